Source: an optimization exercise on an open RTL-to-GDS flow (aim: small area, a short achievable clock period and few clock cycles). Production flows keep margins and buffers that such runs may drop. Where RTL was checked, it was by simulation tests only, not by an equivalence proof against the original. Runs are listed by start time; runs that overlapped did not see each other's results, and the first one shown may already differ from the original design. Not every run is shown, and edits may drop behaviour that the tests do not exercise. Only the layout flow was run in run 2; the RTL was not checked for function there. No activity file was given, so power comes from the tool's default toggle rates.

$ cat run.sh
#!/bin/bash
# synth_recipe.tcl (not shown) runs the flow's synth.tcl, then flattens the netlist and writes it again
# the make line also repeats each setting of config.mk as NAME=value (left out here)
make -C /OpenROAD-flow-scripts/flow DESIGN_CONFIG=/design/flow/config.mk WORK_HOME=/design/flow/orfs CLKGATE_MAP_FILE= SYNTH_SCRIPT=/design/flow/synth_recipe.tcl finish
$ cat config.mk
export PLATFORM = sky130hd
export DESIGN_NAME = dkc
export DESIGN_NICKNAME = dkc
export VERILOG_FILES = /design/flow/design.v
export SDC_FILE = /design/flow/constraint.sdc
export NUM_CORES = 8
export LEC_CHECK = 0
export CAP_MARGIN = 20
export CORE_MARGIN = 2
export CORE_UTILIZATION = 30
export SLEW_MARGIN = 20
$ cat constraint.sdc
create_clock -name core_clock -period 8.0 [get_ports {clk}]
set_input_delay 1.6000 -clock core_clock [delete_from_list [all_inputs] [get_ports {clk}]]
set_output_delay 1.6000 -clock core_clock [all_outputs]
set_load 0.01 [all_outputs]
$ cat design.v
module dkc_perm #(
    parameter integer N_IN  = 64,
    parameter integer N_OUT = 64,
    parameter [8*N_OUT-1:0] TABLE = {8*N_OUT{1'b0}}
) (
    input  wire [N_IN-1:0]  x,
    output wire [N_OUT-1:0] y
);
    genvar i;
    generate
        for (i = 0; i < N_OUT; i = i + 1) begin : g_bit
            assign y[N_OUT-1-i] = x[N_IN - TABLE[8*(N_OUT-1-i) +: 8]];
        end
    endgenerate
endmodule
module dkc_des_sboxes (
    input  wire [47:0] x,
    output reg  [31:0] y
);
    always @(*) begin
        case (x[47:42])
            6'd0: y[31:28] = 4'd14;
            6'd1: y[31:28] = 4'd0;
            6'd2: y[31:28] = 4'd4;
            6'd3: y[31:28] = 4'd15;
            6'd4: y[31:28] = 4'd13;
            6'd5: y[31:28] = 4'd7;
            6'd6: y[31:28] = 4'd1;
            6'd7: y[31:28] = 4'd4;
            6'd8: y[31:28] = 4'd2;
            6'd9: y[31:28] = 4'd14;
            6'd10: y[31:28] = 4'd15;
            6'd11: y[31:28] = 4'd2;
            6'd12: y[31:28] = 4'd11;
            6'd13: y[31:28] = 4'd13;
            6'd14: y[31:28] = 4'd8;
            6'd15: y[31:28] = 4'd1;
            6'd16: y[31:28] = 4'd3;
            6'd17: y[31:28] = 4'd10;
            6'd18: y[31:28] = 4'd10;
            6'd19: y[31:28] = 4'd6;
            6'd20: y[31:28] = 4'd6;
            6'd21: y[31:28] = 4'd12;
            6'd22: y[31:28] = 4'd12;
            6'd23: y[31:28] = 4'd11;
            6'd24: y[31:28] = 4'd5;
            6'd25: y[31:28] = 4'd9;
            6'd26: y[31:28] = 4'd9;
            6'd27: y[31:28] = 4'd5;
            6'd28: y[31:28] = 4'd0;
            6'd29: y[31:28] = 4'd3;
            6'd30: y[31:28] = 4'd7;
            6'd31: y[31:28] = 4'd8;
            6'd32: y[31:28] = 4'd4;
            6'd33: y[31:28] = 4'd15;
            6'd34: y[31:28] = 4'd1;
            6'd35: y[31:28] = 4'd12;
            6'd36: y[31:28] = 4'd14;
            6'd37: y[31:28] = 4'd8;
            6'd38: y[31:28] = 4'd8;
            6'd39: y[31:28] = 4'd2;
            6'd40: y[31:28] = 4'd13;
            6'd41: y[31:28] = 4'd4;
            6'd42: y[31:28] = 4'd6;
            6'd43: y[31:28] = 4'd9;
            6'd44: y[31:28] = 4'd2;
            6'd45: y[31:28] = 4'd1;
            6'd46: y[31:28] = 4'd11;
            6'd47: y[31:28] = 4'd7;
            6'd48: y[31:28] = 4'd15;
            6'd49: y[31:28] = 4'd5;
            6'd50: y[31:28] = 4'd12;
            6'd51: y[31:28] = 4'd11;
            6'd52: y[31:28] = 4'd9;
            6'd53: y[31:28] = 4'd3;
            6'd54: y[31:28] = 4'd7;
            6'd55: y[31:28] = 4'd14;
            6'd56: y[31:28] = 4'd3;
            6'd57: y[31:28] = 4'd10;
            6'd58: y[31:28] = 4'd10;
            6'd59: y[31:28] = 4'd0;
            6'd60: y[31:28] = 4'd5;
            6'd61: y[31:28] = 4'd6;
            6'd62: y[31:28] = 4'd0;
            6'd63: y[31:28] = 4'd13;
            default: y[31:28] = 4'd0;
        endcase
    end
    always @(*) begin
        case (x[41:36])
            6'd0: y[27:24] = 4'd15;
            6'd1: y[27:24] = 4'd3;
            6'd2: y[27:24] = 4'd1;
            6'd3: y[27:24] = 4'd13;
            6'd4: y[27:24] = 4'd8;
            6'd5: y[27:24] = 4'd4;
            6'd6: y[27:24] = 4'd14;
            6'd7: y[27:24] = 4'd7;
            6'd8: y[27:24] = 4'd6;
            6'd9: y[27:24] = 4'd15;
            6'd10: y[27:24] = 4'd11;
            6'd11: y[27:24] = 4'd2;
            6'd12: y[27:24] = 4'd3;
            6'd13: y[27:24] = 4'd8;
            6'd14: y[27:24] = 4'd4;
            6'd15: y[27:24] = 4'd14;
            6'd16: y[27:24] = 4'd9;
            6'd17: y[27:24] = 4'd12;
            6'd18: y[27:24] = 4'd7;
            6'd19: y[27:24] = 4'd0;
            6'd20: y[27:24] = 4'd2;
            6'd21: y[27:24] = 4'd1;
            6'd22: y[27:24] = 4'd13;
            6'd23: y[27:24] = 4'd10;
            6'd24: y[27:24] = 4'd12;
            6'd25: y[27:24] = 4'd6;
            6'd26: y[27:24] = 4'd0;
            6'd27: y[27:24] = 4'd9;
            6'd28: y[27:24] = 4'd5;
            6'd29: y[27:24] = 4'd11;
            6'd30: y[27:24] = 4'd10;
            6'd31: y[27:24] = 4'd5;
            6'd32: y[27:24] = 4'd0;
            6'd33: y[27:24] = 4'd13;
            6'd34: y[27:24] = 4'd14;
            6'd35: y[27:24] = 4'd8;
            6'd36: y[27:24] = 4'd7;
            6'd37: y[27:24] = 4'd10;
            6'd38: y[27:24] = 4'd11;
            6'd39: y[27:24] = 4'd1;
            6'd40: y[27:24] = 4'd10;
            6'd41: y[27:24] = 4'd3;
            6'd42: y[27:24] = 4'd4;
            6'd43: y[27:24] = 4'd15;
            6'd44: y[27:24] = 4'd13;
            6'd45: y[27:24] = 4'd4;
            6'd46: y[27:24] = 4'd1;
            6'd47: y[27:24] = 4'd2;
            6'd48: y[27:24] = 4'd5;
            6'd49: y[27:24] = 4'd11;
            6'd50: y[27:24] = 4'd8;
            6'd51: y[27:24] = 4'd6;
            6'd52: y[27:24] = 4'd12;
            6'd53: y[27:24] = 4'd7;
            6'd54: y[27:24] = 4'd6;
            6'd55: y[27:24] = 4'd12;
            6'd56: y[27:24] = 4'd9;
            6'd57: y[27:24] = 4'd0;
            6'd58: y[27:24] = 4'd3;
            6'd59: y[27:24] = 4'd5;
            6'd60: y[27:24] = 4'd2;
            6'd61: y[27:24] = 4'd14;
            6'd62: y[27:24] = 4'd15;
            6'd63: y[27:24] = 4'd9;
            default: y[27:24] = 4'd0;
        endcase
    end
    always @(*) begin
        case (x[35:30])
            6'd0: y[23:20] = 4'd10;
            6'd1: y[23:20] = 4'd13;
            6'd2: y[23:20] = 4'd0;
            6'd3: y[23:20] = 4'd7;
            6'd4: y[23:20] = 4'd9;
            6'd5: y[23:20] = 4'd0;
            6'd6: y[23:20] = 4'd14;
            6'd7: y[23:20] = 4'd9;
            6'd8: y[23:20] = 4'd6;
            6'd9: y[23:20] = 4'd3;
            6'd10: y[23:20] = 4'd3;
            6'd11: y[23:20] = 4'd4;
            6'd12: y[23:20] = 4'd15;
            6'd13: y[23:20] = 4'd6;
            6'd14: y[23:20] = 4'd5;
            6'd15: y[23:20] = 4'd10;
            6'd16: y[23:20] = 4'd1;
            6'd17: y[23:20] = 4'd2;
            6'd18: y[23:20] = 4'd13;
            6'd19: y[23:20] = 4'd8;
            6'd20: y[23:20] = 4'd12;
            6'd21: y[23:20] = 4'd5;
            6'd22: y[23:20] = 4'd7;
            6'd23: y[23:20] = 4'd14;
            6'd24: y[23:20] = 4'd11;
            6'd25: y[23:20] = 4'd12;
            6'd26: y[23:20] = 4'd4;
            6'd27: y[23:20] = 4'd11;
            6'd28: y[23:20] = 4'd2;
            6'd29: y[23:20] = 4'd15;
            6'd30: y[23:20] = 4'd8;
            6'd31: y[23:20] = 4'd1;
            6'd32: y[23:20] = 4'd13;
            6'd33: y[23:20] = 4'd1;
            6'd34: y[23:20] = 4'd6;
            6'd35: y[23:20] = 4'd10;
            6'd36: y[23:20] = 4'd4;
            6'd37: y[23:20] = 4'd13;
            6'd38: y[23:20] = 4'd9;
            6'd39: y[23:20] = 4'd0;
            6'd40: y[23:20] = 4'd8;
            6'd41: y[23:20] = 4'd6;
            6'd42: y[23:20] = 4'd15;
            6'd43: y[23:20] = 4'd9;
            6'd44: y[23:20] = 4'd3;
            6'd45: y[23:20] = 4'd8;
            6'd46: y[23:20] = 4'd0;
            6'd47: y[23:20] = 4'd7;
            6'd48: y[23:20] = 4'd11;
            6'd49: y[23:20] = 4'd4;
            6'd50: y[23:20] = 4'd1;
            6'd51: y[23:20] = 4'd15;
            6'd52: y[23:20] = 4'd2;
            6'd53: y[23:20] = 4'd14;
            6'd54: y[23:20] = 4'd12;
            6'd55: y[23:20] = 4'd3;
            6'd56: y[23:20] = 4'd5;
            6'd57: y[23:20] = 4'd11;
            6'd58: y[23:20] = 4'd10;
            6'd59: y[23:20] = 4'd5;
            6'd60: y[23:20] = 4'd14;
            6'd61: y[23:20] = 4'd2;
            6'd62: y[23:20] = 4'd7;
            6'd63: y[23:20] = 4'd12;
            default: y[23:20] = 4'd0;
        endcase
    end
    always @(*) begin
        case (x[29:24])
            6'd0: y[19:16] = 4'd7;
            6'd1: y[19:16] = 4'd13;
            6'd2: y[19:16] = 4'd13;
            6'd3: y[19:16] = 4'd8;
            6'd4: y[19:16] = 4'd14;
            6'd5: y[19:16] = 4'd11;
            6'd6: y[19:16] = 4'd3;
            6'd7: y[19:16] = 4'd5;
            6'd8: y[19:16] = 4'd0;
            6'd9: y[19:16] = 4'd6;
            6'd10: y[19:16] = 4'd6;
            6'd11: y[19:16] = 4'd15;
            6'd12: y[19:16] = 4'd9;
            6'd13: y[19:16] = 4'd0;
            6'd14: y[19:16] = 4'd10;
            6'd15: y[19:16] = 4'd3;
            6'd16: y[19:16] = 4'd1;
            6'd17: y[19:16] = 4'd4;
            6'd18: y[19:16] = 4'd2;
            6'd19: y[19:16] = 4'd7;
            6'd20: y[19:16] = 4'd8;
            6'd21: y[19:16] = 4'd2;
            6'd22: y[19:16] = 4'd5;
            6'd23: y[19:16] = 4'd12;
            6'd24: y[19:16] = 4'd11;
            6'd25: y[19:16] = 4'd1;
            6'd26: y[19:16] = 4'd12;
            6'd27: y[19:16] = 4'd10;
            6'd28: y[19:16] = 4'd4;
            6'd29: y[19:16] = 4'd14;
            6'd30: y[19:16] = 4'd15;
            6'd31: y[19:16] = 4'd9;
            6'd32: y[19:16] = 4'd10;
            6'd33: y[19:16] = 4'd3;
            6'd34: y[19:16] = 4'd6;
            6'd35: y[19:16] = 4'd15;
            6'd36: y[19:16] = 4'd9;
            6'd37: y[19:16] = 4'd0;
            6'd38: y[19:16] = 4'd0;
            6'd39: y[19:16] = 4'd6;
            6'd40: y[19:16] = 4'd12;
            6'd41: y[19:16] = 4'd10;
            6'd42: y[19:16] = 4'd11;
            6'd43: y[19:16] = 4'd1;
            6'd44: y[19:16] = 4'd7;
            6'd45: y[19:16] = 4'd13;
            6'd46: y[19:16] = 4'd13;
            6'd47: y[19:16] = 4'd8;
            6'd48: y[19:16] = 4'd15;
            6'd49: y[19:16] = 4'd9;
            6'd50: y[19:16] = 4'd1;
            6'd51: y[19:16] = 4'd4;
            6'd52: y[19:16] = 4'd3;
            6'd53: y[19:16] = 4'd5;
            6'd54: y[19:16] = 4'd14;
            6'd55: y[19:16] = 4'd11;
            6'd56: y[19:16] = 4'd5;
            6'd57: y[19:16] = 4'd12;
            6'd58: y[19:16] = 4'd2;
            6'd59: y[19:16] = 4'd7;
            6'd60: y[19:16] = 4'd8;
            6'd61: y[19:16] = 4'd2;
            6'd62: y[19:16] = 4'd4;
            6'd63: y[19:16] = 4'd14;
            default: y[19:16] = 4'd0;
        endcase
    end
    always @(*) begin
        case (x[23:18])
            6'd0: y[15:12] = 4'd2;
            6'd1: y[15:12] = 4'd14;
            6'd2: y[15:12] = 4'd12;
            6'd3: y[15:12] = 4'd11;
            6'd4: y[15:12] = 4'd4;
            6'd5: y[15:12] = 4'd2;
            6'd6: y[15:12] = 4'd1;
            6'd7: y[15:12] = 4'd12;
            6'd8: y[15:12] = 4'd7;
            6'd9: y[15:12] = 4'd4;
            6'd10: y[15:12] = 4'd10;
            6'd11: y[15:12] = 4'd7;
            6'd12: y[15:12] = 4'd11;
            6'd13: y[15:12] = 4'd13;
            6'd14: y[15:12] = 4'd6;
            6'd15: y[15:12] = 4'd1;
            6'd16: y[15:12] = 4'd8;
            6'd17: y[15:12] = 4'd5;
            6'd18: y[15:12] = 4'd5;
            6'd19: y[15:12] = 4'd0;
            6'd20: y[15:12] = 4'd3;
            6'd21: y[15:12] = 4'd15;
            6'd22: y[15:12] = 4'd15;
            6'd23: y[15:12] = 4'd10;
            6'd24: y[15:12] = 4'd13;
            6'd25: y[15:12] = 4'd3;
            6'd26: y[15:12] = 4'd0;
            6'd27: y[15:12] = 4'd9;
            6'd28: y[15:12] = 4'd14;
            6'd29: y[15:12] = 4'd8;
            6'd30: y[15:12] = 4'd9;
            6'd31: y[15:12] = 4'd6;
            6'd32: y[15:12] = 4'd4;
            6'd33: y[15:12] = 4'd11;
            6'd34: y[15:12] = 4'd2;
            6'd35: y[15:12] = 4'd8;
            6'd36: y[15:12] = 4'd1;
            6'd37: y[15:12] = 4'd12;
            6'd38: y[15:12] = 4'd11;
            6'd39: y[15:12] = 4'd7;
            6'd40: y[15:12] = 4'd10;
            6'd41: y[15:12] = 4'd1;
            6'd42: y[15:12] = 4'd13;
            6'd43: y[15:12] = 4'd14;
            6'd44: y[15:12] = 4'd7;
            6'd45: y[15:12] = 4'd2;
            6'd46: y[15:12] = 4'd8;
            6'd47: y[15:12] = 4'd13;
            6'd48: y[15:12] = 4'd15;
            6'd49: y[15:12] = 4'd6;
            6'd50: y[15:12] = 4'd9;
            6'd51: y[15:12] = 4'd15;
            6'd52: y[15:12] = 4'd12;
            6'd53: y[15:12] = 4'd0;
            6'd54: y[15:12] = 4'd5;
            6'd55: y[15:12] = 4'd9;
            6'd56: y[15:12] = 4'd6;
            6'd57: y[15:12] = 4'd10;
            6'd58: y[15:12] = 4'd3;
            6'd59: y[15:12] = 4'd4;
            6'd60: y[15:12] = 4'd0;
            6'd61: y[15:12] = 4'd5;
            6'd62: y[15:12] = 4'd14;
            6'd63: y[15:12] = 4'd3;
            default: y[15:12] = 4'd0;
        endcase
    end
    always @(*) begin
        case (x[17:12])
            6'd0: y[11:8] = 4'd12;
            6'd1: y[11:8] = 4'd10;
            6'd2: y[11:8] = 4'd1;
            6'd3: y[11:8] = 4'd15;
            6'd4: y[11:8] = 4'd10;
            6'd5: y[11:8] = 4'd4;
            6'd6: y[11:8] = 4'd15;
            6'd7: y[11:8] = 4'd2;
            6'd8: y[11:8] = 4'd9;
            6'd9: y[11:8] = 4'd7;
            6'd10: y[11:8] = 4'd2;
            6'd11: y[11:8] = 4'd12;
            6'd12: y[11:8] = 4'd6;
            6'd13: y[11:8] = 4'd9;
            6'd14: y[11:8] = 4'd8;
            6'd15: y[11:8] = 4'd5;
            6'd16: y[11:8] = 4'd0;
            6'd17: y[11:8] = 4'd6;
            6'd18: y[11:8] = 4'd13;
            6'd19: y[11:8] = 4'd1;
            6'd20: y[11:8] = 4'd3;
            6'd21: y[11:8] = 4'd13;
            6'd22: y[11:8] = 4'd4;
            6'd23: y[11:8] = 4'd14;
            6'd24: y[11:8] = 4'd14;
            6'd25: y[11:8] = 4'd0;
            6'd26: y[11:8] = 4'd7;
            6'd27: y[11:8] = 4'd11;
            6'd28: y[11:8] = 4'd5;
            6'd29: y[11:8] = 4'd3;
            6'd30: y[11:8] = 4'd11;
            6'd31: y[11:8] = 4'd8;
            6'd32: y[11:8] = 4'd9;
            6'd33: y[11:8] = 4'd4;
            6'd34: y[11:8] = 4'd14;
            6'd35: y[11:8] = 4'd3;
            6'd36: y[11:8] = 4'd15;
            6'd37: y[11:8] = 4'd2;
            6'd38: y[11:8] = 4'd5;
            6'd39: y[11:8] = 4'd12;
            6'd40: y[11:8] = 4'd2;
            6'd41: y[11:8] = 4'd9;
            6'd42: y[11:8] = 4'd8;
            6'd43: y[11:8] = 4'd5;
            6'd44: y[11:8] = 4'd12;
            6'd45: y[11:8] = 4'd15;
            6'd46: y[11:8] = 4'd3;
            6'd47: y[11:8] = 4'd10;
            6'd48: y[11:8] = 4'd7;
            6'd49: y[11:8] = 4'd11;
            6'd50: y[11:8] = 4'd0;
            6'd51: y[11:8] = 4'd14;
            6'd52: y[11:8] = 4'd4;
            6'd53: y[11:8] = 4'd1;
            6'd54: y[11:8] = 4'd10;
            6'd55: y[11:8] = 4'd7;
            6'd56: y[11:8] = 4'd1;
            6'd57: y[11:8] = 4'd6;
            6'd58: y[11:8] = 4'd13;
            6'd59: y[11:8] = 4'd0;
            6'd60: y[11:8] = 4'd11;
            6'd61: y[11:8] = 4'd8;
            6'd62: y[11:8] = 4'd6;
            6'd63: y[11:8] = 4'd13;
            default: y[11:8] = 4'd0;
        endcase
    end
    always @(*) begin
        case (x[11:6])
            6'd0: y[7:4] = 4'd4;
            6'd1: y[7:4] = 4'd13;
            6'd2: y[7:4] = 4'd11;
            6'd3: y[7:4] = 4'd0;
            6'd4: y[7:4] = 4'd2;
            6'd5: y[7:4] = 4'd11;
            6'd6: y[7:4] = 4'd14;
            6'd7: y[7:4] = 4'd7;
            6'd8: y[7:4] = 4'd15;
            6'd9: y[7:4] = 4'd4;
            6'd10: y[7:4] = 4'd0;
            6'd11: y[7:4] = 4'd9;
            6'd12: y[7:4] = 4'd8;
            6'd13: y[7:4] = 4'd1;
            6'd14: y[7:4] = 4'd13;
            6'd15: y[7:4] = 4'd10;
            6'd16: y[7:4] = 4'd3;
            6'd17: y[7:4] = 4'd14;
            6'd18: y[7:4] = 4'd12;
            6'd19: y[7:4] = 4'd3;
            6'd20: y[7:4] = 4'd9;
            6'd21: y[7:4] = 4'd5;
            6'd22: y[7:4] = 4'd7;
            6'd23: y[7:4] = 4'd12;
            6'd24: y[7:4] = 4'd5;
            6'd25: y[7:4] = 4'd2;
            6'd26: y[7:4] = 4'd10;
            6'd27: y[7:4] = 4'd15;
            6'd28: y[7:4] = 4'd6;
            6'd29: y[7:4] = 4'd8;
            6'd30: y[7:4] = 4'd1;
            6'd31: y[7:4] = 4'd6;
            6'd32: y[7:4] = 4'd1;
            6'd33: y[7:4] = 4'd6;
            6'd34: y[7:4] = 4'd4;
            6'd35: y[7:4] = 4'd11;
            6'd36: y[7:4] = 4'd11;
            6'd37: y[7:4] = 4'd13;
            6'd38: y[7:4] = 4'd13;
            6'd39: y[7:4] = 4'd8;
            6'd40: y[7:4] = 4'd12;
            6'd41: y[7:4] = 4'd1;
            6'd42: y[7:4] = 4'd3;
            6'd43: y[7:4] = 4'd4;
            6'd44: y[7:4] = 4'd7;
            6'd45: y[7:4] = 4'd10;
            6'd46: y[7:4] = 4'd14;
            6'd47: y[7:4] = 4'd7;
            6'd48: y[7:4] = 4'd10;
            6'd49: y[7:4] = 4'd9;
            6'd50: y[7:4] = 4'd15;
            6'd51: y[7:4] = 4'd5;
            6'd52: y[7:4] = 4'd6;
            6'd53: y[7:4] = 4'd0;
            6'd54: y[7:4] = 4'd8;
            6'd55: y[7:4] = 4'd15;
            6'd56: y[7:4] = 4'd0;
            6'd57: y[7:4] = 4'd14;
            6'd58: y[7:4] = 4'd5;
            6'd59: y[7:4] = 4'd2;
            6'd60: y[7:4] = 4'd9;
            6'd61: y[7:4] = 4'd3;
            6'd62: y[7:4] = 4'd2;
            6'd63: y[7:4] = 4'd12;
            default: y[7:4] = 4'd0;
        endcase
    end
    always @(*) begin
        case (x[5:0])
            6'd0: y[3:0] = 4'd13;
            6'd1: y[3:0] = 4'd1;
            6'd2: y[3:0] = 4'd2;
            6'd3: y[3:0] = 4'd15;
            6'd4: y[3:0] = 4'd8;
            6'd5: y[3:0] = 4'd13;
            6'd6: y[3:0] = 4'd4;
            6'd7: y[3:0] = 4'd8;
            6'd8: y[3:0] = 4'd6;
            6'd9: y[3:0] = 4'd10;
            6'd10: y[3:0] = 4'd15;
            6'd11: y[3:0] = 4'd3;
            6'd12: y[3:0] = 4'd11;
            6'd13: y[3:0] = 4'd7;
            6'd14: y[3:0] = 4'd1;
            6'd15: y[3:0] = 4'd4;
            6'd16: y[3:0] = 4'd10;
            6'd17: y[3:0] = 4'd12;
            6'd18: y[3:0] = 4'd9;
            6'd19: y[3:0] = 4'd5;
            6'd20: y[3:0] = 4'd3;
            6'd21: y[3:0] = 4'd6;
            6'd22: y[3:0] = 4'd14;
            6'd23: y[3:0] = 4'd11;
            6'd24: y[3:0] = 4'd5;
            6'd25: y[3:0] = 4'd0;
            6'd26: y[3:0] = 4'd0;
            6'd27: y[3:0] = 4'd14;
            6'd28: y[3:0] = 4'd12;
            6'd29: y[3:0] = 4'd9;
            6'd30: y[3:0] = 4'd7;
            6'd31: y[3:0] = 4'd2;
            6'd32: y[3:0] = 4'd7;
            6'd33: y[3:0] = 4'd2;
            6'd34: y[3:0] = 4'd11;
            6'd35: y[3:0] = 4'd1;
            6'd36: y[3:0] = 4'd4;
            6'd37: y[3:0] = 4'd14;
            6'd38: y[3:0] = 4'd1;
            6'd39: y[3:0] = 4'd7;
            6'd40: y[3:0] = 4'd9;
            6'd41: y[3:0] = 4'd4;
            6'd42: y[3:0] = 4'd12;
            6'd43: y[3:0] = 4'd10;
            6'd44: y[3:0] = 4'd14;
            6'd45: y[3:0] = 4'd8;
            6'd46: y[3:0] = 4'd2;
            6'd47: y[3:0] = 4'd13;
            6'd48: y[3:0] = 4'd0;
            6'd49: y[3:0] = 4'd15;
            6'd50: y[3:0] = 4'd6;
            6'd51: y[3:0] = 4'd12;
            6'd52: y[3:0] = 4'd10;
            6'd53: y[3:0] = 4'd9;
            6'd54: y[3:0] = 4'd13;
            6'd55: y[3:0] = 4'd0;
            6'd56: y[3:0] = 4'd15;
            6'd57: y[3:0] = 4'd3;
            6'd58: y[3:0] = 4'd3;
            6'd59: y[3:0] = 4'd5;
            6'd60: y[3:0] = 4'd5;
            6'd61: y[3:0] = 4'd6;
            6'd62: y[3:0] = 4'd8;
            6'd63: y[3:0] = 4'd11;
            default: y[3:0] = 4'd0;
        endcase
    end
endmodule
module dkc_des (
    input  wire        clk,
    input  wire        rst_n,
    input  wire        start,      
    input  wire        decrypt,    
    input  wire [63:0] key,
    input  wire [63:0] din,
    output reg         done,       
    output wire [63:0] dout
);
    localparam [511:0] IP_T = {
        8'd58, 8'd50, 8'd42, 8'd34, 8'd26, 8'd18, 8'd10, 8'd2,
        8'd60, 8'd52, 8'd44, 8'd36, 8'd28, 8'd20, 8'd12, 8'd4,
        8'd62, 8'd54, 8'd46, 8'd38, 8'd30, 8'd22, 8'd14, 8'd6,
        8'd64, 8'd56, 8'd48, 8'd40, 8'd32, 8'd24, 8'd16, 8'd8,
        8'd57, 8'd49, 8'd41, 8'd33, 8'd25, 8'd17, 8'd9, 8'd1,
        8'd59, 8'd51, 8'd43, 8'd35, 8'd27, 8'd19, 8'd11, 8'd3,
        8'd61, 8'd53, 8'd45, 8'd37, 8'd29, 8'd21, 8'd13, 8'd5,
        8'd63, 8'd55, 8'd47, 8'd39, 8'd31, 8'd23, 8'd15, 8'd7
    };
    localparam [511:0] FP_T = {
        8'd40, 8'd8, 8'd48, 8'd16, 8'd56, 8'd24, 8'd64, 8'd32,
        8'd39, 8'd7, 8'd47, 8'd15, 8'd55, 8'd23, 8'd63, 8'd31,
        8'd38, 8'd6, 8'd46, 8'd14, 8'd54, 8'd22, 8'd62, 8'd30,
        8'd37, 8'd5, 8'd45, 8'd13, 8'd53, 8'd21, 8'd61, 8'd29,
        8'd36, 8'd4, 8'd44, 8'd12, 8'd52, 8'd20, 8'd60, 8'd28,
        8'd35, 8'd3, 8'd43, 8'd11, 8'd51, 8'd19, 8'd59, 8'd27,
        8'd34, 8'd2, 8'd42, 8'd10, 8'd50, 8'd18, 8'd58, 8'd26,
        8'd33, 8'd1, 8'd41, 8'd9, 8'd49, 8'd17, 8'd57, 8'd25
    };
    localparam [383:0] E_T = {
        8'd32, 8'd1, 8'd2, 8'd3, 8'd4, 8'd5, 8'd4, 8'd5,
        8'd6, 8'd7, 8'd8, 8'd9, 8'd8, 8'd9, 8'd10, 8'd11,
        8'd12, 8'd13, 8'd12, 8'd13, 8'd14, 8'd15, 8'd16, 8'd17,
        8'd16, 8'd17, 8'd18, 8'd19, 8'd20, 8'd21, 8'd20, 8'd21,
        8'd22, 8'd23, 8'd24, 8'd25, 8'd24, 8'd25, 8'd26, 8'd27,
        8'd28, 8'd29, 8'd28, 8'd29, 8'd30, 8'd31, 8'd32, 8'd1
    };
    localparam [255:0] P_T = {
        8'd16, 8'd7, 8'd20, 8'd21, 8'd29, 8'd12, 8'd28, 8'd17,
        8'd1, 8'd15, 8'd23, 8'd26, 8'd5, 8'd18, 8'd31, 8'd10,
        8'd2, 8'd8, 8'd24, 8'd14, 8'd32, 8'd27, 8'd3, 8'd9,
        8'd19, 8'd13, 8'd30, 8'd6, 8'd22, 8'd11, 8'd4, 8'd25
    };
    localparam [447:0] PC1_T = {
        8'd57, 8'd49, 8'd41, 8'd33, 8'd25, 8'd17, 8'd9, 8'd1,
        8'd58, 8'd50, 8'd42, 8'd34, 8'd26, 8'd18, 8'd10, 8'd2,
        8'd59, 8'd51, 8'd43, 8'd35, 8'd27, 8'd19, 8'd11, 8'd3,
        8'd60, 8'd52, 8'd44, 8'd36, 8'd63, 8'd55, 8'd47, 8'd39,
        8'd31, 8'd23, 8'd15, 8'd7, 8'd62, 8'd54, 8'd46, 8'd38,
        8'd30, 8'd22, 8'd14, 8'd6, 8'd61, 8'd53, 8'd45, 8'd37,
        8'd29, 8'd21, 8'd13, 8'd5, 8'd28, 8'd20, 8'd12, 8'd4
    };
    localparam [383:0] PC2_T = {
        8'd14, 8'd17, 8'd11, 8'd24, 8'd1, 8'd5, 8'd3, 8'd28,
        8'd15, 8'd6, 8'd21, 8'd10, 8'd23, 8'd19, 8'd12, 8'd4,
        8'd26, 8'd8, 8'd16, 8'd7, 8'd27, 8'd20, 8'd13, 8'd2,
        8'd41, 8'd52, 8'd31, 8'd37, 8'd47, 8'd55, 8'd30, 8'd40,
        8'd51, 8'd45, 8'd33, 8'd48, 8'd44, 8'd49, 8'd39, 8'd56,
        8'd34, 8'd53, 8'd46, 8'd42, 8'd50, 8'd36, 8'd29, 8'd32
    };
    reg        busy;
    reg        dec_q;
    reg [3:0]  rnd;
    reg [31:0] l_q, r_q;
    reg [27:0] c_q, d_q;
    wire [63:0] ip_out;
    wire [55:0] pc1_out;
    dkc_perm #(.N_IN(64), .N_OUT(64), .TABLE(IP_T))  u_ip  (.x(din), .y(ip_out));
    dkc_perm #(.N_IN(64), .N_OUT(56), .TABLE(PC1_T)) u_pc1 (.x(key), .y(pc1_out));
    reg [27:0] c_n, d_n;
    always @(*) begin
        if (!dec_q) begin
            if (rnd == 4'd0 || rnd == 4'd1 || rnd == 4'd8 || rnd == 4'd15) begin
                c_n = {c_q[26:0], c_q[27]};
                d_n = {d_q[26:0], d_q[27]};
            end else begin
                c_n = {c_q[25:0], c_q[27:26]};
                d_n = {d_q[25:0], d_q[27:26]};
            end
        end else begin
            if (rnd == 4'd0) begin
                c_n = c_q;
                d_n = d_q;
            end else if (rnd == 4'd1 || rnd == 4'd8 || rnd == 4'd15) begin
                c_n = {c_q[0], c_q[27:1]};
                d_n = {d_q[0], d_q[27:1]};
            end else begin
                c_n = {c_q[1:0], c_q[27:2]};
                d_n = {d_q[1:0], d_q[27:2]};
            end
        end
    end
    wire [47:0] round_key;
    wire [47:0] e_out;
    wire [31:0] s_out;
    wire [31:0] f_out;
    dkc_perm #(.N_IN(56), .N_OUT(48), .TABLE(PC2_T)) u_pc2 (.x({c_n, d_n}), .y(round_key));
    dkc_perm #(.N_IN(32), .N_OUT(48), .TABLE(E_T))   u_e   (.x(r_q), .y(e_out));
    dkc_des_sboxes u_sbox (.x(e_out ^ round_key), .y(s_out));
    dkc_perm #(.N_IN(32), .N_OUT(32), .TABLE(P_T))   u_p   (.x(s_out), .y(f_out));
    dkc_perm #(.N_IN(64), .N_OUT(64), .TABLE(FP_T))  u_fp  (.x({r_q, l_q}), .y(dout));
    always @(posedge clk) begin
        if (!rst_n) begin
            busy  <= 1'b0;
            done  <= 1'b0;
            dec_q <= 1'b0;
            rnd   <= 4'd0;
            l_q   <= 32'd0;
            r_q   <= 32'd0;
            c_q   <= 28'd0;
            d_q   <= 28'd0;
        end else begin
            done <= 1'b0;
            if (start) begin
                busy  <= 1'b1;
                dec_q <= decrypt;
                rnd   <= 4'd0;
                l_q   <= ip_out[63:32];
                r_q   <= ip_out[31:0];
                c_q   <= pc1_out[55:28];
                d_q   <= pc1_out[27:0];
            end else if (busy) begin
                l_q <= r_q;
                r_q <= l_q ^ f_out;
                c_q <= c_n;
                d_q <= d_n;
                rnd <= rnd + 4'd1;
                if (rnd == 4'd15) begin
                    busy <= 1'b0;
                    done <= 1'b1;
                end
            end
        end
    end
endmodule
module dkc_tdes (
    input  wire         clk,
    input  wire         rst_n,
    input  wire         start,
    input  wire         decrypt,
    input  wire [191:0] key,
    input  wire [63:0]  din,
    output reg          done,      
    output wire [63:0]  dout
);
    reg       busy;
    reg       dec_q;
    reg [1:0] stage;               
    reg       des_start;
    wire [63:0] k1 = key[191:128];
    wire [63:0] k2 = key[127:64];
    wire [63:0] k3 = key[63:0];
    wire [63:0] des_key = (stage == 2'd1) ? k2 :
                          (stage == 2'd0) ? (dec_q ? k3 : k1) :
                                            (dec_q ? k1 : k3);
    wire        des_dec = (stage == 2'd1) ? ~dec_q : dec_q;
    wire [63:0] des_din = (stage == 2'd0) ? din : dout;
    wire        des_done;
    dkc_des u_des (
        .clk     (clk),
        .rst_n   (rst_n),
        .start   (des_start),
        .decrypt (des_dec),
        .key     (des_key),
        .din     (des_din),
        .done    (des_done),
        .dout    (dout)
    );
    always @(posedge clk) begin
        if (!rst_n) begin
            busy      <= 1'b0;
            dec_q     <= 1'b0;
            stage     <= 2'd0;
            des_start <= 1'b0;
            done      <= 1'b0;
        end else begin
            des_start <= 1'b0;
            done      <= 1'b0;
            if (start) begin
                busy      <= 1'b1;
                dec_q     <= decrypt;
                stage     <= 2'd0;
                des_start <= 1'b1;
            end else if (busy && des_done) begin
                if (stage == 2'd2) begin
                    busy <= 1'b0;
                    done <= 1'b1;
                end else begin
                    stage     <= stage + 2'd1;
                    des_start <= 1'b1;
                end
            end
        end
    end
endmodule
module dkc (
    input  wire        clk,
    input  wire        rst_n,         
    input  wire        host_we,
    input  wire        host_re,
    input  wire [8:0]  host_addr,
    input  wire [7:0]  host_wdata,
    output reg  [7:0]  host_rdata,    
    input  wire        cmd_valid,
    input  wire [15:0] cmd_word,
    output reg         rsp_valid,     
    output wire [7:0]  rsp_status
);
    localparam [3:0] OP_KEXP = 4'h1, OP_TENC = 4'h2, OP_TDEC = 4'h3,
                     OP_XOR  = 4'h4, OP_MSKI = 4'h5, OP_MSKR = 4'h6,
                     OP_IPEK = 4'h7, OP_SKR  = 4'h8, OP_DTK  = 4'h9;
    localparam [2:0] E_OK = 3'd0, E_KEYLEN = 3'd1, E_BLKLEN = 3'd2,
                     E_MISMATCH = 3'd3, E_KSNLEN = 3'd5, E_ILLEGAL = 3'd6;
    localparam [63:0] IPEK_VARIANT  = 64'hC0C0C0C0_00000000;
    localparam [63:0] ROUND_VARIANT = 64'hFFFFFFFF_00000000;
    localparam [63:0] ROUND_KSN_AND = 64'hFFFFFFFF_FFE00000;
    localparam [3:0] S_IDLE    = 4'd0,
                     S_DECODE  = 4'd1,
                     S_TDES    = 4'd2,
                     S_FOLD_A  = 4'd3,
                     S_WAIT_A  = 4'd4,
                     S_WAIT_B  = 4'd5,
                     S_DTK     = 4'd6,
                     S_WRITE   = 4'd7;
    reg [8*192-1:0] buf_data;
    reg [8*5-1:0]   buf_len;
    reg [2:0]       status_err;
    wire         eng_we;             
    wire [2:0]   eng_idx;
    wire [4:0]   eng_len;
    wire [191:0] eng_data;
    genvar n;
    integer j;
    generate
        for (n = 0; n < 8; n = n + 1) begin : g_buf
            always @(posedge clk) begin
                if (!rst_n) begin
                    buf_data[n*192 +: 192] <= 192'd0;
                    buf_len[n*5 +: 5]      <= 5'd0;
                end else if (eng_we && eng_idx == n) begin
                    buf_data[n*192 +: 192] <= eng_data;
                    buf_len[n*5 +: 5]      <= eng_len;
                end else if (host_we && host_addr[8] == 1'b0 && host_addr[7:5] == n) begin
                    for (j = 0; j < 24; j = j + 1)
                        if (host_addr[4:0] == j)
                            buf_data[n*192 + (23-j)*8 +: 8] <= host_wdata;
                    if (host_addr[4:0] == 5'd24 && host_wdata <= 8'd24)
                        buf_len[n*5 +: 5] <= host_wdata[4:0];
                end
            end
        end
    endgenerate
    wire [191:0] rd_buf  = buf_data[host_addr[7:5]*192 +: 192];
    wire [4:0]   rd_len  = buf_len[host_addr[7:5]*5 +: 5];
    always @(posedge clk) begin
        if (!rst_n) begin
            host_rdata <= 8'd0;
        end else if (host_re) begin
            if (host_addr == 9'h100)
                host_rdata <= {5'd0, status_err};
            else if (host_addr[8] == 1'b1)
                host_rdata <= 8'd0;
            else if (host_addr[4:0] < 5'd24)
                host_rdata <= rd_buf[(23 - host_addr[4:0])*8 +: 8];
            else if (host_addr[4:0] == 5'd24)
                host_rdata <= {3'd0, rd_len};
            else
                host_rdata <= 8'd0;
        end
    end
    assign rsp_status = {5'd0, status_err};
    reg  [15:0] cw;
    wire [3:0]  op  = cw[15:12];
    wire [2:0]  rd  = cw[11:9];
    wire [2:0]  rs1 = cw[8:6];
    wire [2:0]  rs2 = cw[5:3];
    wire [191:0] a_data = buf_data[rs1*192 +: 192];
    wire [4:0]   a_len  = buf_len[rs1*5 +: 5];
    wire [191:0] b_data = buf_data[rs2*192 +: 192];
    wire [4:0]   b_len  = buf_len[rs2*5 +: 5];
    wire two_operand = (op == OP_KEXP) || (op == OP_MSKI) || (op == OP_MSKR);
    wire illegal = (cw[2:0] != 3'd0) || (op == 4'h0) || (op > OP_DTK) ||
                   (two_operand && rs2 != 3'd0);
    wire a_key_ok   = (a_len == 5'd16) || (a_len == 5'd24);
    wire a_is_16    = (a_len == 5'd16);
    wire b_ksn8_10  = (b_len == 5'd8) || (b_len == 5'd10);
    reg [2:0] err;
    always @(*) begin
        err = E_OK;
        if (illegal)
            err = E_ILLEGAL;
        else begin
            case (op)
                OP_KEXP: if (!a_key_ok) err = E_KEYLEN;
                OP_TENC, OP_TDEC: begin
                    if (!a_key_ok)           err = E_KEYLEN;
                    else if (b_len != 5'd8)  err = E_BLKLEN;
                end
                OP_XOR:  if (a_len != b_len) err = E_MISMATCH;
                OP_MSKI: if (a_len < 5'd8)   err = E_KSNLEN;
                OP_MSKR: if (!(a_len == 5'd8 || a_len == 5'd10)) err = E_KSNLEN;
                OP_IPEK: begin
                    if (!a_is_16)            err = E_KEYLEN;
                    else if (b_len < 5'd8)   err = E_KSNLEN;
                end
                OP_SKR, OP_DTK: begin
                    if (!a_is_16)            err = E_KEYLEN;
                    else if (!b_ksn8_10)     err = E_KSNLEN;
                end
                default: err = E_ILLEGAL;
            endcase
        end
    end
    wire [63:0] a_ksn8    = (a_len == 5'd10) ? a_data[175:112] : a_data[191:128];
    wire [63:0] b_ksn8    = (b_len == 5'd10) ? b_data[175:112] : b_data[191:128];
    wire [63:0] a_mski    = {a_data[191:136], a_data[135:128] & 8'hE0};
    wire [63:0] b_mski    = {b_data[191:136], b_data[135:128] & 8'hE0};
    wire [63:0] a_mskr    = a_ksn8 & ROUND_KSN_AND;
    wire [63:0] b_mskr    = b_ksn8 & ROUND_KSN_AND;
    wire [20:0] b_counter = b_ksn8[20:0];
    wire [191:0] xor_keep = ~({192{1'b1}} >> (a_len * 8));
    wire [191:0] xor_res  = (a_data ^ b_data) & xor_keep;
    wire [191:0] kexp_res = a_is_16 ? {a_data[191:64], a_data[191:128]} : a_data;
    reg  [3:0]   state;
    reg  [127:0] cur;        
    reg  [63:0]  blk;        
    reg  [63:0]  variant;
    reg  [63:0]  half_a;
    reg  [20:0]  ctr;
    reg  [4:0]   shift;
    reg          final_round;
    reg          key_sel;    
    reg          tdes_start;
    wire [63:0]  tdes_dout;
    wire         tdes_done;
    wire [127:0] cur_variant = cur ^ {variant, variant};
    wire [127:0] fold_key    = key_sel ? cur_variant : cur;
    wire         fold_mode   = (op == OP_IPEK) || (op == OP_SKR) || (op == OP_DTK);
    wire [191:0] tdes_key    = fold_mode ? {fold_key, fold_key[127:64]} : kexp_res;
    wire [63:0]  tdes_din    = fold_mode ? blk : b_data[191:128];
    dkc_tdes u_tdes (
        .clk     (clk),
        .rst_n   (rst_n),
        .start   (tdes_start),
        .decrypt (op == OP_TDEC),
        .key     (tdes_key),
        .din     (tdes_din),
        .done    (tdes_done),
        .dout    (tdes_dout)
    );
    always @(posedge clk) begin
        if (!rst_n) begin
            state       <= S_IDLE;
            cw          <= 16'd0;
            status_err  <= E_OK;
            rsp_valid   <= 1'b0;
            cur         <= 128'd0;
            blk         <= 64'd0;
            variant     <= 64'd0;
            half_a      <= 64'd0;
            ctr         <= 21'd0;
            shift       <= 5'd0;
            final_round <= 1'b0;
            key_sel     <= 1'b0;
            tdes_start  <= 1'b0;
        end else begin
            rsp_valid  <= 1'b0;
            tdes_start <= 1'b0;
            case (state)
                S_IDLE: begin
                    if (cmd_valid) begin
                        cw    <= cmd_word;
                        state <= S_DECODE;
                    end
                end
                S_DECODE: begin
                    final_round <= 1'b0;
                    shift       <= 5'd0;
                    ctr         <= b_counter;
                    cur         <= a_data[191:64];
                    if (err != E_OK) begin
                        status_err <= err;
                        rsp_valid  <= 1'b1;
                        state      <= S_IDLE;
                    end else begin
                        case (op)
                            OP_TENC, OP_TDEC: begin
                                tdes_start <= 1'b1;
                                state      <= S_TDES;
                            end
                            OP_IPEK: begin
                                blk     <= b_mski;
                                variant <= IPEK_VARIANT;
                                state   <= S_FOLD_A;
                            end
                            OP_SKR: begin
                                blk         <= b_mskr;
                                variant     <= ROUND_VARIANT;
                                final_round <= 1'b1;
                                state       <= S_FOLD_A;
                            end
                            OP_DTK: begin
                                blk     <= b_mskr;
                                variant <= ROUND_VARIANT;
                                state   <= S_DTK;
                            end
                            default: state <= S_WRITE;
                        endcase
                    end
                end
                S_TDES: begin
                    if (tdes_done)
                        state <= S_WRITE;
                end
                S_FOLD_A: begin
                    key_sel    <= 1'b0;
                    tdes_start <= 1'b1;
                    state      <= S_WAIT_A;
                end
                S_WAIT_A: begin
                    if (tdes_done) begin
                        half_a     <= tdes_dout;
                        key_sel    <= 1'b1;
                        tdes_start <= 1'b1;
                        state      <= S_WAIT_B;
                    end
                end
                S_WAIT_B: begin
                    if (tdes_done) begin
                        cur <= {half_a, tdes_dout};
                        if (op == OP_DTK && !final_round)
                            state <= S_DTK;
                        else
                            state <= S_WRITE;
                    end
                end
                S_DTK: begin
                    if (shift == 5'd21) begin
                        final_round <= 1'b1;
                        state       <= S_FOLD_A;
                    end else begin
                        shift <= shift + 5'd1;
                        if (ctr[shift])
                            state <= S_FOLD_A;
                    end
                end
                S_WRITE: begin
                    status_err <= E_OK;
                    rsp_valid  <= 1'b1;
                    state      <= S_IDLE;
                end
                default: state <= S_IDLE;
            endcase
        end
    end
    reg [191:0] result;
    reg [4:0]   result_len;
    always @(*) begin
        case (op)
            OP_KEXP: begin result = kexp_res;                   result_len = 5'd24; end
            OP_TENC,
            OP_TDEC: begin result = {tdes_dout, 128'd0};        result_len = 5'd8;  end
            OP_XOR:  begin result = xor_res;                    result_len = a_len; end
            OP_MSKI: begin result = {a_mski, 128'd0};           result_len = 5'd8;  end
            OP_MSKR: begin result = {a_mskr, 128'd0};           result_len = 5'd8;  end
            default: begin result = {cur, 64'd0};               result_len = 5'd16; end
        endcase
    end
    assign eng_we   = (state == S_WRITE);
    assign eng_idx  = rd;
    assign eng_len  = result_len;
    assign eng_data = result;
endmodule
==> results.cfg, run 1 <==
[run_status]
status = finished clean

[worst_setup_path]
end_kind = flip-flop
cp_max_fo = 31
setup.worst_path.start = cw[6]
regToRegSetupSlack_ns = 1.70
critical_path_arrival_ns = 7.10
critPathKind = reg -> reg
cp-start-kind = flip-flop
max_stage_delay_ns = 0.99
critical_path.reg2reg.startpoint = cw[6]
cp_slowest_cell = a222oi_1
r2r_end = buf_data[178]
crit_required_ns = 8.80
path_cells = mux4_2 > mux2i_4 > inv_2 > nor2_1 > buf_4 > nand3_1 > nor2_4 > buf_4 > mux2i_1 > a222oi_1 > o211ai_1 > nor2_1 > a311oi_1
r2r_cells = 13

[place]
dp_slack_ns = 2.22
portBuffers = 49
hpwlAfterDp_um = 464000
gp_congestion = 1.07

[layout]
final_cell_mix = a211oi_1, dfxtp_1, mux4_2, nand2_1, nor2_1
final_nets = 14225
final_common_cell = a211oi_1
drive_gt1_share_pct = 18.2
area_delta_synth_final_pct = 11.0

[power_and_ir_drop]
p_sw_share_pct = 33.7
switchingPower_mw = 9.26
p_comb_share_pct = 20.2
p_seq_share_pct = 37.9
ir_drop_mv = 0.271
total_leakage_power_nw = 50.6
powerDensity_nw_per_um2 = 175
pwr-share-clk_pct = 41.9
p_int_mw = 18.2

[sta]
setup_viol = 0
rsz0062_at_grt = false
drv_slew = 0
hold_violations = 0
period_share_pct = 78.8
layout_setup_ws_ns = 1.70
maxSlewHeadroom_pct = 8.04
fmax_mhz = 159
worst_pin_slew_ns = 1.34
holdWs_ns = 0.449
tns_ns = 0
skew_ns = 0.0860
min_period_ns = 6.30

[clock_network]
cts_buffers = 234
ctsResizeCount = 0
htree_levels = 4
cts_hold_buf = 0
cts_tree = done
clock_latency_ns = 1.01
clkTransAtPathRegs_ns = 0.06
cts.sinks = 2022
postCtsSetupRepairBufs = 0
clockRootBuffer = clkbuf_16
cts_buffer_depth = 4

[synth]
synth_area_um2 = 142000
synth_warnings = 4
synthFlopType = dfxtp_1
async_reset_ff_share_pct = 0
synth-seq-cells = 2022
synthCells = 15015
syn_area_per_cell_um2 = 9.43
synth.distinct_cells = 94
synth_seq_area_share_pct = 28.6
synth-edff-count = 0

[drt]
viasPerCell = 6.83
drt-met1-wl_um = 260000
drc = 0
vias = 140590
drt-wirelength-per-cell_um = 35.0
finalWirelength_um = 722000
drtIter0Drc = 23684
met3_length_um = 111000
dr_wl_met2_um = 287000
top_layer_used = met5
first_pass_iters = 7
drtAntennaViolNets = 0

[floorplan]
coreArea_um2 = 470000
ios = 55
dieArea_um2 = 477000
die_h_um = 691
row_count = 252
die_w_um = 691
initial_utilization_pct = 30.1

[global_routing]
overflow = 0
track_usage_pct = 28.7
grt_pass1_wl_um = 1010000
grt_max_degree = 192
grt_pass1_vias = 126482
antenna_found_initial = 79

[min_path]
hold_depth = 2
hold_start = ctr[1]
hold_path_class = reg -> reg
min_to = ctr[1]

[run]
max-cap-violations = 0
==> per-layer routing <==
layer,up-vias,track usage [%]
met5,-,0.450
met4,60,20.3
met3,2527,12.1
met2,11096,39.3
met1,69548,35.8
li1,57359,-
==> Yosys cell counts, types with 11 or more instances <==
library cell	count	share of area (%)
a21oi_1	646	2.3
a221oi_1	136	0.84
o211ai_1	169	0.90
inv_1	96	0.25
o2111ai_1	18	0.11
xnor2_1	125	0.77
o22a_1	11	0.068
o21ai_0	283	1.0
a32oi_1	88	0.54
nor4_1	12	0.053
mux2i_1	694	4.9
dfxtp_1	2022	29
mux4_2	1289	21
o31ai_1	27	0.14
xor2_1	142	0.88
or2_2	15	0.066
a22oi_1	21	0.11
a211oi_1	2821	15
nand3_1	270	0.95
nand2b_1	22	0.097
and3_1	774	3.4
a31oi_1	27	0.12
mux2_2	82	0.65
buf_2	201	0.71
nand3b_1	18	0.095
a311oi_1	192	1.2
a2111oi_0	11	0.068
o221ai_1	88	0.54
o21ai_1	34	0.12
o22ai_1	44	0.19
o32a_1	15	0.11
and2_1	14	0.062
clkbuf_1	1423	3.8
o311ai_0	12	0.074
buf_1	170	0.45
nor2b_1	612	2.7
a222oi_1	31	0.22
nand2_1	1138	3.0
o21a_1	12	0.064
ha_1	64	0.57
nor2_1	876	2.3
nor3_1	94	0.33
==> registers in the layout, indices dropped and copies added (netlist names), 8 cells and up <==
signal            count
ctr                  21
buf_len              40
buf_data           1536
blk                  59
u_tdes.u_des.r_q     32
cur                 128
cw                   16
half_a               64
u_tdes.u_des.c_q     28
u_tdes.u_des.d_q     28
u_tdes.u_des.l_q     32
host_rdata            8
==> kinds of logic after synthesis <==
kind of cell / Yosys count / share of synthesized area (%)
compound gates: 4792 / 24.4
simple gates: 3884 / 13.3
mux: 2066 / 26.1
flops: 2022 / 28.6
buf+inv: 1908 / 5.26
xor+xnor: 278 / 1.79
fa+ha+maj: 64 / 0.566
other cells: 1 / 0.00265
==> final cells by class <==
type                       instances  area (um2)
fill                           47805      313000
multi-input combinational      11089       94500
sequential                      2022       40500
tap                             6223        7790
clock buffer                     358        7080
timing repair buffer             672        5980
clock inverter                    65         790
inverter                         104         410
antenna                           60         150
==> worst max-delay path by stage <==
stage                      to  slack [ns]  cells after the start
3_3_place_gp    host_rdata[0]        1.80                     11
6_report        buf_data[178]        1.70                     13
3_5_place_dp    buf_data[155]        2.22                     13
5_1_grt         buf_data[178]        1.86                     13
2_1_floorplan   host_rdata[2]        3.42                     13
4_1_cts        buf_data[1307]        2.19                     13
==> power by group through the flow <==
stage	clock network [mW]	logic, mW	registers [mW]
floorplan	0	3.37	10.4
global placement	0	5.25	10.6
detailed placement	0	5.26	10.6
CTS	11.5	5.27	10.4
global route	11.8	5.55	10.4
finish	11.5	5.54	10.4
==> per-stage QoR <==
stage | total power [mW] | utilization [%] | std cells | cell area [um2]
floorplan | 13.8 | - | 15019 | 142000
global placement | 15.9 | 31.6 | 20058 | 149000
detailed placement | 15.9 | 31.6 | 20073 | 149000
CTS | 27.1 | 33.3 | 20496 | 157000
global route | 27.8 | 33.4 | 20540 | 157000
finish | 27.5 | 33.4 | 20593 | 157000
==> critical path: cells and delay by family, from the launching register on <==
family          cells  cell delay [ns]
simple gates        4             1.50
buf+inv             3             0.83
mux                 3             1.21
compound gates      3             1.68
flops               1             0.81
Testbench counts, summed over its fixed seeds: cycles 142,283.
==> run 2, diff against run 1 <==
--- a/design.v
+++ b/design.v
@@ -570,36 +570,10 @@
         endcase
     end
 endmodule
-module dkc_des (
-    input  wire        clk,
-    input  wire        rst_n,
-    input  wire        start,      
-    input  wire        decrypt,    
-    input  wire [63:0] key,
-    input  wire [63:0] din,
-    output reg         done,       
-    output wire [63:0] dout
+module dkc_des_e (
+    input  wire [31:0] r,
+    output wire [47:0] e
 );
-    localparam [511:0] IP_T = {
-        8'd58, 8'd50, 8'd42, 8'd34, 8'd26, 8'd18, 8'd10, 8'd2,
-        8'd60, 8'd52, 8'd44, 8'd36, 8'd28, 8'd20, 8'd12, 8'd4,
-        8'd62, 8'd54, 8'd46, 8'd38, 8'd30, 8'd22, 8'd14, 8'd6,
-        8'd64, 8'd56, 8'd48, 8'd40, 8'd32, 8'd24, 8'd16, 8'd8,
-        8'd57, 8'd49, 8'd41, 8'd33, 8'd25, 8'd17, 8'd9, 8'd1,
-        8'd59, 8'd51, 8'd43, 8'd35, 8'd27, 8'd19, 8'd11, 8'd3,
-        8'd61, 8'd53, 8'd45, 8'd37, 8'd29, 8'd21, 8'd13, 8'd5,
-        8'd63, 8'd55, 8'd47, 8'd39, 8'd31, 8'd23, 8'd15, 8'd7
-    };
-    localparam [511:0] FP_T = {
-        8'd40, 8'd8, 8'd48, 8'd16, 8'd56, 8'd24, 8'd64, 8'd32,
-        8'd39, 8'd7, 8'd47, 8'd15, 8'd55, 8'd23, 8'd63, 8'd31,
-        8'd38, 8'd6, 8'd46, 8'd14, 8'd54, 8'd22, 8'd62, 8'd30,
-        8'd37, 8'd5, 8'd45, 8'd13, 8'd53, 8'd21, 8'd61, 8'd29,
-        8'd36, 8'd4, 8'd44, 8'd12, 8'd52, 8'd20, 8'd60, 8'd28,
-        8'd35, 8'd3, 8'd43, 8'd11, 8'd51, 8'd19, 8'd59, 8'd27,
-        8'd34, 8'd2, 8'd42, 8'd10, 8'd50, 8'd18, 8'd58, 8'd26,
-        8'd33, 8'd1, 8'd41, 8'd9, 8'd49, 8'd17, 8'd57, 8'd25
-    };
     localparam [383:0] E_T = {
         8'd32, 8'd1, 8'd2, 8'd3, 8'd4, 8'd5, 8'd4, 8'd5,
         8'd6, 8'd7, 8'd8, 8'd9, 8'd8, 8'd9, 8'd10, 8'd11,
@@ -608,162 +582,79 @@
         8'd22, 8'd23, 8'd24, 8'd25, 8'd24, 8'd25, 8'd26, 8'd27,
         8'd28, 8'd29, 8'd28, 8'd29, 8'd30, 8'd31, 8'd32, 8'd1
     };
+    dkc_perm #(.N_IN(32), .N_OUT(48), .TABLE(E_T)) u_e (.x(r), .y(e));
+endmodule
+module dkc_des_f (
+    input  wire [47:0] x,
+    output wire [31:0] f
+);
     localparam [255:0] P_T = {
         8'd16, 8'd7, 8'd20, 8'd21, 8'd29, 8'd12, 8'd28, 8'd17,
         8'd1, 8'd15, 8'd23, 8'd26, 8'd5, 8'd18, 8'd31, 8'd10,
         8'd2, 8'd8, 8'd24, 8'd14, 8'd32, 8'd27, 8'd3, 8'd9,
         8'd19, 8'd13, 8'd30, 8'd6, 8'd22, 8'd11, 8'd4, 8'd25
     };
-    localparam [447:0] PC1_T = {
-        8'd57, 8'd49, 8'd41, 8'd33, 8'd25, 8'd17, 8'd9, 8'd1,
-        8'd58, 8'd50, 8'd42, 8'd34, 8'd26, 8'd18, 8'd10, 8'd2,
-        8'd59, 8'd51, 8'd43, 8'd35, 8'd27, 8'd19, 8'd11, 8'd3,
-        8'd60, 8'd52, 8'd44, 8'd36, 8'd63, 8'd55, 8'd47, 8'd39,
-        8'd31, 8'd23, 8'd15, 8'd7, 8'd62, 8'd54, 8'd46, 8'd38,
-        8'd30, 8'd22, 8'd14, 8'd6, 8'd61, 8'd53, 8'd45, 8'd37,
-        8'd29, 8'd21, 8'd13, 8'd5, 8'd28, 8'd20, 8'd12, 8'd4
-    };
-    localparam [383:0] PC2_T = {
-        8'd14, 8'd17, 8'd11, 8'd24, 8'd1, 8'd5, 8'd3, 8'd28,
-        8'd15, 8'd6, 8'd21, 8'd10, 8'd23, 8'd19, 8'd12, 8'd4,
-        8'd26, 8'd8, 8'd16, 8'd7, 8'd27, 8'd20, 8'd13, 8'd2,
-        8'd41, 8'd52, 8'd31, 8'd37, 8'd47, 8'd55, 8'd30, 8'd40,
-        8'd51, 8'd45, 8'd33, 8'd48, 8'd44, 8'd49, 8'd39, 8'd56,
-        8'd34, 8'd53, 8'd46, 8'd42, 8'd50, 8'd36, 8'd29, 8'd32
-    };
-    reg        busy;
-    reg        dec_q;
-    reg [3:0]  rnd;
-    reg [31:0] l_q, r_q;
-    reg [27:0] c_q, d_q;
-    wire [63:0] ip_out;
-    wire [55:0] pc1_out;
-    dkc_perm #(.N_IN(64), .N_OUT(64), .TABLE(IP_T))  u_ip  (.x(din), .y(ip_out));
-    dkc_perm #(.N_IN(64), .N_OUT(56), .TABLE(PC1_T)) u_pc1 (.x(key), .y(pc1_out));
-    reg [27:0] c_n, d_n;
-    always @(*) begin
-        if (!dec_q) begin
-            if (rnd == 4'd0 || rnd == 4'd1 || rnd == 4'd8 || rnd == 4'd15) begin
-                c_n = {c_q[26:0], c_q[27]};
-                d_n = {d_q[26:0], d_q[27]};
-            end else begin
-                c_n = {c_q[25:0], c_q[27:26]};
-                d_n = {d_q[25:0], d_q[27:26]};
-            end
-        end else begin
-            if (rnd == 4'd0) begin
-                c_n = c_q;
-                d_n = d_q;
-            end else if (rnd == 4'd1 || rnd == 4'd8 || rnd == 4'd15) begin
-                c_n = {c_q[0], c_q[27:1]};
-                d_n = {d_q[0], d_q[27:1]};
-            end else begin
-                c_n = {c_q[1:0], c_q[27:2]};
-                d_n = {d_q[1:0], d_q[27:2]};
-            end
-        end
-    end
-    wire [47:0] round_key;
-    wire [47:0] e_out;
     wire [31:0] s_out;
-    wire [31:0] f_out;
-    dkc_perm #(.N_IN(56), .N_OUT(48), .TABLE(PC2_T)) u_pc2 (.x({c_n, d_n}), .y(round_key));
-    dkc_perm #(.N_IN(32), .N_OUT(48), .TABLE(E_T))   u_e   (.x(r_q), .y(e_out));
-    dkc_des_sboxes u_sbox (.x(e_out ^ round_key), .y(s_out));
-    dkc_perm #(.N_IN(32), .N_OUT(32), .TABLE(P_T))   u_p   (.x(s_out), .y(f_out));
-    dkc_perm #(.N_IN(64), .N_OUT(64), .TABLE(FP_T))  u_fp  (.x({r_q, l_q}), .y(dout));
-    always @(posedge clk) begin
-        if (!rst_n) begin
-            busy  <= 1'b0;
-            done  <= 1'b0;
-            dec_q <= 1'b0;
-            rnd   <= 4'd0;
-            l_q   <= 32'd0;
-            r_q   <= 32'd0;
-            c_q   <= 28'd0;
-            d_q   <= 28'd0;
-        end else begin
-            done <= 1'b0;
-            if (start) begin
-                busy  <= 1'b1;
-                dec_q <= decrypt;
-                rnd   <= 4'd0;
-                l_q   <= ip_out[63:32];
-                r_q   <= ip_out[31:0];
-                c_q   <= pc1_out[55:28];
-                d_q   <= pc1_out[27:0];
-            end else if (busy) begin
-                l_q <= r_q;
-                r_q <= l_q ^ f_out;
-                c_q <= c_n;
-                d_q <= d_n;
-                rnd <= rnd + 4'd1;
-                if (rnd == 4'd15) begin
-                    busy <= 1'b0;
-                    done <= 1'b1;
-                end
-            end
-        end
-    end
+    dkc_des_sboxes u_s (.x(x), .y(s_out));
+    dkc_perm #(.N_IN(32), .N_OUT(32), .TABLE(P_T)) u_p (.x(s_out), .y(f));
 endmodule
-module dkc_tdes (
-    input  wire         clk,
-    input  wire         rst_n,
-    input  wire         start,
-    input  wire         decrypt,
-    input  wire [191:0] key,
-    input  wire [63:0]  din,
-    output reg          done,      
-    output wire [63:0]  dout
+module dkc_ksched (
+    input  wire [55:0]     cd,
+    input  wire            dir,
+    input  wire [2:0]      c,
+    output reg  [95:0]    ks,
+    output reg  [55:0]     cd_rot
 );
-    reg       busy;
-    reg       dec_q;
-    reg [1:0] stage;               
-    reg       des_start;
-    wire [63:0] k1 = key[191:128];
-    wire [63:0] k2 = key[127:64];
-    wire [63:0] k3 = key[63:0];
-    wire [63:0] des_key = (stage == 2'd1) ? k2 :
-                          (stage == 2'd0) ? (dec_q ? k3 : k1) :
-                                            (dec_q ? k1 : k3);
-    wire        des_dec = (stage == 2'd1) ? ~dec_q : dec_q;
-    wire [63:0] des_din = (stage == 2'd0) ? din : dout;
-    wire        des_done;
-    dkc_des u_des (
-        .clk     (clk),
-        .rst_n   (rst_n),
-        .start   (des_start),
-        .decrypt (des_dec),
-        .key     (des_key),
-        .din     (des_din),
-        .done    (des_done),
-        .dout    (dout)
-    );
-    always @(posedge clk) begin
-        if (!rst_n) begin
-            busy      <= 1'b0;
-            dec_q     <= 1'b0;
-            stage     <= 2'd0;
-            des_start <= 1'b0;
-            done      <= 1'b0;
-        end else begin
-            des_start <= 1'b0;
-            done      <= 1'b0;
-            if (start) begin
-                busy      <= 1'b1;
-                dec_q     <= decrypt;
-                stage     <= 2'd0;
-                des_start <= 1'b1;
-            end else if (busy && des_done) begin
-                if (stage == 2'd2) begin
-                    busy <= 1'b0;
-                    done <= 1'b1;
-                end else begin
-                    stage     <= stage + 2'd1;
-                    des_start <= 1'b1;
-                end
-            end
-        end
+    localparam [383:0] PC2_T = {
+        8'd14, 8'd17, 8'd11, 8'd24, 8'd1, 8'd5, 8'd3, 8'd28, 8'd15, 8'd6, 8'd21, 8'd10, 8'd23, 8'd19, 8'd12, 8'd4, 8'd26, 8'd8, 8'd16, 8'd7, 8'd27, 8'd20, 8'd13, 8'd2, 8'd41, 8'd52, 8'd31, 8'd37, 8'd47, 8'd55, 8'd30, 8'd40, 8'd51, 8'd45, 8'd33, 8'd48, 8'd44, 8'd49, 8'd39, 8'd56, 8'd34, 8'd53, 8'd46, 8'd42, 8'd50, 8'd36, 8'd29, 8'd32
+    };
+    wire [47:0] k0;
+    reg  [55:0] cdr0;
+    dkc_perm #(.N_IN(56), .N_OUT(48), .TABLE(PC2_T)) u_pc2_0 (.x(cdr0), .y(k0));
+    wire [47:0] k1;
+    reg  [55:0] cdr1;
+    dkc_perm #(.N_IN(56), .N_OUT(48), .TABLE(PC2_T)) u_pc2_1 (.x(cdr1), .y(k1));
+    always @(*) begin
+        cdr0 = cd;
+        case ({dir, c})
+            4'd0: cdr1 = {{cd[54:28], cd[55:55]}, {cd[26:0], cd[27:27]}};
+            4'd1: cdr1 = {{cd[53:28], cd[55:54]}, {cd[25:0], cd[27:26]}};
+            4'd2: cdr1 = {{cd[53:28], cd[55:54]}, {cd[25:0], cd[27:26]}};
+            4'd3: cdr1 = {{cd[53:28], cd[55:54]}, {cd[25:0], cd[27:26]}};
+            4'd4: cdr1 = {{cd[53:28], cd[55:54]}, {cd[25:0], cd[27:26]}};
+            4'd5: cdr1 = {{cd[53:28], cd[55:54]}, {cd[25:0], cd[27:26]}};
+            4'd6: cdr1 = {{cd[53:28], cd[55:54]}, {cd[25:0], cd[27:26]}};
+            4'd7: cdr1 = {{cd[54:28], cd[55:55]}, {cd[26:0], cd[27:27]}};
+            4'd8: cdr1 = {{cd[28:28], cd[55:29]}, {cd[0:0], cd[27:1]}};
+            4'd9: cdr1 = {{cd[29:28], cd[55:30]}, {cd[1:0], cd[27:2]}};
+            4'd10: cdr1 = {{cd[29:28], cd[55:30]}, {cd[1:0], cd[27:2]}};
+            4'd11: cdr1 = {{cd[29:28], cd[55:30]}, {cd[1:0], cd[27:2]}};
+            4'd12: cdr1 = {{cd[29:28], cd[55:30]}, {cd[1:0], cd[27:2]}};
+            4'd13: cdr1 = {{cd[29:28], cd[55:30]}, {cd[1:0], cd[27:2]}};
+            4'd14: cdr1 = {{cd[29:28], cd[55:30]}, {cd[1:0], cd[27:2]}};
+            4'd15: cdr1 = {{cd[28:28], cd[55:29]}, {cd[0:0], cd[27:1]}};
+            default: cdr1 = cd;
+        endcase
+        case ({dir, c})
+            4'd0: cd_rot = {{cd[52:28], cd[55:53]}, {cd[24:0], cd[27:25]}};
+            4'd1: cd_rot = {{cd[51:28], cd[55:52]}, {cd[23:0], cd[27:24]}};
+            4'd2: cd_rot = {{cd[51:28], cd[55:52]}, {cd[23:0], cd[27:24]}};
+            4'd3: cd_rot = {{cd[52:28], cd[55:53]}, {cd[24:0], cd[27:25]}};
+            4'd4: cd_rot = {{cd[51:28], cd[55:52]}, {cd[23:0], cd[27:24]}};
+            4'd5: cd_rot = {{cd[51:28], cd[55:52]}, {cd[23:0], cd[27:24]}};
+            4'd6: cd_rot = {{cd[51:28], cd[55:52]}, {cd[23:0], cd[27:24]}};
+            4'd7: cd_rot = cd;
+            4'd8: cd_rot = {{cd[30:28], cd[55:31]}, {cd[2:0], cd[27:3]}};
+            4'd9: cd_rot = {{cd[31:28], cd[55:32]}, {cd[3:0], cd[27:4]}};
+            4'd10: cd_rot = {{cd[31:28], cd[55:32]}, {cd[3:0], cd[27:4]}};
+            4'd11: cd_rot = {{cd[30:28], cd[55:31]}, {cd[2:0], cd[27:3]}};
+            4'd12: cd_rot = {{cd[31:28], cd[55:32]}, {cd[3:0], cd[27:4]}};
+            4'd13: cd_rot = {{cd[31:28], cd[55:32]}, {cd[3:0], cd[27:4]}};
+            4'd14: cd_rot = {{cd[31:28], cd[55:32]}, {cd[3:0], cd[27:4]}};
+            4'd15: cd_rot = cd;
+            default: cd_rot = cd;
+        endcase
+        ks = {k0, k1};
     end
 endmodule
 module dkc (
@@ -779,6 +670,9 @@
     output reg         rsp_valid,     
     output wire [7:0]  rsp_status
 );
+    localparam integer RPC = 2;                
+    localparam integer NC  = 16 / RPC;         
+    localparam integer CW  = (NC > 1) ? $clog2(NC) : 1;
     localparam [3:0] OP_KEXP = 4'h1, OP_TENC = 4'h2, OP_TDEC = 4'h3,
                      OP_XOR  = 4'h4, OP_MSKI = 4'h5, OP_MSKR = 4'h6,
                      OP_IPEK = 4'h7, OP_SKR  = 4'h8, OP_DTK  = 4'h9;
@@ -787,14 +681,36 @@
     localparam [63:0] IPEK_VARIANT  = 64'hC0C0C0C0_00000000;
     localparam [63:0] ROUND_VARIANT = 64'hFFFFFFFF_00000000;
     localparam [63:0] ROUND_KSN_AND = 64'hFFFFFFFF_FFE00000;
-    localparam [3:0] S_IDLE    = 4'd0,
-                     S_DECODE  = 4'd1,
-                     S_TDES    = 4'd2,
-                     S_FOLD_A  = 4'd3,
-                     S_WAIT_A  = 4'd4,
-                     S_WAIT_B  = 4'd5,
-                     S_DTK     = 4'd6,
-                     S_WRITE   = 4'd7;
+    localparam integer S_IDLE = 0, S_RDA = 1, S_RDB = 2, S_RUN = 3, S_WR = 4;
+    localparam [511:0] IP_T = {
+        8'd58, 8'd50, 8'd42, 8'd34, 8'd26, 8'd18, 8'd10, 8'd2,
+        8'd60, 8'd52, 8'd44, 8'd36, 8'd28, 8'd20, 8'd12, 8'd4,
+        8'd62, 8'd54, 8'd46, 8'd38, 8'd30, 8'd22, 8'd14, 8'd6,
+        8'd64, 8'd56, 8'd48, 8'd40, 8'd32, 8'd24, 8'd16, 8'd8,
+        8'd57, 8'd49, 8'd41, 8'd33, 8'd25, 8'd17, 8'd9, 8'd1,
+        8'd59, 8'd51, 8'd43, 8'd35, 8'd27, 8'd19, 8'd11, 8'd3,
+        8'd61, 8'd53, 8'd45, 8'd37, 8'd29, 8'd21, 8'd13, 8'd5,
+        8'd63, 8'd55, 8'd47, 8'd39, 8'd31, 8'd23, 8'd15, 8'd7
+    };
+    localparam [511:0] FP_T = {
+        8'd40, 8'd8, 8'd48, 8'd16, 8'd56, 8'd24, 8'd64, 8'd32,
+        8'd39, 8'd7, 8'd47, 8'd15, 8'd55, 8'd23, 8'd63, 8'd31,
+        8'd38, 8'd6, 8'd46, 8'd14, 8'd54, 8'd22, 8'd62, 8'd30,
+        8'd37, 8'd5, 8'd45, 8'd13, 8'd53, 8'd21, 8'd61, 8'd29,
+        8'd36, 8'd4, 8'd44, 8'd12, 8'd52, 8'd20, 8'd60, 8'd28,
+        8'd35, 8'd3, 8'd43, 8'd11, 8'd51, 8'd19, 8'd59, 8'd27,
+        8'd34, 8'd2, 8'd42, 8'd10, 8'd50, 8'd18, 8'd58, 8'd26,
+        8'd33, 8'd1, 8'd41, 8'd9, 8'd49, 8'd17, 8'd57, 8'd25
+    };
+    localparam [447:0] PC1_T = {
+        8'd57, 8'd49, 8'd41, 8'd33, 8'd25, 8'd17, 8'd9, 8'd1,
+        8'd58, 8'd50, 8'd42, 8'd34, 8'd26, 8'd18, 8'd10, 8'd2,
+        8'd59, 8'd51, 8'd43, 8'd35, 8'd27, 8'd19, 8'd11, 8'd3,
+        8'd60, 8'd52, 8'd44, 8'd36, 8'd63, 8'd55, 8'd47, 8'd39,
+        8'd31, 8'd23, 8'd15, 8'd7, 8'd62, 8'd54, 8'd46, 8'd38,
+        8'd30, 8'd22, 8'd14, 8'd6, 8'd61, 8'd53, 8'd45, 8'd37,
+        8'd29, 8'd21, 8'd13, 8'd5, 8'd28, 8'd20, 8'd12, 8'd4
+    };
     reg [8*192-1:0] buf_data;
     reg [8*5-1:0]   buf_len;
     reg [2:0]       status_err;
@@ -802,29 +718,54 @@
     wire [2:0]   eng_idx;
     wire [4:0]   eng_len;
     wire [191:0] eng_data;
-    genvar n;
-    integer j;
+    wire [191:0] wbus   = rst_n ? (eng_we ? eng_data : {24{host_wdata}}) : 192'd0;
+    wire [4:0]   wlen   = rst_n ? (eng_we ? eng_len : host_wdata[4:0]) : 5'd0;
+    wire         hw_buf = host_we && host_addr[8] == 1'b0;
+    genvar n, j;
     generate
         for (n = 0; n < 8; n = n + 1) begin : g_buf
-            always @(posedge clk) begin
-                if (!rst_n) begin
-                    buf_data[n*192 +: 192] <= 192'd0;
-                    buf_len[n*5 +: 5]      <= 5'd0;
-                end else if (eng_we && eng_idx == n) begin
-                    buf_data[n*192 +: 192] <= eng_data;
-                    buf_len[n*5 +: 5]      <= eng_len;
-                end else if (host_we && host_addr[8] == 1'b0 && host_addr[7:5] == n) begin
-                    for (j = 0; j < 24; j = j + 1)
-                        if (host_addr[4:0] == j)
-                            buf_data[n*192 + (23-j)*8 +: 8] <= host_wdata;
-                    if (host_addr[4:0] == 5'd24 && host_wdata <= 8'd24)
-                        buf_len[n*5 +: 5] <= host_wdata[4:0];
-                end
+            wire sel_n = hw_buf && host_addr[7:5] == n;
+            wire eng_n = eng_we && eng_idx == n;
+            for (j = 0; j < 24; j = j + 1) begin : g_byte
+                wire en = !rst_n || eng_n || (sel_n && host_addr[4:0] == j);
+                always @(posedge clk)
+                    if (en)
+                        buf_data[n*192 + (23-j)*8 +: 8] <= wbus[(23-j)*8 +: 8];
             end
+            wire len_en = !rst_n || eng_n ||
+                          (sel_n && host_addr[4:0] == 5'd24 && host_wdata <= 8'd24);
+            always @(posedge clk)
+                if (len_en)
+                    buf_len[n*5 +: 5] <= wlen;
         end
     endgenerate
-    wire [191:0] rd_buf  = buf_data[host_addr[7:5]*192 +: 192];
-    wire [4:0]   rd_len  = buf_len[host_addr[7:5]*5 +: 5];
+    reg  [4:0]  st;           
+    reg  [7:0]  esel;         
+    reg  [15:0] cw;
+    wire [3:0]  op  = cw[15:12];
+    wire [2:0]  rd  = cw[11:9];
+    wire [2:0]  rs1 = cw[8:6];
+    wire [2:0]  rs2 = cw[5:3];
+    reg  [191:0] rport;
+    reg  [4:0]   rlen;
+    integer m;
+    always @(*) begin
+        rport = 192'd0;
+        rlen  = 5'd0;
+        for (m = 0; m < 8; m = m + 1)
+            if (st[S_IDLE] ? (host_addr[7:5] == m) : esel[m]) begin
+                rport = rport | buf_data[m*192 +: 192];
+                rlen  = rlen  | buf_len[m*5 +: 5];
+            end
+    end
+    reg [7:0] rbyte;
+    integer m2;
+    always @(*) begin
+        rbyte = 8'd0;
+        for (m2 = 0; m2 < 24; m2 = m2 + 1)
+            if (host_addr[4:0] == m2)
+                rbyte = rbyte | rport[(23-m2)*8 +: 8];
+    end
     always @(posedge clk) begin
         if (!rst_n) begin
             host_rdata <= 8'd0;
@@ -834,29 +775,35 @@
             else if (host_addr[8] == 1'b1)
                 host_rdata <= 8'd0;
             else if (host_addr[4:0] < 5'd24)
-                host_rdata <= rd_buf[(23 - host_addr[4:0])*8 +: 8];
+                host_rdata <= rbyte;
             else if (host_addr[4:0] == 5'd24)
-                host_rdata <= {3'd0, rd_len};
+                host_rdata <= {3'd0, rlen};
             else
                 host_rdata <= 8'd0;
         end
     end
     assign rsp_status = {5'd0, status_err};
-    reg  [15:0] cw;
-    wire [3:0]  op  = cw[15:12];
-    wire [2:0]  rd  = cw[11:9];
-    wire [2:0]  rs1 = cw[8:6];
-    wire [2:0]  rs2 = cw[5:3];
-    wire [191:0] a_data = buf_data[rs1*192 +: 192];
-    wire [4:0]   a_len  = buf_len[rs1*5 +: 5];
-    wire [191:0] b_data = buf_data[rs2*192 +: 192];
-    wire [4:0]   b_len  = buf_len[rs2*5 +: 5];
+    reg  [4:0]    a_len;
+    reg  [127:0]  cur;        
+    reg  [63:0]   blk;        
+    reg  [31:0]   la, ra, lb, rb;
+    reg  [55:0]   cda, cdb;   
+    reg  [CW-1:0] cyc;
+    reg  [1:0]    pass;
+    reg  [4:0]    fcnt;       
+    reg  [20:0]   ctr;        
+    reg           dec0;       
+    reg           vsel;       
+    reg           fold_op;
+    wire [191:0] a_data = {cur, blk};
+    wire [191:0] b_data = rport;
+    wire [4:0]   b_len  = rlen;
     wire two_operand = (op == OP_KEXP) || (op == OP_MSKI) || (op == OP_MSKR);
     wire illegal = (cw[2:0] != 3'd0) || (op == 4'h0) || (op > OP_DTK) ||
                    (two_operand && rs2 != 3'd0);
-    wire a_key_ok   = (a_len == 5'd16) || (a_len == 5'd24);
-    wire a_is_16    = (a_len == 5'd16);
-    wire b_ksn8_10  = (b_len == 5'd8) || (b_len == 5'd10);
+    wire a_key_ok  = (a_len == 5'd16) || (a_len == 5'd24);
+    wire a_is_16   = (a_len == 5'd16);
+    wire b_ksn8_10 = (b_len == 5'd8) || (b_len == 5'd10);
     reg [2:0] err;
     always @(*) begin
         err = E_OK;
@@ -884,146 +831,223 @@
             endcase
         end
     end
-    wire [63:0] a_ksn8    = (a_len == 5'd10) ? a_data[175:112] : a_data[191:128];
-    wire [63:0] b_ksn8    = (b_len == 5'd10) ? b_data[175:112] : b_data[191:128];
-    wire [63:0] a_mski    = {a_data[191:136], a_data[135:128] & 8'hE0};
-    wire [63:0] b_mski    = {b_data[191:136], b_data[135:128] & 8'hE0};
-    wire [63:0] a_mskr    = a_ksn8 & ROUND_KSN_AND;
-    wire [63:0] b_mskr    = b_ksn8 & ROUND_KSN_AND;
-    wire [20:0] b_counter = b_ksn8[20:0];
-    wire [191:0] xor_keep = ~({192{1'b1}} >> (a_len * 8));
+    wire is_tdes = (op == OP_TENC) || (op == OP_TDEC);
+    wire is_fold = (op == OP_IPEK) || (op == OP_SKR) || (op == OP_DTK);
+    wire [63:0] a_ksn8 = (a_len == 5'd10) ? a_data[175:112] : a_data[191:128];
+    wire [63:0] b_ksn8 = (b_len == 5'd10) ? b_data[175:112] : b_data[191:128];
+    wire [63:0] a_mski = {a_data[191:136], a_data[135:128] & 8'hE0};
+    wire [63:0] b_mski = {b_data[191:136], b_data[135:128] & 8'hE0};
+    wire [63:0] a_mskr = a_ksn8 & ROUND_KSN_AND;
+    wire [63:0] b_mskr = b_ksn8 & ROUND_KSN_AND;
+    wire [63:0] fold_m = vsel ? b_mski : b_mskr;
+    reg [4:0] pop;
+    integer q;
+    always @(*) begin
+        pop = 5'd0;
+        for (q = 0; q < 21; q = q + 1)
+            pop = pop + {4'd0, ctr[q]};
+    end
+    reg [4:0] pop_q;
+    reg       lastf_q;        
+    always @(posedge clk) begin
+        pop_q   <= pop;
+        lastf_q <= (fcnt == pop_q);
+    end
+    reg [191:0] xor_keep;
+    integer bb;
+    always @(*)
+        for (bb = 0; bb < 24; bb = bb + 1)
+            xor_keep[(23-bb)*8 +: 8] = (bb < a_len) ? 8'hFF : 8'h00;
     wire [191:0] xor_res  = (a_data ^ b_data) & xor_keep;
     wire [191:0] kexp_res = a_is_16 ? {a_data[191:64], a_data[191:128]} : a_data;
-    reg  [3:0]   state;
-    reg  [127:0] cur;        
-    reg  [63:0]  blk;        
-    reg  [63:0]  variant;
-    reg  [63:0]  half_a;
-    reg  [20:0]  ctr;
-    reg  [4:0]   shift;
-    reg          final_round;
-    reg          key_sel;    
-    reg          tdes_start;
-    wire [63:0]  tdes_dout;
-    wire         tdes_done;
-    wire [127:0] cur_variant = cur ^ {variant, variant};
-    wire [127:0] fold_key    = key_sel ? cur_variant : cur;
-    wire         fold_mode   = (op == OP_IPEK) || (op == OP_SKR) || (op == OP_DTK);
-    wire [191:0] tdes_key    = fold_mode ? {fold_key, fold_key[127:64]} : kexp_res;
-    wire [63:0]  tdes_din    = fold_mode ? blk : b_data[191:128];
-    dkc_tdes u_tdes (
-        .clk     (clk),
-        .rst_n   (rst_n),
-        .start   (tdes_start),
-        .decrypt (op == OP_TDEC),
-        .key     (tdes_key),
-        .din     (tdes_din),
-        .done    (tdes_done),
-        .dout    (tdes_dout)
-    );
+    wire run       = st[S_RUN];
+    wire last_cyc  = (cyc == NC - 1);
+    wire des_end   = run && last_cyc && pass == 2'd2;
+    wire fold_rst  = des_end && fold_op && !lastf_q;      
+    wire dir       = dec0 ^ (pass == 2'd1);
+    reg run_mid_q, pass_end_q, des_end_q, fold_rst_q, ld_q;
+    wire to_run = st[S_RDB] && err == E_OK && (is_tdes || is_fold);
+    wire pre_last = run && cyc == NC - 2;
     always @(posedge clk) begin
         if (!rst_n) begin
-            state       <= S_IDLE;
-            cw          <= 16'd0;
-            status_err  <= E_OK;
-            rsp_valid   <= 1'b0;
-            cur         <= 128'd0;
-            blk         <= 64'd0;
-            variant     <= 64'd0;
-            half_a      <= 64'd0;
-            ctr         <= 21'd0;
-            shift       <= 5'd0;
-            final_round <= 1'b0;
-            key_sel     <= 1'b0;
-            tdes_start  <= 1'b0;
+            run_mid_q  <= 1'b0;
+            pass_end_q <= 1'b0;
+            des_end_q  <= 1'b0;
+            fold_rst_q <= 1'b0;
+            ld_q       <= 1'b0;
+        end else begin
+            run_mid_q  <= to_run || (run && !pre_last);
+            pass_end_q <= pre_last && pass != 2'd2;
+            des_end_q  <= pre_last && pass == 2'd2;
+            fold_rst_q <= pre_last && pass == 2'd2 && fold_op && !lastf_q;
+            ld_q       <= st[S_RDA];
+        end
+    end
+    wire [63:0] variant = vsel ? IPEK_VARIANT : ROUND_VARIANT;
+    wire [RPC*48-1:0] ksa, ksb;
+    wire [55:0] cda_rot, cdb_rot;
+    dkc_ksched u_ksa (.cd(cda), .dir(dir), .c(cyc), .ks(ksa), .cd_rot(cda_rot));
+    dkc_ksched u_ksb (.cd(cdb), .dir(dir), .c(cyc), .ks(ksb), .cd_rot(cdb_rot));
+    wire [63:0] k3 = a_is_16 ? cur[127:64] : blk;    
+    reg  [63:0] key_ld;
+    reg         dir_ld;
+    always @(*) begin
+        if (ld_q) begin
+            key_ld = dec0 ? k3 : cur[127:64];
+            dir_ld = dec0;
+        end else if (pass == 2'd0) begin
+            key_ld = cur[63:0];                       
+            dir_ld = ~dec0;
         end else begin
+            key_ld = (fold_op || dec0) ? cur[127:64] : k3;
+            dir_ld = dec0;
+        end
+    end
+    wire [55:0] pa_ld, pb_ld;
+    dkc_perm #(.N_IN(64), .N_OUT(56), .TABLE(PC1_T)) u_pc1a (.x(key_ld), .y(pa_ld));
+    dkc_perm #(.N_IN(64), .N_OUT(56), .TABLE(PC1_T)) u_pc1b (.x(key_ld ^ variant), .y(pb_ld));
+    wire [55:0] cda_ld = dir_ld ? pa_ld : {pa_ld[54:28], pa_ld[55], pa_ld[26:0], pa_ld[27]};
+    wire [55:0] cdb_ld = dir_ld ? pb_ld : {pb_ld[54:28], pb_ld[55], pb_ld[26:0], pb_ld[27]};
+    wire [31:0] al [0:RPC];
+    wire [31:0] ar [0:RPC];
+    wire [31:0] bl [0:RPC];
+    wire [31:0] br [0:RPC];
+    wire [31:0] af [0:RPC-1];
+    wire [31:0] bf [0:RPC-1];
+    assign al[0] = la;  assign ar[0] = ra;
+    assign bl[0] = lb;  assign br[0] = rb;
+    genvar s;
+    generate
+        for (s = 0; s < RPC; s = s + 1) begin : g_rnd
+            wire [47:0] ka = ksa[(RPC-1-s)*48 +: 48];
+            wire [47:0] kb = ksb[(RPC-1-s)*48 +: 48];
+            wire [47:0] xa, xb;
+            if (s == 0) begin : g_first
+                wire [47:0] ea, eb;
+                dkc_des_e u_ea (.r(ar[0]), .e(ea));
+                dkc_des_e u_eb (.r(br[0]), .e(eb));
+                assign xa = ea ^ ka;
+                assign xb = eb ^ kb;
+            end else begin : g_next
+                wire [47:0] ela, elb, efa, efb;
+                dkc_des_e u_ela (.r(al[s-1]), .e(ela));
+                dkc_des_e u_elb (.r(bl[s-1]), .e(elb));
+                dkc_des_e u_efa (.r(af[s-1]), .e(efa));
+                dkc_des_e u_efb (.r(bf[s-1]), .e(efb));
+                assign xa = (ela ^ ka) ^ efa;
+                assign xb = (elb ^ kb) ^ efb;
+            end
+            dkc_des_f u_fa (.x(xa), .f(af[s]));
+            dkc_des_f u_fb (.x(xb), .f(bf[s]));
+            assign al[s+1] = ar[s];
+            assign ar[s+1] = al[s] ^ af[s];
+            assign bl[s+1] = br[s];
+            assign br[s+1] = bl[s] ^ bf[s];
+        end
+    endgenerate
+    wire [63:0] out_a, out_b;
+    dkc_perm #(.N_IN(64), .N_OUT(64), .TABLE(FP_T)) u_fpa (.x({ar[RPC], al[RPC]}), .y(out_a));
+    dkc_perm #(.N_IN(64), .N_OUT(64), .TABLE(FP_T)) u_fpb (.x({br[RPC], bl[RPC]}), .y(out_b));
+    wire [55:0] pa_fr, pb_fr;
+    dkc_perm #(.N_IN(64), .N_OUT(56), .TABLE(PC1_T)) u_pc1af (.x(out_a), .y(pa_fr));
+    dkc_perm #(.N_IN(64), .N_OUT(56), .TABLE(PC1_T)) u_pc1bf (.x(out_a ^ variant), .y(pb_fr));
+    wire [55:0] cda_fr = {pa_fr[54:28], pa_fr[55], pa_fr[26:0], pa_fr[27]};
+    wire [55:0] cdb_fr = {pb_fr[54:28], pb_fr[55], pb_fr[26:0], pb_fr[27]};
+    wire [63:0] blk_in = fold_op ? fold_m : b_data[191:128];
+    wire [63:0] blk_ip;
+    dkc_perm #(.N_IN(64), .N_OUT(64), .TABLE(IP_T)) u_ip (.x(blk_in), .y(blk_ip));
+    always @(posedge clk) begin
+        if (!rst_n) begin
+            st         <= 5'd1 << S_IDLE;
+            cw         <= 16'd0;
+            status_err <= E_OK;
             rsp_valid  <= 1'b0;
-            tdes_start <= 1'b0;
-            case (state)
-                S_IDLE: begin
-                    if (cmd_valid) begin
-                        cw    <= cmd_word;
-                        state <= S_DECODE;
-                    end
-                end
-                S_DECODE: begin
-                    final_round <= 1'b0;
-                    shift       <= 5'd0;
-                    ctr         <= b_counter;
-                    cur         <= a_data[191:64];
-                    if (err != E_OK) begin
-                        status_err <= err;
-                        rsp_valid  <= 1'b1;
-                        state      <= S_IDLE;
-                    end else begin
-                        case (op)
-                            OP_TENC, OP_TDEC: begin
-                                tdes_start <= 1'b1;
-                                state      <= S_TDES;
-                            end
-                            OP_IPEK: begin
-                                blk     <= b_mski;
-                                variant <= IPEK_VARIANT;
-                                state   <= S_FOLD_A;
-                            end
-                            OP_SKR: begin
-                                blk         <= b_mskr;
-                                variant     <= ROUND_VARIANT;
-                                final_round <= 1'b1;
-                                state       <= S_FOLD_A;
-                            end
-                            OP_DTK: begin
-                                blk     <= b_mskr;
-                                variant <= ROUND_VARIANT;
-                                state   <= S_DTK;
-                            end
-                            default: state <= S_WRITE;
-                        endcase
-                    end
-                end
-                S_TDES: begin
-                    if (tdes_done)
-                        state <= S_WRITE;
-                end
-                S_FOLD_A: begin
-                    key_sel    <= 1'b0;
-                    tdes_start <= 1'b1;
-                    state      <= S_WAIT_A;
-                end
-                S_WAIT_A: begin
-                    if (tdes_done) begin
-                        half_a     <= tdes_dout;
-                        key_sel    <= 1'b1;
-                        tdes_start <= 1'b1;
-                        state      <= S_WAIT_B;
-                    end
-                end
-                S_WAIT_B: begin
-                    if (tdes_done) begin
-                        cur <= {half_a, tdes_dout};
-                        if (op == OP_DTK && !final_round)
-                            state <= S_DTK;
-                        else
-                            state <= S_WRITE;
-                    end
-                end
-                S_DTK: begin
-                    if (shift == 5'd21) begin
-                        final_round <= 1'b1;
-                        state       <= S_FOLD_A;
-                    end else begin
-                        shift <= shift + 5'd1;
-                        if (ctr[shift])
-                            state <= S_FOLD_A;
-                    end
-                end
-                S_WRITE: begin
-                    status_err <= E_OK;
+        end else begin
+            rsp_valid <= 1'b0;
+            if (st[S_IDLE] && cmd_valid) begin
+                cw <= cmd_word;
+                st <= 5'd1 << S_RDA;
+            end
+            if (st[S_RDA])
+                st <= 5'd1 << S_RDB;
+            if (st[S_RDB]) begin
+                if (err != E_OK) begin
+                    status_err <= err;
                     rsp_valid  <= 1'b1;
-                    state      <= S_IDLE;
+                    st         <= 5'd1 << S_IDLE;
+                end else if (is_tdes || is_fold) begin
+                    st <= 5'd1 << S_RUN;
+                end else begin
+                    st <= 5'd1 << S_WR;
                 end
-                default: state <= S_IDLE;
-            endcase
+            end
+            if (des_end && !fold_rst)
+                st <= 5'd1 << S_WR;
+            if (st[S_WR]) begin
+                status_err <= E_OK;
+                rsp_valid  <= 1'b1;
+                st         <= 5'd1 << S_IDLE;
+            end
+        end
+    end
+    always @(posedge clk)
+        if (st[S_IDLE])
+            esel <= 8'd1 << cmd_word[8:6];
+        else if (st[S_RDA])
+            esel <= 8'd1 << rs2;
+    always @(posedge clk) begin
+        if (st[S_RDA]) begin
+            cur     <= rport[191:64];
+            blk     <= rport[63:0];
+            a_len   <= rlen;
+            dec0    <= (op == OP_TDEC);
+            vsel    <= (op == OP_IPEK);
+            fold_op <= is_fold;
+        end
+        if (st[S_RDB]) begin
+            fcnt <= 5'd0;
+            ctr  <= (op == OP_DTK) ? b_ksn8[20:0] : 21'd0;
+            cyc  <= {CW{1'b0}};
+            pass <= 2'd0;
+            if (fold_op)
+                blk <= blk_ip;
+        end
+        if (run) begin
+            cyc <= last_cyc ? {CW{1'b0}} : cyc + 1'b1;
+            if (pass_end_q)
+                pass <= pass + 2'd1;
+            if (des_end_q) begin
+                pass <= 2'd0;
+                if (fold_op) begin
+                    cur  <= {out_a, out_b};
+                    fcnt <= fcnt + 5'd1;
+                end else begin
+                    cur[127:64] <= out_a;
+                end
+            end
+        end
+        if (fold_rst_q) begin
+            cda <= cda_fr;
+            cdb <= cdb_fr;
+        end else if (run_mid_q) begin
+            cda <= cda_rot;
+            cdb <= cdb_rot;
+        end else begin
+            cda <= cda_ld;
+            cdb <= cdb_ld;
+        end
+        if (ld_q) begin
+            la <= blk_ip[63:32];  ra <= blk_ip[31:0];
+            lb <= blk_ip[63:32];  rb <= blk_ip[31:0];
+        end else if (fold_rst_q) begin
+            la <= blk[63:32];     ra <= blk[31:0];
+            lb <= blk[63:32];     rb <= blk[31:0];
+        end else if (pass_end_q) begin
+            la <= ar[RPC];        ra <= al[RPC];
+            lb <= br[RPC];        rb <= bl[RPC];
+        end else begin
+            la <= al[RPC];        ra <= ar[RPC];
+            lb <= bl[RPC];        rb <= br[RPC];
         end
     end
     reg [191:0] result;
@@ -1032,14 +1056,14 @@
         case (op)
             OP_KEXP: begin result = kexp_res;                   result_len = 5'd24; end
             OP_TENC,
-            OP_TDEC: begin result = {tdes_dout, 128'd0};        result_len = 5'd8;  end
+            OP_TDEC: begin result = {cur[127:64], 128'd0};      result_len = 5'd8;  end
             OP_XOR:  begin result = xor_res;                    result_len = a_len; end
             OP_MSKI: begin result = {a_mski, 128'd0};           result_len = 5'd8;  end
             OP_MSKR: begin result = {a_mskr, 128'd0};           result_len = 5'd8;  end
             default: begin result = {cur, 64'd0};               result_len = 5'd16; end
         endcase
     end
-    assign eng_we   = (state == S_WRITE);
+    assign eng_we   = st[S_WR];
     assign eng_idx  = rd;
     assign eng_len  = result_len;
     assign eng_data = result;
--- a/config.mk
+++ b/config.mk
@@ -5,7 +5,9 @@
 export SDC_FILE = /design/flow/constraint.sdc
 export NUM_CORES = 8
 export LEC_CHECK = 0
+export ABC_CLOCK_PERIOD_IN_PS = 4000
 export CAP_MARGIN = 20
 export CORE_MARGIN = 2
-export CORE_UTILIZATION = 30
+export CORE_UTILIZATION = 40
+export SETUP_SLACK_MARGIN = 3.5
 export SLEW_MARGIN = 20
==> results.cfg, run 2 <==
[synth]
synth.area.mux_share_pct = 5.47
ys_top_cells_by_area = edfxtp_1, dfxtp_1, a22oi_1
yosys.area_share.simple_pct = 11.1
synth-xor-area-share_pct = 4.78
synth_area_um2 = 121000
synthMostInstantiatedCell = edfxtp_1
synth_top_cell_by_area = edfxtp_1
synthTopCellsByCount = edfxtp_1, nand2_1, o21ai_0
syn_area_per_cell_um2 = 10.2
synth.distinct_cells = 112
yosys.area.top_type_share_pct = 42.8
synth_warnings = 3
synthAdderAreaFrac_pct = 2.30
synth-seq-cells = 2096
synth_compound_area_share_pct = 23.0
synthFlopType = edfxtp_1
async_reset_ff_share_pct = 0
synthCells = 11898
synth_seq_area_share_pct = 48.9
synth_comb_area_leader = compound AO/OA/AOI/OAI gates
synth-edff-count = 1728

[sta]
rsz0062_at_grt = true
hold_violations = 0
skew_ns = 0.120
period_share_pct = 66.0
fmax_mhz = 189
maxSlewHeadroom_pct = -5.54
min_period_ns = 5.28
setup_viol = 0
worst_pin_slew_ns = 1.58
drv_slew = 1
tns_ns = 0

[clock_network]
clock_latency_ns = 0.97
cts_buffer_depth = 4
htree_levels = 4
clkTransAtPathRegs_ns = 0.06
cts.sinks = 2096
cts_tree = done
cts_buffers = 226
clockRootBuffer = clkbuf_16

[global_routing]
grt_pass1_wl_um = 867000
grt_max_degree = 207
track_usage_pct = 39.8
overflow = 0
antenna_found_initial = 71
grt_pass1_vias = 107026

[floorplan]
initial_utilization_pct = 40.1
coreArea_um2 = 302000
ios = 55
row_count = 202
dieArea_um2 = 307000
die_h_um = 554
die_w_um = 554

[worst_setup_path]
cp_max_fo = 56
regToRegSetupSlack_ns = 2.72
cp-start-kind = flip-flop
r2r_cells = 12
cp_slowest_cell = a21oi_1
end_kind = flip-flop
critical_path.reg2reg.startpoint = a_len[1]
path_cells = buf_4 > nor2_1 > and3_4 > nor3_2 > buf_12 > mux2i_1 > nor2_1 > a211oi_1 > a21oi_1 > mux2i_1 > o21ai_0 > a221oi_1
crit_required_ns = 8.66
setup.worst_path.start = a_len[1]
critPathBufInv = 2
r2r_end = cdb[33]
critPathKind = reg -> reg
critPathTopFamily = compound AO/OA/AOI/OAI gates
critical_path_arrival_ns = 5.94
max_stage_delay_ns = 1.01

[drt]
vias = 118243
drtIter0Drc = 22383
drtAntennaViolNets = 0
drc = 0
drt-wirelength-per-cell_um = 38.2
first_pass_iters = 16
finalWirelength_um = 644000
viasPerCell = 7.01

[layout]
final_cell_mix = edfxtp_1, nand2_1, buf_4, a22oi_1, a21oi_1
n_fill_cell = 26061
area_delta_synth_final_pct = 28.4
regMostFlops = buf_data
largest_reg_flops = 1536
final_common_cell = edfxtp_1
utilization_pct = 51.5
final_nets = 12894
drive_gt1_share_pct = 27.2
reg_top3 = buf_data x1536, cur x128, blk x64

[place]
hpwlAfterDp_um = 427000
gp_congestion = 1.11
portBuffers = 49

[min_path]
hold_path_class = reg -> reg
hold_depth = 2
hold_start = cw[2]
min_to = cw[2]

[run_status]
status = finished with violations
failed_checks = capacitance limit, slew limit

[run]
max-cap-violations = 1
==> run 2: cell count changes after synthesis, sizes merged, moves of 273 or more <==
cell / previous run / this run
a211oi: 2821 / 189
a22oi: 21 / 795
and3: 774 / 37
clkbuf: 1423 / 790
dfxtp: 2022 / 368
edfxtp: 0 / 1728
mux4: 1289 / 47
nor2: 878 / 605
nor2b: 612 / 42
o21ai: 317 / 897
==> run 2: worst max-delay path by stage <==
stage	slack, ns	end	depth (start not counted)
finish	2.72	cdb[33]	12
global route	2.88	rb[9]	23
CTS	2.98	rb[9]	20
detailed placement	1.24	ra[16]	12
global placement	1.10	ra[0]	15
floorplan	3.46	buf_data[1051]	13
==> run 2: area by class of cell <==
cell class / count / area [um2] / area share [%]
antenna: 59 / 148 / 0.0949
clock buffer: 291 / 6150 / 3.95
clock inverter: 113 / 1190 / 0.764
inverter: 255 / 1150 / 0.743
multi-input combinational: 8483 / 67800 / 43.6
sequential: 2096 / 59400 / 38.2
tap: 3978 / 4980 / 3.20
timing repair buffer: 1581 / 14800 / 9.49
==> run 2: cell families after synthesis <==
group / after synthesis
fa+ha+maj: 214
xor+xnor: 584
flops: 2096
mux: 593
compound gates: 4152
simple gates: 2916
other cells: 1
buf+inv: 1342
==> run 2: repair_timing <==
item	in CTS	in global routing
hold buffers	0	0
cloned	26	5
setup buffers	697	265
resized for setup	1609	753
pin swaps	455	413
endpoints found under the setup margin	1769	682
==> run 2: worst min-delay path, stage by stage (launching register included) <==
cell,delay [ns]
dfxtp_1,0.31
nand2_1,0.05
a21boi_0,0.07
==> run 2: layer usage <==
metal | GRT usage [%] | routed length (um) | vias to the layer above
li1 | - | - | 47210
met1 | 46.7 | 218000 | 57740
met2 | 55.7 | 259000 | 10251
met3 | 18.4 | 100000 | 2988
met4 | 32.0 | 66600 | 54
met5 | 0.391 | 891 | -
==> run 2: metrics by stage <==
stage / area (um2) / cells / setup WS (ns) / hold WS, ns
finish: 156000 / 16856 / 2.72 / 0.481
CTS: 150000 / 16522 / 2.98 / 0.487
detailed placement: 128000 / 15395 / 1.24 / 0.480
global placement: 128000 / 15388 / 1.10 / 0.454
floorplan: 122000 / 11902 / 3.46 / 0.443
global route: 155000 / 16812 / 2.88 / 0.516
Power of run 2 is not shown: default switching activity piles up to over one toggle a cycle in this logic, so the estimate is an artifact.
==> run 3, diff against run 2 <==
--- a/design.v
+++ b/design.v
@@ -672,7 +672,7 @@
 );
     localparam integer RPC = 2;                
     localparam integer NC  = 16 / RPC;         
-    localparam integer CW  = (NC > 1) ? $clog2(NC) : 1;
+    localparam integer CW  = (NC > 8) ? 4 : (NC > 4) ? 3 : (NC > 2) ? 2 : 1;
     localparam [3:0] OP_KEXP = 4'h1, OP_TENC = 4'h2, OP_TDEC = 4'h3,
                      OP_XOR  = 4'h4, OP_MSKI = 4'h5, OP_MSKR = 4'h6,
                      OP_IPEK = 4'h7, OP_SKR  = 4'h8, OP_DTK  = 4'h9;
@@ -681,7 +681,7 @@
     localparam [63:0] IPEK_VARIANT  = 64'hC0C0C0C0_00000000;
     localparam [63:0] ROUND_VARIANT = 64'hFFFFFFFF_00000000;
     localparam [63:0] ROUND_KSN_AND = 64'hFFFFFFFF_FFE00000;
-    localparam integer S_IDLE = 0, S_RDA = 1, S_RDB = 2, S_RUN = 3, S_WR = 4;
+    localparam integer S_IDLE = 0, S_RDA = 1, S_RDB = 2, S_LD = 3, S_RUN = 4, S_WR = 5;
     localparam [511:0] IP_T = {
         8'd58, 8'd50, 8'd42, 8'd34, 8'd26, 8'd18, 8'd10, 8'd2,
         8'd60, 8'd52, 8'd44, 8'd36, 8'd28, 8'd20, 8'd12, 8'd4,
@@ -739,7 +739,7 @@
                     buf_len[n*5 +: 5] <= wlen;
         end
     endgenerate
-    reg  [4:0]  st;           
+    reg  [5:0]  st;           
     reg  [7:0]  esel;         
     reg  [15:0] cw;
     wire [3:0]  op  = cw[15:12];
@@ -865,8 +865,8 @@
     wire des_end   = run && last_cyc && pass == 2'd2;
     wire fold_rst  = des_end && fold_op && !lastf_q;      
     wire dir       = dec0 ^ (pass == 2'd1);
-    reg run_mid_q, pass_end_q, des_end_q, fold_rst_q, ld_q;
-    wire to_run = st[S_RDB] && err == E_OK && (is_tdes || is_fold);
+    reg run_mid_q, pass_end_q, des_end_q, fold_rst_q;
+    wire ld_q = st[S_LD];     
     wire pre_last = run && cyc == NC - 2;
     always @(posedge clk) begin
         if (!rst_n) begin
@@ -874,13 +874,11 @@
             pass_end_q <= 1'b0;
             des_end_q  <= 1'b0;
             fold_rst_q <= 1'b0;
-            ld_q       <= 1'b0;
         end else begin
-            run_mid_q  <= to_run || (run && !pre_last);
+            run_mid_q  <= ld_q || (run && !pre_last);
             pass_end_q <= pre_last && pass != 2'd2;
             des_end_q  <= pre_last && pass == 2'd2;
             fold_rst_q <= pre_last && pass == 2'd2 && fold_op && !lastf_q;
-            ld_q       <= st[S_RDA];
         end
     end
     wire [63:0] variant = vsel ? IPEK_VARIANT : ROUND_VARIANT;
@@ -953,12 +951,13 @@
     dkc_perm #(.N_IN(64), .N_OUT(56), .TABLE(PC1_T)) u_pc1bf (.x(out_a ^ variant), .y(pb_fr));
     wire [55:0] cda_fr = {pa_fr[54:28], pa_fr[55], pa_fr[26:0], pa_fr[27]};
     wire [55:0] cdb_fr = {pb_fr[54:28], pb_fr[55], pb_fr[26:0], pb_fr[27]};
+    wire [63:0] src = fold_op ? blk : {lb, rb};
     wire [63:0] blk_in = fold_op ? fold_m : b_data[191:128];
     wire [63:0] blk_ip;
     dkc_perm #(.N_IN(64), .N_OUT(64), .TABLE(IP_T)) u_ip (.x(blk_in), .y(blk_ip));
     always @(posedge clk) begin
         if (!rst_n) begin
-            st         <= 5'd1 << S_IDLE;
+            st         <= 6'd1 << S_IDLE;
             cw         <= 16'd0;
             status_err <= E_OK;
             rsp_valid  <= 1'b0;
@@ -966,27 +965,29 @@
             rsp_valid <= 1'b0;
             if (st[S_IDLE] && cmd_valid) begin
                 cw <= cmd_word;
-                st <= 5'd1 << S_RDA;
+                st <= 6'd1 << S_RDA;
             end
             if (st[S_RDA])
-                st <= 5'd1 << S_RDB;
+                st <= 6'd1 << S_RDB;
             if (st[S_RDB]) begin
                 if (err != E_OK) begin
                     status_err <= err;
                     rsp_valid  <= 1'b1;
-                    st         <= 5'd1 << S_IDLE;
+                    st         <= 6'd1 << S_IDLE;
                 end else if (is_tdes || is_fold) begin
-                    st <= 5'd1 << S_RUN;
+                    st <= 6'd1 << S_LD;
                 end else begin
-                    st <= 5'd1 << S_WR;
+                    st <= 6'd1 << S_WR;
                 end
             end
+            if (ld_q)
+                st <= 6'd1 << S_RUN;
             if (des_end && !fold_rst)
-                st <= 5'd1 << S_WR;
+                st <= 6'd1 << S_WR;
             if (st[S_WR]) begin
                 status_err <= E_OK;
                 rsp_valid  <= 1'b1;
-                st         <= 5'd1 << S_IDLE;
+                st         <= 6'd1 << S_IDLE;
             end
         end
     end
@@ -997,7 +998,6 @@
             esel <= 8'd1 << rs2;
     always @(posedge clk) begin
         if (st[S_RDA]) begin
-            cur     <= rport[191:64];
             blk     <= rport[63:0];
             a_len   <= rlen;
             dec0    <= (op == OP_TDEC);
@@ -1007,49 +1007,53 @@
         if (st[S_RDB]) begin
             fcnt <= 5'd0;
             ctr  <= (op == OP_DTK) ? b_ksn8[20:0] : 21'd0;
-            cyc  <= {CW{1'b0}};
-            pass <= 2'd0;
             if (fold_op)
                 blk <= blk_ip;
         end
+        if (ld_q) begin
+            cyc  <= {CW{1'b0}};
+            pass <= 2'd0;
+        end
         if (run) begin
             cyc <= last_cyc ? {CW{1'b0}} : cyc + 1'b1;
             if (pass_end_q)
                 pass <= pass + 2'd1;
             if (des_end_q) begin
                 pass <= 2'd0;
-                if (fold_op) begin
-                    cur  <= {out_a, out_b};
+                if (fold_op)
                     fcnt <= fcnt + 5'd1;
-                end else begin
-                    cur[127:64] <= out_a;
-                end
             end
         end
-        if (fold_rst_q) begin
-            cda <= cda_fr;
-            cdb <= cdb_fr;
-        end else if (run_mid_q) begin
-            cda <= cda_rot;
-            cdb <= cdb_rot;
-        end else begin
-            cda <= cda_ld;
-            cdb <= cdb_ld;
-        end
-        if (ld_q) begin
-            la <= blk_ip[63:32];  ra <= blk_ip[31:0];
-            lb <= blk_ip[63:32];  rb <= blk_ip[31:0];
-        end else if (fold_rst_q) begin
-            la <= blk[63:32];     ra <= blk[31:0];
-            lb <= blk[63:32];     rb <= blk[31:0];
-        end else if (pass_end_q) begin
-            la <= ar[RPC];        ra <= al[RPC];
-            lb <= br[RPC];        rb <= bl[RPC];
-        end else begin
-            la <= al[RPC];        ra <= ar[RPC];
-            lb <= bl[RPC];        rb <= br[RPC];
-        end
+        if (st[S_RDA] || (run && des_end_q))
+            cur <= cur_d;
+        cda <= cda_d;
+        cdb <= cdb_d;
+        la  <= la_d;
+        ra  <= ra_d;
+        lb  <= lb_d;
+        rb  <= rb_d;
     end
+    wire dp_pe    = pass_end_q;                   
+    wire dp_fr    = fold_rst_q;                   
+    wire dp_ld    = ld_q;                         
+    wire dp_rdb   = st[S_RDB];                    
+    wire dp_plain = !(dp_pe || dp_fr || dp_ld || dp_rdb);
+    wire cd_rot_s = run_mid_q;
+    wire cd_ld_s  = !(run_mid_q || fold_rst_q);
+    wire [31:0] la_d = ({32{dp_pe}} & ar[RPC]) | ({32{dp_plain}} & al[RPC]) |
+                       ({32{dp_ld}} & src[63:32]) | ({32{dp_fr}} & blk[63:32]);
+    wire [31:0] ra_d = ({32{dp_pe}} & al[RPC]) | ({32{dp_plain}} & ar[RPC]) |
+                       ({32{dp_ld}} & src[31:0]) | ({32{dp_fr}} & blk[31:0]);
+    wire [31:0] lb_d = ({32{dp_pe}} & br[RPC]) | ({32{dp_plain}} & bl[RPC]) |
+                       ({32{dp_ld || dp_fr}} & blk[63:32]) | ({32{dp_rdb}} & blk_ip[63:32]);
+    wire [31:0] rb_d = ({32{dp_pe}} & bl[RPC]) | ({32{dp_plain}} & br[RPC]) |
+                       ({32{dp_ld || dp_fr}} & blk[31:0]) | ({32{dp_rdb}} & blk_ip[31:0]);
+    wire [55:0] cda_d = ({56{dp_fr}} & cda_fr) | ({56{cd_rot_s}} & cda_rot) |
+                        ({56{cd_ld_s}} & cda_ld);
+    wire [55:0] cdb_d = ({56{dp_fr}} & cdb_fr) | ({56{cd_rot_s}} & cdb_rot) |
+                        ({56{cd_ld_s}} & cdb_ld);
+    wire [127:0] cur_d = st[S_RDA] ? rport[191:64] :
+                         {out_a, fold_op ? out_b : cur[63:0]};
     reg [191:0] result;
     reg [4:0]   result_len;
     always @(*) begin
==> flow/run.sh (new file) <==
#!/bin/bash
# Layout flow: the standard flow (standard.sh) with one change.  The
# half- and full-adder cells are kept out of synthesis: otherwise Yosys's
# extract_fa fixes slow ha/fa cells into the DES S-box logic before ABC maps
# it.  Everything else (synthesis script, floorplan, power grid, placement,
# CTS, routing) is the standard flow's.
set -euo pipefail
cat >> config.mk <<'EOC'
export DONT_USE_CELLS += sky130_fd_sc_hd__ha_1 sky130_fd_sc_hd__ha_2 sky130_fd_sc_hd__ha_4 sky130_fd_sc_hd__fa_1 sky130_fd_sc_hd__fa_2 sky130_fd_sc_hd__fa_4
EOC
bash standard.sh > standard_flow.log 2>&1
==> standard.sh (new file) <==
#!/bin/bash
# synth_recipe.tcl (not shown) runs the flow's synth.tcl, then flattens the netlist and writes it again
# the make line also repeats each setting of config.mk as NAME=value (left out here)
make -C /OpenROAD-flow-scripts/flow DESIGN_CONFIG=/design/flow/config.mk WORK_HOME=/design/flow/orfs CLKGATE_MAP_FILE= SYNTH_SCRIPT=/design/flow/synth_recipe.tcl "${@:-finish}"
==> config.mk (replaced) <==
export PLATFORM = sky130hd
export DESIGN_NAME = dkc
export DESIGN_NICKNAME = dkc
export VERILOG_FILES = /design/flow/design.v
export SDC_FILE = /design/flow/constraint.sdc
export NUM_CORES = 8
export LEC_CHECK = 0
export CAP_MARGIN = 40
export CORE_MARGIN = 2
export CORE_UTILIZATION = 50
export SETUP_SLACK_MARGIN = 3.6
export SLEW_MARGIN = 40
export DONT_USE_CELLS += sky130_fd_sc_hd__ha_1 sky130_fd_sc_hd__ha_2 sky130_fd_sc_hd__ha_4 sky130_fd_sc_hd__fa_1 sky130_fd_sc_hd__fa_2 sky130_fd_sc_hd__fa_4
removed: run.sh
==> results.cfg, run 3 <==
[run_status]
status = finished clean

[layout]
regMostFlops = buf_data
largest_reg_flops = 1536
final_common_cell = edfxtp_1
reg_top3 = buf_data x1536, cur x128, blk x64
drive_gt1_share_pct = 25.5
final_nets = 12628
n_fill_cell = 18654
final_cell_mix = edfxtp_1, buf_4, nand2_1, o21ai_0, a21oi_1
fin_area_um2 = 151000
fin_cells = 16037
utilization_pct = 62.8
area_delta_synth_final_pct = 25.2

[floorplan]
row_count = 180
die_w_um = 495
die_h_um = 495
ios = 55
dieArea_um2 = 245000
coreArea_um2 = 240000
initial_utilization_pct = 50.2

[synth]
synth_seq_area_share_pct = 49.4
async_reset_ff_share_pct = 0
syn_area_per_cell_um2 = 10.1
synthFlopType = edfxtp_1
synth_warnings = 3
synthCells = 11932
synthMostInstantiatedCell = edfxtp_1
yosys.area.top_type_share_pct = 43.5
synth_area_um2 = 120000
synth.distinct_cells = 121
ys_top_cells_by_area = edfxtp_1, dfxtp_1, a22oi_1
synthTopCellsByCount = edfxtp_1, nand2_1, o21ai_0
synth_top_cell_by_area = edfxtp_1
synth-seq-cells = 2096
synth-edff-count = 1744

[sta]
min_period_ns = 4.67
rsz0062_at_grt = true
setup_viol = 0
drv_slew = 0
hold_violations = 0
tns_ns = 0
period_share_pct = 58.4
fmax_mhz = 214
worst_pin_slew_ns = 1.10
maxSlewHeadroom_pct = 25.6
skew_ns = 0.0882

[global_routing]
track_usage_pct = 50.7
grt_pass1_wl_um = 865000
grt_pass1_vias = 105154
antenna_found_initial = 86
overflow = 0
grt_max_degree = 133

[worst_setup_path]
end_kind = flip-flop
critical_path_arrival_ns = 5.48
crit_required_ns = 8.81
cp-start-kind = flip-flop
cp_max_fo = 24
critPathKind = reg -> reg

[place]
placed_area_um2 = 126000
portBuffers = 49
hpwlAfterDp_um = 440000
dp_cells = 14596
gp_congestion = 1.12

[drt]
viasPerCell = 7.64
first_pass_iters = 13
drt-wirelength-per-cell_um = 41.1
drtAntennaViolNets = 0
drtIter0Drc = 26535
vias = 122495
drc = 0
finalWirelength_um = 659000

[clock_network]
clockRootBuffer = clkbuf_16
cts_buffers = 214
cts_tree = done
cts_buffer_depth = 3
cts.sinks = 2096
clock_latency_ns = 0.96
clkTransAtPathRegs_ns = 0.07
htree_levels = 4

[run]
max-cap-violations = 0

[min_path]
hold_path_class = reg -> reg
run 3: cell count changes after synthesis, moves of 75 or more:
cell / previous run / this run
buf_2: 146 / 282
nand3_1: 223 / 307
nor2_1: 604 / 691
buf_1: 135 / 60
inv_1: 239 / 79
ha_1: 198 / 0
a31oi_1: 118 / 202
o21ai_0: 874 / 1032
o221ai_1: 46 / 136
mux2i_1: 469 / 192
run 3: logic make-up (layout without fill, tap and decap cells):
group,Yosys count,in the layout,share of synthesized area [%]
compound gates,4352,4352,24.1
xor+xnor,691,707,6.14
fa+ha+maj,16,16,0.133
buf+inv,1266,2080,4.57
flops,2096,2096,49.4
mux,317,319,3.35
other cells,1,82,0.00312
simple gates,3193,3200,12.3
run 3: timing repair:
item	4_1_cts	5_1_grt
gates cloned	23	39
pin swaps	155	269
resized for setup	947	594
endpoints found under the setup margin	1794	827
hold buffers	0	0
setup buffers	360	527
run 3: area by class of cell:
| type | instances | area [um2] | share of cell area, % |
|---|---|---|---|
| multi-input cells | 8599 | 64400 | 42.7 |
| flip-flops and latches | 2096 | 59800 | 39.7 |
| repair buffers | 1597 | 14500 | 9.62 |
| clock buffers | 267 | 5650 | 3.75 |
| well taps | 3185 | 3990 | 2.65 |
| clock inverters | 134 | 1780 | 1.18 |
| inverters | 82 | 317 | 0.210 |
| diodes | 77 | 193 | 0.128 |
run 3: metal layers:
layer / up-vias / global-route usage, % / share of wire, %
li1: 47681 / - / -
met1: 58923 / 61.4 / 33
met2: 12464 / 69.0 / 40
met3: 3371 / 23.9 / 17
met4: 56 / 39.3 / 11
met5: - / 0.509 / 0.074
run 3: per-stage QoR:
stage | hold WS (ns) | setup slack (ns)
2_1_floorplan | 0.443 | 3.60
3_3_place_gp | 0.453 | 1.15
3_5_place_dp | 0.470 | 1.54
4_1_cts | 0.480 | 3.53
5_1_grt | 0.493 | 3.31
6_report | 0.480 | 3.33
run 3: worst paths after layout:
kind / from / to / slack [ns] / cells after the start
max: a_len[0] / cdb[33] / 3.33 / 12
min: cw[2] / cw[2] / 0.48 / 2
max reg2reg: a_len[0] / cdb[33] / 3.33 / 12
min reg2reg: cw[2] / cw[2] / 0.48 / 2
run 3: critical path, stage by stage, from the launching register on:
cell and delay [ns]:
edfxtp_1 0.70, nor2_2 0.48, nand3_2 0.43, nand2_4 0.48, buf_4 0.42, nand2_1 0.10
a32oi_1 0.24, o21ai_0 0.44, nor2_1 0.21, a21oi_1 0.08, o22a_1 0.21, a21oi_1 0.57
o21bai_1 0.20
Testbench counts for the RTL of run 3, summed over its fixed seeds: cycles 42,949.
Power of run 3 is left out for the same reason.
==> run 4, diff against run 3 <==
==> design.v (replaced) <==
module dkc_perm #(
    parameter integer N_IN  = 64,
    parameter integer N_OUT = 64,
    parameter [8*N_OUT-1:0] TABLE = {8*N_OUT{1'b0}}
) (
    input  wire [N_IN-1:0]  x,
    output wire [N_OUT-1:0] y
);
    genvar i;
    generate
        for (i = 0; i < N_OUT; i = i + 1) begin : g_bit
            assign y[N_OUT-1-i] = x[N_IN - TABLE[8*(N_OUT-1-i) +: 8]];
        end
    endgenerate
endmodule
module dkc_mux4 (
    input  wire [3:0] d,
    input  wire [1:0] s,
    output wire       y
);
    assign y = s[1] ? (s[0] ? d[3] : d[2]) : (s[0] ? d[1] : d[0]);
endmodule
module dkc_des_sboxes (
    input  wire [47:0] x,
    output wire [31:0] y
);
    wire s0_0_0;
    dkc_mux4 m0_0_0 (.d({(~x[44] | x[43]), ~(x[44] | x[43]), (x[44] ^ x[43]), x[44]}), .s({x[46], x[45]}), .y(s0_0_0));
    wire s0_0_1;
    dkc_mux4 m0_0_1 (.d({~(x[44] & x[43]), (x[44] & x[43]), x[44], (x[44] ^ x[43])}), .s({x[46], x[45]}), .y(s0_0_1));
    wire s0_0_2;
    dkc_mux4 m0_0_2 (.d({~x[43], (x[44] | ~x[43]), ~(x[44] ^ x[43]), (~x[44] & x[43])}), .s({x[46], x[45]}), .y(s0_0_2));
    wire s0_0_3;
    dkc_mux4 m0_0_3 (.d({(x[44] & x[43]), ~(x[44] & x[43]), (x[44] | x[43]), ~(x[44] | x[43])}), .s({x[46], x[45]}), .y(s0_0_3));
    dkc_mux4 m0_0 (.d({s0_0_3, s0_0_2, s0_0_1, s0_0_0}), .s({x[47], x[42]}), .y(y[28]));
    wire s0_1_0;
    dkc_mux4 m0_1_0 (.d({(x[44] & x[43]), ~(x[44] & x[43]), ~(x[44] & x[43]), ~(x[44] | x[43])}), .s({x[46], x[45]}), .y(s0_1_0));
    wire s0_1_1;
    dkc_mux4 m0_1_1 (.d({(x[44] & ~x[43]), (~x[44] | x[43]), ~x[44], (x[44] ^ x[43])}), .s({x[46], x[45]}), .y(s0_1_1));
    wire s0_1_2;
    dkc_mux4 m0_1_2 (.d({~x[44], ~(x[44] ^ x[43]), (x[44] | x[43]), (x[44] & ~x[43])}), .s({x[46], x[45]}), .y(s0_1_2));
    wire s0_1_3;
    dkc_mux4 m0_1_3 (.d({~x[43], (x[44] | x[43]), (x[44] & x[43]), ~(x[44] ^ x[43])}), .s({x[46], x[45]}), .y(s0_1_3));
    dkc_mux4 m0_1 (.d({s0_1_3, s0_1_2, s0_1_1, s0_1_0}), .s({x[47], x[42]}), .y(y[29]));
    wire s0_2_0;
    dkc_mux4 m0_2_0 (.d({~(x[44] ^ x[43]), x[44], (~x[44] & x[43]), ~(x[44] & x[43])}), .s({x[46], x[45]}), .y(s0_2_0));
    wire s0_2_1;
    dkc_mux4 m0_2_1 (.d({(~x[44] & x[43]), (x[44] ^ x[43]), ~x[43], (x[44] | x[43])}), .s({x[46], x[45]}), .y(s0_2_1));
    wire s0_2_2;
    dkc_mux4 m0_2_2 (.d({(x[44] & ~x[43]), (~x[44] | x[43]), ~x[44], ~x[43]}), .s({x[46], x[45]}), .y(s0_2_2));
    wire s0_2_3;
    dkc_mux4 m0_2_3 (.d({x[44], ~(x[44] ^ x[43]), ~(x[44] ^ x[43]), ~x[44]}), .s({x[46], x[45]}), .y(s0_2_3));
    dkc_mux4 m0_2 (.d({s0_2_3, s0_2_2, s0_2_1, s0_2_0}), .s({x[47], x[42]}), .y(y[30]));
    wire s0_3_0;
    dkc_mux4 m0_3_0 (.d({(~x[44] & x[43]), x[43], (x[44] | x[43]), ~x[43]}), .s({x[46], x[45]}), .y(s0_3_0));
    wire s0_3_1;
    dkc_mux4 m0_3_1 (.d({~(x[44] ^ x[43]), (x[44] | ~x[43]), ~x[43], (~x[44] & x[43])}), .s({x[46], x[45]}), .y(s0_3_1));
    wire s0_3_2;
    dkc_mux4 m0_3_2 (.d({(~x[44] & x[43]), ~(x[44] & x[43]), ~(x[44] ^ x[43]), x[44]}), .s({x[46], x[45]}), .y(s0_3_2));
    wire s0_3_3;
    dkc_mux4 m0_3_3 (.d({~(x[44] ^ x[43]), x[43], (~x[44] & x[43]), ~(x[44] & x[43])}), .s({x[46], x[45]}), .y(s0_3_3));
    dkc_mux4 m0_3 (.d({s0_3_3, s0_3_2, s0_3_1, s0_3_0}), .s({x[47], x[42]}), .y(y[31]));
    wire s1_0_0;
    dkc_mux4 m1_0_0 (.d({(x[38] & ~x[37]), (~x[38] | x[37]), (x[38] ^ x[37]), ~x[38]}), .s({x[40], x[39]}), .y(s1_0_0));
    wire s1_0_1;
    dkc_mux4 m1_0_1 (.d({(x[38] | x[37]), (x[38] & ~x[37]), ~(x[38] | x[37]), (~x[38] | x[37])}), .s({x[40], x[39]}), .y(s1_0_1));
    wire s1_0_2;
    dkc_mux4 m1_0_2 (.d({(~x[38] | x[37]), ~(x[38] | x[37]), x[38], x[38]}), .s({x[40], x[39]}), .y(s1_0_2));
    wire s1_0_3;
    dkc_mux4 m1_0_3 (.d({x[37], ~x[37], ~x[38], ~(x[38] ^ x[37])}), .s({x[40], x[39]}), .y(s1_0_3));
    dkc_mux4 m1_0 (.d({s1_0_3, s1_0_2, s1_0_1, s1_0_0}), .s({x[41], x[36]}), .y(y[24]));
    wire s1_1_0;
    dkc_mux4 m1_1_0 (.d({(x[38] & x[37]), (x[38] ^ x[37]), ~(x[38] & x[37]), ~(x[38] ^ x[37])}), .s({x[40], x[39]}), .y(s1_1_0));
    wire s1_1_1;
    dkc_mux4 m1_1_1 (.d({~x[37], (x[38] & x[37]), (~x[38] | x[37]), ~(x[38] ^ x[37])}), .s({x[40], x[39]}), .y(s1_1_1));
    wire s1_1_2;
    dkc_mux4 m1_1_2 (.d({(x[38] | x[37]), (x[38] & x[37]), ~(x[38] | x[37]), (x[38] | x[37])}), .s({x[40], x[39]}), .y(s1_1_2));
    wire s1_1_3;
    dkc_mux4 m1_1_3 (.d({(x[38] & ~x[37]), ~(x[38] & x[37]), (~x[38] | x[37]), (x[38] & ~x[37])}), .s({x[40], x[39]}), .y(s1_1_3));
    dkc_mux4 m1_1 (.d({s1_1_3, s1_1_2, s1_1_1, s1_1_0}), .s({x[41], x[36]}), .y(y[25]));
    wire s1_2_0;
    dkc_mux4 m1_2_0 (.d({~x[37], x[37], ~(x[38] ^ x[37]), ~(x[38] ^ x[37])}), .s({x[40], x[39]}), .y(s1_2_0));
    wire s1_2_1;
    dkc_mux4 m1_2_1 (.d({~(x[38] ^ x[37]), ~(x[38] | x[37]), ~(x[38] ^ x[37]), (x[38] | x[37])}), .s({x[40], x[39]}), .y(s1_2_1));
    wire s1_2_2;
    dkc_mux4 m1_2_2 (.d({(x[38] & x[37]), (x[38] | ~x[37]), (x[38] ^ x[37]), (x[38] ^ x[37])}), .s({x[40], x[39]}), .y(s1_2_2));
    wire s1_2_3;
    dkc_mux4 m1_2_3 (.d({(x[38] ^ x[37]), (x[38] | x[37]), (x[38] ^ x[37]), ~(x[38] | x[37])}), .s({x[40], x[39]}), .y(s1_2_3));
    dkc_mux4 m1_2 (.d({s1_2_3, s1_2_2, s1_2_1, s1_2_0}), .s({x[41], x[36]}), .y(y[26]));
    wire s1_3_0;
    dkc_mux4 m1_3_0 (.d({~(x[38] ^ x[37]), ~(x[38] ^ x[37]), (~x[38] & x[37]), (x[38] | ~x[37])}), .s({x[40], x[39]}), .y(s1_3_0));
    wire s1_3_1;
    dkc_mux4 m1_3_1 (.d({(x[38] ^ x[37]), ~(x[38] ^ x[37]), (x[38] | ~x[37]), (~x[38] & x[37])}), .s({x[40], x[39]}), .y(s1_3_1));
    wire s1_3_2;
    dkc_mux4 m1_3_2 (.d({~(x[38] ^ x[37]), (x[38] ^ x[37]), ~x[37], x[37]}), .s({x[40], x[39]}), .y(s1_3_2));
    wire s1_3_3;
    dkc_mux4 m1_3_3 (.d({x[38], ~(x[38] ^ x[37]), (~x[38] & x[37]), ~(x[38] & x[37])}), .s({x[40], x[39]}), .y(s1_3_3));
    dkc_mux4 m1_3 (.d({s1_3_3, s1_3_2, s1_3_1, s1_3_0}), .s({x[41], x[36]}), .y(y[27]));
    wire s2_0_0;
    dkc_mux4 m2_0_0 (.d({~(x[32] | x[31]), (~x[32] | x[31]), (x[32] | x[31]), (x[32] & ~x[31])}), .s({x[34], x[33]}), .y(s2_0_0));
    wire s2_0_1;
    dkc_mux4 m2_0_1 (.d({(x[32] | x[31]), (x[32] & ~x[31]), ~(x[32] | x[31]), (~x[32] | x[31])}), .s({x[34], x[33]}), .y(s2_0_1));
    wire s2_0_2;
    dkc_mux4 m2_0_2 (.d({~(x[32] ^ x[31]), ~x[32], (x[32] ^ x[31]), ~(x[32] ^ x[31])}), .s({x[34], x[33]}), .y(s2_0_2));
    wire s2_0_3;
    dkc_mux4 m2_0_3 (.d({~x[32], x[31], x[31], ~x[31]}), .s({x[34], x[33]}), .y(s2_0_3));
    dkc_mux4 m2_0 (.d({s2_0_3, s2_0_2, s2_0_1, s2_0_0}), .s({x[35], x[30]}), .y(y[20]));
    wire s2_1_0;
    dkc_mux4 m2_1_0 (.d({~x[31], (x[32] & x[31]), ~(x[32] & x[31]), ~(x[32] ^ x[31])}), .s({x[34], x[33]}), .y(s2_1_0));
    wire s2_1_1;
    dkc_mux4 m2_1_1 (.d({(x[32] ^ x[31]), ~(x[32] ^ x[31]), (x[32] | ~x[31]), (~x[32] & x[31])}), .s({x[34], x[33]}), .y(s2_1_1));
    wire s2_1_2;
    dkc_mux4 m2_1_2 (.d({(x[32] | x[31]), ~x[31], (x[32] ^ x[31]), (~x[32] & x[31])}), .s({x[34], x[33]}), .y(s2_1_2));
    wire s2_1_3;
    dkc_mux4 m2_1_3 (.d({~x[31], (x[32] | x[31]), ~(x[32] ^ x[31]), (~x[32] & x[31])}), .s({x[34], x[33]}), .y(s2_1_3));
    dkc_mux4 m2_1 (.d({s2_1_3, s2_1_2, s2_1_1, s2_1_0}), .s({x[35], x[30]}), .y(y[21]));
    wire s2_2_0;
    dkc_mux4 m2_2_0 (.d({(~x[32] & x[31]), (x[32] | x[31]), (x[32] | ~x[31]), (x[32] & x[31])}), .s({x[34], x[33]}), .y(s2_2_0));
    wire s2_2_1;
    dkc_mux4 m2_2_1 (.d({~x[31], x[32], (x[32] ^ x[31]), ~x[32]}), .s({x[34], x[33]}), .y(s2_2_1));
    wire s2_2_2;
    dkc_mux4 m2_2_2 (.d({(x[32] | ~x[31]), (x[32] & x[31]), (~x[32] & x[31]), ~(x[32] & x[31])}), .s({x[34], x[33]}), .y(s2_2_2));
    wire s2_2_3;
    dkc_mux4 m2_2_3 (.d({x[31], ~(x[32] & x[31]), ~(x[32] ^ x[31]), (x[32] & ~x[31])}), .s({x[34], x[33]}), .y(s2_2_3));
    dkc_mux4 m2_2 (.d({s2_2_3, s2_2_2, s2_2_1, s2_2_0}), .s({x[35], x[30]}), .y(y[22]));
    wire s2_3_0;
    dkc_mux4 m2_3_0 (.d({~(x[32] ^ x[31]), (x[32] ^ x[31]), (x[32] & ~x[31]), (x[32] | ~x[31])}), .s({x[34], x[33]}), .y(s2_3_0));
    wire s2_3_1;
    dkc_mux4 m2_3_1 (.d({~(x[32] & x[31]), x[31], (x[32] & x[31]), ~(x[32] ^ x[31])}), .s({x[34], x[33]}), .y(s2_3_1));
    wire s2_3_2;
    dkc_mux4 m2_3_2 (.d({(x[32] ^ x[31]), ~(x[32] ^ x[31]), ~x[32], ~(x[32] ^ x[31])}), .s({x[34], x[33]}), .y(s2_3_2));
    wire s2_3_3;
    dkc_mux4 m2_3_3 (.d({~(x[32] ^ x[31]), (x[32] ^ x[31]), (x[32] ^ x[31]), (x[32] ^ x[31])}), .s({x[34], x[33]}), .y(s2_3_3));
    dkc_mux4 m2_3 (.d({s2_3_3, s2_3_2, s2_3_1, s2_3_0}), .s({x[35], x[30]}), .y(y[23]));
    wire s3_0_0;
    dkc_mux4 m3_0_0 (.d({~(x[26] ^ x[25]), ~(x[26] ^ x[25]), (x[26] & ~x[25]), (~x[26] | x[25])}), .s({x[28], x[27]}), .y(s3_0_0));
    wire s3_0_1;
    dkc_mux4 m3_0_1 (.d({~(x[26] ^ x[25]), (~x[26] & x[25]), x[25], (x[26] | ~x[25])}), .s({x[28], x[27]}), .y(s3_0_1));
    wire s3_0_2;
    dkc_mux4 m3_0_2 (.d({~(x[26] | x[25]), ~(x[26] & x[25]), (x[26] | x[25]), (x[26] & ~x[25])}), .s({x[28], x[27]}), .y(s3_0_2));
    wire s3_0_3;
    dkc_mux4 m3_0_3 (.d({(~x[26] & x[25]), (x[26] | ~x[25]), (x[26] ^ x[25]), ~x[26]}), .s({x[28], x[27]}), .y(s3_0_3));
    dkc_mux4 m3_0 (.d({s3_0_3, s3_0_2, s3_0_1, s3_0_0}), .s({x[29], x[24]}), .y(y[16]));
    wire s3_1_0;
    dkc_mux4 m3_1_0 (.d({~(x[26] ^ x[25]), (~x[26] & x[25]), x[25], (x[26] | ~x[25])}), .s({x[28], x[27]}), .y(s3_1_0));
    wire s3_1_1;
    dkc_mux4 m3_1_1 (.d({(x[26] ^ x[25]), (x[26] ^ x[25]), (~x[26] | x[25]), (x[26] & ~x[25])}), .s({x[28], x[27]}), .y(s3_1_1));
    wire s3_1_2;
    dkc_mux4 m3_1_2 (.d({(~x[26] & x[25]), (x[26] | ~x[25]), (x[26] ^ x[25]), ~x[26]}), .s({x[28], x[27]}), .y(s3_1_2));
    wire s3_1_3;
    dkc_mux4 m3_1_3 (.d({(x[26] | x[25]), (x[26] & x[25]), ~(x[26] | x[25]), (~x[26] | x[25])}), .s({x[28], x[27]}), .y(s3_1_3));
    dkc_mux4 m3_1 (.d({s3_1_3, s3_1_2, s3_1_1, s3_1_0}), .s({x[29], x[24]}), .y(y[17]));
    wire s3_2_0;
    dkc_mux4 m3_2_0 (.d({(x[26] | x[25]), (x[26] & x[25]), (~x[26] & x[25]), ~(x[26] & x[25])}), .s({x[28], x[27]}), .y(s3_2_0));
    wire s3_2_1;
    dkc_mux4 m3_2_1 (.d({(x[26] & ~x[25]), (~x[26] | x[25]), ~x[26], ~(x[26] ^ x[25])}), .s({x[28], x[27]}), .y(s3_2_1));
    wire s3_2_2;
    dkc_mux4 m3_2_2 (.d({~(x[26] ^ x[25]), ~(x[26] ^ x[25]), (x[26] | ~x[25]), (~x[26] & x[25])}), .s({x[28], x[27]}), .y(s3_2_2));
    wire s3_2_3;
    dkc_mux4 m3_2_3 (.d({(~x[26] | x[25]), (x[26] ^ x[25]), (x[26] & ~x[25]), x[25]}), .s({x[28], x[27]}), .y(s3_2_3));
    dkc_mux4 m3_2 (.d({s3_2_3, s3_2_2, s3_2_1, s3_2_0}), .s({x[29], x[24]}), .y(y[18]));
    wire s3_3_0;
    dkc_mux4 m3_3_0 (.d({(~x[26] | x[25]), (x[26] & ~x[25]), x[26], (x[26] ^ x[25])}), .s({x[28], x[27]}), .y(s3_3_0));
    wire s3_3_1;
    dkc_mux4 m3_3_1 (.d({(x[26] | x[25]), (x[26] & x[25]), (~x[26] & x[25]), ~(x[26] & x[25])}), .s({x[28], x[27]}), .y(s3_3_1));
    wire s3_3_2;
    dkc_mux4 m3_3_2 (.d({(x[26] & ~x[25]), ~(x[26] ^ x[25]), (~x[26] | x[25]), ~x[25]}), .s({x[28], x[27]}), .y(s3_3_2));
    wire s3_3_3;
    dkc_mux4 m3_3_3 (.d({~(x[26] ^ x[25]), ~(x[26] ^ x[25]), (x[26] | ~x[25]), (~x[26] & x[25])}), .s({x[28], x[27]}), .y(s3_3_3));
    dkc_mux4 m3_3 (.d({s3_3_3, s3_3_2, s3_3_1, s3_3_0}), .s({x[29], x[24]}), .y(y[19]));
    wire s4_0_0;
    dkc_mux4 m4_0_0 (.d({~(x[20] ^ x[19]), (x[20] | x[19]), ~x[19], (x[20] & x[19])}), .s({x[22], x[21]}), .y(s4_0_0));
    wire s4_0_1;
    dkc_mux4 m4_0_1 (.d({~x[20], ~x[19], (x[20] | x[19]), (~x[20] & x[19])}), .s({x[22], x[21]}), .y(s4_0_1));
    wire s4_0_2;
    dkc_mux4 m4_0_2 (.d({(~x[20] & x[19]), (~x[20] | x[19]), (x[20] ^ x[19]), x[20]}), .s({x[22], x[21]}), .y(s4_0_2));
    wire s4_0_3;
    dkc_mux4 m4_0_3 (.d({x[20], x[19], ~(x[20] ^ x[19]), ~(x[20] ^ x[19])}), .s({x[22], x[21]}), .y(s4_0_3));
    dkc_mux4 m4_0 (.d({s4_0_3, s4_0_2, s4_0_1, s4_0_0}), .s({x[23], x[18]}), .y(y[12]));
    wire s4_1_0;
    dkc_mux4 m4_1_0 (.d({(x[20] & ~x[19]), x[20], 1'b1, ~(x[20] | x[19])}), .s({x[22], x[21]}), .y(s4_1_0));
    wire s4_1_1;
    dkc_mux4 m4_1_1 (.d({~(x[20] ^ x[19]), x[20], (~x[20] & x[19]), ~(x[20] & x[19])}), .s({x[22], x[21]}), .y(s4_1_1));
    wire s4_1_2;
    dkc_mux4 m4_1_2 (.d({(~x[20] | x[19]), ~(x[20] | x[19]), ~x[19], x[19]}), .s({x[22], x[21]}), .y(s4_1_2));
    wire s4_1_3;
    dkc_mux4 m4_1_3 (.d({~(x[20] ^ x[19]), ~x[20], (x[20] ^ x[19]), ~(x[20] ^ x[19])}), .s({x[22], x[21]}), .y(s4_1_3));
    dkc_mux4 m4_1 (.d({s4_1_3, s4_1_2, s4_1_1, s4_1_0}), .s({x[23], x[18]}), .y(y[13]));
    wire s4_2_0;
    dkc_mux4 m4_2_0 (.d({~x[19], x[19], ~(x[20] ^ x[19]), (x[20] ^ x[19])}), .s({x[22], x[21]}), .y(s4_2_0));
    wire s4_2_1;
    dkc_mux4 m4_2_1 (.d({(x[20] & x[19]), ~x[19], ~(x[20] & x[19]), ~(x[20] ^ x[19])}), .s({x[22], x[21]}), .y(s4_2_1));
    wire s4_2_2;
    dkc_mux4 m4_2_2 (.d({~(x[20] ^ x[19]), (x[20] | ~x[19]), (x[20] ^ x[19]), ~(x[20] | x[19])}), .s({x[22], x[21]}), .y(s4_2_2));
    wire s4_2_3;
    dkc_mux4 m4_2_3 (.d({(x[20] ^ x[19]), ~x[20], x[19], x[20]}), .s({x[22], x[21]}), .y(s4_2_3));
    dkc_mux4 m4_2 (.d({s4_2_3, s4_2_2, s4_2_1, s4_2_0}), .s({x[23], x[18]}), .y(y[14]));
    wire s4_3_0;
    dkc_mux4 m4_3_0 (.d({(x[20] | ~x[19]), ~(x[20] ^ x[19]), (x[20] ^ x[19]), (~x[20] & x[19])}), .s({x[22], x[21]}), .y(s4_3_0));
    wire s4_3_1;
    dkc_mux4 m4_3_1 (.d({(x[20] ^ x[19]), x[20], (x[20] & ~x[19]), (~x[20] | x[19])}), .s({x[22], x[21]}), .y(s4_3_1));
    wire s4_3_2;
    dkc_mux4 m4_3_2 (.d({(x[20] & x[19]), ~(x[20] & x[19]), (~x[20] | x[19]), (x[20] & x[19])}), .s({x[22], x[21]}), .y(s4_3_2));
    wire s4_3_3;
    dkc_mux4 m4_3_3 (.d({~(x[20] | x[19]), x[19], x[19], ~(x[20] & x[19])}), .s({x[22], x[21]}), .y(s4_3_3));
    dkc_mux4 m4_3 (.d({s4_3_3, s4_3_2, s4_3_1, s4_3_0}), .s({x[23], x[18]}), .y(y[15]));
    wire s5_0_0;
    dkc_mux4 m5_0_0 (.d({(x[14] | x[13]), (x[14] ^ x[13]), ~(x[14] | x[13]), x[13]}), .s({x[16], x[15]}), .y(s5_0_0));
    wire s5_0_1;
    dkc_mux4 m5_0_1 (.d({(x[14] ^ x[13]), (x[14] ^ x[13]), (x[14] | ~x[13]), (~x[14] & x[13])}), .s({x[16], x[15]}), .y(s5_0_1));
    wire s5_0_2;
    dkc_mux4 m5_0_2 (.d({~(x[14] & x[13]), ~(x[14] | x[13]), (x[14] & x[13]), (x[14] | ~x[13])}), .s({x[16], x[15]}), .y(s5_0_2));
    wire s5_0_3;
    dkc_mux4 m5_0_3 (.d({(x[14] & x[13]), (x[14] | ~x[13]), ~(x[14] & x[13]), (~x[14] & x[13])}), .s({x[16], x[15]}), .y(s5_0_3));
    dkc_mux4 m5_0 (.d({s5_0_3, s5_0_2, s5_0_1, s5_0_0}), .s({x[17], x[12]}), .y(y[8]));
    wire s5_1_0;
    dkc_mux4 m5_1_0 (.d({(~x[14] | x[13]), (x[14] & ~x[13]), (x[14] ^ x[13]), x[14]}), .s({x[16], x[15]}), .y(s5_1_0));
    wire s5_1_1;
    dkc_mux4 m5_1_1 (.d({(x[14] ^ x[13]), ~(x[14] ^ x[13]), ~(x[14] | x[13]), (~x[14] | x[13])}), .s({x[16], x[15]}), .y(s5_1_1));
    wire s5_1_2;
    dkc_mux4 m5_1_2 (.d({x[14], ~(x[14] ^ x[13]), ~(x[14] ^ x[13]), (x[14] ^ x[13])}), .s({x[16], x[15]}), .y(s5_1_2));
    wire s5_1_3;
    dkc_mux4 m5_1_3 (.d({~(x[14] | x[13]), (~x[14] | x[13]), x[14], (x[14] ^ x[13])}), .s({x[16], x[15]}), .y(s5_1_3));
    dkc_mux4 m5_1 (.d({s5_1_3, s5_1_2, s5_1_1, s5_1_0}), .s({x[17], x[12]}), .y(y[9]));
    wire s5_2_0;
    dkc_mux4 m5_2_0 (.d({~(x[14] & x[13]), x[13], (x[14] & ~x[13]), ~(x[14] ^ x[13])}), .s({x[16], x[15]}), .y(s5_2_0));
    wire s5_2_1;
    dkc_mux4 m5_2_1 (.d({1'b0, (x[14] | ~x[13]), (~x[14] | x[13]), (x[14] ^ x[13])}), .s({x[16], x[15]}), .y(s5_2_1));
    wire s5_2_2;
    dkc_mux4 m5_2_2 (.d({x[13], ~x[13], (x[14] & ~x[13]), (x[14] | x[13])}), .s({x[16], x[15]}), .y(s5_2_2));
    wire s5_2_3;
    dkc_mux4 m5_2_3 (.d({~(x[14] ^ x[13]), x[13], (x[14] ^ x[13]), ~(x[14] ^ x[13])}), .s({x[16], x[15]}), .y(s5_2_3));
    dkc_mux4 m5_2 (.d({s5_2_3, s5_2_2, s5_2_1, s5_2_0}), .s({x[17], x[12]}), .y(y[10]));
    wire s5_3_0;
    dkc_mux4 m5_3_0 (.d({~(x[14] ^ x[13]), (~x[14] & x[13]), ~(x[14] ^ x[13]), (x[14] | ~x[13])}), .s({x[16], x[15]}), .y(s5_3_0));
    wire s5_3_1;
    dkc_mux4 m5_3_1 (.d({x[13], x[14], (x[14] ^ x[13]), ~x[14]}), .s({x[16], x[15]}), .y(s5_3_1));
    wire s5_3_2;
    dkc_mux4 m5_3_2 (.d({(x[14] ^ x[13]), (x[14] & x[13]), (x[14] ^ x[13]), ~(x[14] & x[13])}), .s({x[16], x[15]}), .y(s5_3_2));
    wire s5_3_3;
    dkc_mux4 m5_3_3 (.d({x[14], ~x[14], (x[14] | ~x[13]), (x[14] & x[13])}), .s({x[16], x[15]}), .y(s5_3_3));
    dkc_mux4 m5_3 (.d({s5_3_3, s5_3_2, s5_3_1, s5_3_0}), .s({x[17], x[12]}), .y(y[11]));
    wire s6_0_0;
    dkc_mux4 m6_0_0 (.d({~(x[8] ^ x[7]), (x[8] | ~x[7]), ~(x[8] ^ x[7]), (~x[8] & x[7])}), .s({x[10], x[9]}), .y(s6_0_0));
    wire s6_0_1;
    dkc_mux4 m6_0_1 (.d({(~x[8] & x[7]), (x[8] ^ x[7]), (x[8] ^ x[7]), (x[8] | ~x[7])}), .s({x[10], x[9]}), .y(s6_0_1));
    wire s6_0_2;
    dkc_mux4 m6_0_2 (.d({(x[8] ^ x[7]), (~x[8] & x[7]), (x[8] ^ x[7]), (x[8] | ~x[7])}), .s({x[10], x[9]}), .y(s6_0_2));
    wire s6_0_3;
    dkc_mux4 m6_0_3 (.d({(x[8] & ~x[7]), (~x[8] | x[7]), ~(x[8] ^ x[7]), (x[8] ^ x[7])}), .s({x[10], x[9]}), .y(s6_0_3));
    dkc_mux4 m6_0 (.d({s6_0_3, s6_0_2, s6_0_1, s6_0_0}), .s({x[11], x[6]}), .y(y[4]));
    wire s6_1_0;
    dkc_mux4 m6_1_0 (.d({(x[8] ^ x[7]), ~(x[8] ^ x[7]), ~(x[8] | x[7]), (x[8] | x[7])}), .s({x[10], x[9]}), .y(s6_1_0));
    wire s6_1_1;
    dkc_mux4 m6_1_1 (.d({(~x[8] | x[7]), ~x[8], (x[8] & x[7]), x[8]}), .s({x[10], x[9]}), .y(s6_1_1));
    wire s6_1_2;
    dkc_mux4 m6_1_2 (.d({(x[8] & x[7]), ~(x[8] & x[7]), (x[8] | x[7]), (x[8] & ~x[7])}), .s({x[10], x[9]}), .y(s6_1_2));
    wire s6_1_3;
    dkc_mux4 m6_1_3 (.d({~(x[8] & x[7]), (x[8] & x[7]), x[8], ~x[8]}), .s({x[10], x[9]}), .y(s6_1_3));
    dkc_mux4 m6_1 (.d({s6_1_3, s6_1_2, s6_1_1, s6_1_0}), .s({x[11], x[6]}), .y(y[5]));
    wire s6_2_0;
    dkc_mux4 m6_2_0 (.d({~x[7], x[7], ~(x[8] ^ x[7]), ~(x[8] ^ x[7])}), .s({x[10], x[9]}), .y(s6_2_0));
    wire s6_2_1;
    dkc_mux4 m6_2_1 (.d({x[7], (x[8] | ~x[7]), ~(x[8] | x[7]), ~(x[8] ^ x[7])}), .s({x[10], x[9]}), .y(s6_2_1));
    wire s6_2_2;
    dkc_mux4 m6_2_2 (.d({(~x[8] & x[7]), (x[8] ^ x[7]), (x[8] | ~x[7]), x[7]}), .s({x[10], x[9]}), .y(s6_2_2));
    wire s6_2_3;
    dkc_mux4 m6_2_3 (.d({~(x[8] ^ x[7]), x[7], x[7], ~x[7]}), .s({x[10], x[9]}), .y(s6_2_3));
    dkc_mux4 m6_2 (.d({s6_2_3, s6_2_2, s6_2_1, s6_2_0}), .s({x[11], x[6]}), .y(y[6]));
    wire s6_3_0;
    dkc_mux4 m6_3_0 (.d({(~x[8] & x[7]), (x[8] ^ x[7]), (x[8] | ~x[7]), x[7]}), .s({x[10], x[9]}), .y(s6_3_0));
    wire s6_3_1;
    dkc_mux4 m6_3_1 (.d({(x[8] ^ x[7]), ~(x[8] ^ x[7]), x[7], ~x[7]}), .s({x[10], x[9]}), .y(s6_3_1));
    wire s6_3_2;
    dkc_mux4 m6_3_2 (.d({(x[8] & ~x[7]), (~x[8] | x[7]), ~(x[8] ^ x[7]), x[8]}), .s({x[10], x[9]}), .y(s6_3_2));
    wire s6_3_3;
    dkc_mux4 m6_3_3 (.d({~(x[8] ^ x[7]), ~(x[8] ^ x[7]), (x[8] & ~x[7]), (x[8] | x[7])}), .s({x[10], x[9]}), .y(s6_3_3));
    dkc_mux4 m6_3 (.d({s6_3_3, s6_3_2, s6_3_1, s6_3_0}), .s({x[11], x[6]}), .y(y[7]));
    wire s7_0_0;
    dkc_mux4 m7_0_0 (.d({~(x[2] ^ x[1]), (x[2] ^ x[1]), (x[2] | x[1]), ~(x[2] | x[1])}), .s({x[4], x[3]}), .y(s7_0_0));
    wire s7_0_1;
    dkc_mux4 m7_0_1 (.d({(x[2] & ~x[1]), x[1], (x[2] ^ x[1]), ~(x[2] & x[1])}), .s({x[4], x[3]}), .y(s7_0_1));
    wire s7_0_2;
    dkc_mux4 m7_0_2 (.d({~(x[2] & x[1]), (x[2] & x[1]), ~(x[2] | x[1]), (~x[2] | x[1])}), .s({x[4], x[3]}), .y(s7_0_2));
    wire s7_0_3;
    dkc_mux4 m7_0_3 (.d({(~x[2] | x[1]), ~x[1], (x[2] & x[1]), x[1]}), .s({x[4], x[3]}), .y(s7_0_3));
    dkc_mux4 m7_0 (.d({s7_0_3, s7_0_2, s7_0_1, s7_0_0}), .s({x[5], x[0]}), .y(y[0]));
    wire s7_1_0;
    dkc_mux4 m7_1_0 (.d({(x[2] & x[1]), (x[2] | ~x[1]), ~(x[2] & x[1]), (~x[2] & x[1])}), .s({x[4], x[3]}), .y(s7_1_0));
    wire s7_1_1;
    dkc_mux4 m7_1_1 (.d({x[1], x[2], ~(x[2] & x[1]), (~x[2] & x[1])}), .s({x[4], x[3]}), .y(s7_1_1));
    wire s7_1_2;
    dkc_mux4 m7_1_2 (.d({~x[2], (x[2] ^ x[1]), x[2], ~x[2]}), .s({x[4], x[3]}), .y(s7_1_2));
    wire s7_1_3;
    dkc_mux4 m7_1_3 (.d({(x[2] | ~x[1]), ~(x[2] | x[1]), (~x[2] & x[1]), (x[2] | ~x[1])}), .s({x[4], x[3]}), .y(s7_1_3));
    dkc_mux4 m7_1 (.d({s7_1_3, s7_1_2, s7_1_1, s7_1_0}), .s({x[5], x[0]}), .y(y[1]));
    wire s7_2_0;
    dkc_mux4 m7_2_0 (.d({(x[2] | ~x[1]), (x[2] & x[1]), ~x[2], ~(x[2] ^ x[1])}), .s({x[4], x[3]}), .y(s7_2_0));
    wire s7_2_1;
    dkc_mux4 m7_2_1 (.d({(~x[2] & x[1]), ~(x[2] & x[1]), x[2], (x[2] ^ x[1])}), .s({x[4], x[3]}), .y(s7_2_1));
    wire s7_2_2;
    dkc_mux4 m7_2_2 (.d({~x[1], x[1], (x[2] ^ x[1]), ~x[1]}), .s({x[4], x[3]}), .y(s7_2_2));
    wire s7_2_3;
    dkc_mux4 m7_2_3 (.d({(x[2] ^ x[1]), ~x[2], ~(x[2] ^ x[1]), x[2]}), .s({x[4], x[3]}), .y(s7_2_3));
    dkc_mux4 m7_2 (.d({s7_2_3, s7_2_2, s7_2_1, s7_2_0}), .s({x[5], x[0]}), .y(y[2]));
    wire s7_3_0;
    dkc_mux4 m7_3_0 (.d({(x[2] & ~x[1]), (~x[2] | x[1]), (x[2] ^ x[1]), ~x[1]}), .s({x[4], x[3]}), .y(s7_3_0));
    wire s7_3_1;
    dkc_mux4 m7_3_1 (.d({(x[2] ^ x[1]), ~(x[2] ^ x[1]), ~(x[2] | x[1]), (x[2] | x[1])}), .s({x[4], x[3]}), .y(s7_3_1));
    wire s7_3_2;
    dkc_mux4 m7_3_2 (.d({~(x[2] ^ x[1]), x[2], ~(x[2] & x[1]), (~x[2] & x[1])}), .s({x[4], x[3]}), .y(s7_3_2));
    wire s7_3_3;
    dkc_mux4 m7_3_3 (.d({(x[2] & x[1]), ~(x[2] & x[1]), (x[2] | x[1]), (x[2] & ~x[1])}), .s({x[4], x[3]}), .y(s7_3_3));
    dkc_mux4 m7_3 (.d({s7_3_3, s7_3_2, s7_3_1, s7_3_0}), .s({x[5], x[0]}), .y(y[3]));
endmodule
module dkc_des_e (
    input  wire [31:0] r,
    output wire [47:0] e
);
    localparam [383:0] E_T = {
        8'd32, 8'd1, 8'd2, 8'd3, 8'd4, 8'd5, 8'd4, 8'd5,
        8'd6, 8'd7, 8'd8, 8'd9, 8'd8, 8'd9, 8'd10, 8'd11,
        8'd12, 8'd13, 8'd12, 8'd13, 8'd14, 8'd15, 8'd16, 8'd17,
        8'd16, 8'd17, 8'd18, 8'd19, 8'd20, 8'd21, 8'd20, 8'd21,
        8'd22, 8'd23, 8'd24, 8'd25, 8'd24, 8'd25, 8'd26, 8'd27,
        8'd28, 8'd29, 8'd28, 8'd29, 8'd30, 8'd31, 8'd32, 8'd1
    };
    dkc_perm #(.N_IN(32), .N_OUT(48), .TABLE(E_T)) u_e (.x(r), .y(e));
endmodule
module dkc_des_f (
    input  wire [47:0] x,
    output wire [31:0] f
);
    localparam [255:0] P_T = {
        8'd16, 8'd7, 8'd20, 8'd21, 8'd29, 8'd12, 8'd28, 8'd17,
        8'd1, 8'd15, 8'd23, 8'd26, 8'd5, 8'd18, 8'd31, 8'd10,
        8'd2, 8'd8, 8'd24, 8'd14, 8'd32, 8'd27, 8'd3, 8'd9,
        8'd19, 8'd13, 8'd30, 8'd6, 8'd22, 8'd11, 8'd4, 8'd25
    };
    wire [31:0] s_out;
    dkc_des_sboxes u_s (.x(x), .y(s_out));
    dkc_perm #(.N_IN(32), .N_OUT(32), .TABLE(P_T)) u_p (.x(s_out), .y(f));
endmodule
module dkc_ksched (
    input  wire [55:0]     cd,
    input  wire            dir,
    input  wire [2:0]      c,
    output wire [95:0]    ks,
    output wire [55:0]     cd_rot
);
    localparam [383:0] PC2_T = {
        8'd14, 8'd17, 8'd11, 8'd24, 8'd1, 8'd5, 8'd3, 8'd28, 8'd15, 8'd6, 8'd21, 8'd10, 8'd23, 8'd19, 8'd12, 8'd4, 8'd26, 8'd8, 8'd16, 8'd7, 8'd27, 8'd20, 8'd13, 8'd2, 8'd41, 8'd52, 8'd31, 8'd37, 8'd47, 8'd55, 8'd30, 8'd40, 8'd51, 8'd45, 8'd33, 8'd48, 8'd44, 8'd49, 8'd39, 8'd56, 8'd34, 8'd53, 8'd46, 8'd42, 8'd50, 8'd36, 8'd29, 8'd32
    };
    wire [47:0] k0;
    dkc_perm #(.N_IN(56), .N_OUT(48), .TABLE(PC2_T)) u_pc2_0 (.x(cd), .y(k0));
    reg cdr1_sel;
    always @(*)
        case ({dir, c})
            4'd0: cdr1_sel = 1'b0;
            4'd1: cdr1_sel = 1'b1;
            4'd2: cdr1_sel = 1'b1;
            4'd3: cdr1_sel = 1'b1;
            4'd4: cdr1_sel = 1'b1;
            4'd5: cdr1_sel = 1'b1;
            4'd6: cdr1_sel = 1'b1;
            4'd7: cdr1_sel = 1'b0;
            4'd8: cdr1_sel = 1'b1;
            4'd9: cdr1_sel = 1'b0;
            4'd10: cdr1_sel = 1'b0;
            4'd11: cdr1_sel = 1'b0;
            4'd12: cdr1_sel = 1'b0;
            4'd13: cdr1_sel = 1'b0;
            4'd14: cdr1_sel = 1'b0;
            4'd15: cdr1_sel = 1'b1;
            default: cdr1_sel = 1'b0;
        endcase
    wire [55:0] cdr1_t = cdr1_sel ? {{cd[28:28], cd[55:29]}, {cd[0:0], cd[27:1]}} : {{cd[29:28], cd[55:30]}, {cd[1:0], cd[27:2]}};
    wire [55:0] cdr1 = dir ? cdr1_t : {{cdr1_t[52:28], cdr1_t[55:53]}, {cdr1_t[24:0], cdr1_t[27:25]}};
    wire [47:0] k1;
    dkc_perm #(.N_IN(56), .N_OUT(48), .TABLE(PC2_T)) u_pc2_1 (.x(cdr1), .y(k1));
    reg nxt_sel;
    always @(*)
        case ({dir, c})
            4'd0: nxt_sel = 1'b0;
            4'd1: nxt_sel = 1'b1;
            4'd2: nxt_sel = 1'b1;
            4'd3: nxt_sel = 1'b0;
            4'd4: nxt_sel = 1'b1;
            4'd5: nxt_sel = 1'b1;
            4'd6: nxt_sel = 1'b1;
            4'd8: nxt_sel = 1'b1;
            4'd9: nxt_sel = 1'b0;
            4'd10: nxt_sel = 1'b0;
            4'd11: nxt_sel = 1'b1;
            4'd12: nxt_sel = 1'b0;
            4'd13: nxt_sel = 1'b0;
            4'd14: nxt_sel = 1'b0;
            default: nxt_sel = 1'b0;
        endcase
    wire [55:0] nxt_t = nxt_sel ? {{cd[30:28], cd[55:31]}, {cd[2:0], cd[27:3]}} : {{cd[31:28], cd[55:32]}, {cd[3:0], cd[27:4]}};
    wire [55:0] nxt = dir ? nxt_t : {{nxt_t[48:28], nxt_t[55:49]}, {nxt_t[20:0], nxt_t[27:21]}};
    assign cd_rot = nxt;
    assign ks = {k0, k1};
endmodule
module dkc (
    input  wire        clk,
    input  wire        rst_n,         
    input  wire        host_we,
    input  wire        host_re,
    input  wire [8:0]  host_addr,
    input  wire [7:0]  host_wdata,
    output reg  [7:0]  host_rdata,    
    input  wire        cmd_valid,
    input  wire [15:0] cmd_word,
    output reg         rsp_valid,     
    output wire [7:0]  rsp_status
);
    localparam integer RPC = 2;                
    localparam integer NC  = 16 / RPC;         
    localparam integer CW  = (NC > 8) ? 4 : (NC > 4) ? 3 : (NC > 2) ? 2 : 1;
    localparam [3:0] OP_KEXP = 4'h1, OP_TENC = 4'h2, OP_TDEC = 4'h3,
                     OP_XOR  = 4'h4, OP_MSKI = 4'h5, OP_MSKR = 4'h6,
                     OP_IPEK = 4'h7, OP_SKR  = 4'h8, OP_DTK  = 4'h9;
    localparam [2:0] E_OK = 3'd0, E_KEYLEN = 3'd1, E_BLKLEN = 3'd2,
                     E_MISMATCH = 3'd3, E_KSNLEN = 3'd5, E_ILLEGAL = 3'd6;
    localparam [63:0] IPEK_VARIANT  = 64'hC0C0C0C0_00000000;
    localparam [63:0] ROUND_VARIANT = 64'hFFFFFFFF_00000000;
    localparam [63:0] ROUND_KSN_AND = 64'hFFFFFFFF_FFE00000;
    localparam integer S_IDLE = 0, S_RDA = 1, S_RDB = 2, S_LD = 3, S_RUN = 4, S_WR = 5;
    localparam [511:0] IP_T = {
        8'd58, 8'd50, 8'd42, 8'd34, 8'd26, 8'd18, 8'd10, 8'd2,
        8'd60, 8'd52, 8'd44, 8'd36, 8'd28, 8'd20, 8'd12, 8'd4,
        8'd62, 8'd54, 8'd46, 8'd38, 8'd30, 8'd22, 8'd14, 8'd6,
        8'd64, 8'd56, 8'd48, 8'd40, 8'd32, 8'd24, 8'd16, 8'd8,
        8'd57, 8'd49, 8'd41, 8'd33, 8'd25, 8'd17, 8'd9, 8'd1,
        8'd59, 8'd51, 8'd43, 8'd35, 8'd27, 8'd19, 8'd11, 8'd3,
        8'd61, 8'd53, 8'd45, 8'd37, 8'd29, 8'd21, 8'd13, 8'd5,
        8'd63, 8'd55, 8'd47, 8'd39, 8'd31, 8'd23, 8'd15, 8'd7
    };
    localparam [511:0] FP_T = {
        8'd40, 8'd8, 8'd48, 8'd16, 8'd56, 8'd24, 8'd64, 8'd32,
        8'd39, 8'd7, 8'd47, 8'd15, 8'd55, 8'd23, 8'd63, 8'd31,
        8'd38, 8'd6, 8'd46, 8'd14, 8'd54, 8'd22, 8'd62, 8'd30,
        8'd37, 8'd5, 8'd45, 8'd13, 8'd53, 8'd21, 8'd61, 8'd29,
        8'd36, 8'd4, 8'd44, 8'd12, 8'd52, 8'd20, 8'd60, 8'd28,
        8'd35, 8'd3, 8'd43, 8'd11, 8'd51, 8'd19, 8'd59, 8'd27,
        8'd34, 8'd2, 8'd42, 8'd10, 8'd50, 8'd18, 8'd58, 8'd26,
        8'd33, 8'd1, 8'd41, 8'd9, 8'd49, 8'd17, 8'd57, 8'd25
    };
    localparam [447:0] PC1_T = {
        8'd57, 8'd49, 8'd41, 8'd33, 8'd25, 8'd17, 8'd9, 8'd1,
        8'd58, 8'd50, 8'd42, 8'd34, 8'd26, 8'd18, 8'd10, 8'd2,
        8'd59, 8'd51, 8'd43, 8'd35, 8'd27, 8'd19, 8'd11, 8'd3,
        8'd60, 8'd52, 8'd44, 8'd36, 8'd63, 8'd55, 8'd47, 8'd39,
        8'd31, 8'd23, 8'd15, 8'd7, 8'd62, 8'd54, 8'd46, 8'd38,
        8'd30, 8'd22, 8'd14, 8'd6, 8'd61, 8'd53, 8'd45, 8'd37,
        8'd29, 8'd21, 8'd13, 8'd5, 8'd28, 8'd20, 8'd12, 8'd4
    };
    reg [8*192-1:0] buf_data;
    reg [8*5-1:0]   buf_len;
    reg [2:0]       status_err;
    wire         eng_we;             
    wire [2:0]   eng_idx;
    wire [4:0]   eng_len;
    wire [191:0] eng_data;
    wire [191:0] wbus   = rst_n ? (eng_we ? eng_data : {24{host_wdata}}) : 192'd0;
    wire [4:0]   wlen   = rst_n ? (eng_we ? eng_len : host_wdata[4:0]) : 5'd0;
    wire         hw_buf = host_we && host_addr[8] == 1'b0;
    genvar n, j;
    generate
        for (n = 0; n < 8; n = n + 1) begin : g_buf
            wire sel_n = hw_buf && host_addr[7:5] == n;
            wire eng_n = eng_we && eng_idx == n;
            for (j = 0; j < 24; j = j + 1) begin : g_byte
                wire en = !rst_n || eng_n || (sel_n && host_addr[4:0] == j);
                always @(posedge clk)
                    if (en)
                        buf_data[n*192 + (23-j)*8 +: 8] <= wbus[(23-j)*8 +: 8];
            end
            wire len_en = !rst_n || eng_n ||
                          (sel_n && host_addr[4:0] == 5'd24 && host_wdata <= 8'd24);
            always @(posedge clk)
                if (len_en)
                    buf_len[n*5 +: 5] <= wlen;
        end
    endgenerate
    reg  [5:0]  st;           
    reg  [7:0]  esel;         
    reg  [15:0] cw;
    wire [3:0]  op  = cw[15:12];
    wire [2:0]  rd  = cw[11:9];
    wire [2:0]  rs1 = cw[8:6];
    wire [2:0]  rs2 = cw[5:3];
    reg  [191:0] rport;
    reg  [4:0]   rlen;
    integer m;
    always @(*) begin
        rport = 192'd0;
        rlen  = 5'd0;
        for (m = 0; m < 8; m = m + 1)
            if (st[S_IDLE] ? (host_addr[7:5] == m) : esel[m]) begin
                rport = rport | buf_data[m*192 +: 192];
                rlen  = rlen  | buf_len[m*5 +: 5];
            end
    end
    reg [7:0] rbyte;
    integer m2;
    always @(*) begin
        rbyte = 8'd0;
        for (m2 = 0; m2 < 24; m2 = m2 + 1)
            if (host_addr[4:0] == m2)
                rbyte = rbyte | rport[(23-m2)*8 +: 8];
    end
    always @(posedge clk) begin
        if (!rst_n) begin
            host_rdata <= 8'd0;
        end else if (host_re) begin
            if (host_addr == 9'h100)
                host_rdata <= {5'd0, status_err};
            else if (host_addr[8] == 1'b1)
                host_rdata <= 8'd0;
            else if (host_addr[4:0] < 5'd24)
                host_rdata <= rbyte;
            else if (host_addr[4:0] == 5'd24)
                host_rdata <= {3'd0, rlen};
            else
                host_rdata <= 8'd0;
        end
    end
    assign rsp_status = {5'd0, status_err};
    reg  [4:0]    a_len;
    reg  [127:0]  cur;        
    reg  [63:0]   blk;        
    reg  [31:0]   la, ra, lb, rb;
    reg  [55:0]   cda, cdb;   
    reg  [CW-1:0] cyc;
    reg  [1:0]    pass;
    reg  [4:0]    fcnt;       
    reg  [20:0]   ctr;        
    reg           dec0;       
    reg           vsel;       
    reg           fold_op;
    wire [191:0] a_data = {cur, blk};
    wire [191:0] b_data = rport;
    wire [4:0]   b_len  = rlen;
    wire two_operand = (op == OP_KEXP) || (op == OP_MSKI) || (op == OP_MSKR);
    wire illegal = (cw[2:0] != 3'd0) || (op == 4'h0) || (op > OP_DTK) ||
                   (two_operand && rs2 != 3'd0);
    wire a_key_ok  = (a_len == 5'd16) || (a_len == 5'd24);
    wire a_is_16   = (a_len == 5'd16);
    wire b_ksn8_10 = (b_len == 5'd8) || (b_len == 5'd10);
    reg [2:0] err;
    always @(*) begin
        err = E_OK;
        if (illegal)
            err = E_ILLEGAL;
        else begin
            case (op)
                OP_KEXP: if (!a_key_ok) err = E_KEYLEN;
                OP_TENC, OP_TDEC: begin
                    if (!a_key_ok)           err = E_KEYLEN;
                    else if (b_len != 5'd8)  err = E_BLKLEN;
                end
                OP_XOR:  if (a_len != b_len) err = E_MISMATCH;
                OP_MSKI: if (a_len < 5'd8)   err = E_KSNLEN;
                OP_MSKR: if (!(a_len == 5'd8 || a_len == 5'd10)) err = E_KSNLEN;
                OP_IPEK: begin
                    if (!a_is_16)            err = E_KEYLEN;
                    else if (b_len < 5'd8)   err = E_KSNLEN;
                end
                OP_SKR, OP_DTK: begin
                    if (!a_is_16)            err = E_KEYLEN;
                    else if (!b_ksn8_10)     err = E_KSNLEN;
                end
                default: err = E_ILLEGAL;
            endcase
        end
    end
    wire is_tdes = (op == OP_TENC) || (op == OP_TDEC);
    wire is_fold = (op == OP_IPEK) || (op == OP_SKR) || (op == OP_DTK);
    wire [63:0] a_ksn8 = (a_len == 5'd10) ? a_data[175:112] : a_data[191:128];
    wire [63:0] b_ksn8 = (b_len == 5'd10) ? b_data[175:112] : b_data[191:128];
    wire [63:0] a_mski = {a_data[191:136], a_data[135:128] & 8'hE0};
    wire [63:0] b_mski = {b_data[191:136], b_data[135:128] & 8'hE0};
    wire [63:0] a_mskr = a_ksn8 & ROUND_KSN_AND;
    wire [63:0] b_mskr = b_ksn8 & ROUND_KSN_AND;
    wire [63:0] fold_m = vsel ? b_mski : b_mskr;
    reg [4:0] pop;
    integer q;
    always @(*) begin
        pop = 5'd0;
        for (q = 0; q < 21; q = q + 1)
            pop = pop + {4'd0, ctr[q]};
    end
    reg [4:0] pop_q;
    reg       lastf_q;        
    always @(posedge clk) begin
        pop_q   <= pop;
        lastf_q <= (fcnt == pop_q);
    end
    reg [191:0] xor_keep;
    integer bb;
    always @(*)
        for (bb = 0; bb < 24; bb = bb + 1)
            xor_keep[(23-bb)*8 +: 8] = (bb < a_len) ? 8'hFF : 8'h00;
    wire [191:0] xor_res  = (a_data ^ b_data) & xor_keep;
    wire [191:0] kexp_res = a_is_16 ? {a_data[191:64], a_data[191:128]} : a_data;
    wire run       = st[S_RUN];
    wire last_cyc  = (cyc == NC - 1);
    wire des_end   = run && last_cyc && pass == 2'd2;
    wire fold_rst  = des_end && fold_op && !lastf_q;      
    wire dir       = dec0 ^ (pass == 2'd1);
    reg run_mid_q, pass_end_q, des_end_q, fold_rst_q;
    wire ld_q = st[S_LD];     
    wire pre_last = run && cyc == NC - 2;
    always @(posedge clk) begin
        if (!rst_n) begin
            run_mid_q  <= 1'b0;
            pass_end_q <= 1'b0;
            des_end_q  <= 1'b0;
            fold_rst_q <= 1'b0;
        end else begin
            run_mid_q  <= ld_q || (run && !pre_last);
            pass_end_q <= pre_last && pass != 2'd2;
            des_end_q  <= pre_last && pass == 2'd2;
            fold_rst_q <= pre_last && pass == 2'd2 && fold_op && !lastf_q;
        end
    end
    wire [63:0] variant = vsel ? IPEK_VARIANT : ROUND_VARIANT;
    wire [RPC*48-1:0] ksa, ksb;
    wire [55:0] cda_rot, cdb_rot;
    dkc_ksched u_ksa (.cd(cda), .dir(dir), .c(cyc), .ks(ksa), .cd_rot(cda_rot));
    dkc_ksched u_ksb (.cd(cdb), .dir(dir), .c(cyc), .ks(ksb), .cd_rot(cdb_rot));
    wire [63:0] k3 = a_is_16 ? cur[127:64] : blk;    
    reg  [63:0] key_ld;
    reg         dir_ld;
    always @(*) begin
        if (ld_q) begin
            key_ld = dec0 ? k3 : cur[127:64];
            dir_ld = dec0;
        end else if (pass == 2'd0) begin
            key_ld = cur[63:0];                       
            dir_ld = ~dec0;
        end else begin
            key_ld = (fold_op || dec0) ? cur[127:64] : k3;
            dir_ld = dec0;
        end
    end
    wire [55:0] pa_ld, pb_ld;
    dkc_perm #(.N_IN(64), .N_OUT(56), .TABLE(PC1_T)) u_pc1a (.x(key_ld), .y(pa_ld));
    dkc_perm #(.N_IN(64), .N_OUT(56), .TABLE(PC1_T)) u_pc1b (.x(key_ld ^ variant), .y(pb_ld));
    wire [55:0] cda_ld = dir_ld ? pa_ld : {pa_ld[54:28], pa_ld[55], pa_ld[26:0], pa_ld[27]};
    wire [55:0] cdb_ld = dir_ld ? pb_ld : {pb_ld[54:28], pb_ld[55], pb_ld[26:0], pb_ld[27]};
    wire [31:0] al [0:RPC];
    wire [31:0] ar [0:RPC];
    wire [31:0] bl [0:RPC];
    wire [31:0] br [0:RPC];
    wire [31:0] af [0:RPC-1];
    wire [31:0] bf [0:RPC-1];
    assign al[0] = la;  assign ar[0] = ra;
    assign bl[0] = lb;  assign br[0] = rb;
    genvar s;
    generate
        for (s = 0; s < RPC; s = s + 1) begin : g_rnd
            wire [47:0] ka = ksa[(RPC-1-s)*48 +: 48];
            wire [47:0] kb = ksb[(RPC-1-s)*48 +: 48];
            wire [47:0] xa, xb;
            if (s == 0) begin : g_first
                wire [47:0] ea, eb;
                dkc_des_e u_ea (.r(ar[0]), .e(ea));
                dkc_des_e u_eb (.r(br[0]), .e(eb));
                assign xa = ea ^ ka;
                assign xb = eb ^ kb;
            end else begin : g_next
                wire [47:0] ela, elb, efa, efb;
                dkc_des_e u_ela (.r(al[s-1]), .e(ela));
                dkc_des_e u_elb (.r(bl[s-1]), .e(elb));
                dkc_des_e u_efa (.r(af[s-1]), .e(efa));
                dkc_des_e u_efb (.r(bf[s-1]), .e(efb));
                assign xa = (ela ^ ka) ^ efa;
                assign xb = (elb ^ kb) ^ efb;
            end
            dkc_des_f u_fa (.x(xa), .f(af[s]));
            dkc_des_f u_fb (.x(xb), .f(bf[s]));
            assign al[s+1] = ar[s];
            assign ar[s+1] = al[s] ^ af[s];
            assign bl[s+1] = br[s];
            assign br[s+1] = bl[s] ^ bf[s];
        end
    endgenerate
    wire [63:0] out_a, out_b;
    dkc_perm #(.N_IN(64), .N_OUT(64), .TABLE(FP_T)) u_fpa (.x({ar[RPC], al[RPC]}), .y(out_a));
    dkc_perm #(.N_IN(64), .N_OUT(64), .TABLE(FP_T)) u_fpb (.x({br[RPC], bl[RPC]}), .y(out_b));
    wire [55:0] pa_fr, pb_fr;
    dkc_perm #(.N_IN(64), .N_OUT(56), .TABLE(PC1_T)) u_pc1af (.x(out_a), .y(pa_fr));
    dkc_perm #(.N_IN(64), .N_OUT(56), .TABLE(PC1_T)) u_pc1bf (.x(out_a ^ variant), .y(pb_fr));
    wire [55:0] cda_fr = {pa_fr[54:28], pa_fr[55], pa_fr[26:0], pa_fr[27]};
    wire [55:0] cdb_fr = {pb_fr[54:28], pb_fr[55], pb_fr[26:0], pb_fr[27]};
    wire [63:0] src = fold_op ? blk : {lb, rb};
    wire [63:0] blk_in = fold_op ? fold_m : b_data[191:128];
    wire [63:0] blk_ip;
    dkc_perm #(.N_IN(64), .N_OUT(64), .TABLE(IP_T)) u_ip (.x(blk_in), .y(blk_ip));
    always @(posedge clk) begin
        if (!rst_n) begin
            st         <= 6'd1 << S_IDLE;
            cw         <= 16'd0;
            status_err <= E_OK;
            rsp_valid  <= 1'b0;
        end else begin
            rsp_valid <= 1'b0;
            if (st[S_IDLE] && cmd_valid) begin
                cw <= cmd_word;
                st <= 6'd1 << S_RDA;
            end
            if (st[S_RDA])
                st <= 6'd1 << S_RDB;
            if (st[S_RDB]) begin
                if (err != E_OK) begin
                    status_err <= err;
                    rsp_valid  <= 1'b1;
                    st         <= 6'd1 << S_IDLE;
                end else if (is_tdes || is_fold) begin
                    st <= 6'd1 << S_LD;
                end else begin
                    st <= 6'd1 << S_WR;
                end
            end
            if (ld_q)
                st <= 6'd1 << S_RUN;
            if (des_end && !fold_rst)
                st <= 6'd1 << S_WR;
            if (st[S_WR]) begin
                status_err <= E_OK;
                rsp_valid  <= 1'b1;
                st         <= 6'd1 << S_IDLE;
            end
        end
    end
    always @(posedge clk)
        if (st[S_IDLE])
            esel <= 8'd1 << cmd_word[8:6];
        else if (st[S_RDA])
            esel <= 8'd1 << rs2;
    always @(posedge clk) begin
        if (st[S_RDA]) begin
            blk     <= rport[63:0];
            a_len   <= rlen;
            dec0    <= (op == OP_TDEC);
            vsel    <= (op == OP_IPEK);
            fold_op <= is_fold;
        end
        if (st[S_RDB]) begin
            fcnt <= 5'd0;
            ctr  <= (op == OP_DTK) ? b_ksn8[20:0] : 21'd0;
            if (fold_op)
                blk <= blk_ip;
        end
        if (ld_q) begin
            cyc  <= {CW{1'b0}};
            pass <= 2'd0;
        end
        if (run) begin
            cyc <= last_cyc ? {CW{1'b0}} : cyc + 1'b1;
            if (pass_end_q)
                pass <= pass + 2'd1;
            if (des_end_q) begin
                pass <= 2'd0;
                if (fold_op)
                    fcnt <= fcnt + 5'd1;
            end
        end
        if (st[S_RDA] || (run && des_end_q))
            cur <= cur_d;
        cda <= cda_d;
        cdb <= cdb_d;
        la  <= la_d;
        ra  <= ra_d;
        lb  <= lb_d;
        rb  <= rb_d;
    end
    wire dp_pe    = pass_end_q;                   
    wire dp_fr    = fold_rst_q;                   
    wire dp_ld    = ld_q;                         
    wire dp_rdb   = st[S_RDB];                    
    wire dp_plain = !(dp_pe || dp_fr || dp_ld || dp_rdb);
    wire cd_rot_s = run_mid_q;
    wire cd_ld_s  = !(run_mid_q || fold_rst_q);
    wire [31:0] la_d = ({32{dp_pe}} & ar[RPC]) | ({32{dp_plain}} & al[RPC]) |
                       ({32{dp_ld}} & src[63:32]) | ({32{dp_fr}} & blk[63:32]);
    wire [31:0] ra_d = ({32{dp_pe}} & al[RPC]) | ({32{dp_plain}} & ar[RPC]) |
                       ({32{dp_ld}} & src[31:0]) | ({32{dp_fr}} & blk[31:0]);
    wire [31:0] lb_d = ({32{dp_pe}} & br[RPC]) | ({32{dp_plain}} & bl[RPC]) |
                       ({32{dp_ld || dp_fr}} & blk[63:32]) | ({32{dp_rdb}} & blk_ip[63:32]);
    wire [31:0] rb_d = ({32{dp_pe}} & bl[RPC]) | ({32{dp_plain}} & br[RPC]) |
                       ({32{dp_ld || dp_fr}} & blk[31:0]) | ({32{dp_rdb}} & blk_ip[31:0]);
    wire [55:0] cda_d = ({56{dp_fr}} & cda_fr) | ({56{cd_rot_s}} & cda_rot) |
                        ({56{cd_ld_s}} & cda_ld);
    wire [55:0] cdb_d = ({56{dp_fr}} & cdb_fr) | ({56{cd_rot_s}} & cdb_rot) |
                        ({56{cd_ld_s}} & cdb_ld);
    wire [127:0] cur_d = st[S_RDA] ? rport[191:64] :
                         {out_a, fold_op ? out_b : cur[63:0]};
    reg [191:0] result;
    reg [4:0]   result_len;
    always @(*) begin
        case (op)
            OP_KEXP: begin result = kexp_res;                   result_len = 5'd24; end
            OP_TENC,
            OP_TDEC: begin result = {cur[127:64], 128'd0};      result_len = 5'd8;  end
            OP_XOR:  begin result = xor_res;                    result_len = a_len; end
            OP_MSKI: begin result = {a_mski, 128'd0};           result_len = 5'd8;  end
            OP_MSKR: begin result = {a_mskr, 128'd0};           result_len = 5'd8;  end
            default: begin result = {cur, 64'd0};               result_len = 5'd16; end
        endcase
    end
    assign eng_we   = st[S_WR];
    assign eng_idx  = rd;
    assign eng_len  = result_len;
    assign eng_data = result;
endmodule
--- a/config.mk
+++ b/config.mk
@@ -8,6 +8,7 @@
 export CAP_MARGIN = 40
 export CORE_MARGIN = 2
 export CORE_UTILIZATION = 50
-export SETUP_SLACK_MARGIN = 3.6
+export SETUP_SLACK_MARGIN = 3.3
 export SLEW_MARGIN = 40
+export TNS_END_PERCENT = 0
 export DONT_USE_CELLS += sky130_fd_sc_hd__ha_1 sky130_fd_sc_hd__ha_2 sky130_fd_sc_hd__ha_4 sky130_fd_sc_hd__fa_1 sky130_fd_sc_hd__fa_2 sky130_fd_sc_hd__fa_4
==> results.cfg, run 4 <==
[run_status]
status = finished clean

[synth]
syn_area_per_cell_um2 = 10.5
synthMostInstantiatedCell = edfxtp_1
synth-seq-cells = 2096
synth-edff-count = 1744
synthCells = 11149
synth_seq_area_share_pct = 51.0
synth_top_cell_by_area = edfxtp_1
synth.distinct_cells = 108
synth_warnings = 2
synth_area_um2 = 117000
synthTopCellsByCount = edfxtp_1, nand2_1, o21ai_0
synthFlopType = edfxtp_1
ys_top_cells_by_area = edfxtp_1, dfxtp_1, a22oi_1
yosys.area.top_type_share_pct = 44.9
async_reset_ff_share_pct = 0

[drt]
viasPerCell = 7.50
vias = 109384
first_pass_iters = 14
drc = 0
drt-wirelength-per-cell_um = 41.3
drtIter0Drc = 20466
finalWirelength_um = 602000
drtAntennaViolNets = 0

[run]
max-cap-violations = 0

[place]
dp_cells = 13792
portBuffers = 49
hpwlAfterDp_um = 424000
gp_congestion = 1.14
placed_area_um2 = 123000

[layout]
final_nets = 11345
drive_gt1_share_pct = 19.4
final_common_cell = edfxtp_1
fin_cells = 14591
largest_reg_flops = 1536
regMostFlops = buf_data
area_delta_synth_final_pct = 17.8
fin_area_um2 = 137000
final_cell_mix = edfxtp_1, nand2_1, buf_4, o21ai_0, a22oi_1
reg_top3 = buf_data x1536, cur x128, blk x64
n_fill_cell = 18958

[clock_network]
htree_levels = 4
cts_buffer_depth = 3
cts_tree = done
clockRootBuffer = clkbuf_16
clkTransAtPathRegs_ns = 0.07
cts_buffers = 211
cts.sinks = 2096
cts_hold_buf = 0
clock_latency_ns = 0.95

[sta]
holdWs_ns = 0.482
hold_violations = 0
setup_viol = 0
fmax_mhz = 194
drv_slew = 0
maxSlewHeadroom_pct = 25.5
worst_pin_slew_ns = 1.11
skew_ns = 0.110
min_period_ns = 5.15
tns_ns = 0
rsz0062_at_grt = true
period_share_pct = 64.4

[global_routing]
grt_max_degree = 136
antenna_found_initial = 81
grt_pass1_wl_um = 806000
grt_pass1_vias = 96598
track_usage_pct = 49.0
overflow = 0

[floorplan]
row_count = 177
ios = 55
initial_utilization_pct = 50.2
die_w_um = 487
dieArea_um2 = 237000
die_h_um = 487
coreArea_um2 = 232000

[worst_setup_path]
critPathTopFamily = XOR/XNOR gates
critical_path.reg2reg.startpoint = cdb[10]
crit_required_ns = 8.59
regToRegSetupSlack_ns = 2.85
cp_max_fo = 16
r2r_end = cur[48]
cp_common_cell = buf_4
cp_slowest_cell = xnor2_4
max_stage_delay_ns = 0.66
critical_path_arrival_ns = 5.74
end_kind = flip-flop
path_cells = buf_4 > xor2_4 > nor3_1 > a21oi_1 > a21oi_1 > o31ai_1 > nand4_1 > xnor2_4 > buf_4 > xor2_4 > maj3_1 > a21o_1 > a211oi_4 > buf_4 > xor2_1 > mux2i_1
cp-start-kind = flip-flop
r2r_cells = 16
critPathBufInv = 3
critPathKind = reg -> reg

[min_path]
hold_start = cw[2]
hold_depth = 2
min_to = cw[2]
hold_path_class = reg -> reg
## run 4: changes by cell type after synthesis, moves of 41 or more
cell	delta
xor2_1	+49
buf_2	-41
nand2_1	-101
mux2i_1	+52
a221oi_1	+41
nand3_1	-79
o21ai_0	-154
o22a_1	+41
clkbuf_1	-105
a21oi_1	-200
o221ai_1	-53
mux4_2	+62
a222oi_1	-87
a31oi_1	-65
## run 4: final cells by class
cell class                 instances  area (um2)  area share (%)
antenna                           62         155           0.113
clock buffer                     269        5690            4.15
clock inverter                   123        1520            1.11
inverter                          81         307           0.223
multi-input combinational       7927       57800            42.1
sequential                      2096       59700            43.5
tap                             3043        3810            2.77
timing repair buffer             990        8290            6.04
## run 4: logic make-up after synthesis
family,Yosys count,synth area share (%)
buffers and inverters,1137,4.20
xor gates and xnor gates,710,6.03
DFF,2096,51.0
muxes,400,4.80
adders and majority gates,22,0.189
and+or+nand+nor,2937,11.6
other,1,0.00322
AOI/OAI and AO/OA,3846,22.1
## run 4: layer usage
metal | part of all wire [%] | wire (um) | track usage (%) | up-vias
met2 | 40 | 243000 | 67.3 | 9837
met4 | 10 | 62600 | 40.1 | 68
met1 | 34 | 203000 | 58.2 | 53224
li1 | - | - | - | 43520
met3 | 15 | 93000 | 22.8 | 2735
met5 | 0.15 | 926 | 1.53 | -
## run 4: worst max path at each step
| stage | from | end | slack (ns) | cells past startpoint |
|---|---|---|---|---|
| after global routing | cdb[10] | cur[10] | 3.03 | 17 |
| final | cdb[10] | cur[48] | 2.85 | 16 |
| after CTS | ra[28] | cur[126] | 2.93 | 14 |
| after global placement | rb[26] | cur[44] | 0.87 | 14 |
| after floorplan | host_addr[7] | buf_data[1056] | 3.26 | 12 |
| after detailed placement | host_addr[7] | host_rdata[1] | 1.39 | 13 |
## run 4: worst register-to-register path, delay by kind of cell (launching register included)
kind            cells  cell delay (ns)
fa+ha+maj           1             0.38
buf+inv             3             0.72
mux                 1             0.11
simple gates        2             0.74
flops               1             0.31
xor+xnor            4             1.32
compound gates      5             1.25
## run 4: repair_timing
item,in CTS,in global routing
pin swaps,33,103
endpoints found under the setup margin,1346,1497
setup buffers,51,267
resized for setup,268,399
gates cloned,3,6
## run 4: through the flow
stage / util, % / worst slack, ns
floorplan: - / 3.26
global placement: 52.3 / 0.867
detailed placement: 52.9 / 1.39
CTS: 57.0 / 2.93
global route: 59.1 / 3.03
finish: 59.1 / 2.85
Testbench counts for the RTL of run 4, summed over its fixed seeds: cycles 42,949.
Power of run 4 is left out for the same reason.
==> run 5, diff against run 4 <==
--- a/design.v
+++ b/design.v
@@ -341,10 +341,38 @@
     dkc_des_sboxes u_s (.x(x), .y(s_out));
     dkc_perm #(.N_IN(32), .N_OUT(32), .TABLE(P_T)) u_p (.x(s_out), .y(f));
 endmodule
+module dkc_ksel (
+    input  wire        dir,
+    input  wire [2:0]  c,
+    output reg  [1:0]  sel
+);
+    always @(*) begin
+        sel = 2'd0;
+        case ({dir, c})
+            4'd0: sel = 2'b00;
+            4'd1: sel = 2'b11;
+            4'd2: sel = 2'b11;
+            4'd3: sel = 2'b01;
+            4'd4: sel = 2'b11;
+            4'd5: sel = 2'b11;
+            4'd6: sel = 2'b11;
+            4'd7: sel = 2'b00;
+            4'd8: sel = 2'b11;
+            4'd9: sel = 2'b00;
+            4'd10: sel = 2'b00;
+            4'd11: sel = 2'b10;
+            4'd12: sel = 2'b00;
+            4'd13: sel = 2'b00;
+            4'd14: sel = 2'b00;
+            4'd15: sel = 2'b01;
+            default: sel = 2'd0;
+        endcase
+    end
+endmodule
 module dkc_ksched (
     input  wire [55:0]     cd,
     input  wire            dir,
-    input  wire [2:0]      c,
+    input  wire [1:0]      sel,
     output wire [95:0]    ks,
     output wire [55:0]     cd_rot
 );
@@ -353,51 +381,11 @@
     };
     wire [47:0] k0;
     dkc_perm #(.N_IN(56), .N_OUT(48), .TABLE(PC2_T)) u_pc2_0 (.x(cd), .y(k0));
-    reg cdr1_sel;
-    always @(*)
-        case ({dir, c})
-            4'd0: cdr1_sel = 1'b0;
-            4'd1: cdr1_sel = 1'b1;
-            4'd2: cdr1_sel = 1'b1;
-            4'd3: cdr1_sel = 1'b1;
-            4'd4: cdr1_sel = 1'b1;
-            4'd5: cdr1_sel = 1'b1;
-            4'd6: cdr1_sel = 1'b1;
-            4'd7: cdr1_sel = 1'b0;
-            4'd8: cdr1_sel = 1'b1;
-            4'd9: cdr1_sel = 1'b0;
-            4'd10: cdr1_sel = 1'b0;
-            4'd11: cdr1_sel = 1'b0;
-            4'd12: cdr1_sel = 1'b0;
-            4'd13: cdr1_sel = 1'b0;
-            4'd14: cdr1_sel = 1'b0;
-            4'd15: cdr1_sel = 1'b1;
-            default: cdr1_sel = 1'b0;
-        endcase
-    wire [55:0] cdr1_t = cdr1_sel ? {{cd[28:28], cd[55:29]}, {cd[0:0], cd[27:1]}} : {{cd[29:28], cd[55:30]}, {cd[1:0], cd[27:2]}};
+    wire [55:0] cdr1_t = sel[0] ? {{cd[28:28], cd[55:29]}, {cd[0:0], cd[27:1]}} : {{cd[29:28], cd[55:30]}, {cd[1:0], cd[27:2]}};
     wire [55:0] cdr1 = dir ? cdr1_t : {{cdr1_t[52:28], cdr1_t[55:53]}, {cdr1_t[24:0], cdr1_t[27:25]}};
     wire [47:0] k1;
     dkc_perm #(.N_IN(56), .N_OUT(48), .TABLE(PC2_T)) u_pc2_1 (.x(cdr1), .y(k1));
-    reg nxt_sel;
-    always @(*)
-        case ({dir, c})
-            4'd0: nxt_sel = 1'b0;
-            4'd1: nxt_sel = 1'b1;
-            4'd2: nxt_sel = 1'b1;
-            4'd3: nxt_sel = 1'b0;
-            4'd4: nxt_sel = 1'b1;
-            4'd5: nxt_sel = 1'b1;
-            4'd6: nxt_sel = 1'b1;
-            4'd8: nxt_sel = 1'b1;
-            4'd9: nxt_sel = 1'b0;
-            4'd10: nxt_sel = 1'b0;
-            4'd11: nxt_sel = 1'b1;
-            4'd12: nxt_sel = 1'b0;
-            4'd13: nxt_sel = 1'b0;
-            4'd14: nxt_sel = 1'b0;
-            default: nxt_sel = 1'b0;
-        endcase
-    wire [55:0] nxt_t = nxt_sel ? {{cd[30:28], cd[55:31]}, {cd[2:0], cd[27:3]}} : {{cd[31:28], cd[55:32]}, {cd[3:0], cd[27:4]}};
+    wire [55:0] nxt_t = sel[1] ? {{cd[30:28], cd[55:31]}, {cd[2:0], cd[27:3]}} : {{cd[31:28], cd[55:32]}, {cd[3:0], cd[27:4]}};
     wire [55:0] nxt = dir ? nxt_t : {{nxt_t[48:28], nxt_t[55:49]}, {nxt_t[20:0], nxt_t[27:21]}};
     assign cd_rot = nxt;
     assign ks = {k0, k1};
@@ -609,7 +597,6 @@
     wire last_cyc  = (cyc == NC - 1);
     wire des_end   = run && last_cyc && pass == 2'd2;
     wire fold_rst  = des_end && fold_op && !lastf_q;      
-    wire dir       = dec0 ^ (pass == 2'd1);
     reg run_mid_q, pass_end_q, des_end_q, fold_rst_q;
     wire ld_q = st[S_LD];     
     wire pre_last = run && cyc == NC - 2;
@@ -629,8 +616,21 @@
     wire [63:0] variant = vsel ? IPEK_VARIANT : ROUND_VARIANT;
     wire [RPC*48-1:0] ksa, ksb;
     wire [55:0] cda_rot, cdb_rot;
-    dkc_ksched u_ksa (.cd(cda), .dir(dir), .c(cyc), .ks(ksa), .cd_rot(cda_rot));
-    dkc_ksched u_ksb (.cd(cdb), .dir(dir), .c(cyc), .ks(ksb), .cd_rot(cdb_rot));
+    wire [CW-1:0] cyc_n  = ld_q ? {CW{1'b0}} :
+                           run ? (last_cyc ? {CW{1'b0}} : cyc + 1'b1) : cyc;
+    wire [1:0]    pass_n = ld_q ? 2'd0 :
+                           run ? (pass_end_q ? pass + 2'd1 : des_end_q ? 2'd0 : pass) : pass;
+    wire          dir_n  = dec0 ^ (pass_n == 2'd1);
+    wire [RPC-1:0] ksel_n;
+    dkc_ksel u_ksel (.dir(dir_n), .c(cyc_n), .sel(ksel_n));
+    reg  [RPC-1:0] ksel_q;
+    reg            kdir_q;
+    always @(posedge clk) begin
+        ksel_q <= ksel_n;
+        kdir_q <= dir_n;
+    end
+    dkc_ksched u_ksa (.cd(cda), .dir(kdir_q), .sel(ksel_q), .ks(ksa), .cd_rot(cda_rot));
+    dkc_ksched u_ksb (.cd(cdb), .dir(kdir_q), .sel(ksel_q), .ks(ksb), .cd_rot(cdb_rot));
     wire [63:0] k3 = a_is_16 ? cur[127:64] : blk;    
     reg  [63:0] key_ld;
     reg         dir_ld;
--- a/config.mk
+++ b/config.mk
@@ -5,10 +5,12 @@
 export SDC_FILE = /design/flow/constraint.sdc
 export NUM_CORES = 8
 export LEC_CHECK = 0
+export ABC_AREA = 1
 export CAP_MARGIN = 40
 export CORE_MARGIN = 2
 export CORE_UTILIZATION = 50
-export SETUP_SLACK_MARGIN = 3.3
+export CTS_BUF_LIST = sky130_fd_sc_hd__clkbuf_8
+export SETUP_SLACK_MARGIN = 4.5
 export SLEW_MARGIN = 40
 export TNS_END_PERCENT = 0
 export DONT_USE_CELLS += sky130_fd_sc_hd__ha_1 sky130_fd_sc_hd__ha_2 sky130_fd_sc_hd__ha_4 sky130_fd_sc_hd__fa_1 sky130_fd_sc_hd__fa_2 sky130_fd_sc_hd__fa_4
==> results.cfg, run 5 <==
[worst_setup_path]
crit_required_ns = 8.88
critical_path.reg2reg.startpoint = ksel_q[0]
setup.worst_path.start = ksel_q[0]
end_kind = flip-flop
cp_max_fo = 12
critPathKind = reg -> reg
cp-start-kind = flip-flop
critical_path_arrival_ns = 4.80

[place]
dp_slack_ns = 1.38
portBuffers = 49
gp_congestion = 1.19
hpwlAfterDp_um = 471000

[synth]
synthCells = 13721
synth_warnings = 2
async_reset_ff_share_pct = 0
ys_top_cells_by_area = edfxtp_1, nand2_1, dfxtp_1
synthMostInstantiatedCell = nand2_1
synthFlopType = edfxtp_1
synth_seq_area_share_pct = 51.5
synth.distinct_cells = 71
synth-seq-cells = 2099
syn_area_per_cell_um2 = 8.41
synth_top_cell_by_area = edfxtp_1
synthTopCellsByCount = nand2_1, edfxtp_1, nand3_1
synth-edff-count = 1744
yosys.area.top_type_share_pct = 45.4
synth_area_um2 = 115000

[drt]
drc = 0
drtAntennaViolNets = 0
vias = 122175
drt-wirelength-per-cell_um = 37.8
finalWirelength_um = 668000
drtIter0Drc = 24884
first_pass_iters = 13
viasPerCell = 6.92

[global_routing]
grt_max_degree = 93
grt_pass1_wl_um = 872000
overflow = 0
antenna_found_initial = 94
track_usage_pct = 53.9
grt_pass1_vias = 106657

[layout]
reg_top3 = buf_data x1536, cur x128, blk x64
final_nets = 14312
utilization_pct = 60.1
area_delta_synth_final_pct = 19.5
drive_gt1_share_pct = 17.9
largest_reg_flops = 1536
regMostFlops = buf_data
final_cell_mix = nand2_1, edfxtp_1, nand3_1, inv_1, o21ai_0
n_fill_cell = 19655
final_common_cell = nand2_1

[sta]
min_period_ns = 3.92
drv_slew = 0
worst_pin_slew_ns = 1.10
setup_viol = 0
rsz0062_at_grt = true
period_share_pct = 49.0
hold_violations = 0
tns_ns = 0
skew_ns = 0.153
fmax_mhz = 255
maxSlewHeadroom_pct = 26.8
layout_setup_ws_ns = 4.08

[floorplan]
row_count = 176
dieArea_um2 = 235000
die_h_um = 484
die_w_um = 484
ios = 55
initial_utilization_pct = 50.2
coreArea_um2 = 230000

[min_path]
hold_path_class = reg -> reg
hold_start = pop_q[1]

[run]
max-cap-violations = 0

[clock_network]
clkTransAtPathRegs_ns = 0.06
clockRootBuffer = clkbuf_8
cts_buffers = 359
cts.sinks = 2099
cts_buffer_depth = 4
cts_tree = done
clock_latency_ns = 1.19
htree_levels = 5

[run_status]
status = finished clean
run 5: final timing paths:
kind / endpoint / depth (start not counted) / slack [ns]
setup / recovery: cda[20] / 16 / 4.08
setup reg to reg: cda[20] / 16 / 4.08
hold / removal: lastf_q / 2 / 0.47
hold reg to reg: lastf_q / 2 / 0.47
run 5: logic make-up after synthesis:
family	synth area share, %
other	0.00325
XOR/XNOR	3.63
AND/OR/NAND/NOR	23.3
buffers and inverters	6.46
flip-flops	51.5
multiplexers	0.347
AO/OA/AOI/OAI	14.7
run 5: layout make-up:
class	count	area, um2	share of cell area, %
sequential	2099	59800	43.3
clock inverter	252	1390	1.01
timing repair inverter	17	149	0.108
multi-input combinational	9732	54700	39.6
timing repair buffer	820	7660	5.56
inverter	1245	4990	3.62
clock buffer	381	5240	3.80
tap	3026	3790	2.74
antenna	92	230	0.167
run 5: what timing repair did:
action	in CTS	in global routing
hold buffers	0	0
setup buffers	85	200
endpoints found under the setup margin	2626	2236
pin swaps	52	121
cloned	11	24
gates resized for setup	608	748
run 5: worst max-delay path: stages, from the launching register on:
cell      delay, ns
dfxtp_4        0.48
buf_4          0.21
inv_6          0.05
o21ai_0        0.56
o21ai_0        0.21
xor2_1         0.30
nand3_1        0.17
nand2_4        0.20
nand2_1        0.15
nand2_1        0.09
nand2_1        0.07
o211ai_1       0.20
nand3_2        0.29
nand2_1        0.14
nand2_1        0.15
nand3_1        0.20
nand2_1        0.23
run 5: layer usage:
metal	wire (um)	vias to the layer above	global-route usage [%]
met5	1760	-	2.51
met4	80100	80	48.3
met3	119000	3786	29.4
met2	258000	12453	72.5
met1	210000	57148	60.7
li1	-	48708	-
run 5: metrics by stage:
| step | instance area [um2] | std cells | hold WS (ns) |
|---|---|---|---|
| 2_1_floorplan | 116000 | 13725 | 0.398 |
| 4_1_cts | 132000 | 17336 | 0.467 |
| 3_5_place_dp | 122000 | 16607 | 0.480 |
| 3_3_place_gp | 121000 | 16579 | 0.455 |
| 5_1_grt | 138000 | 17590 | 0.507 |
| 6_report | 138000 | 17664 | 0.467 |
Testbench counts for the RTL of run 5, summed over its fixed seeds: cycles 42,949.
Power of run 5 is left out for the same reason.
==> run 6, diff against run 5 <==
--- a/config.mk
+++ b/config.mk
@@ -8,9 +8,9 @@
 export ABC_AREA = 1
 export CAP_MARGIN = 40
 export CORE_MARGIN = 2
-export CORE_UTILIZATION = 50
+export CORE_UTILIZATION = 45
 export CTS_BUF_LIST = sky130_fd_sc_hd__clkbuf_8
-export SETUP_SLACK_MARGIN = 4.5
+export SETUP_SLACK_MARGIN = 4.2
 export SLEW_MARGIN = 40
 export TNS_END_PERCENT = 0
 export DONT_USE_CELLS += sky130_fd_sc_hd__ha_1 sky130_fd_sc_hd__ha_2 sky130_fd_sc_hd__ha_4 sky130_fd_sc_hd__fa_1 sky130_fd_sc_hd__fa_2 sky130_fd_sc_hd__fa_4
==> results.cfg, run 6 <==
[drt]
viasPerCell = 6.58
drc = 0
drtAntennaViolNets = 0
vias = 117308
drt-wirelength-per-cell_um = 37.7
finalWirelength_um = 672000
first_pass_iters = 10
drtIter0Drc = 20867

[layout]
area_delta_synth_final_pct = 16.7
multiInputGateArea_um2 = 52800
ff_latch_area_um2 = 59700
final_nets = 14184
final_common_cell = nand2_1
utilization_pct = 52.9
drive_gt1_share_pct = 15.2
largest_reg_flops = 1536
final_cell_mix = nand2_1, edfxtp_1, nand3_1, inv_1, o21ai_0
regMostFlops = buf_data
reg_top3 = buf_data x1536, cur x128, blk x64
n_fill_cell = 23282

[synth]
async_reset_ff_share_pct = 0
synthFlopType = edfxtp_1
synth_warnings = 2
synthTopCellsByCount = nand2_1, edfxtp_1, nand3_1
yosys.area.top_type_share_pct = 45.4
synth_area_um2 = 115000
synthCells = 13721
synth-edff-count = 1744
synth.distinct_cells = 71
synth_top_cell_by_area = edfxtp_1
ys_top_cells_by_area = edfxtp_1, nand2_1, dfxtp_1
syn_area_per_cell_um2 = 8.41
synth-seq-cells = 2099
synth_seq_area_share_pct = 51.5
synthMostInstantiatedCell = nand2_1

[run_status]
status = finished clean

[global_routing]
grt_pass1_wl_um = 887000
grt_max_degree = 139
grt_pass1_vias = 105198
overflow = 0
antenna_found_initial = 68
track_usage_pct = 49.8

[floorplan]
die_w_um = 510
ios = 55
dieArea_um2 = 261000
row_count = 185
die_h_um = 510
initial_utilization_pct = 45.3
coreArea_um2 = 255000

[sta]
period_share_pct = 52.2
drv_slew = 0
worst_pin_slew_ns = 1.11
maxSlewHeadroom_pct = 25.6
tns_ns = 0
hold_violations = 0
min_period_ns = 4.17
fmax_mhz = 240
setup_viol = 0
holdWs_ns = 0.489
rsz0062_at_grt = true
skew_ns = 0.104

[clock_network]
clockRootBuffer = clkbuf_8
cts_buffers = 356
clock_latency_ns = 1.10
htree_levels = 5
clkTransAtPathRegs_ns = 0.06
cts.sinks = 2099
cts_buffer_depth = 4
cts_tree = done

[worst_setup_path]
end_kind = flip-flop
crit_required_ns = 8.77
cp_max_fo = 39
critical_path_arrival_ns = 4.95
critPathKind = reg -> reg
cp-start-kind = flip-flop

[run]
max-cap-violations = 0

[place]
gp_congestion = 1.14
portBuffers = 49
hpwlAfterDp_um = 499000

[min_path]
hold_path_class = reg -> reg
[run 6: cell counts after synthesis]
Identical to the previous run, type by type.
[run 6: stage by stage]
| step | cell area, um2 | setup WS (ns) | cells |
|---|---|---|---|
| 5_1_grt | 135000 | 3.91 | 17783 |
| 2_1_floorplan | 116000 | 4.13 | 13725 |
| 3_5_place_dp | 123000 | 1.27 | 17000 |
| 3_3_place_gp | 122000 | 1.15 | 16984 |
| 4_1_cts | 132000 | 3.95 | 17696 |
| 6_report | 135000 | 3.83 | 17829 |
[run 6: per-layer routing]
layer  part of all wire [%]  global-route usage [%]  vias to the layer above
met2                     40                    69.8                    10423
li1                       -                       -                    48411
met1                     33                    58.7                    55650
met5                  0.094                   0.164                        -
met3                     15                    19.3                     2772
met4                     12                    45.6                       52
[run 6: final timing paths]
path	to	start	cells after the start	slack (ns)
setup / recovery	buf_data[516]	st[5]	8	3.83
hold / removal	lastf_q	pop_q[3]	2	0.49
setup reg to reg	buf_data[516]	st[5]	8	3.83
hold reg to reg	lastf_q	pop_q[3]	2	0.49
[run 6: cell type report]
type	instances	share of cell area, %
Antenna cell	49	0.0910
Inverter	1245	3.63
Tap cell	3366	3.13
Sequential cell	2099	44.3
Clock inverter	256	1.17
Timing Repair Buffer	708	4.65
Clock buffer	370	3.78
Timing Repair inverter	7	0.0483
Multi-Input combinational cell	9729	39.2
[run 6: repair_timing]
action / CTS / global route
hold buffers: 0 / 0
cloned: 5 / 9
endpoints found under the setup margin: 2066 / 1922
resized for setup: 464 / 445
hold endpoints to repair: 0 / 0
pin swaps: 35 / 46
setup buffers: 65 / 72
[run 6: logic make-up after synthesis]
logic type / Yosys count / share of synthesized area (%)
other cells: 1 / 0.00325
compound gates: 2817 / 14.7
flops: 2099 / 51.5
mux: 40 / 0.347
buf+inv: 1897 / 6.46
xor+xnor: 414 / 3.63
simple gates: 6453 / 23.3
[run 6: worst max-delay path: stages, from the launching register on]
cell      delay (ns)
dfxtp_4         0.44
clkinv_2        0.09
buf_6           0.47
buf_4           0.56
nor2_1          0.32
a21oi_4         0.44
buf_4           0.54
o21ai_0         0.50
buf_4           0.31
Power of run 6 is left out for the same reason.
==> run 7, diff against run 6 <==
--- a/design.v
+++ b/design.v
@@ -448,6 +448,7 @@
     reg [8*5-1:0]   buf_len;
     reg [2:0]       status_err;
     wire         eng_we;             
+    reg  [7:0]   eng_oh_q;           
     wire [2:0]   eng_idx;
     wire [4:0]   eng_len;
     wire [191:0] eng_data;
@@ -458,7 +459,7 @@
     generate
         for (n = 0; n < 8; n = n + 1) begin : g_buf
             wire sel_n = hw_buf && host_addr[7:5] == n;
-            wire eng_n = eng_we && eng_idx == n;
+            wire eng_n = eng_oh_q[n];
             for (j = 0; j < 24; j = j + 1) begin : g_byte
                 wire en = !rst_n || eng_n || (sel_n && host_addr[4:0] == j);
                 always @(posedge clk)
@@ -566,10 +567,31 @@
     end
     wire is_tdes = (op == OP_TENC) || (op == OP_TDEC);
     wire is_fold = (op == OP_IPEK) || (op == OP_SKR) || (op == OP_DTK);
-    wire [63:0] a_ksn8 = (a_len == 5'd10) ? a_data[175:112] : a_data[191:128];
-    wire [63:0] b_ksn8 = (b_len == 5'd10) ? b_data[175:112] : b_data[191:128];
+    reg r_kexp, r_tdes, r_xor, r_mski, r_mskr;
+    reg a16_q, a10_q;
+    reg [23:0] keep_q;
+    integer kb;
+    always @(posedge clk) begin
+        if (st[S_RDA]) begin
+            r_kexp <= (op == OP_KEXP);
+            r_tdes <= is_tdes;
+            r_xor  <= (op == OP_XOR);
+            r_mski <= (op == OP_MSKI);
+            r_mskr <= (op == OP_MSKR);
+        end
+        if (st[S_RDB]) begin
+            a16_q <= (a_len == 5'd16);
+            a10_q <= (a_len == 5'd10);
+            for (kb = 0; kb < 24; kb = kb + 1)
+                keep_q[23-kb] <= (kb < a_len);
+        end
+    end
+    wire [63:0] a_ksn8 = a10_q ? a_data[175:112] : a_data[191:128];
+    reg  [4:0]   bl_q;
+    wire [127:0] braw   = {lb, rb, blk};
+    wire [63:0] b_ksn8 = (bl_q == 5'd10) ? braw[111:48] : braw[127:64];
     wire [63:0] a_mski = {a_data[191:136], a_data[135:128] & 8'hE0};
-    wire [63:0] b_mski = {b_data[191:136], b_data[135:128] & 8'hE0};
+    wire [63:0] b_mski = {braw[127:72], braw[71:64] & 8'hE0};
     wire [63:0] a_mskr = a_ksn8 & ROUND_KSN_AND;
     wire [63:0] b_mskr = b_ksn8 & ROUND_KSN_AND;
     wire [63:0] fold_m = vsel ? b_mski : b_mskr;
@@ -590,9 +612,9 @@
     integer bb;
     always @(*)
         for (bb = 0; bb < 24; bb = bb + 1)
-            xor_keep[(23-bb)*8 +: 8] = (bb < a_len) ? 8'hFF : 8'h00;
+            xor_keep[(23-bb)*8 +: 8] = {8{keep_q[23-bb]}};
     wire [191:0] xor_res  = (a_data ^ b_data) & xor_keep;
-    wire [191:0] kexp_res = a_is_16 ? {a_data[191:64], a_data[191:128]} : a_data;
+    wire [191:0] kexp_res = a16_q ? {a_data[191:64], a_data[191:128]} : a_data;
     wire run       = st[S_RUN];
     wire last_cyc  = (cyc == NC - 1);
     wire des_end   = run && last_cyc && pass == 2'd2;
@@ -631,7 +653,7 @@
     end
     dkc_ksched u_ksa (.cd(cda), .dir(kdir_q), .sel(ksel_q), .ks(ksa), .cd_rot(cda_rot));
     dkc_ksched u_ksb (.cd(cdb), .dir(kdir_q), .sel(ksel_q), .ks(ksb), .cd_rot(cdb_rot));
-    wire [63:0] k3 = a_is_16 ? cur[127:64] : blk;    
+    wire [63:0] k3 = a16_q ? cur[127:64] : blk;      
     reg  [63:0] key_ld;
     reg         dir_ld;
     always @(*) begin
@@ -696,13 +718,13 @@
     dkc_perm #(.N_IN(64), .N_OUT(56), .TABLE(PC1_T)) u_pc1bf (.x(out_a ^ variant), .y(pb_fr));
     wire [55:0] cda_fr = {pa_fr[54:28], pa_fr[55], pa_fr[26:0], pa_fr[27]};
     wire [55:0] cdb_fr = {pb_fr[54:28], pb_fr[55], pb_fr[26:0], pb_fr[27]};
-    wire [63:0] src = fold_op ? blk : {lb, rb};
-    wire [63:0] blk_in = fold_op ? fold_m : b_data[191:128];
+    wire [63:0] blk_in = fold_op ? fold_m : {lb, rb};
     wire [63:0] blk_ip;
     dkc_perm #(.N_IN(64), .N_OUT(64), .TABLE(IP_T)) u_ip (.x(blk_in), .y(blk_ip));
     always @(posedge clk) begin
         if (!rst_n) begin
             st         <= 6'd1 << S_IDLE;
+            eng_oh_q   <= 8'd0;
             cw         <= 16'd0;
             status_err <= E_OK;
             rsp_valid  <= 1'b0;
@@ -729,6 +751,10 @@
                 st <= 6'd1 << S_RUN;
             if (des_end && !fold_rst)
                 st <= 6'd1 << S_WR;
+            eng_oh_q <= 8'd0;
+            if ((st[S_RDB] && err == E_OK && !is_tdes && !is_fold) ||
+                (des_end && !fold_rst))
+                eng_oh_q <= 8'd1 << rd;
             if (st[S_WR]) begin
                 status_err <= E_OK;
                 rsp_valid  <= 1'b1;
@@ -750,14 +776,17 @@
             fold_op <= is_fold;
         end
         if (st[S_RDB]) begin
-            fcnt <= 5'd0;
-            ctr  <= (op == OP_DTK) ? b_ksn8[20:0] : 21'd0;
+            bl_q <= rlen;
             if (fold_op)
-                blk <= blk_ip;
+                blk <= rport[127:64];              
         end
         if (ld_q) begin
+            fcnt <= 5'd0;
+            ctr  <= (op == OP_DTK) ? b_ksn8[20:0] : 21'd0;
             cyc  <= {CW{1'b0}};
             pass <= 2'd0;
+            if (fold_op)
+                blk <= blk_ip;
         end
         if (run) begin
             cyc <= last_cyc ? {CW{1'b0}} : cyc + 1'b1;
@@ -786,33 +815,32 @@
     wire cd_rot_s = run_mid_q;
     wire cd_ld_s  = !(run_mid_q || fold_rst_q);
     wire [31:0] la_d = ({32{dp_pe}} & ar[RPC]) | ({32{dp_plain}} & al[RPC]) |
-                       ({32{dp_ld}} & src[63:32]) | ({32{dp_fr}} & blk[63:32]);
+                       ({32{dp_ld}} & blk_ip[63:32]) | ({32{dp_fr}} & blk[63:32]);
     wire [31:0] ra_d = ({32{dp_pe}} & al[RPC]) | ({32{dp_plain}} & ar[RPC]) |
-                       ({32{dp_ld}} & src[31:0]) | ({32{dp_fr}} & blk[31:0]);
+                       ({32{dp_ld}} & blk_ip[31:0]) | ({32{dp_fr}} & blk[31:0]);
     wire [31:0] lb_d = ({32{dp_pe}} & br[RPC]) | ({32{dp_plain}} & bl[RPC]) |
-                       ({32{dp_ld || dp_fr}} & blk[63:32]) | ({32{dp_rdb}} & blk_ip[63:32]);
+                       ({32{dp_ld}} & blk_ip[63:32]) | ({32{dp_fr}} & blk[63:32]) |
+                       ({32{dp_rdb}} & rport[191:160]);
     wire [31:0] rb_d = ({32{dp_pe}} & bl[RPC]) | ({32{dp_plain}} & br[RPC]) |
-                       ({32{dp_ld || dp_fr}} & blk[31:0]) | ({32{dp_rdb}} & blk_ip[31:0]);
+                       ({32{dp_ld}} & blk_ip[31:0]) | ({32{dp_fr}} & blk[31:0]) |
+                       ({32{dp_rdb}} & rport[159:128]);
     wire [55:0] cda_d = ({56{dp_fr}} & cda_fr) | ({56{cd_rot_s}} & cda_rot) |
                         ({56{cd_ld_s}} & cda_ld);
     wire [55:0] cdb_d = ({56{dp_fr}} & cdb_fr) | ({56{cd_rot_s}} & cdb_rot) |
                         ({56{cd_ld_s}} & cdb_ld);
     wire [127:0] cur_d = st[S_RDA] ? rport[191:64] :
                          {out_a, fold_op ? out_b : cur[63:0]};
-    reg [191:0] result;
-    reg [4:0]   result_len;
-    always @(*) begin
-        case (op)
-            OP_KEXP: begin result = kexp_res;                   result_len = 5'd24; end
-            OP_TENC,
-            OP_TDEC: begin result = {cur[127:64], 128'd0};      result_len = 5'd8;  end
-            OP_XOR:  begin result = xor_res;                    result_len = a_len; end
-            OP_MSKI: begin result = {a_mski, 128'd0};           result_len = 5'd8;  end
-            OP_MSKR: begin result = {a_mskr, 128'd0};           result_len = 5'd8;  end
-            default: begin result = {cur, 64'd0};               result_len = 5'd16; end
-        endcase
-    end
-    assign eng_we   = st[S_WR];
+    wire [191:0] result =
+        ({192{r_kexp}}  & kexp_res) |
+        ({192{r_tdes}}  & {cur[127:64], 128'd0}) |
+        ({192{r_xor}}   & xor_res) |
+        ({192{r_mski}}  & {a_mski, 128'd0}) |
+        ({192{r_mskr}}  & {a_mskr, 128'd0}) |
+        ({192{fold_op}} & {cur, 64'd0});
+    wire [4:0] result_len = r_xor  ? a_len :
+                            r_kexp ? 5'd24 :
+                            fold_op ? 5'd16 : 5'd8;
+    assign eng_we   = |eng_oh_q;
     assign eng_idx  = rd;
     assign eng_len  = result_len;
     assign eng_data = result;
--- a/config.mk
+++ b/config.mk
@@ -8,9 +8,9 @@
 export ABC_AREA = 1
 export CAP_MARGIN = 40
 export CORE_MARGIN = 2
-export CORE_UTILIZATION = 45
+export CORE_UTILIZATION = 50
 export CTS_BUF_LIST = sky130_fd_sc_hd__clkbuf_8
-export SETUP_SLACK_MARGIN = 4.2
+export SETUP_SLACK_MARGIN = 4.5
 export SLEW_MARGIN = 40
 export TNS_END_PERCENT = 0
 export DONT_USE_CELLS += sky130_fd_sc_hd__ha_1 sky130_fd_sc_hd__ha_2 sky130_fd_sc_hd__ha_4 sky130_fd_sc_hd__fa_1 sky130_fd_sc_hd__fa_2 sky130_fd_sc_hd__fa_4
==> results.cfg, run 7 <==
[clock_network]
cts_hold_buf = 0
cts_tree = done
clock_latency_ns = 1.23
cts_buffers = 363
htree_levels = 5
cts.sinks = 2143
clkTransAtPathRegs_ns = 0.06
clockRootBuffer = clkbuf_8
cts_buffer_depth = 4

[synth]
synth_warnings = 2
synth.distinct_cells = 69
async_reset_ff_share_pct = 0
synth-seq-cells = 2143
synth_area_um2 = 117000
syn_area_per_cell_um2 = 8.46
synthMostInstantiatedCell = nand2_1
synth_top_cell_by_area = edfxtp_1
yosys.area.top_type_share_pct = 45.8
synthFlopType = edfxtp_1
synthTopCellsByCount = nand2_1, edfxtp_1, o21ai_0
synthCells = 13784
synth-edff-count = 1780
ys_top_cells_by_area = edfxtp_1, nand2_1, o21ai_0
synth_seq_area_share_pct = 52.0

[sta]
rsz0062_at_grt = true
hold_violations = 0
period_share_pct = 52.4
tns_ns = 0
maxSlewHeadroom_pct = 23.8
fmax_mhz = 239
worst_pin_slew_ns = 1.14
setup_viol = 0
skew_ns = 0.149
drv_slew = 0
min_period_ns = 4.19

[drt]
vias = 122885
drc = 0
viasPerCell = 6.96
finalWirelength_um = 671000
drtAntennaViolNets = 0
drtIter0Drc = 25214
first_pass_iters = 22
drt-wirelength-per-cell_um = 38.0

[layout]
reg_top3 = buf_data x1536, cur x128, blk x64
regMostFlops = buf_data
final_common_cell = nand2_1
area_delta_synth_final_pct = 17.0
multiInputGateArea_um2 = 53200
drive_gt1_share_pct = 15.7
n_fill_cell = 19848
final_cell_mix = nand2_1, edfxtp_1, o21ai_0, nand3_1, inv_1
largest_reg_flops = 1536
final_nets = 14243
ff_latch_area_um2 = 61000

[run_status]
status = finished clean

[global_routing]
antenna_found_initial = 111
grt_pass1_vias = 107520
grt_max_degree = 162
grt_pass1_wl_um = 877000
overflow = 0
track_usage_pct = 53.9

[worst_setup_path]
cp-start-kind = flip-flop
critical_path_arrival_ns = 5.27
cp_max_fo = 38
max_stage_delay_ns = 0.75
critPathBufInv = 3
end_kind = flip-flop
crit_required_ns = 9.08
path_cells = buf_4 > nor2_1 > inv_4 > buf_4 > o211ai_1 > nand3_1 > o21ai_0 > a221o_1
cp_slowest_cell = o21ai_0
cp_common_cell = buf_4
critPathTopFamily = compound AO/OA/AOI/OAI gates
critPathKind = reg -> reg

[place]
gp_congestion = 1.19
portBuffers = 49
hpwlAfterDp_um = 483000

[floorplan]
die_h_um = 487
die_w_um = 487
coreArea_um2 = 232000
dieArea_um2 = 237000
ios = 55
initial_utilization_pct = 50.2
row_count = 177

[min_path]
hold_path_class = reg -> reg

[run]
max-cap-violations = 0
==> run 7: changes by cell type after synthesis, sizes merged, moves of 28 or more <==
cell	change
a21oi	+424
nand2	-298
o21ai	+208
nand3	-131
xor2	-69
clkbuf	+61
inv	-55
a221oi	-53
edfxtp	+36
or2	-33
a22oi	-28
==> run 7: final cells by class <==
class / instances / share of cell area (%)
Antenna cell: 128 / 0.235
Tap cell: 3043 / 2.79
Timing Repair inverter: 9 / 0.0550
Clock inverter: 259 / 1.05
Clock buffer: 383 / 3.86
Inverter: 1200 / 3.48
Sequential cell: 2143 / 44.7
Timing Repair Buffer: 732 / 4.82
Multi-Input combinational cell: 9756 / 39.0
==> run 7: path summary, 6_finish.rpt <==
check | endpoint | cells past startpoint | startpoint | slack (ns)
worst max register to register | cdb[51] | 8 | fold_op | 3.81
worst min-delay path | eng_oh_q[4] | 2 | cw[11] | 0.48
worst min register to register | eng_oh_q[4] | 2 | cw[11] | 0.48
worst max-delay path | cdb[51] | 8 | fold_op | 3.81
==> run 7: repair_timing <==
action,in CTS,in global routing
setup buffers,34,136
pin swaps,14,62
resized for setup,209,646
endpoints found under the setup margin,2738,2813
gates cloned,2,18
==> run 7: routing by layer <==
metal	global-route usage, %	wire, um	vias to the layer above
met2	72.3	258000	13007
met1	62.3	215000	57084
met4	46.4	76200	56
li1	-	-	49015
met3	28.6	121000	3723
met5	0.837	657	-
==> run 7: metrics by stage <==
step	setup slack (ns)	cell area (um2)	hold slack [ns]	utilization (%)	cells
after floorplan	4.30	118000	0.399	-	13788
after global placement	1.39	123000	0.437	52.9	16659
after detailed placement	1.75	124000	0.443	53.3	16680
after CTS	3.92	132000	0.481	56.7	17358
after global routing	4.00	136000	0.506	58.6	17540
final	3.81	136000	0.483	58.7	17653
==> run 7: worst min-delay path, delay by kind of cell, from the launching register on <==
kind             cells  cell delay, ns
flip-flops           1            0.32
AND/OR/NAND/NOR      2            0.19
==> run 7: cell families (layout without fill, tap and decap cells) <==
kind of cell,Yosys count,after routing,synth area share [%]
AND/OR/NAND/NOR,5988,5990,21.4
AO/OA/AOI/OAI,3384,3384,16.8
flip-flops,2143,2143,52.0
buffers and inverters,1891,2583,6.36
XOR/XNOR,334,334,2.95
multiplexers,43,43,0.369
other,1,133,0.00321
Testbench counts for the RTL of run 7, summed over its fixed seeds: cycles 42,949.
Power of run 7 is left out for the same reason.
==> run 8, diff against run 7 <==
--- a/design.v
+++ b/design.v
@@ -524,8 +524,7 @@
     reg  [55:0]   cda, cdb;   
     reg  [CW-1:0] cyc;
     reg  [1:0]    pass;
-    reg  [4:0]    fcnt;       
-    reg  [20:0]   ctr;        
+    reg  [4:0]    nleft;      
     reg           dec0;       
     reg           vsel;       
     reg           fold_op;
@@ -600,14 +599,11 @@
     always @(*) begin
         pop = 5'd0;
         for (q = 0; q < 21; q = q + 1)
-            pop = pop + {4'd0, ctr[q]};
+            pop = pop + {4'd0, b_ksn8[q]};
     end
-    reg [4:0] pop_q;
     reg       lastf_q;        
-    always @(posedge clk) begin
-        pop_q   <= pop;
-        lastf_q <= (fcnt == pop_q);
-    end
+    always @(posedge clk)
+        lastf_q <= (nleft == 5'd0);
     reg [191:0] xor_keep;
     integer bb;
     always @(*)
@@ -781,8 +777,7 @@
                 blk <= rport[127:64];              
         end
         if (ld_q) begin
-            fcnt <= 5'd0;
-            ctr  <= (op == OP_DTK) ? b_ksn8[20:0] : 21'd0;
+            nleft <= (op == OP_DTK) ? pop : 5'd0;
             cyc  <= {CW{1'b0}};
             pass <= 2'd0;
             if (fold_op)
@@ -795,7 +790,7 @@
             if (des_end_q) begin
                 pass <= 2'd0;
                 if (fold_op)
-                    fcnt <= fcnt + 5'd1;
+                    nleft <= nleft - 5'd1;
             end
         end
         if (st[S_RDA] || (run && des_end_q))
--- a/config.mk
+++ b/config.mk
@@ -10,6 +10,8 @@
 export CORE_MARGIN = 2
 export CORE_UTILIZATION = 50
 export CTS_BUF_LIST = sky130_fd_sc_hd__clkbuf_8
+export CTS_CLUSTER_DIAMETER = 50
+export CTS_CLUSTER_SIZE = 12
 export SETUP_SLACK_MARGIN = 4.5
 export SLEW_MARGIN = 40
 export TNS_END_PERCENT = 0
==> results.cfg, run 8 <==
[run_status]
status = finished clean

[sta]
worst_pin_slew_ns = 1.12
layout_setup_ws_ns = 3.63
tns_ns = 0
hold_violations = 0
rsz0062_at_grt = true
maxSlewHeadroom_pct = 25.2
skew_ns = 0.102
drv_slew = 0
period_share_pct = 54.7
min_period_ns = 4.37
fmax_mhz = 229
setup_viol = 0

[synth]
yosys.area.top_type_share_pct = 46.0
synthMostInstantiatedCell = nand2_1
syn_area_per_cell_um2 = 8.77
ys_top_cells_by_area = edfxtp_1, nand2_1, o21ai_0
synth_warnings = 2
synth_seq_area_share_pct = 52.2
synthCells = 13094
synthFlopType = edfxtp_1
synth-seq-cells = 2117
synthTopCellsByCount = nand2_1, edfxtp_1, o21ai_0
synth-edff-count = 1759
synth_top_cell_by_area = edfxtp_1
synth.distinct_cells = 79
synth_area_um2 = 115000
async_reset_ff_share_pct = 0

[layout]
fin_cells = 16943
area_delta_synth_final_pct = 20.6
final_common_cell = nand2_1
utilization_pct = 60.8
largest_reg_flops = 1536
n_fill_cell = 18375
final_cell_mix = nand2_1, edfxtp_1, inv_1, o21ai_0, a21oi_1
final_nets = 13714
drive_gt1_share_pct = 20.4
reg_top3 = buf_data x1536, cur x128, blk x64
regMostFlops = buf_data

[clock_network]
clock_latency_ns = 1.15
clkTransAtPathRegs_ns = 0.09
cts.sinks = 2117
cts_buffer_depth = 3
cts_buffers = 239
cts_tree = done
clockRootBuffer = clkbuf_8
htree_levels = 4
cts_hold_buf = 0

[drt]
drtIter0Drc = 22945
drc = 0
viasPerCell = 7.02
drtAntennaViolNets = 0
first_pass_iters = 15
vias = 118954
drt-wirelength-per-cell_um = 39.0
finalWirelength_um = 660000

[worst_setup_path]
path_cells = buf_4 > inv_1 > nor2_2 > buf_6 > clkinv_1 > nor2_4 > buf_12 > buf_4 > nand2_1 > o21ai_1 > o21ai_2 > a21oi_1 > nand3_1
regToRegSetupSlack_ns = 3.63
crit_required_ns = 8.93
cp-start-kind = flip-flop
r2r_end = rb[28]
cp.depth = 13
cp_common_cell = buf_4
critPathTopFamily = compound AO/OA/AOI/OAI gates
setup.worst_path.start = fold_op
critPathBufInv = 6
cp_slowest_cell = a21oi_1
end_kind = flip-flop
max_stage_delay_ns = 0.75
critical_path.reg2reg.startpoint = fold_op
critical_path_arrival_ns = 5.31
r2r_cells = 13
crit_end = rb[28]
critPathKind = reg -> reg
cp_max_fo = 23

[floorplan]
coreArea_um2 = 228000
row_count = 175
die_w_um = 483
dieArea_um2 = 234000
initial_utilization_pct = 50.4
ios = 55
die_h_um = 483

[global_routing]
grt_pass1_vias = 107008
overflow = 0
grtUsageMet3_pct = 27.7
grt_pass1_wl_um = 868000
gr-usage-met2_pct = 74.7
track_usage_pct = 53.8
antenna_found_initial = 104
globalRouteMet1Util_pct = 59.7
grt_max_degree = 126
busiest_layer = met2

[place]
portBuffers = 49
hpwlAfterDp_um = 473000
dp_cells = 15932
gp_congestion = 1.17
dp_slack_ns = 1.46

[run]
max-cap-violations = 0

[min_path]
hold_path_class = reg -> reg
hold_depth = 1
run 8: worst min path at each step:
stage / from / endpoint / slack [ns]
after detailed placement: lastf_q / fold_rst_q / 0.41
final: lastf_q / fold_rst_q / 0.43
after floorplan: lastf_q / fold_rst_q / 0.40
after global placement: lastf_q / fold_rst_q / 0.41
after global routing: lastf_q / fold_rst_q / 0.45
after CTS: lastf_q / fold_rst_q / 0.42
run 8: final cells by class:
type | count | area (um2) | share of cell area [%]
repair buffers | 1018 | 9740 | 7.04
diodes | 99 | 248 | 0.179
inverters | 1523 | 5910 | 4.27
multi-input cells | 8770 | 53700 | 38.8
clock buffers | 243 | 3340 | 2.41
clock inverters | 157 | 1390 | 1.00
well taps | 3009 | 3760 | 2.72
flip-flops and latches | 2117 | 60300 | 43.6
repair inverters | 7 | 56.3 | 0.0407
run 8: timing repair:
item                                    in CTS  in global routing
pin swaps                                  184                160
gates cloned                                16                  9
resized for setup                         1108                390
setup buffers                              325                154
endpoints found under the setup margin    3207               3274
run 8: cells by family (layout without fill, tap and decap cells):
group                  after synthesis  count (layout)  synth area share [%]
other                                1             104               0.00326
multiplexers                        57              57                 0.497
AO/OA/AOI/OAI                     3822            3822                  19.7
AND/OR/NAND/NOR                   4541            4541                  16.5
flip-flops                        2117            2117                  52.2
XOR/XNOR                           343             345                  3.73
buffers and inverters             2213            2948                  7.34
run 8: per-stage QoR:
| stage | hold slack [ns] | cell area, um2 |
|---|---|---|
| after floorplan | 0.399 | 116000 |
| after global placement | 0.408 | 121000 |
| after detailed placement | 0.409 | 122000 |
| after CTS | 0.422 | 135000 |
| after global routing | 0.447 | 138000 |
| final | 0.426 | 139000 |
run 8: layer usage:
metal / part of all wire (%) / vias to the layer above
met3: 17 / 3862
met1: 31 / 55453
met5: 0.15 / -
met4: 12 / 44
li1: - / 47032
met2: 39 / 12563
run 8: worst register-to-register path: stages (launching register included):
cell and delay, ns:
edfxtp_1 0.33, buf_4 0.38, inv_1 0.22, nor2_2 0.16, buf_6 0.37, clkinv_1 0.36, nor2_4 0.19, buf_12 0.15
buf_4 0.19, nand2_1 0.06, o21ai_1 0.53, o21ai_2 0.36, a21oi_1 0.75, nand3_1 0.14
Testbench counts for the RTL of run 8, summed over its fixed seeds: cycles 42,949.
Power of run 8 is left out for the same reason.
==> run 9, diff against run 8 <==
--- a/config.mk
+++ b/config.mk
@@ -10,8 +10,6 @@
 export CORE_MARGIN = 2
 export CORE_UTILIZATION = 50
 export CTS_BUF_LIST = sky130_fd_sc_hd__clkbuf_8
-export CTS_CLUSTER_DIAMETER = 50
-export CTS_CLUSTER_SIZE = 12
 export SETUP_SLACK_MARGIN = 4.5
 export SLEW_MARGIN = 40
 export TNS_END_PERCENT = 0
==> results.cfg, run 9 <==
[run_status]
status = finished with violations
failed_checks = antenna rules

[clock_network]
cts_tree = done
cts_buffers = 356
cts_buffer_depth = 4
clockRootBuffer = clkbuf_8
htree_levels = 5
clkTransAtPathRegs_ns = 0.06
cts_hold_buf = 0
clock_latency_ns = 1.21
cts.sinks = 2117

[place]
gp_congestion = 1.17
portBuffers = 49
hpwlAfterDp_um = 473000

[synth]
synthTopCellsByCount = nand2_1, edfxtp_1, o21ai_0
ys_top_cells_by_area = edfxtp_1, nand2_1, o21ai_0
synthMostInstantiatedCell = nand2_1
synth_seq_area_share_pct = 52.2
synthFlopType = edfxtp_1
synth_area_um2 = 115000
synthCells = 13094
synth-seq-cells = 2117
synth_warnings = 2
async_reset_ff_share_pct = 0
synth-edff-count = 1759
synth_top_cell_by_area = edfxtp_1
syn_area_per_cell_um2 = 8.77
synth.distinct_cells = 79
yosys.area.top_type_share_pct = 46.0

[worst_setup_path]
max_stage_delay_ns = 0.67
cp-start-kind = input pin
cp_common_cell = buf_4
path_cells = buf_4 > inv_1 > a21oi_1 > inv_2 > buf_4 > buf_4 > a21oi_1
critical_path_arrival_ns = 5.27
cp_slowest_cell = a21oi_1
end_kind = flip-flop
crit_required_ns = 8.81
regToRegSetupSlack_ns = 3.69
cp_max_fo = 23
critPathKind = in -> reg

[layout]
final_nets = 13682
ff_latch_area_um2 = 60300
largest_reg_flops = 1536
final_cell_mix = nand2_1, edfxtp_1, inv_1, o21ai_0, a21oi_1
final_common_cell = nand2_1
reg_top3 = buf_data x1536, cur x128, blk x64
drive_gt1_share_pct = 18.9
n_fill_cell = 18361
regMostFlops = buf_data
area_delta_synth_final_pct = 19.8
multiInputGateArea_um2 = 52800

[min_path]
hold_path_class = reg -> reg

[sta]
fmax_mhz = 224
skew_ns = 0.136
hold_violations = 0
tns_ns = 0
worst_pin_slew_ns = 1.10
holdWs_ns = 0.420
period_share_pct = 55.7
maxSlewHeadroom_pct = 25.9
setup_viol = 0
drv_slew = 0
rsz0062_at_grt = true
min_period_ns = 4.46

[drt]
drc = 0
first_pass_iters = 22
viasPerCell = 7.01
finalWirelength_um = 662000
vias = 119154
drtAntennaViolNets = 4
drtIter0Drc = 23665
drt-wirelength-per-cell_um = 39.0

[global_routing]
grt_pass1_vias = 108312
grtUsageMet3_pct = 27.6
track_usage_pct = 54.0
busiest_layer = met2
grt_pass1_wl_um = 872000
gr-usage-met2_pct = 74.7
antenna_found_initial = 90
overflow = 0
grt_max_degree = 126
globalRouteMet1Util_pct = 59.8

[floorplan]
die_h_um = 483
dieArea_um2 = 234000
row_count = 175
initial_utilization_pct = 50.4
die_w_um = 483
coreArea_um2 = 228000
ios = 55

[run]
max-cap-violations = 0
## run 9: cell counts after synthesis
No cell type changed its count.
## run 9: final timing paths
check	cells after the start	to	start
worst min-delay path	1	fold_rst_q	lastf_q
worst max-delay path	7	buf_data[1210]	rst_n
worst max register to register	13	buf_data[627]	st[0]
worst min register to register	1	fold_rst_q	lastf_q
## run 9: layout make-up
cell class                 count  area share, %
sequential                  2117           43.8
inverter                    1523           4.28
clock buffer                 371           3.71
timing repair buffer         869           6.00
multi-input combinational   8770           38.4
timing repair inverter         7         0.0400
clock inverter               234          0.903
antenna                       93          0.169
tap                         3009           2.74
## run 9: metal layers
metal	routed length, um	share of wire, %
met5	570	0.086
met4	81300	12
met3	116000	18
met2	259000	39
met1	205000	31
## run 9: timing repair
action                     in CTS  in global routing
setup buffers                 195                143
hold endpoints to repair        0                  0
gates resized for setup       723                445
pin swaps                     103                137
setup endpoints to repair    3262               3365
cloned                         14                  6
## run 9: critical path: cells and delay by family
kind | cells | cell delay, ns
buffers and inverters | 5 | 2.25
AO/OA/AOI/OAI | 2 | 1.33
## run 9: cell families (layout without fill, tap and decap cells)
kind of cell	after synthesis	after routing	synth area share, %
DFF	2117	2117	52.2
AOI/OAI and AO/OA	3822	3822	19.7
other	1	98	0.00326
xor gates and xnor gates	343	345	3.73
and+or+nand+nor	4541	4541	16.5
buffers and inverters	2213	3004	7.34
muxes	57	57	0.497
## run 9: metrics by stage
stage               cell area [um2]  setup slack [ns]  cells  util, %
finish                       138000              3.54  16993     60.3
detailed placement           122000              1.46  15932     53.4
global route                 137000              3.76  16919     60.3
CTS                          134000              3.94  16746     58.7
floorplan                    116000              4.10  13098        -
global placement             121000              1.45  15918     53.1
Power of run 9 is left out for the same reason.

re-timing with driven ports:
In the flow no input, the clock included, has a driving cell. The finished layouts below were timed again as built, in two steps. Step 1: set_driving_cell puts a clkbuf_16 on clk and a buf_2 on each other input, an assumption about the parent block. Step 2 also shifts input and output timing later by t, the mid clock arrival at the registers, as if the neighbouring blocks saw the same clock. Three values: no drivers, after step 1, after step 2; two values: the first two.
run | t (ns) | setup WS [ns] | hold slack, ns | worst setup path at the end | worst register clock-pin slew, ns
run 1 | 1.087 | 1.698 / 1.698 / 1.698 | 0.449 / 0.449 / 0.449 | register to register | 0.07 / 0.07
run 2 | 1.006 | 2.721 / 2.721 / 2.321 | 0.481 / 0.481 / 0.481 | input to register | 0.07 / 0.07
run 3 | 1.008 | 3.331 / 3.331 / 2.414 | 0.480 / 0.480 / 0.480 | input to register | 0.07 / 0.07
run 4 | 0.991 | 2.849 / 2.849 / 2.141 | 0.482 / 0.482 / 0.482 | input to register | 0.08 / 0.08
run 5 | 1.212 | 4.083 / 3.976 / 2.764 | 0.467 / 0.467 / 0.467 | input to register | 0.09 / 0.09
run 6 | 1.140 | 3.826 / 3.826 / 2.850 | 0.489 / 0.489 / 0.489 | input to register | 0.08 / 0.08
run 7 | 1.254 | 3.811 / 3.746 / 2.492 | 0.483 / 0.483 / 0.483 | input to register | 0.08 / 0.08
run 8 | 1.213 | 3.625 / 3.625 / 2.431 | 0.426 / 0.426 / 0.426 | input to register | 0.10 / 0.10
run 9 | 1.254 | 3.542 / 3.483 / 2.229 | 0.420 / 0.420 / 0.420 | input to register | 0.10 / 0.10
